From an optimization exercise on the open Yosys and OpenROAD flow, aimed at small area, a short achievable clock period and few clock cycles; shortcuts taken in it are not production practice. At most, simulation tests tie the RTL to the original design; equivalence was not proved. Order is by start time. A run may have started before the one above it ended, and the first run may already hold edits. Not every run is shown, and edits may drop behaviour that the tests do not exercise. The RTL of runs 2 and 3 was laid out without a check of its function. Power and IR drop assume default switching activity.

===== design/flow/run.sh =====
#!/bin/bash
# synth_recipe.tcl (not shown) runs the flow's synth.tcl, then flattens the netlist and writes it again
# the make line also repeats each setting of config.mk as NAME=value (left out here)
make -C /OpenROAD-flow-scripts/flow DESIGN_CONFIG=/design/flow/config.mk WORK_HOME=/design/flow/orfs CLKGATE_MAP_FILE= SYNTH_SCRIPT=/design/flow/synth_recipe.tcl finish

===== design/flow/constraint.sdc =====
create_clock -name core_clock -period 24.0 [get_ports {clk}]
set_input_delay 4.8000 -clock core_clock [delete_from_list [all_inputs] [get_ports {clk}]]
set_output_delay 4.8000 -clock core_clock [all_outputs]
set_load 0.01 [all_outputs]

===== design/flow/config.mk =====
export PLATFORM = sky130hd
export DESIGN_NAME = txfec
export DESIGN_NICKNAME = txfec
export VERILOG_FILES = /design/flow/design.v
export SDC_FILE = /design/flow/constraint.sdc
export NUM_CORES = 4
export LEC_CHECK = 0
export CAP_MARGIN = 20
export CORE_MARGIN = 2
export CORE_UTILIZATION = 40
export SLEW_MARGIN = 20

===== design/flow/design.v =====
module txfec_h84_lut (
    input  wire [7:0] b,
    output reg  [7:0] lut
);
    always @* begin
        case (b)
            8'h00: lut = 8'h01;
            8'h01: lut = 8'hFF;
            8'h02: lut = 8'h01;
            8'h03: lut = 8'h01;
            8'h04: lut = 8'hFF;
            8'h05: lut = 8'h00;
            8'h06: lut = 8'h01;
            8'h07: lut = 8'hFF;
            8'h08: lut = 8'hFF;
            8'h09: lut = 8'h02;
            8'h0A: lut = 8'h01;
            8'h0B: lut = 8'hFF;
            8'h0C: lut = 8'h0A;
            8'h0D: lut = 8'hFF;
            8'h0E: lut = 8'hFF;
            8'h0F: lut = 8'h07;
            8'h10: lut = 8'hFF;
            8'h11: lut = 8'h00;
            8'h12: lut = 8'h01;
            8'h13: lut = 8'hFF;
            8'h14: lut = 8'h00;
            8'h15: lut = 8'h00;
            8'h16: lut = 8'hFF;
            8'h17: lut = 8'h00;
            8'h18: lut = 8'h06;
            8'h19: lut = 8'hFF;
            8'h1A: lut = 8'hFF;
            8'h1B: lut = 8'h0B;
            8'h1C: lut = 8'hFF;
            8'h1D: lut = 8'h00;
            8'h1E: lut = 8'h03;
            8'h1F: lut = 8'hFF;
            8'h20: lut = 8'hFF;
            8'h21: lut = 8'h0C;
            8'h22: lut = 8'h01;
            8'h23: lut = 8'hFF;
            8'h24: lut = 8'h04;
            8'h25: lut = 8'hFF;
            8'h26: lut = 8'hFF;
            8'h27: lut = 8'h07;
            8'h28: lut = 8'h06;
            8'h29: lut = 8'hFF;
            8'h2A: lut = 8'hFF;
            8'h2B: lut = 8'h07;
            8'h2C: lut = 8'hFF;
            8'h2D: lut = 8'h07;
            8'h2E: lut = 8'h07;
            8'h2F: lut = 8'h07;
            8'h30: lut = 8'h06;
            8'h31: lut = 8'hFF;
            8'h32: lut = 8'hFF;
            8'h33: lut = 8'h05;
            8'h34: lut = 8'hFF;
            8'h35: lut = 8'h00;
            8'h36: lut = 8'h0D;
            8'h37: lut = 8'hFF;
            8'h38: lut = 8'h06;
            8'h39: lut = 8'h06;
            8'h3A: lut = 8'h06;
            8'h3B: lut = 8'hFF;
            8'h3C: lut = 8'h06;
            8'h3D: lut = 8'hFF;
            8'h3E: lut = 8'hFF;
            8'h3F: lut = 8'h07;
            8'h40: lut = 8'hFF;
            8'h41: lut = 8'h02;
            8'h42: lut = 8'h01;
            8'h43: lut = 8'hFF;
            8'h44: lut = 8'h04;
            8'h45: lut = 8'hFF;
            8'h46: lut = 8'hFF;
            8'h47: lut = 8'h09;
            8'h48: lut = 8'h02;
            8'h49: lut = 8'h02;
            8'h4A: lut = 8'hFF;
            8'h4B: lut = 8'h02;
            8'h4C: lut = 8'hFF;
            8'h4D: lut = 8'h02;
            8'h4E: lut = 8'h03;
            8'h4F: lut = 8'hFF;
            8'h50: lut = 8'h08;
            8'h51: lut = 8'hFF;
            8'h52: lut = 8'hFF;
            8'h53: lut = 8'h05;
            8'h54: lut = 8'hFF;
            8'h55: lut = 8'h00;
            8'h56: lut = 8'h03;
            8'h57: lut = 8'hFF;
            8'h58: lut = 8'hFF;
            8'h59: lut = 8'h02;
            8'h5A: lut = 8'h03;
            8'h5B: lut = 8'hFF;
            8'h5C: lut = 8'h03;
            8'h5D: lut = 8'hFF;
            8'h5E: lut = 8'h03;
            8'h5F: lut = 8'h03;
            8'h60: lut = 8'h04;
            8'h61: lut = 8'hFF;
            8'h62: lut = 8'hFF;
            8'h63: lut = 8'h05;
            8'h64: lut = 8'h04;
            8'h65: lut = 8'h04;
            8'h66: lut = 8'h04;
            8'h67: lut = 8'hFF;
            8'h68: lut = 8'hFF;
            8'h69: lut = 8'h02;
            8'h6A: lut = 8'h0F;
            8'h6B: lut = 8'hFF;
            8'h6C: lut = 8'h04;
            8'h6D: lut = 8'hFF;
            8'h6E: lut = 8'hFF;
            8'h6F: lut = 8'h07;
            8'h70: lut = 8'hFF;
            8'h71: lut = 8'h05;
            8'h72: lut = 8'h05;
            8'h73: lut = 8'h05;
            8'h74: lut = 8'h04;
            8'h75: lut = 8'hFF;
            8'h76: lut = 8'hFF;
            8'h77: lut = 8'h05;
            8'h78: lut = 8'h06;
            8'h79: lut = 8'hFF;
            8'h7A: lut = 8'hFF;
            8'h7B: lut = 8'h05;
            8'h7C: lut = 8'hFF;
            8'h7D: lut = 8'h0E;
            8'h7E: lut = 8'h03;
            8'h7F: lut = 8'hFF;
            8'h80: lut = 8'hFF;
            8'h81: lut = 8'h0C;
            8'h82: lut = 8'h01;
            8'h83: lut = 8'hFF;
            8'h84: lut = 8'h0A;
            8'h85: lut = 8'hFF;
            8'h86: lut = 8'hFF;
            8'h87: lut = 8'h09;
            8'h88: lut = 8'h0A;
            8'h89: lut = 8'hFF;
            8'h8A: lut = 8'hFF;
            8'h8B: lut = 8'h0B;
            8'h8C: lut = 8'h0A;
            8'h8D: lut = 8'h0A;
            8'h8E: lut = 8'h0A;
            8'h8F: lut = 8'hFF;
            8'h90: lut = 8'h08;
            8'h91: lut = 8'hFF;
            8'h92: lut = 8'hFF;
            8'h93: lut = 8'h0B;
            8'h94: lut = 8'hFF;
            8'h95: lut = 8'h00;
            8'h96: lut = 8'h0D;
            8'h97: lut = 8'hFF;
            8'h98: lut = 8'hFF;
            8'h99: lut = 8'h0B;
            8'h9A: lut = 8'h0B;
            8'h9B: lut = 8'h0B;
            8'h9C: lut = 8'h0A;
            8'h9D: lut = 8'hFF;
            8'h9E: lut = 8'hFF;
            8'h9F: lut = 8'h0B;
            8'hA0: lut = 8'h0C;
            8'hA1: lut = 8'h0C;
            8'hA2: lut = 8'hFF;
            8'hA3: lut = 8'h0C;
            8'hA4: lut = 8'hFF;
            8'hA5: lut = 8'h0C;
            8'hA6: lut = 8'h0D;
            8'hA7: lut = 8'hFF;
            8'hA8: lut = 8'hFF;
            8'hA9: lut = 8'h0C;
            8'hAA: lut = 8'h0F;
            8'hAB: lut = 8'hFF;
            8'hAC: lut = 8'h0A;
            8'hAD: lut = 8'hFF;
            8'hAE: lut = 8'hFF;
            8'hAF: lut = 8'h07;
            8'hB0: lut = 8'hFF;
            8'hB1: lut = 8'h0C;
            8'hB2: lut = 8'h0D;
            8'hB3: lut = 8'hFF;
            8'hB4: lut = 8'h0D;
            8'hB5: lut = 8'hFF;
            8'hB6: lut = 8'h0D;
            8'hB7: lut = 8'h0D;
            8'hB8: lut = 8'h06;
            8'hB9: lut = 8'hFF;
            8'hBA: lut = 8'hFF;
            8'hBB: lut = 8'h0B;
            8'hBC: lut = 8'hFF;
            8'hBD: lut = 8'h0E;
            8'hBE: lut = 8'h0D;
            8'hBF: lut = 8'hFF;
            8'hC0: lut = 8'h08;
            8'hC1: lut = 8'hFF;
            8'hC2: lut = 8'hFF;
            8'hC3: lut = 8'h09;
            8'hC4: lut = 8'hFF;
            8'hC5: lut = 8'h09;
            8'hC6: lut = 8'h09;
            8'hC7: lut = 8'h09;
            8'hC8: lut = 8'hFF;
            8'hC9: lut = 8'h02;
            8'hCA: lut = 8'h0F;
            8'hCB: lut = 8'hFF;
            8'hCC: lut = 8'h0A;
            8'hCD: lut = 8'hFF;
            8'hCE: lut = 8'hFF;
            8'hCF: lut = 8'h09;
            8'hD0: lut = 8'h08;
            8'hD1: lut = 8'h08;
            8'hD2: lut = 8'h08;
            8'hD3: lut = 8'hFF;
            8'hD4: lut = 8'h08;
            8'hD5: lut = 8'hFF;
            8'hD6: lut = 8'hFF;
            8'hD7: lut = 8'h09;
            8'hD8: lut = 8'h08;
            8'hD9: lut = 8'hFF;
            8'hDA: lut = 8'hFF;
            8'hDB: lut = 8'h0B;
            8'hDC: lut = 8'hFF;
            8'hDD: lut = 8'h0E;
            8'hDE: lut = 8'h03;
            8'hDF: lut = 8'hFF;
            8'hE0: lut = 8'hFF;
            8'hE1: lut = 8'h0C;
            8'hE2: lut = 8'h0F;
            8'hE3: lut = 8'hFF;
            8'hE4: lut = 8'h04;
            8'hE5: lut = 8'hFF;
            8'hE6: lut = 8'hFF;
            8'hE7: lut = 8'h09;
            8'hE8: lut = 8'h0F;
            8'hE9: lut = 8'hFF;
            8'hEA: lut = 8'h0F;
            8'hEB: lut = 8'h0F;
            8'hEC: lut = 8'hFF;
            8'hED: lut = 8'h0E;
            8'hEE: lut = 8'h0F;
            8'hEF: lut = 8'hFF;
            8'hF0: lut = 8'h08;
            8'hF1: lut = 8'hFF;
            8'hF2: lut = 8'hFF;
            8'hF3: lut = 8'h05;
            8'hF4: lut = 8'hFF;
            8'hF5: lut = 8'h0E;
            8'hF6: lut = 8'h0D;
            8'hF7: lut = 8'hFF;
            8'hF8: lut = 8'hFF;
            8'hF9: lut = 8'h0E;
            8'hFA: lut = 8'h0F;
            8'hFB: lut = 8'hFF;
            8'hFC: lut = 8'h0E;
            8'hFD: lut = 8'h0E;
            8'hFE: lut = 8'hFF;
            8'hFF: lut = 8'h0E;
            default: lut = 8'hFF;
        endcase
    end
endmodule
module txfec_h2418 (
    input  wire [23:0] w,
    output reg  [17:0] payload,
    output reg         unc,
    output reg         cor,
    output reg  [5:0]  test
);
    reg [23:0] a;
    reg [5:0]  f;
    integer    i;
    always @* begin
        test = 6'd0;
        for (i = 0; i < 23; i = i + 1)
            if (w[i])
                test = test ^ (i + 33);
        if (w[23])
            test = test ^ 6'd32;
        a   = w;
        unc = 1'b0;
        cor = 1'b0;
        f   = 6'd0;
        if (test[4:0] != 5'h1F) begin
            if (test[5]) begin
                unc = 1'b1;
            end else begin
                cor = 1'b1;
                f   = 6'd30 - test;
                if (f <= 6'd23)
                    a = w ^ (24'd1 << f);
            end
        end
        if (unc)
            payload = 18'h3FFFF;
        else
            payload = {a[22:16], a[14:8], a[6:4], a[2]};
    end
endmodule
module txfec (
    input  wire        clk,
    input  wire        rst_n,       
    input  wire        cmd_valid,
    output wire        cmd_ready,
    input  wire [31:0] cmd,
    output reg         rsp_valid,
    input  wire        rsp_ready,
    output reg  [3:0]  rsp_st,
    output reg  [31:0] rsp_res
);
    localparam [3:0] ST_OK      = 4'h0;
    localparam [3:0] ST_CODEERR = 4'h1;
    localparam [3:0] ST_REGERR  = 4'hE;
    localparam [3:0] ST_ILLEGAL = 4'hF;
    localparam [3:0] OP_BREV  = 4'h1;
    localparam [3:0] OP_H84   = 4'h2;
    localparam [3:0] OP_H84A  = 4'h3;
    localparam [3:0] OP_H2418 = 4'h4;
    localparam [3:0] OP_PAR   = 4'h5;
    localparam [3:0] OP_TSB   = 4'h6;
    localparam [3:0] OP_RD    = 4'h8;
    localparam [3:0] OP_WR    = 4'h9;
    localparam [3:0] EV_PREFIX   = 4'h0;
    localparam [3:0] EV_SYNC     = 4'h1;
    localparam [3:0] EV_DATA     = 4'h2;
    localparam [3:0] EV_PKT      = 4'h3;
    localparam [3:0] EV_SYNCLOSS = 4'h4;
    localparam [3:0] EV_DISCARD  = 4'h5;
    localparam [3:0] EV_RESYNC   = 4'h6;
    localparam [7:0] SYNC_BYTE = 8'h47;
    function [31:0] sat_add;
        input [31:0] c;
        input [1:0]  n;
        reg   [32:0] s;
        begin
            s = {1'b0, c} + {31'd0, n};
            sat_add = s[32] ? 32'hFFFFFFFF : s[31:0];
        end
    endfunction
    reg        cfg_m2ts, cfg_piden;
    reg [12:0] tpid;
    reg [7:0]  idx;
    reg        hunt;
    reg        ccv;
    reg [3:0]  ccl;
    reg [31:0] hdr;
    reg [32:0] pcr_base;
    reg [8:0]  pcr_ext;
    reg        pcrv;
    reg [31:0] pcrms;
    reg [31:0] cnt_h84, cnt_h2418, cnt_par, cnt_sync, cnt_disc;
    reg [31:0] cnt_tei, cnt_cc, cnt_pkt, cnt_ill;
    reg        pkt_we;
    reg [7:0]  pkt_wa;
    reg [7:0]  pkt_wd;
    wire [188*8-1:0] pkt_flat;
    genvar gk;
    generate
        for (gk = 0; gk < 188; gk = gk + 1) begin : g_pkt
            reg [7:0] q;
            always @(posedge clk)
                if (pkt_we && pkt_wa == gk)
                    q <= pkt_wd;
            assign pkt_flat[gk*8 +: 8] = q;
        end
    endgenerate
    wire [3:0]  op  = cmd[31:28];
    wire [3:0]  rsv = cmd[27:24];
    wire [23:0] arg = cmd[23:0];
    wire [7:0]  b   = arg[7:0];
    wire is_brev  = (op == OP_BREV)  && (cmd[27:8]  == 20'd0);
    wire is_h84   = (op == OP_H84)   && (cmd[27:8]  == 20'd0);
    wire is_h84a  = (op == OP_H84A)  && (cmd[27:16] == 12'd0);
    wire is_h2418 = (op == OP_H2418) && (rsv == 4'd0);
    wire is_par   = (op == OP_PAR)   && (cmd[27:8]  == 20'd0);
    wire is_tsb   = (op == OP_TSB)   && (cmd[27:8]  == 20'd0);
    wire is_rd    = (op == OP_RD)    && (rsv == 4'd0) && (cmd[15:0] == 16'd0);
    wire is_wr    = (op == OP_WR)    && (rsv == 4'd0);
    wire [7:0]  addr = arg[23:16];
    wire [15:0] val  = arg[15:0];
    assign cmd_ready = !rsp_valid || rsp_ready;
    wire fire = cmd_valid && cmd_ready;
    wire [7:0] brev_b;
    genvar gi;
    generate
        for (gi = 0; gi < 8; gi = gi + 1) begin : g_brev
            assign brev_b[gi] = b[7-gi];
        end
    endgenerate
    wire [7:0] lut0, lut1;
    txfec_h84_lut u_lut0 (.b(arg[7:0]),  .lut(lut0));
    txfec_h84_lut u_lut1 (.b(arg[15:8]), .lut(lut1));
    wire       unc0 = (lut0 == 8'hFF);
    wire       unc1 = (lut1 == 8'hFF);
    wire [3:0] nib0 = unc0 ? 4'd0 : lut0[3:0];
    wire [3:0] nib1 = unc1 ? 4'd0 : lut1[3:0];
    wire [7:0] haddr = {nib1, nib0};
    wire [3:0] mag   = (haddr[2:0] == 3'd0) ? 4'd8 : {1'b0, haddr[2:0]};
    wire [4:0] row   = haddr[7:3];
    wire [17:0] h24_payload;
    wire        h24_unc, h24_cor;
    wire [5:0]  h24_test;
    txfec_h2418 u_h2418 (
        .w(arg), .payload(h24_payload), .unc(h24_unc), .cor(h24_cor), .test(h24_test)
    );
    wire perr = ~^b;    
    wire [6:0] par_ch = perr ? 7'h20 : b[6:0];
    wire [7:0] h1 = pkt_flat[1*8 +: 8];
    wire [7:0] h2 = pkt_flat[2*8 +: 8];
    wire [7:0] h3 = pkt_flat[3*8 +: 8];
    wire [7:0] b5 = pkt_flat[5*8 +: 8];
    wire        f_tei  = h1[7];
    wire        f_pusi = h1[6];
    wire        f_prio = h1[5];
    wire [12:0] f_pid  = {h1[4:0], h2};
    wire [1:0]  f_tsc  = h3[7:6];
    wire        f_af   = h3[5];
    wire        f_pl   = h3[4];
    wire [3:0]  f_cc   = h3[3:0];
    wire        f_afdisc = !f_tei && f_af && b5[7];
    wire        f_pcrf   = !f_tei && f_af && b5[4];
    wire        f_match  = !f_tei && cfg_piden && (f_pid == tpid);
    wire        cc_ok    = !ccv || f_afdisc || (f_cc == ccl + 4'd1);
    wire        f_ccerr  = f_match && !cc_ok;
    wire [32:0] new_base = {pkt_flat[6*8 +: 8], pkt_flat[7*8 +: 8], pkt_flat[8*8 +: 8],
                            pkt_flat[9*8 +: 8], pkt_flat[10*8 + 7]};
    wire [8:0]  new_ext  = {pkt_flat[10*8], pkt_flat[11*8 +: 8]};
    wire [32:0] new_ms   = new_base / 33'd90;
    wire [31:0] hdr_word = {4'h3, f_pcrf, f_afdisc, f_ccerr, f_match,
                            f_pl, f_af, f_tsc, f_tei, f_prio, f_pusi, f_cc, f_pid};
    wire [7:0]  pfx_len  = cfg_m2ts ? 8'd4 : 8'd0;
    wire [7:0]  pk       = idx - pfx_len;    
    reg        rd_ok;
    reg [31:0] rd_val;
    always @* begin
        rd_ok  = 1'b1;
        rd_val = 32'd0;
        case (addr)
            8'h00: rd_val = {30'd0, cfg_piden, cfg_m2ts};
            8'h01: rd_val = {19'd0, tpid};
            8'h02: rd_val = 32'd0;
            8'h04: rd_val = {23'd0, hunt, idx};
            8'h05: rd_val = {23'd0, ccv, 4'd0, ccl};
            8'h06: rd_val = hdr;
            8'h07: rd_val = pcr_base[31:0];
            8'h08: rd_val = {pcrv, 6'd0, pcr_ext, 15'd0, pcr_base[32]};
            8'h09: rd_val = pcrms;
            8'h10: rd_val = cnt_h84;
            8'h11: rd_val = cnt_h2418;
            8'h12: rd_val = cnt_par;
            8'h13: rd_val = cnt_sync;
            8'h14: rd_val = cnt_disc;
            8'h15: rd_val = cnt_tei;
            8'h16: rd_val = cnt_cc;
            8'h17: rd_val = cnt_pkt;
            8'h18: rd_val = cnt_ill;
            default: begin
                if (addr >= 8'h40 && addr <= 8'hFB)
                    rd_val = {24'd0, pkt_flat[(addr - 8'h40)*8 +: 8]};
                else
                    rd_ok = 1'b0;
            end
        endcase
    end
    always @* begin
        pkt_we = 1'b0;
        pkt_wa = pk;
        pkt_wd = b;
        if (fire && is_tsb) begin
            if (hunt) begin
                pkt_we = (b == SYNC_BYTE);
                pkt_wa = 8'd0;
            end else if (idx == pfx_len) begin
                pkt_we = (b == SYNC_BYTE);
                pkt_wa = 8'd0;
            end else if (idx > pfx_len) begin
                pkt_we = 1'b1;
            end
        end
    end
    always @(posedge clk) begin
        if (!rst_n) begin
            rsp_valid <= 1'b0;
            rsp_st    <= 4'd0;
            rsp_res   <= 32'd0;
            cfg_m2ts  <= 1'b0;
            cfg_piden <= 1'b0;
            tpid      <= 13'd0;
            idx       <= 8'd0;
            hunt      <= 1'b0;
            ccv       <= 1'b0;
            ccl       <= 4'd0;
            hdr       <= 32'd0;
            pcr_base  <= 33'd0;
            pcr_ext   <= 9'd0;
            pcrv      <= 1'b0;
            pcrms     <= 32'd0;
            cnt_h84   <= 32'd0;
            cnt_h2418 <= 32'd0;
            cnt_par   <= 32'd0;
            cnt_sync  <= 32'd0;
            cnt_disc  <= 32'd0;
            cnt_tei   <= 32'd0;
            cnt_cc    <= 32'd0;
            cnt_pkt   <= 32'd0;
            cnt_ill   <= 32'd0;
        end else begin
            if (fire) begin
                rsp_valid <= 1'b1;
                rsp_st    <= ST_OK;
                rsp_res   <= 32'd0;
                if (is_brev) begin
                    rsp_res <= {24'd0, brev_b};
                end else if (is_h84) begin
                    rsp_st  <= unc0 ? ST_CODEERR : ST_OK;
                    rsp_res <= {8'd0, lut0, 7'd0, unc0, 4'd0, nib0};
                    if (unc0)
                        cnt_h84 <= sat_add(cnt_h84, 2'd1);
                end else if (is_h84a) begin
                    rsp_st  <= (unc0 || unc1) ? ST_CODEERR : ST_OK;
                    rsp_res <= {14'd0, unc1, unc0, 3'd0, row, 4'd0, mag};
                    cnt_h84 <= sat_add(cnt_h84, {1'b0, unc0} + {1'b0, unc1});
                end else if (is_h2418) begin
                    rsp_st  <= h24_unc ? ST_CODEERR : ST_OK;
                    rsp_res <= {h24_test, h24_cor, h24_unc, 6'd0, h24_payload};
                    if (h24_unc)
                        cnt_h2418 <= sat_add(cnt_h2418, 2'd1);
                end else if (is_par) begin
                    rsp_st  <= perr ? ST_CODEERR : ST_OK;
                    rsp_res <= {23'd0, perr, 1'b0, par_ch};
                    if (perr)
                        cnt_par <= sat_add(cnt_par, 2'd1);
                end else if (is_tsb) begin
                    if (hunt) begin
                        if (b == SYNC_BYTE) begin
                            hunt    <= 1'b0;
                            idx     <= pfx_len + 8'd1;
                            rsp_res <= {EV_RESYNC, 20'd0, b};
                        end else begin
                            cnt_disc <= sat_add(cnt_disc, 2'd1);
                            rsp_res  <= {EV_DISCARD, 20'd0, b};
                        end
                    end else if (idx < pfx_len) begin
                        idx     <= idx + 8'd1;
                        rsp_res <= {EV_PREFIX, 12'd0, idx, b};
                    end else if (idx == pfx_len) begin
                        if (b == SYNC_BYTE) begin
                            idx     <= idx + 8'd1;
                            rsp_res <= {EV_SYNC, 20'd0, b};
                        end else begin
                            hunt     <= 1'b1;
                            cnt_sync <= sat_add(cnt_sync, 2'd1);
                            cnt_disc <= sat_add(cnt_disc, 2'd1);
                            rsp_res  <= {EV_SYNCLOSS, 20'd0, b};
                        end
                    end else if (pk < 8'd187) begin
                        idx     <= idx + 8'd1;
                        rsp_res <= {EV_DATA, 12'd0, pk, b};
                    end else begin
                        idx     <= 8'd0;
                        cnt_pkt <= sat_add(cnt_pkt, 2'd1);
                        if (f_tei)
                            cnt_tei <= sat_add(cnt_tei, 2'd1);
                        if (f_pcrf) begin
                            pcr_base <= new_base;
                            pcr_ext  <= new_ext;
                            pcrv     <= 1'b1;
                            pcrms    <= new_ms[31:0];
                        end
                        if (f_match) begin
                            if (cc_ok) begin
                                ccv <= 1'b1;
                                ccl <= f_cc;
                            end else begin
                                ccv    <= 1'b0;
                                cnt_cc <= sat_add(cnt_cc, 2'd1);
                            end
                        end
                        hdr     <= hdr_word;
                        rsp_res <= hdr_word;
                    end
                end else if (is_rd) begin
                    rsp_st  <= rd_ok ? ST_OK : ST_REGERR;
                    rsp_res <= rd_ok ? rd_val : 32'd0;
                end else if (is_wr) begin
                    case (addr)
                        8'h00: begin
                            if (val[0] != cfg_m2ts && (idx != 8'd0 || hunt)) begin
                                rsp_st <= ST_REGERR;
                            end else begin
                                cfg_m2ts  <= val[0];
                                cfg_piden <= val[1];
                                ccv       <= 1'b0;
                            end
                        end
                        8'h01: begin
                            if (val[15:13] != 3'd0) begin
                                rsp_st <= ST_REGERR;
                            end else begin
                                tpid <= val[12:0];
                                ccv  <= 1'b0;
                            end
                        end
                        8'h02: begin
                            if (val[0]) begin
                                idx      <= 8'd0;
                                hunt     <= 1'b0;
                                ccv      <= 1'b0;
                                ccl      <= 4'd0;
                                hdr      <= 32'd0;
                                pcr_base <= 33'd0;
                                pcr_ext  <= 9'd0;
                                pcrv     <= 1'b0;
                                pcrms    <= 32'd0;
                            end
                            if (val[1]) begin
                                cnt_h84   <= 32'd0;
                                cnt_h2418 <= 32'd0;
                                cnt_par   <= 32'd0;
                                cnt_sync  <= 32'd0;
                                cnt_disc  <= 32'd0;
                                cnt_tei   <= 32'd0;
                                cnt_cc    <= 32'd0;
                                cnt_pkt   <= 32'd0;
                                cnt_ill   <= 32'd0;
                            end
                        end
                        default: rsp_st <= ST_REGERR;
                    endcase
                end else begin
                    rsp_st  <= ST_ILLEGAL;
                    cnt_ill <= sat_add(cnt_ill, 2'd1);
                end
            end else if (rsp_ready) begin
                rsp_valid <= 1'b0;
            end
        end
    end
endmodule

==> impl_metrics.yaml, run 1 <==
run_status:
  run_status: "timing/DRC/antenna clean"
routing:
  routed_wirelength_um: 312000
  detail-route-antenna-nets: 0
  first_pass_iters: 15
  via_per_instance_ratio: 6.28
  drt-initial-drc-count: 9064
  remaining_design_rule_violation_count: 0
  routed_wire_length_per_instance_um: 27.8
  routed-via-count: 70305
clock_tree:
  cts_setup_buffers: 0
  cts_num_sinks: 1955
  h_tree_depth: 4
  cts.root.buffer_cell: "sky130_fd_sc_hd__clkbuf_16"
  cts.path.max_buffers: 3
  worst_skew_pair.late_latency_ns: 0.87
  tritoncts_clock_tree: "built"
  clkSlewWorstSetupHoldPaths_ns: 0.07
  numCtsBuffers: 192
cells_and_area:
  multi_input_area_mm2: 0.0401
  sequential_cell_area_mm2: 0.0542
  largest_register_ff_count: 1504
  top_regs: "g_pkt.q: 1504 flops, pcr_base: 33 flops"
  largest_register_by_flop_count: "g_pkt.q"
  nets: 7913
  fill_cells: 21774
  drive_above_1_share_pct: 14.2
  areaGrowthSynthToFinish_pct: 10.7
power:
  ir_worst_vdd_v: 0.0000724
  pwr_density_cell_mw_per_mm2: 66.8
  cellLeakagePower_uw: 0.0335
floorplan:
  die_x_um: 496
  row_count: 180
  design.core.area_mm2: 0.241
  fp.dieH_um: 496
  ios: 74
  start_util_pct: 40.2
  die_footprint_mm2: 0.246
yosys:
  number_of_synthesized_flops_with_an_enable_pin: 1504
  ys_async_sr_fraction_pct: 0
  ys_ff_latch: 1955
  post_synthesis_cells: 7998
  synth_flop_cell: "sky130_fd_sc_hd__edfxtp_1"
  syn-cell-area_mm2: 0.0969
  syn_area_per_cell_um2: 12.1
  yosysUniqueCellTypes: 133
  ys.warnings.count: 3
  syn_nets: 8071
  post_synthesis_sequential_area_ratio_pct: 55.9
grt:
  grt_start_max_net_pins: 167
  global_route.overflow_total: 0
  grt_use_total_pct: 24.7
  first_global_vias: 65583
  antenna_found_initial: 16
  global_route_wire_length_before_repair_um: 454000
sta:
  worst_pin_slew_ns: 1.26
  upper_clock_frequency_limit_mhz: 44.9
  hold-worst-slack_ns: 0.465
  clock_skew_ns: 0.0591
  fin_crit_sh_pct: 92.8
  setup_total_negative_slack_ns: 0
  maxSlewViolCount: 0
  timing.final.crit_period_ns: 22.26
  timing.slew.headroom_pct: 15.6
  finalSetupViolations: 0
  finalHoldViolations: 0
  unrepaired_setup_endpoints_after_global_routing: "false"
setup_path:
  critical_path.n_buffers_inverters: 0
  crit_type: "reg2reg"
  timing.critical_path.fanout_max: 19
  timing.critical_path.max_delay_family: "compound AO/OA/AOI/OAI gates"
  largest_incremental_delay_on_the_critical_path_ns: 0.67
  critPathCaptureType: "flop"
  worst_setup_path_start_kind: "flop"
  cp.arrival_ns: 22.95
  worst-endpoint-required_ns: 24.69
  critical_path.most_common_cell: "sky130_fd_sc_hd__o21ai_2"
  crit_path_top_delay_cell: "sky130_fd_sc_hd__edfxtp_1"
worst_hold_path:
  worstHoldPathType: "reg2reg"
placement:
  last_weighted_congestion_value_of_the_routability_driven_placer: 1.01
  io_buffer_count: 73
  place.detailed.hpwl_um: 210000
run:
  timing.max_cap.violations: 0
cell type report:
cell class,count,area share (%)
flip-flops and latches,1955,50.5
inverters,146,0.512
clock buffers,238,4.74
clock inverters,119,1.28
repair buffers,219,1.81
multi-input cells,5326,37.4
well taps,3185,3.72
diodes,2,0.00467
timing repair:
action / in CTS / in global routing
gates resized for setup: 0 / 14
endpoints found under the hold margin: 0 / 0
setup endpoints to repair: 0 / 2
hold buffers: 0 / 0
metal layers:
| metal | vias to the layer above | global-route usage, % | share of wire (%) |
|---|---|---|---|
| met4 | 4 | 11.6 | 5.5 |
| met2 | 3437 | 38.0 | 45 |
| met5 | - | 0 | 0.0048 |
| met1 | 35548 | 34.2 | 41 |
| met3 | 660 | 4.39 | 8.5 |
| li1 | 30656 | - | - |
cells in the final DEF (no fill, tap or decap), types with 43 or more instances in the layout:
cell type,instances
sky130_fd_sc_hd__edfxtp_1,1504
sky130_fd_sc_hd__nor2_1,655
sky130_fd_sc_hd__nand2_1,570
sky130_fd_sc_hd__a21oi_1,569
sky130_fd_sc_hd__o21ai_0,495
sky130_fd_sc_hd__mux4_2,492
sky130_fd_sc_hd__dfxtp_1,451
sky130_fd_sc_hd__nand3_1,239
sky130_fd_sc_hd__clkbuf_16,192
sky130_fd_sc_hd__and3_1,189
sky130_fd_sc_hd__nor2b_1,175
sky130_fd_sc_hd__xnor2_1,142
sky130_fd_sc_hd__buf_4,139
sky130_fd_sc_hd__inv_1,134
sky130_fd_sc_hd__a22oi_1,132
sky130_fd_sc_hd__nor3_1,126
sky130_fd_sc_hd__a21boi_0,116
sky130_fd_sc_hd__nand2b_1,90
sky130_fd_sc_hd__a31oi_1,87
sky130_fd_sc_hd__and2_1,71
sky130_fd_sc_hd__nand4_1,69
sky130_fd_sc_hd__a221oi_1,61
sky130_fd_sc_hd__mux2i_1,60
sky130_fd_sc_hd__clkdlybuf4s50_1,58
sky130_fd_sc_hd__o211ai_1,50
sky130_fd_sc_hd__xor2_1,50
sky130_fd_sc_hd__a211oi_1,48
sky130_fd_sc_hd__a222oi_1,47
sky130_fd_sc_hd__nor3b_1,45
sky130_fd_sc_hd__clkinv_1,43
worst reg2reg max path, delay by kind of cell, from the launching register on:
family	cells	cell delay (ns)
AO/OA/AOI/OAI	52	15.19
AND/OR/NAND/NOR	13	3.96
multiplexers	6	2.37
flip-flops	1	0.67
worst paths after layout:
kind	start	endpoint	slack, ns	cells after the start
worst min-delay path	rsp_res[30]$_SDFFE_PN0P_	rsp_res[30]$_SDFFE_PN0P_	0.47	2
worst max register to register	g_pkt[6].q[2]$_DFFE_PP_	pcrms[0]$_SDFFE_PN0P_	1.74	71
worst max-delay path	g_pkt[6].q[2]$_DFFE_PP_	pcrms[0]$_SDFFE_PN0P_	1.74	71
worst min register to register	rsp_res[30]$_SDFFE_PN0P_	rsp_res[30]$_SDFFE_PN0P_	0.47	2
kinds of logic (layout without fill, tap and decap cells):
group / Yosys count / after routing / synth area share, %
AOI/OAI and AO/OA: 2091 / 2091 / 14.3
muxes: 585 / 585 / 12.5
adders and majority gates: 44 / 44 / 0.559
other: 0 / 2 / 0
DFF: 1955 / 1955 / 55.9
and+or+nand+nor: 2405 / 2405 / 12.1
xor gates and xnor gates: 201 / 201 / 1.87
buffers and inverters: 717 / 722 / 2.87
cell usage after synthesis (90+ instances only):
library cell	number	area, µm²
sky130_fd_sc_hd__dfxtp_1	451	9030
sky130_fd_sc_hd__nand2_1	571	2140
sky130_fd_sc_hd__nor3_1	133	666
sky130_fd_sc_hd__nor2b_1	175	1090
sky130_fd_sc_hd__nor2_1	667	2500
sky130_fd_sc_hd__a22oi_1	132	991
sky130_fd_sc_hd__o21ai_0	497	2490
sky130_fd_sc_hd__mux4_2	492	11100
sky130_fd_sc_hd__nand3_1	244	1220
sky130_fd_sc_hd__xnor2_1	144	1260
sky130_fd_sc_hd__inv_1	134	503
sky130_fd_sc_hd__edfxtp_1	1504	45200
sky130_fd_sc_hd__and3_1	191	1190
sky130_fd_sc_hd__a21boi_0	116	871
sky130_fd_sc_hd__a21oi_1	570	2850
sky130_fd_sc_hd__nand2b_1	90	563
sky130_fd_sc_hd__clkbuf_1	467	1750
where the power goes:
group	internal [µW]	switching, µW	total [µW]	leakage, µW
combinational	159	275	434	0.0132
sequential	3640	1.95	3640	0.0171
clock	1720	1370	3090	0.00311
metrics by stage:
step	area [µm²]	utilization [%]	power, µW	worst slack, ns	instances
finish	107000	44.5	7170	1.74	11190
global route	107000	44.5	7370	0.0776	11188
detailed placement	101000	41.8	4140	1.25	10831
floorplan	96900	-	3970	5.71	7998
CTS	107000	44.5	7210	1.18	11188
global placement	101000	41.8	4140	1.54	10830
Testbench counts, summed over its fixed seeds: cycles 32,913.
==> inputs of run 2 (changes only) <==
--- a/design/flow/design.v
+++ b/design/flow/design.v
@@ -307,10 +307,10 @@
     input  wire        cmd_valid,
     output wire        cmd_ready,
     input  wire [31:0] cmd,
-    output reg         rsp_valid,
+    output wire        rsp_valid,
     input  wire        rsp_ready,
-    output reg  [3:0]  rsp_st,
-    output reg  [31:0] rsp_res
+    output wire [3:0]  rsp_st,
+    output wire [31:0] rsp_res
 );
     localparam [3:0] ST_OK      = 4'h0;
     localparam [3:0] ST_CODEERR = 4'h1;
@@ -341,6 +341,13 @@
             sat_add = s[32] ? 32'hFFFFFFFF : s[31:0];
         end
     endfunction
+    reg [31:0] c_q;
+    reg        c_v;
+    reg        rdy;
+    assign cmd_ready = rdy;
+    wire acc = cmd_valid && rdy;
+    always @(posedge clk)
+        c_q <= cmd;
     reg        cfg_m2ts, cfg_piden;
     reg [12:0] tpid;
     reg [7:0]  idx;
@@ -351,12 +358,14 @@
     reg [32:0] pcr_base;
     reg [8:0]  pcr_ext;
     reg        pcrv;
-    reg [31:0] pcrms;
+    reg [26:0] pcrms;
     reg [31:0] cnt_h84, cnt_h2418, cnt_par, cnt_sync, cnt_disc;
     reg [31:0] cnt_tei, cnt_cc, cnt_pkt, cnt_ill;
+    reg [5:0]  dv_n;        
+    reg [6:0]  dv_r;        
+    reg [26:0] dv_q;        
     reg        pkt_we;
     reg [7:0]  pkt_wa;
-    reg [7:0]  pkt_wd;
     wire [188*8-1:0] pkt_flat;
     genvar gk;
     generate
@@ -364,26 +373,24 @@
             reg [7:0] q;
             always @(posedge clk)
                 if (pkt_we && pkt_wa == gk)
-                    q <= pkt_wd;
+                    q <= c_q[7:0];
             assign pkt_flat[gk*8 +: 8] = q;
         end
     endgenerate
-    wire [3:0]  op  = cmd[31:28];
-    wire [3:0]  rsv = cmd[27:24];
-    wire [23:0] arg = cmd[23:0];
+    wire [3:0]  op  = c_q[31:28];
+    wire [3:0]  rsv = c_q[27:24];
+    wire [23:0] arg = c_q[23:0];
     wire [7:0]  b   = arg[7:0];
-    wire is_brev  = (op == OP_BREV)  && (cmd[27:8]  == 20'd0);
-    wire is_h84   = (op == OP_H84)   && (cmd[27:8]  == 20'd0);
-    wire is_h84a  = (op == OP_H84A)  && (cmd[27:16] == 12'd0);
+    wire is_brev  = (op == OP_BREV)  && (c_q[27:8]  == 20'd0);
+    wire is_h84   = (op == OP_H84)   && (c_q[27:8]  == 20'd0);
+    wire is_h84a  = (op == OP_H84A)  && (c_q[27:16] == 12'd0);
     wire is_h2418 = (op == OP_H2418) && (rsv == 4'd0);
-    wire is_par   = (op == OP_PAR)   && (cmd[27:8]  == 20'd0);
-    wire is_tsb   = (op == OP_TSB)   && (cmd[27:8]  == 20'd0);
-    wire is_rd    = (op == OP_RD)    && (rsv == 4'd0) && (cmd[15:0] == 16'd0);
+    wire is_par   = (op == OP_PAR)   && (c_q[27:8]  == 20'd0);
+    wire is_tsb   = (op == OP_TSB)   && (c_q[27:8]  == 20'd0);
+    wire is_rd    = (op == OP_RD)    && (rsv == 4'd0) && (c_q[15:0] == 16'd0);
     wire is_wr    = (op == OP_WR)    && (rsv == 4'd0);
     wire [7:0]  addr = arg[23:16];
     wire [15:0] val  = arg[15:0];
-    assign cmd_ready = !rsp_valid || rsp_ready;
-    wire fire = cmd_valid && cmd_ready;
     wire [7:0] brev_b;
     genvar gi;
     generate
@@ -429,11 +436,14 @@
     wire [32:0] new_base = {pkt_flat[6*8 +: 8], pkt_flat[7*8 +: 8], pkt_flat[8*8 +: 8],
                             pkt_flat[9*8 +: 8], pkt_flat[10*8 + 7]};
     wire [8:0]  new_ext  = {pkt_flat[10*8], pkt_flat[11*8 +: 8]};
-    wire [32:0] new_ms   = new_base / 33'd90;
     wire [31:0] hdr_word = {4'h3, f_pcrf, f_afdisc, f_ccerr, f_match,
                             f_pl, f_af, f_tsc, f_tei, f_prio, f_pusi, f_cc, f_pid};
     wire [7:0]  pfx_len  = cfg_m2ts ? 8'd4 : 8'd0;
     wire [7:0]  pk       = idx - pfx_len;    
+    wire        dv_bit = new_base[dv_n - 6'd1];
+    wire [7:0]  dv_t   = {dv_r, dv_bit};
+    wire        dv_ge  = (dv_t >= 8'd90);
+    wire [7:0]  dv_s   = dv_t - 8'd90;
     reg        rd_ok;
     reg [31:0] rd_val;
     always @* begin
@@ -448,7 +458,7 @@
             8'h06: rd_val = hdr;
             8'h07: rd_val = pcr_base[31:0];
             8'h08: rd_val = {pcrv, 6'd0, pcr_ext, 15'd0, pcr_base[32]};
-            8'h09: rd_val = pcrms;
+            8'h09: rd_val = {5'd0, pcrms};
             8'h10: rd_val = cnt_h84;
             8'h11: rd_val = cnt_h2418;
             8'h12: rd_val = cnt_par;
@@ -466,11 +476,54 @@
             end
         endcase
     end
+    reg [3:0]  x_st;
+    reg [31:0] x_res;
+    always @* begin
+        x_st  = ST_OK;
+        x_res = 32'd0;
+        if (is_brev) begin
+            x_res = {24'd0, brev_b};
+        end else if (is_h84) begin
+            x_st  = unc0 ? ST_CODEERR : ST_OK;
+            x_res = {8'd0, lut0, 7'd0, unc0, 4'd0, nib0};
+        end else if (is_h84a) begin
+            x_st  = (unc0 || unc1) ? ST_CODEERR : ST_OK;
+            x_res = {14'd0, unc1, unc0, 3'd0, row, 4'd0, mag};
+        end else if (is_h2418) begin
+            x_st  = h24_unc ? ST_CODEERR : ST_OK;
+            x_res = {h24_test, h24_cor, h24_unc, 6'd0, h24_payload};
+        end else if (is_par) begin
+            x_st  = perr ? ST_CODEERR : ST_OK;
+            x_res = {23'd0, perr, 1'b0, par_ch};
+        end else if (is_tsb) begin
+            if (hunt)
+                x_res = {(b == SYNC_BYTE) ? EV_RESYNC : EV_DISCARD, 20'd0, b};
+            else if (idx < pfx_len)
+                x_res = {EV_PREFIX, 12'd0, idx, b};
+            else if (idx == pfx_len)
+                x_res = {(b == SYNC_BYTE) ? EV_SYNC : EV_SYNCLOSS, 20'd0, b};
+            else if (pk < 8'd187)
+                x_res = {EV_DATA, 12'd0, pk, b};
+            else
+                x_res = hdr_word;
+        end else if (is_rd) begin
+            x_st  = rd_ok ? ST_OK : ST_REGERR;
+            x_res = rd_val;
+        end else if (is_wr) begin
+            case (addr)
+                8'h00: x_st = (val[0] != cfg_m2ts && (idx != 8'd0 || hunt)) ? ST_REGERR : ST_OK;
+                8'h01: x_st = (val[15:13] != 3'd0) ? ST_REGERR : ST_OK;
+                8'h02: x_st = ST_OK;
+                default: x_st = ST_REGERR;
+            endcase
+        end else begin
+            x_st = ST_ILLEGAL;
+        end
+    end
     always @* begin
         pkt_we = 1'b0;
         pkt_wa = pk;
-        pkt_wd = b;
-        if (fire && is_tsb) begin
+        if (c_v && is_tsb) begin
             if (hunt) begin
                 pkt_we = (b == SYNC_BYTE);
                 pkt_wa = 8'd0;
@@ -484,9 +537,6 @@
     end
     always @(posedge clk) begin
         if (!rst_n) begin
-            rsp_valid <= 1'b0;
-            rsp_st    <= 4'd0;
-            rsp_res   <= 32'd0;
             cfg_m2ts  <= 1'b0;
             cfg_piden <= 1'b0;
             tpid      <= 13'd0;
@@ -498,7 +548,7 @@
             pcr_base  <= 33'd0;
             pcr_ext   <= 9'd0;
             pcrv      <= 1'b0;
-            pcrms     <= 32'd0;
+            pcrms     <= 27'd0;
             cnt_h84   <= 32'd0;
             cnt_h2418 <= 32'd0;
             cnt_par   <= 32'd0;
@@ -508,58 +558,50 @@
             cnt_cc    <= 32'd0;
             cnt_pkt   <= 32'd0;
             cnt_ill   <= 32'd0;
+            dv_n      <= 6'd0;
         end else begin
-            if (fire) begin
-                rsp_valid <= 1'b1;
-                rsp_st    <= ST_OK;
-                rsp_res   <= 32'd0;
+            if (dv_n != 6'd0) begin
+                dv_n <= dv_n - 6'd1;
+                dv_r <= dv_ge ? dv_s[6:0] : dv_t[6:0];
+                dv_q <= {dv_q[25:0], dv_ge};
+            end
+            if (c_v) begin
                 if (is_brev) begin
-                    rsp_res <= {24'd0, brev_b};
                 end else if (is_h84) begin
-                    rsp_st  <= unc0 ? ST_CODEERR : ST_OK;
-                    rsp_res <= {8'd0, lut0, 7'd0, unc0, 4'd0, nib0};
                     if (unc0)
                         cnt_h84 <= sat_add(cnt_h84, 2'd1);
                 end else if (is_h84a) begin
-                    rsp_st  <= (unc0 || unc1) ? ST_CODEERR : ST_OK;
-                    rsp_res <= {14'd0, unc1, unc0, 3'd0, row, 4'd0, mag};
                     cnt_h84 <= sat_add(cnt_h84, {1'b0, unc0} + {1'b0, unc1});
                 end else if (is_h2418) begin
-                    rsp_st  <= h24_unc ? ST_CODEERR : ST_OK;
-                    rsp_res <= {h24_test, h24_cor, h24_unc, 6'd0, h24_payload};
                     if (h24_unc)
                         cnt_h2418 <= sat_add(cnt_h2418, 2'd1);
                 end else if (is_par) begin
-                    rsp_st  <= perr ? ST_CODEERR : ST_OK;
-                    rsp_res <= {23'd0, perr, 1'b0, par_ch};
                     if (perr)
                         cnt_par <= sat_add(cnt_par, 2'd1);
                 end else if (is_tsb) begin
                     if (hunt) begin
                         if (b == SYNC_BYTE) begin
-                            hunt    <= 1'b0;
-                            idx     <= pfx_len + 8'd1;
-                            rsp_res <= {EV_RESYNC, 20'd0, b};
+                            hunt <= 1'b0;
+                            idx  <= pfx_len + 8'd1;
                         end else begin
                             cnt_disc <= sat_add(cnt_disc, 2'd1);
-                            rsp_res  <= {EV_DISCARD, 20'd0, b};
                         end
                     end else if (idx < pfx_len) begin
-                        idx     <= idx + 8'd1;
-                        rsp_res <= {EV_PREFIX, 12'd0, idx, b};
+                        idx <= idx + 8'd1;
                     end else if (idx == pfx_len) begin
                         if (b == SYNC_BYTE) begin
-                            idx     <= idx + 8'd1;
-                            rsp_res <= {EV_SYNC, 20'd0, b};
+                            idx <= idx + 8'd1;
                         end else begin
                             hunt     <= 1'b1;
                             cnt_sync <= sat_add(cnt_sync, 2'd1);
                             cnt_disc <= sat_add(cnt_disc, 2'd1);
-                            rsp_res  <= {EV_SYNCLOSS, 20'd0, b};
                         end
                     end else if (pk < 8'd187) begin
-                        idx     <= idx + 8'd1;
-                        rsp_res <= {EV_DATA, 12'd0, pk, b};
+                        idx <= idx + 8'd1;
+                        if (pk == 8'd10) begin
+                            dv_n <= 6'd33;
+                            dv_r <= 7'd0;
+                        end
                     end else begin
                         idx     <= 8'd0;
                         cnt_pkt <= sat_add(cnt_pkt, 2'd1);
@@ -569,7 +611,7 @@
                             pcr_base <= new_base;
                             pcr_ext  <= new_ext;
                             pcrv     <= 1'b1;
-                            pcrms    <= new_ms[31:0];
+                            pcrms    <= dv_q;
                         end
                         if (f_match) begin
                             if (cc_ok) begin
@@ -580,27 +622,20 @@
                                 cnt_cc <= sat_add(cnt_cc, 2'd1);
                             end
                         end
-                        hdr     <= hdr_word;
-                        rsp_res <= hdr_word;
+                        hdr <= hdr_word;
                     end
                 end else if (is_rd) begin
-                    rsp_st  <= rd_ok ? ST_OK : ST_REGERR;
-                    rsp_res <= rd_ok ? rd_val : 32'd0;
                 end else if (is_wr) begin
                     case (addr)
                         8'h00: begin
-                            if (val[0] != cfg_m2ts && (idx != 8'd0 || hunt)) begin
-                                rsp_st <= ST_REGERR;
-                            end else begin
+                            if (!(val[0] != cfg_m2ts && (idx != 8'd0 || hunt))) begin
                                 cfg_m2ts  <= val[0];
                                 cfg_piden <= val[1];
                                 ccv       <= 1'b0;
                             end
                         end
                         8'h01: begin
-                            if (val[15:13] != 3'd0) begin
-                                rsp_st <= ST_REGERR;
-                            end else begin
+                            if (val[15:13] == 3'd0) begin
                                 tpid <= val[12:0];
                                 ccv  <= 1'b0;
                             end
@@ -615,7 +650,7 @@
                                 pcr_base <= 33'd0;
                                 pcr_ext  <= 9'd0;
                                 pcrv     <= 1'b0;
-                                pcrms    <= 32'd0;
+                                pcrms    <= 27'd0;
                             end
                             if (val[1]) begin
                                 cnt_h84   <= 32'd0;
@@ -629,15 +664,43 @@
                                 cnt_ill   <= 32'd0;
                             end
                         end
-                        default: rsp_st <= ST_REGERR;
+                        default: ;
                     endcase
                 end else begin
-                    rsp_st  <= ST_ILLEGAL;
                     cnt_ill <= sat_add(cnt_ill, 2'd1);
                 end
-            end else if (rsp_ready) begin
-                rsp_valid <= 1'b0;
             end
         end
     end
+    reg [35:0] q0, q1, q2;
+    reg [1:0]  qn;                     
+    wire       pop  = (qn != 2'd0) && rsp_ready;
+    wire       push = c_v;
+    wire [35:0] x = {x_st, x_res};
+    assign rsp_valid = (qn != 2'd0);
+    assign rsp_st    = q0[35:32];
+    assign rsp_res   = q0[31:0];
+    wire [1:0] qn_next = qn + {1'b0, push} - {1'b0, pop};
+    always @(posedge clk) begin
+        if (pop) begin
+            q0 <= (push && qn == 2'd1) ? x : q1;
+            q1 <= (push && qn == 2'd2) ? x : q2;
+            q2 <= x;
+        end else begin
+            if (push && qn == 2'd0) q0 <= x;
+            if (push && qn == 2'd1) q1 <= x;
+            if (push && qn == 2'd2) q2 <= x;
+        end
+    end
+    always @(posedge clk) begin
+        if (!rst_n) begin
+            c_v <= 1'b0;
+            rdy <= 1'b0;
+            qn  <= 2'd0;
+        end else begin
+            c_v <= acc;
+            qn  <= qn_next;
+            rdy <= ({1'b0, qn_next} + {2'd0, acc}) < 3'd3;
+        end
+    end
 endmodule
==> run 2 against run 1 <==
Against the previous run: synthesized cell count down 5.3%; clock skew up 0.046 ns; clock-buffer cell count up 32; largest power group unchanged; wire length up 9.8%; setup slack better by 15 ns; utilization up 0.35 points; sequential power up 14%.
==> impl_metrics.yaml, run 2 <==
run_status:
  run_status: "timing/DRC/antenna clean"
cells_and_area:
  layout_common_cells: "sky130_fd_sc_hd__edfxtp_1 (1574), sky130_fd_sc_hd__nor2_1 (742), sky130_fd_sc_hd__nand2_1 (596)"
  areaGrowthSynthToFinish_pct: 11.7
  utilization_pct: 44.9
  drive_above_1_share_pct: 14.3
  final_cell_count_no_fill: 10866
  largest_register_by_flop_count: "g_pkt.q"
  nets: 7599
  largest_register_ff_count: 1504
  layout.cells.most_common: "sky130_fd_sc_hd__edfxtp_1"
run:
  timing.max_cap.violations: 0
placement:
  last_weighted_congestion_value_of_the_routability_driven_placer: 1.04
  place.detailed.hpwl_um: 231000
  pre_cts_slack_ns: 16.19
  io_buffer_count: 73
  place_inst: 10457
setup_path:
  regToRegEndpoint: "q0[7]$_DFFE_PP_"
  worst_setup_path_start_kind: "flop"
  largest_incremental_delay_on_the_critical_path_ns: 0.77
  regToRegSetupSlack_ns: 17.01
  crit_path_cell_trace: "buf_4 -> buf_4 -> buf_4 -> buf_12 -> mux4_2 -> a22o_1 -> a221oi_1 -> o22ai_1 -> nor3_1 -> o311ai_0 -> buf_4 -> and4_1 -> nor4_1 -> a21oi_1"
  cp-startpoint: "c_q[16]$_DFF_P_"
  critical_path.n_buffers_inverters: 5
  critPathCaptureType: "flop"
  worst_r2r_path_depth: 14
  timing.critical_path.fanout_max: 61
  crit_path_top_delay_cell: "sky130_fd_sc_hd__a221oi_1"
  worst-endpoint-required_ns: 24.56
  cp.arrival_ns: 7.55
  crit_type: "reg2reg"
  critical_path.most_common_cell: "sky130_fd_sc_hd__buf_4"
  worst_r2r_src: "c_q[16]$_DFF_P_"
  timing.critical_path.max_delay_family: "buffers and inverters"
routing:
  drt-initial-drc-count: 8962
  routed-via-count: 68473
  via_per_instance_ratio: 6.30
  routed_wire_length_per_instance_um: 31.5
  first_pass_iters: 26
  routed_wirelength_um: 342000
  remaining_design_rule_violation_count: 0
  detail-route-antenna-nets: 0
clock_tree:
  post_cts_resize_count: 0
  cts.path.max_buffers: 3
  cts_setup_buffers: 0
  tritoncts_clock_tree: "built"
  worst_skew_pair.late_latency_ns: 0.92
  postCtsHoldBufs: 0
  numCtsBuffers: 218
  cts_num_sinks: 2114
  clkSlewWorstSetupHoldPaths_ns: 0.06
  cts.root.buffer_cell: "sky130_fd_sc_hd__clkbuf_16"
  h_tree_depth: 4
yosys:
  synth_most_common_cell: "sky130_fd_sc_hd__edfxtp_1"
  syn-cell-area_mm2: 0.0956
  ys_async_sr_fraction_pct: 0
  cell_type_with_the_largest_total_area_after_synthesis: "sky130_fd_sc_hd__edfxtp_1"
  synth_largest_type_area_fraction_pct: 49.4
  post_synthesis_cells: 7578
  syn_area_per_cell_um2: 12.6
  ys.warnings.count: 3
  top_cells_by_count_synth: "sky130_fd_sc_hd__edfxtp_1 (1574), sky130_fd_sc_hd__nor2_1 (753), sky130_fd_sc_hd__nand2_1 (600)"
  yosysUniqueCellTypes: 114
  syn_nets: 7665
  yosys-top-cells-area: "sky130_fd_sc_hd__edfxtp_1 (49%), sky130_fd_sc_hd__dfxtp_1 (11%), sky130_fd_sc_hd__mux4_2 (9.6%)"
  ys_ff_latch: 2114
  synth_flop_cell: "sky130_fd_sc_hd__edfxtp_1"
  number_of_synthesized_flops_with_an_enable_pin: 1574
  post_synthesis_sequential_area_ratio_pct: 60.7
power:
  pwr_density_cell_mw_per_mm2: 78.6
  ir_worst_vdd_v: 0.0000814
  clock_power_share_pct: 40.7
  intPower_uw: 6270
  power.share.sequential_pct: 49.5
  power.share.switching_pct: 25.3
  cellLeakagePower_uw: 0.0339
  netSwitchingPower_uw: 2120
  comb_power_share_pct: 9.9
sta:
  clock_skew_ns: 0.105
  setup_total_negative_slack_ns: 0
  fin_crit_sh_pct: 29.1
  finalHoldViolations: 0
  maxSlewViolCount: 0
  fin_ws_ns: 17.01
  unrepaired_setup_endpoints_after_global_routing: "false"
  timing.final.crit_period_ns: 6.99
  worst_pin_slew_ns: 1.24
  finalSetupViolations: 0
  timing.slew.headroom_pct: 16.7
  upper_clock_frequency_limit_mhz: 143
  hold-worst-slack_ns: 0.448
worst_hold_path:
  worstHoldPathType: "reg2reg"
  hold_end: "dv_q[5]$_DFFE_PP_"
  hold_path_startpoint: "dv_q[4]$_DFFE_PP_"
  hold_path_stages: 0
grt:
  first_global_vias: 64702
  antenna_found_initial: 13
  global_route.overflow_total: 0
  global_route_wire_length_before_repair_um: 484000
  grt_use_total_pct: 27.4
  grt_start_max_net_pins: 187
floorplan:
  ios: 74
  design.core.area_mm2: 0.238
  die_footprint_mm2: 0.243
  fp.dieH_um: 493
  die_x_um: 493
  row_count: 179
  start_util_pct: 40.2
[run 2: kinds of logic (layout without fill, tap and decap cells)]
group | count (synthesis) | in the layout | synth area share [%]
other | 0 | 3 | 0
AND/OR/NAND/NOR | 2268 | 2268 | 11.0
adder cells (fa/ha/maj) | 51 | 51 | 0.675
buffers and inverters | 607 | 725 | 2.85
multiplexers | 508 | 508 | 10.7
AO/OA/AOI/OAI | 1892 | 1892 | 12.7
XOR/XNOR | 138 | 138 | 1.41
flip-flops | 2114 | 2114 | 60.7
[run 2: worst register-to-register path: stages (launching register included)]
cell	delay, ns
sky130_fd_sc_hd__dfxtp_4	0.47
sky130_fd_sc_hd__buf_4	0.53
sky130_fd_sc_hd__buf_4	0.64
sky130_fd_sc_hd__buf_4	0.73
sky130_fd_sc_hd__buf_12	0.52
sky130_fd_sc_hd__mux4_2	0.60
sky130_fd_sc_hd__a22o_1	0.28
sky130_fd_sc_hd__a221oi_1	0.77
sky130_fd_sc_hd__o22ai_1	0.19
sky130_fd_sc_hd__nor3_1	0.51
sky130_fd_sc_hd__o311ai_0	0.22
sky130_fd_sc_hd__buf_4	0.23
sky130_fd_sc_hd__and4_1	0.20
sky130_fd_sc_hd__nor4_1	0.61
sky130_fd_sc_hd__a21oi_1	0.15
[run 2: per-layer routing]
layer	vias to the layer above	GRT usage, %	wire (µm)
met3	874	5.93	31900
met4	12	15.7	23500
met2	3637	42.7	156000
met1	34673	35.6	131000
met5	-	0	93
li1	29277	-	-
[run 2: metrics by stage]
step / total power [µW] / instance area (µm²)
after floorplan: 4730 / 95600
after global placement: 5030 / 99500
after detailed placement: 5050 / 99500
after CTS: 8430 / 107000
after global routing: 8640 / 107000
final: 8390 / 107000
[run 2: layout make-up]
type | instances | area [µm²]
Fill cell | 21325 | 131000
Sequential cell | 2114 | 58100
Multi-Input combinational cell | 4857 | 35100
Clock buffer | 270 | 5720
Tap cell | 3167 | 3960
Timing Repair Buffer | 253 | 2160
Clock inverter | 134 | 1460
Inverter | 68 | 263
Antenna cell | 3 | 7.51
[run 2: how the worst max path moves through the flow]
| stage | endpoint | cells after the start |
|---|---|---|
| floorplan | q0[0]$_DFFE_PP_ | 4 |
| global placement | lut0[3]$_DFF_P_ | 12 |
| detailed placement | lut0[3]$_DFF_P_ | 12 |
| CTS | q0[7]$_DFFE_PP_ | 14 |
| global route | q1[0]$_DFF_P_ | 13 |
| finish | q0[7]$_DFFE_PP_ | 14 |
[run 2: power by group through the flow]
stage | clock network, µW | logic (µW) | registers, µW
after floorplan | 0 | 517 | 4210
after CTS | 3450 | 824 | 4150
final | 3410 | 827 | 4150
after global placement | 0 | 805 | 4230
after detailed placement | 0 | 821 | 4230
after global routing | 3590 | 890 | 4160
==> inputs of run 3 (changes only) <==
==> design/flow/design.v (replaced) <==
module txfec_h84_lut (
    input  wire [7:0] b,
    output wire [7:0] lut
);
    wire ca = ~(b[0] ^ b[1] ^ b[5] ^ b[7]);
    wire cb = ~(b[1] ^ b[2] ^ b[3] ^ b[7]);
    wire cc = ~(b[1] ^ b[3] ^ b[4] ^ b[5]);
    wire ok = ^b;                     
    wire unc = ok & (ca | cb | cc);
    wire [3:0] n = {b[7] ^ ( ca &  cb & ~cc),
                    b[5] ^ ( ca & ~cb &  cc),
                    b[3] ^ (~ca &  cb &  cc),
                    b[1] ^ ( ca &  cb &  cc)};
    assign lut = unc ? 8'hFF : {4'h0, n};
endmodule
module txfec_h2418 (
    input  wire [23:0] w,
    output reg  [17:0] payload,
    output reg         unc,
    output reg         cor,
    output reg  [5:0]  test
);
    reg [23:0] a;
    reg [5:0]  f;
    integer    i;
    always @* begin
        test = 6'd0;
        for (i = 0; i < 23; i = i + 1)
            if (w[i])
                test = test ^ (i + 33);
        if (w[23])
            test = test ^ 6'd32;
        a   = w;
        unc = 1'b0;
        cor = 1'b0;
        f   = 6'd0;
        if (test[4:0] != 5'h1F) begin
            if (test[5]) begin
                unc = 1'b1;
            end else begin
                cor = 1'b1;
                f   = 6'd30 - test;
                if (f <= 6'd23)
                    a = w ^ (24'd1 << f);
            end
        end
        if (unc)
            payload = 18'h3FFFF;
        else
            payload = {a[22:16], a[14:8], a[6:4], a[2]};
    end
endmodule
module txfec (
    input  wire        clk,
    input  wire        rst_n,       
    input  wire        cmd_valid,
    output wire        cmd_ready,
    input  wire [31:0] cmd,
    output wire        rsp_valid,
    input  wire        rsp_ready,
    output wire [3:0]  rsp_st,
    output wire [31:0] rsp_res
);
    localparam [3:0] ST_OK      = 4'h0;
    localparam [3:0] ST_CODEERR = 4'h1;
    localparam [3:0] ST_REGERR  = 4'hE;
    localparam [3:0] ST_ILLEGAL = 4'hF;
    localparam [3:0] EV_PREFIX   = 4'h0;
    localparam [3:0] EV_SYNC     = 4'h1;
    localparam [3:0] EV_DATA     = 4'h2;
    localparam [3:0] EV_SYNCLOSS = 4'h4;
    localparam [3:0] EV_DISCARD  = 4'h5;
    localparam [3:0] EV_RESYNC   = 4'h6;
    localparam [7:0] SYNC_BYTE = 8'h47;
    reg [31:0] c_q;
    reg        c_v;
    reg        rdy;
    assign cmd_ready = rdy;
    wire acc = cmd_valid && rdy;
    always @(posedge clk)
        c_q <= cmd;
    reg        cfg_m2ts, cfg_piden;
    reg [12:0] tpid;
    reg [7:0]  k;             
    reg        hunt;
    reg        ccv;
    reg [3:0]  ccl;
    reg        hdr_v;         
    reg [27:0] hdr;           
    reg [32:0] pcr_base;
    reg [8:0]  pcr_ext;
    reg        pcrv;
    reg [26:0] pcrms;         
    wire [31:0] cnt_h84, cnt_h2418, cnt_par, cnt_sync, cnt_disc;
    wire [31:0] cnt_tei, cnt_cc, cnt_pkt, cnt_ill;
    reg [5:0]  dv_n;          
    reg [6:0]  dv_r;          
    reg [26:0] dv_q;          
    wire [3:0]  op   = c_q[31:28];
    wire [7:0]  b    = c_q[7:0];
    wire [7:0]  addr = c_q[23:16];
    wire [15:0] val  = c_q[15:0];
    wire z27_8  = (c_q[27:8]  == 20'd0);
    wire z27_24 = (c_q[27:24] == 4'd0);
    wire is_brev  = (op == 4'h1) && z27_8;
    wire is_h84   = (op == 4'h2) && z27_8;
    wire is_h84a  = (op == 4'h3) && (c_q[27:16] == 12'd0);
    wire is_h2418 = (op == 4'h4) && z27_24;
    wire is_par   = (op == 4'h5) && z27_8;
    wire is_tsb   = (op == 4'h6) && z27_8;
    wire is_rd    = (op == 4'h8) && z27_24 && (c_q[15:0] == 16'd0);
    wire is_wr    = (op == 4'h9) && z27_24;
    wire legal    = is_brev || is_h84 || is_h84a || is_h2418 || is_par ||
                    is_tsb || is_rd || is_wr;
    wire b47 = (b == SYNC_BYTE);
    wire a_cfg   = (addr == 8'h00);
    wire a_tpid  = (addr == 8'h01);
    wire a_ctrl  = (addr == 8'h02);
    wire [7:0] brev_b = {b[0], b[1], b[2], b[3], b[4], b[5], b[6], b[7]};
    wire [7:0] lut0, lut1;
    txfec_h84_lut u_lut0 (.b(c_q[7:0]),  .lut(lut0));
    txfec_h84_lut u_lut1 (.b(c_q[15:8]), .lut(lut1));
    wire       unc0 = lut0[7];
    wire       unc1 = lut1[7];
    wire [3:0] nib0 = unc0 ? 4'd0 : lut0[3:0];
    wire [3:0] nib1 = unc1 ? 4'd0 : lut1[3:0];
    wire [3:0] mag  = (nib0[2:0] == 3'd0) ? 4'd8 : {1'b0, nib0[2:0]};
    wire [4:0] row  = {nib1, nib0[3]};
    wire [17:0] h24_payload;
    wire        h24_unc, h24_cor;
    wire [5:0]  h24_test;
    txfec_h2418 u_h2418 (
        .w(c_q[23:0]), .payload(h24_payload), .unc(h24_unc), .cor(h24_cor), .test(h24_test)
    );
    wire perr = ~^b;    
    wire [6:0] par_ch = perr ? 7'h20 : b[6:0];
    wire k_pfx  = (k[7:2] == 6'b111111);         
    wire k_zero = (k == 8'd0);                   
    wire k_last = (k == 8'd187);
    wire tsb_go = c_v && is_tsb;
    wire [187:0] k_hot;
    wire [187:0] a_hot;
    wire [8*188-1:0] pkt_flat;
    genvar gk;
    generate
        for (gk = 0; gk < 188; gk = gk + 1) begin : g_pkt
            reg [7:0] q;
            assign k_hot[gk] = (k == gk);
            assign a_hot[gk] = (addr == gk + 64);
            wire we = tsb_go && k_hot[gk] && (gk != 0 || b47);
            always @(posedge clk)
                if (we)
                    q <= b;
            assign pkt_flat[gk*8 +: 8] = q;
        end
    endgenerate
    reg [7:0] pkt_rd;
    integer ri;
    always @* begin
        pkt_rd = 8'd0;
        for (ri = 0; ri < 188; ri = ri + 1)
            pkt_rd = pkt_rd | ({8{a_hot[ri]}} & pkt_flat[ri*8 +: 8]);
    end
    wire [7:0] h1 = pkt_flat[1*8 +: 8];
    wire [7:0] h2 = pkt_flat[2*8 +: 8];
    wire [7:0] h3 = pkt_flat[3*8 +: 8];
    wire [7:0] b5 = pkt_flat[5*8 +: 8];
    wire        f_tei  = h1[7];
    wire [12:0] f_pid  = {h1[4:0], h2};
    wire        f_af   = h3[5];
    wire [3:0]  f_cc   = h3[3:0];
    wire        f_afdisc = !f_tei && f_af && b5[7];
    wire        f_pcrf   = !f_tei && f_af && b5[4];
    wire        f_match  = !f_tei && cfg_piden && (f_pid == tpid);
    wire        cc_ok    = !ccv || f_afdisc || (f_cc == ccl + 4'd1);
    wire        f_ccerr  = f_match && !cc_ok;
    wire [32:0] new_base = {pkt_flat[6*8 +: 8], pkt_flat[7*8 +: 8], pkt_flat[8*8 +: 8],
                            pkt_flat[9*8 +: 8], pkt_flat[10*8 + 7]};
    wire [8:0]  new_ext  = {pkt_flat[10*8], pkt_flat[11*8 +: 8]};
    wire [27:0] hdr_word = {f_pcrf, f_afdisc, f_ccerr, f_match,
                            h3[4], f_af, h3[7:6], f_tei, h1[5], h1[6], f_cc, f_pid};
    wire        dv_bit = new_base[dv_n - 6'd1];
    wire [7:0]  dv_t   = {dv_r, dv_bit};
    wire        dv_ge  = (dv_t >= 8'd90);
    wire [7:0]  dv_s   = dv_t - 8'd90;
    wire [7:0] idx = cfg_m2ts ? k + 8'd4 : k;
    wire a_pkt = (addr >= 8'h40) && (addr <= 8'hFB);
    wire [31:0] rd_val =
          ({32{a_cfg}}           & {30'd0, cfg_piden, cfg_m2ts})
        | ({32{a_tpid}}          & {19'd0, tpid})
        | ({32{addr == 8'h04}}   & {23'd0, hunt, idx})
        | ({32{addr == 8'h05}}   & {23'd0, ccv, 4'd0, ccl})
        | ({32{addr == 8'h06}}   & {2'd0, hdr_v, hdr_v, hdr})
        | ({32{addr == 8'h07}}   & pcr_base[31:0])
        | ({32{addr == 8'h08}}   & {pcrv, 6'd0, pcr_ext, 15'd0, pcr_base[32]})
        | ({32{addr == 8'h09}}   & {5'd0, pcrms})
        | ({32{addr == 8'h10}}   & cnt_h84)
        | ({32{addr == 8'h11}}   & cnt_h2418)
        | ({32{addr == 8'h12}}   & cnt_par)
        | ({32{addr == 8'h13}}   & cnt_sync)
        | ({32{addr == 8'h14}}   & cnt_disc)
        | ({32{addr == 8'h15}}   & cnt_tei)
        | ({32{addr == 8'h16}}   & cnt_cc)
        | ({32{addr == 8'h17}}   & cnt_pkt)
        | ({32{addr == 8'h18}}   & cnt_ill)
        | {24'd0, pkt_rd};
    wire rd_ok = (addr <= 8'h02) || (addr >= 8'h04 && addr <= 8'h09) ||
                 (addr >= 8'h10 && addr <= 8'h18) || a_pkt;
    wire [31:0] tsb_res =
        hunt   ? {b47 ? EV_RESYNC : EV_DISCARD, 20'd0, b} :
        k_pfx  ? {EV_PREFIX, 12'd0, 6'd0, k[1:0], b} :
        k_zero ? {b47 ? EV_SYNC : EV_SYNCLOSS, 20'd0, b} :
        k_last ? {4'h3, hdr_word} :
                 {EV_DATA, 12'd0, k, b};
    wire cfg_refuse = (val[0] != cfg_m2ts) &&
                      ((k != (cfg_m2ts ? 8'd252 : 8'd0)) || hunt);
    wire wr_err = a_cfg ? cfg_refuse : a_tpid ? (val[15:13] != 3'd0) : !a_ctrl;
    wire [31:0] x_res =
          ({32{is_brev}}  & {24'd0, brev_b})
        | ({32{is_h84}}   & {8'd0, lut0, 7'd0, unc0, 4'd0, nib0})
        | ({32{is_h84a}}  & {14'd0, unc1, unc0, 3'd0, row, 4'd0, mag})
        | ({32{is_h2418}} & {h24_test, h24_cor, h24_unc, 6'd0, h24_payload})
        | ({32{is_par}}   & {23'd0, perr, 1'b0, par_ch})
        | ({32{is_tsb}}   & tsb_res)
        | ({32{is_rd}}    & rd_val);
    wire x_code = (is_h84 && unc0) || (is_h84a && (unc0 || unc1)) ||
                  (is_h2418 && h24_unc) || (is_par && perr);
    wire x_reg  = (is_rd && !rd_ok) || (is_wr && wr_err);
    wire [3:0] x_st = !legal ? ST_ILLEGAL : x_reg ? ST_REGERR :
                      x_code ? ST_CODEERR : ST_OK;
    wire wr_go   = c_v && is_wr;
    wire srst    = wr_go && a_ctrl && val[0];
    wire cfg_ok  = wr_go && a_cfg && !cfg_refuse;
    wire tpid_ok = wr_go && a_tpid && (val[15:13] == 3'd0);
    wire pkt_end = tsb_go && !hunt && k_last;
    always @(posedge clk) begin
        if (!rst_n) begin
            cfg_m2ts  <= 1'b0;
            cfg_piden <= 1'b0;
            tpid      <= 13'd0;
            k         <= 8'd0;
            hunt      <= 1'b0;
            ccv       <= 1'b0;
            ccl       <= 4'd0;
            hdr_v     <= 1'b0;
            hdr       <= 28'd0;
            pcr_base  <= 33'd0;
            pcr_ext   <= 9'd0;
            pcrv      <= 1'b0;
            pcrms     <= 27'd0;
            dv_n      <= 6'd0;
        end else begin
            if (dv_n != 6'd0) begin
                dv_n <= dv_n - 6'd1;
                dv_r <= dv_ge ? dv_s[6:0] : dv_t[6:0];
                dv_q <= {dv_q[25:0], dv_ge};
            end
            if (tsb_go) begin
                if (hunt) begin
                    if (b47) begin
                        hunt <= 1'b0;
                        k    <= 8'd1;
                    end
                end else if (k_zero) begin
                    if (b47)
                        k <= 8'd1;
                    else
                        hunt <= 1'b1;
                end else if (k_last) begin
                    k <= cfg_m2ts ? 8'd252 : 8'd0;
                end else begin
                    k <= k + 8'd1;
                    if (k == 8'd10) begin
                        dv_n <= 6'd33;
                        dv_r <= 7'd0;
                    end
                end
            end
            if (pkt_end) begin
                if (f_pcrf) begin
                    pcr_base <= new_base;
                    pcr_ext  <= new_ext;
                    pcrv     <= 1'b1;
                    pcrms    <= dv_q;
                end
                if (f_match) begin
                    ccv <= cc_ok;
                    if (cc_ok)
                        ccl <= f_cc;
                end
                hdr_v <= 1'b1;
                hdr   <= hdr_word;
            end
            if (cfg_ok) begin
                cfg_m2ts  <= val[0];
                cfg_piden <= val[1];
                ccv       <= 1'b0;
                if (val[0] != cfg_m2ts)
                    k <= val[0] ? 8'd252 : 8'd0;
            end
            if (tpid_ok) begin
                tpid <= val[12:0];
                ccv  <= 1'b0;
            end
            if (srst) begin
                k        <= cfg_m2ts ? 8'd252 : 8'd0;
                hunt     <= 1'b0;
                ccv      <= 1'b0;
                ccl      <= 4'd0;
                hdr_v    <= 1'b0;
                hdr      <= 28'd0;
                pcr_base <= 33'd0;
                pcr_ext  <= 9'd0;
                pcrv     <= 1'b0;
                pcrms    <= 27'd0;
            end
        end
    end
    wire cnt_clr = !rst_n || (wr_go && a_ctrl && val[1]);
    wire t_sync  = tsb_go && !hunt && k_zero && !b47;
    txfec_cnt2 u_cnt_h84 (.clk(clk), .clr(cnt_clr),
        .inc1(c_v && ((is_h84 && unc0) || (is_h84a && (unc0 ^ unc1)))),
        .inc2(c_v && is_h84a && unc0 && unc1), .c(cnt_h84));
    txfec_cnt u_cnt_h2418 (.clk(clk), .clr(cnt_clr), .inc(c_v && is_h2418 && h24_unc), .c(cnt_h2418));
    txfec_cnt u_cnt_par   (.clk(clk), .clr(cnt_clr), .inc(c_v && is_par && perr), .c(cnt_par));
    txfec_cnt u_cnt_sync  (.clk(clk), .clr(cnt_clr), .inc(t_sync), .c(cnt_sync));
    txfec_cnt u_cnt_disc  (.clk(clk), .clr(cnt_clr), .inc(t_sync || (tsb_go && hunt && !b47)), .c(cnt_disc));
    txfec_cnt u_cnt_tei   (.clk(clk), .clr(cnt_clr), .inc(pkt_end && f_tei), .c(cnt_tei));
    txfec_cnt u_cnt_cc    (.clk(clk), .clr(cnt_clr), .inc(pkt_end && f_ccerr), .c(cnt_cc));
    txfec_cnt u_cnt_pkt   (.clk(clk), .clr(cnt_clr), .inc(pkt_end), .c(cnt_pkt));
    txfec_cnt u_cnt_ill   (.clk(clk), .clr(cnt_clr), .inc(c_v && !legal), .c(cnt_ill));
    reg [35:0] q0, q1, q2;
    reg [2:0]  qv;
    wire [35:0] x = {x_st, x_res};
    assign rsp_valid = qv[0];
    assign rsp_st    = q0[35:32];
    assign rsp_res   = q0[31:0];
    always @(posedge clk) begin
        q0 <= rsp_ready ? (qv[1] ? q1 : x) : (qv[0] ? q0 : x);
        q1 <= rsp_ready ? (qv[2] ? q2 : x) : (qv[1] ? q1 : x);
        q2 <= qv[2] ? q2 : x;
    end
    wire       pop = rsp_ready && qv[0];
    wire [2:0] qv_next = (c_v && !pop) ? {qv[1:0], 1'b1} :
                         (pop && !c_v) ? {1'b0, qv[2:1]} : qv;
    always @(posedge clk) begin
        if (!rst_n) begin
            c_v <= 1'b0;
            rdy <= 1'b1;
            qv  <= 3'd0;
        end else begin
            c_v <= acc;
            qv  <= qv_next;
            rdy <= !(qv_next[2] || (qv_next[1] && acc));
        end
    end
endmodule
module txfec_cnt (
    input  wire        clk,
    input  wire        clr,
    input  wire        inc,
    output reg  [31:0] c
);
    wire [31:0] pre;
    genvar i;
    assign pre[0] = 1'b1;
    generate
        for (i = 1; i < 32; i = i + 1) begin : g_pre
            assign pre[i] = &c[i-1:0];
        end
    endgenerate
    wire go = inc && !(&c);
    always @(posedge clk)
        c <= clr ? 32'd0 : (c ^ ({32{go}} & pre));
endmodule
module txfec_cnt2 (
    input  wire        clk,
    input  wire        clr,
    input  wire        inc1,
    input  wire        inc2,
    output reg  [31:0] c
);
    wire [31:0] pre;           
    genvar i;
    assign pre[0] = 1'b1;
    assign pre[1] = 1'b1;
    generate
        for (i = 2; i < 32; i = i + 1) begin : g_pre
            assign pre[i] = &c[i-1:1];
        end
    endgenerate
    wire hfull = &c[31:1];
    wire t0 = (inc1 && !(hfull && c[0])) || (inc2 && hfull && !c[0]);
    wire t1 = !hfull && (inc2 || (inc1 && c[0]));
    always @(posedge clk)
        c <= clr ? 32'd0 : (c ^ {{31{t1}} & pre[31:1], t0});
endmodule
==> run 3 against run 2 <==
Against the previous run: largest power group unchanged; setup slack got worse by 0.35 ns; sequential share of layout area rose by 2.7 points; still clean on timing, DRC and antenna; largest cell class unchanged; final cell count fell by 5.4%.
==> impl_metrics.yaml, run 3 <==
power:
  comb_power_share_pct: 7.2
  power.share.switching_pct: 24.8
  pwr_density_cell_mw_per_mm2: 80.2
  power.share.sequential_pct: 49.2
  ir_worst_vdd_v: 0.0000706
  cellLeakagePower_uw: 0.0320
  intPower_uw: 6110
  netSwitchingPower_uw: 2020
  clock_power_share_pct: 43.6
routing:
  detail-route-antenna-nets: 0
  routed_wirelength_um: 482000
  first_pass_iters: 11
  drt-initial-drc-count: 17210
  routed_wire_length_per_instance_um: 46.9
  remaining_design_rule_violation_count: 0
  topRoutingLayerUsed: "met5"
  via_per_instance_ratio: 7.26
  routed-via-count: 74606
  met3WireLength_um: 81400
  routedLengthMet1_um: 157000
  routed-wl-met2_um: 187000
clock_tree:
  cts_setup_buffers: 0
  post_cts_resize_count: 0
  tritoncts_clock_tree: "built"
  numCtsBuffers: 217
  cts_num_sinks: 2105
  worst_skew_pair.late_latency_ns: 0.95
  h_tree_depth: 4
  clkSlewWorstSetupHoldPaths_ns: 0.06
  cts.root.buffer_cell: "sky130_fd_sc_hd__clkbuf_16"
  cts.path.max_buffers: 3
  postCtsHoldBufs: 0
setup_path:
  timing.critical_path.fanout_max: 34
  worst-endpoint-required_ns: 24.72
  crit_type: "reg2reg"
  regToRegSetupSlack_ns: 16.66
  regToRegEndpoint: "q1[7]$_DFF_P_"
  worst_r2r_path_depth: 12
  cp-startpoint: "c_q[19]$_DFF_P_"
  worst_r2r_src: "c_q[19]$_DFF_P_"
  critical_path.endpoint: "q1[7]$_DFF_P_"
  cp.arrival_ns: 8.06
  worst_setup_path_start_kind: "flop"
  critPathCaptureType: "flop"
sta:
  upper_clock_frequency_limit_mhz: 136
  finalSetupViolations: 0
  clock_skew_ns: 0.133
  worst_pin_slew_ns: 1.47
  unrepaired_setup_endpoints_after_global_routing: "false"
  hold-worst-slack_ns: 0.449
  maxSlewViolCount: 0
  timing.final.crit_period_ns: 7.34
  setup_total_negative_slack_ns: 0
  fin_ws_ns: 16.66
  timing.slew.headroom_pct: 2.27
  finalHoldViolations: 0
  fin_crit_sh_pct: 30.6
worst_hold_path:
  worstHoldPathType: "reg2reg"
yosys:
  post_synthesis_sequential_area_ratio_pct: 66.3
  yosys-top-cells-area: "sky130_fd_sc_hd__edfxtp_1 (54%), sky130_fd_sc_hd__dfxtp_1 (12%), sky130_fd_sc_hd__a22oi_1 (3.9%)"
  ys_async_sr_fraction_pct: 0
  syn_area_per_cell_um2: 12.5
  ys_ff_latch: 2105
  syn-cell-area_mm2: 0.0873
  syn_nets: 7059
  synth_most_common_cell: "sky130_fd_sc_hd__edfxtp_1"
  number_of_synthesized_flops_with_an_enable_pin: 1574
  top_cells_by_count_synth: "sky130_fd_sc_hd__edfxtp_1 (1574), sky130_fd_sc_hd__nor2_1 (737), sky130_fd_sc_hd__dfxtp_1 (531)"
  synth_largest_type_area_fraction_pct: 54.1
  synth_flop_cell: "sky130_fd_sc_hd__edfxtp_1"
  post_synthesis_cells: 6987
  ys.warnings.count: 4
  yosysUniqueCellTypes: 98
  cell_type_with_the_largest_total_area_after_synthesis: "sky130_fd_sc_hd__edfxtp_1"
floorplan:
  die_x_um: 471
  row_count: 171
  ios: 74
  die_footprint_mm2: 0.222
  fp.dieH_um: 471
  start_util_pct: 40.2
  design.core.area_mm2: 0.217
run:
  timing.max_cap.violations: 0
placement:
  last_weighted_congestion_value_of_the_routability_driven_placer: 1.14
  io_buffer_count: 73
  pre_cts_slack_ns: 16.14
  place.detailed.hpwl_um: 320000
  place_area_mm2: 0.0931
  place_inst: 9746
grt:
  global_route.overflow_total: 0
  grt_start_max_net_pins: 90
  antenna_found_initial: 91
  global_route_wire_length_before_repair_um: 628000
  first_global_vias: 65050
  grt_use_total_pct: 42.6
cells_and_area:
  largest_register_by_flop_count: "g_pkt.q"
  final_cell_count_no_fill: 10275
  nets: 7221
  multi_input_area_mm2: 0.0282
  largest_register_ff_count: 1504
  areaGrowthSynthToFinish_pct: 16.1
  design_area_mm2: 0.101
  fill_cells: 19227
  drive_above_1_share_pct: 13.9
  layout_common_cells: "sky130_fd_sc_hd__edfxtp_1 (1574), sky130_fd_sc_hd__nor2_1 (590), sky130_fd_sc_hd__dfxtp_1 (515)"
  sequential_cell_area_mm2: 0.0580
  layout.cells.most_common: "sky130_fd_sc_hd__edfxtp_1"
run_status:
  run_status: "timing/DRC/antenna clean"
run 3: final cells by class:
cell class | count | area share (%)
well taps | 2854 | 3.52
inverters | 90 | 0.333
clock buffers | 292 | 5.92
flip-flops and latches | 2105 | 57.2
clock inverters | 114 | 1.37
repair buffers | 431 | 3.61
multi-input cells | 4304 | 27.9
diodes | 85 | 0.210
run 3: worst min path at each step:
stage | startpoint | endpoint | depth (start not counted)
floorplan | q2[5]$_DFF_P_ | q2[5]$_DFF_P_ | 2
global route | dv_q[19]$_DFFE_PP_ | dv_q[20]$_DFFE_PP_ | 0
CTS | dv_q[19]$_DFFE_PP_ | dv_q[20]$_DFFE_PP_ | 0
detailed placement | dv_q[19]$_DFFE_PP_ | dv_q[20]$_DFFE_PP_ | 0
finish | dv_q[20]$_DFFE_PP_ | dv_q[21]$_DFFE_PP_ | 0
global placement | dv_q[18]$_DFFE_PP_ | dv_q[19]$_DFFE_PP_ | 0
run 3: metal layers:
metal,track usage (%),vias up
li1,-,27431
met1,47.9,36680
met2,55.7,8018
met3,25.4,2420
met4,37.7,57
met5,4.72,-
run 3: critical path: stages (launching register included):
cell                        delay (ns)
sky130_fd_sc_hd__dfxtp_4          0.90
sky130_fd_sc_hd__buf_4            0.68
sky130_fd_sc_hd__nand4bb_1        0.60
sky130_fd_sc_hd__buf_4            0.56
sky130_fd_sc_hd__nor2_2           0.07
sky130_fd_sc_hd__buf_4            0.32
sky130_fd_sc_hd__a32oi_1          0.24
sky130_fd_sc_hd__nand4_1          0.88
sky130_fd_sc_hd__nor4_1           0.88
sky130_fd_sc_hd__nand4_1          0.68
sky130_fd_sc_hd__a221oi_1         0.89
sky130_fd_sc_hd__a2bb2oi_1        0.17
sky130_fd_sc_hd__a22o_1           0.27
run 3: through the flow:
step	power (µW)	util [%]
final	8130	46.7
after floorplan	4380	-
after global placement	4610	42.8
after global routing	8250	46.6
after detailed placement	4620	42.8
after CTS	8070	46.2
run 3: kinds of logic (layout without fill, tap and decap cells):
kind of cell | after synthesis | count (layout) | synth area share (%)
and+or+nand+nor | 2224 | 2224 | 12.4
other | 0 | 85 | 0
DFF | 2105 | 2105 | 66.3
adders and majority gates | 36 | 36 | 0.516
muxes | 86 | 86 | 1.15
buffers and inverters | 578 | 927 | 2.69
xor gates and xnor gates | 345 | 345 | 3.57
AOI/OAI and AO/OA | 1613 | 1613 | 13.3
run 3: power groups by stage:
stage	Sequential, µW	Combinational [µW]	Clock (µW)
after detailed placement	4080	542	0
after CTS	4000	544	3530
after global routing	4000	588	3660
final	4000	584	3540
after global placement	4080	532	0
after floorplan	4080	302	0
==> inputs of run 4 (changes only) <==
--- a/design/flow/design.v
+++ b/design/flow/design.v
@@ -77,8 +77,22 @@
     reg        rdy;
     assign cmd_ready = rdy;
     wire acc = cmd_valid && rdy;
+    wire c_go;
+    reg q1v;
+    reg [11:0] ra_hi;
+    reg [15:0] ra_lo;
+    integer di;
     always @(posedge clk)
-        c_q <= cmd;
+        if (!(c_v && q1v)) begin
+            c_q <= cmd;
+            for (di = 0; di < 12; di = di + 1)
+                ra_hi[di] <= (cmd[23:20] == di + 4);
+            for (di = 0; di < 16; di = di + 1)
+                ra_lo[di] <= (cmd[19:16] == di);
+        end
+    reg rst_q;
+    always @(posedge clk)
+        rst_q <= rst_n;
     reg        cfg_m2ts, cfg_piden;
     reg [12:0] tpid;
     reg [7:0]  k;             
@@ -137,17 +151,20 @@
     wire k_pfx  = (k[7:2] == 6'b111111);         
     wire k_zero = (k == 8'd0);                   
     wire k_last = (k == 8'd187);
-    wire tsb_go = c_v && is_tsb;
+    wire tsb_go = c_go && is_tsb;
     wire [187:0] k_hot;
     wire [187:0] a_hot;
     wire [8*188-1:0] pkt_flat;
     genvar gk;
     generate
-        for (gk = 0; gk < 188; gk = gk + 1) begin : g_pkt
+        assign k_hot[0] = (k == 8'd0);
+        assign a_hot[0] = ra_hi[0] && ra_lo[0];
+        assign pkt_flat[7:0] = SYNC_BYTE;
+        for (gk = 1; gk < 188; gk = gk + 1) begin : g_pkt
             reg [7:0] q;
             assign k_hot[gk] = (k == gk);
-            assign a_hot[gk] = (addr == gk + 64);
-            wire we = tsb_go && k_hot[gk] && (gk != 0 || b47);
+            assign a_hot[gk] = ra_hi[gk / 16] && ra_lo[gk % 16];
+            wire we = tsb_go && k_hot[gk];
             always @(posedge clk)
                 if (we)
                     q <= b;
@@ -184,7 +201,7 @@
     wire        dv_ge  = (dv_t >= 8'd90);
     wire [7:0]  dv_s   = dv_t - 8'd90;
     wire [7:0] idx = cfg_m2ts ? k + 8'd4 : k;
-    wire a_pkt = (addr >= 8'h40) && (addr <= 8'hFB);
+    wire a_pkt = (addr >= 8'h40) && (addr <= 8'hFB);    
     wire [31:0] rd_val =
           ({32{a_cfg}}           & {30'd0, cfg_piden, cfg_m2ts})
         | ({32{a_tpid}}          & {19'd0, tpid})
@@ -228,13 +245,13 @@
     wire x_reg  = (is_rd && !rd_ok) || (is_wr && wr_err);
     wire [3:0] x_st = !legal ? ST_ILLEGAL : x_reg ? ST_REGERR :
                       x_code ? ST_CODEERR : ST_OK;
-    wire wr_go   = c_v && is_wr;
+    wire wr_go   = c_go && is_wr;
     wire srst    = wr_go && a_ctrl && val[0];
     wire cfg_ok  = wr_go && a_cfg && !cfg_refuse;
     wire tpid_ok = wr_go && a_tpid && (val[15:13] == 3'd0);
     wire pkt_end = tsb_go && !hunt && k_last;
     always @(posedge clk) begin
-        if (!rst_n) begin
+        if (!rst_q) begin
             cfg_m2ts  <= 1'b0;
             cfg_piden <= 1'b0;
             tpid      <= 13'd0;
@@ -316,42 +333,47 @@
             end
         end
     end
-    wire cnt_clr = !rst_n || (wr_go && a_ctrl && val[1]);
+    wire cnt_clr = !rst_q || (wr_go && a_ctrl && val[1]);
     wire t_sync  = tsb_go && !hunt && k_zero && !b47;
     txfec_cnt2 u_cnt_h84 (.clk(clk), .clr(cnt_clr),
-        .inc1(c_v && ((is_h84 && unc0) || (is_h84a && (unc0 ^ unc1)))),
-        .inc2(c_v && is_h84a && unc0 && unc1), .c(cnt_h84));
-    txfec_cnt u_cnt_h2418 (.clk(clk), .clr(cnt_clr), .inc(c_v && is_h2418 && h24_unc), .c(cnt_h2418));
-    txfec_cnt u_cnt_par   (.clk(clk), .clr(cnt_clr), .inc(c_v && is_par && perr), .c(cnt_par));
+        .inc1(c_go && ((is_h84 && unc0) || (is_h84a && (unc0 ^ unc1)))),
+        .inc2(c_go && is_h84a && unc0 && unc1), .c(cnt_h84));
+    txfec_cnt u_cnt_h2418 (.clk(clk), .clr(cnt_clr), .inc(c_go && is_h2418 && h24_unc), .c(cnt_h2418));
+    txfec_cnt u_cnt_par   (.clk(clk), .clr(cnt_clr), .inc(c_go && is_par && perr), .c(cnt_par));
     txfec_cnt u_cnt_sync  (.clk(clk), .clr(cnt_clr), .inc(t_sync), .c(cnt_sync));
     txfec_cnt u_cnt_disc  (.clk(clk), .clr(cnt_clr), .inc(t_sync || (tsb_go && hunt && !b47)), .c(cnt_disc));
     txfec_cnt u_cnt_tei   (.clk(clk), .clr(cnt_clr), .inc(pkt_end && f_tei), .c(cnt_tei));
     txfec_cnt u_cnt_cc    (.clk(clk), .clr(cnt_clr), .inc(pkt_end && f_ccerr), .c(cnt_cc));
     txfec_cnt u_cnt_pkt   (.clk(clk), .clr(cnt_clr), .inc(pkt_end), .c(cnt_pkt));
-    txfec_cnt u_cnt_ill   (.clk(clk), .clr(cnt_clr), .inc(c_v && !legal), .c(cnt_ill));
-    reg [35:0] q0, q1, q2;
-    reg [2:0]  qv;
-    wire [35:0] x = {x_st, x_res};
-    assign rsp_valid = qv[0];
-    assign rsp_st    = q0[35:32];
+    txfec_cnt u_cnt_ill   (.clk(clk), .clr(cnt_clr), .inc(c_go && !legal), .c(cnt_ill));
+    reg [33:0] q0, q1;
+    reg        qe, rv;
+    assign c_go = c_v && !q1v;
+    wire [33:0] x = {x_st[3], x_st[0], x_res};
+    assign rsp_valid = rv;
+    assign rsp_st    = {q0[33], q0[33], q0[33], q0[32]};
     assign rsp_res   = q0[31:0];
     always @(posedge clk) begin
-        q0 <= rsp_ready ? (qv[1] ? q1 : x) : (qv[0] ? q0 : x);
-        q1 <= rsp_ready ? (qv[2] ? q2 : x) : (qv[1] ? q1 : x);
-        q2 <= qv[2] ? q2 : x;
+        q0 <= rsp_ready ? (q1v ? q1 : x) : (qe ? x : q0);
+        q1 <= q1v ? q1 : x;
     end
-    wire       pop = rsp_ready && qv[0];
-    wire [2:0] qv_next = (c_v && !pop) ? {qv[1:0], 1'b1} :
-                         (pop && !c_v) ? {1'b0, qv[2:1]} : qv;
+    wire pop     = rsp_ready && !qe;
+    wire n0      = c_go || (!qe && !pop) || q1v;
+    wire n1      = (c_go && !qe && !pop) || (q1v && !pop);
+    wire cv_next = acc || (c_v && q1v);
     always @(posedge clk) begin
         if (!rst_n) begin
             c_v <= 1'b0;
             rdy <= 1'b1;
-            qv  <= 3'd0;
+            q1v <= 1'b0;
+            qe  <= 1'b1;
+            rv  <= 1'b0;
         end else begin
-            c_v <= acc;
-            qv  <= qv_next;
-            rdy <= !(qv_next[2] || (qv_next[1] && acc));
+            c_v <= cv_next;
+            q1v <= n1;
+            qe  <= !n0;
+            rv  <= n0;
+            rdy <= !(cv_next && n1);
         end
     end
 endmodule
==> design/flow/flow/run.sh (new file) <==
#!/bin/bash
# The standard layout, with the port buffers made of buf_4 cells instead of
# the slow delay buffer buffer_ports picks by default.
set -euo pipefail
export BUFFER_PORTS_ARGS="-buffer_cell sky130_fd_sc_hd__buf_4"
bash standard.sh > standard.log 2>&1
==> design/flow/standard.sh (new file) <==
#!/bin/bash
# synth_recipe.tcl (not shown) runs the flow's synth.tcl, then flattens the netlist and writes it again
# the make line also repeats each setting of config.mk as NAME=value (left out here)
make -C /OpenROAD-flow-scripts/flow DESIGN_CONFIG=/design/flow/config.mk WORK_HOME=/design/flow/orfs CLKGATE_MAP_FILE= SYNTH_SCRIPT=/design/flow/synth_recipe.tcl "${@:-finish}"
--- a/design/flow/config.mk
+++ b/design/flow/config.mk
@@ -7,5 +7,7 @@
 export LEC_CHECK = 0
 export CAP_MARGIN = 20
 export CORE_MARGIN = 2
-export CORE_UTILIZATION = 40
+export CORE_UTILIZATION = 50
+export CTS_CLUSTER_DIAMETER = 70
+export CTS_CLUSTER_SIZE = 20
 export SLEW_MARGIN = 20
removed: design/flow/run.sh
==> run 4 against run 3 <==
Against the previous run: still clean on timing, DRC and antenna; first-iteration DRC count shrank 16%; sequential share of layout area is 3.3 points higher; worst hold slack improved by 0.0060 ns; clock power is 28% lower; largest power group unchanged; highest routed layer unchanged.
==> impl_metrics.yaml, run 4 <==
setup_path:
  worst_r2r_path_depth: 7
  cp.arrival_ns: 1.45
  timing.critical_path.fanout_max: 3
  crit_path_top_delay_cell: "sky130_fd_sc_hd__edfxtp_1"
  regToRegSetupSlack_ns: 17.78
  worst-endpoint-required_ns: 19.20
  regToRegEndpoint: "g_pkt[117].q[1]$_DFFE_PP_"
  crit_type: "reg2out"
  worst_r2r_src: "c_q[27]$_DFFE_PN_"
  worst_setup_path_start_kind: "flop"
  largest_incremental_delay_on_the_critical_path_ns: 0.43
  critPathCaptureType: "output port"
  critical_path.n_buffers_inverters: 1
  crit_path_cell_trace: "buf_4"
  timing.critical_path.max_delay_family: "flip-flops"
grt:
  grt_start_max_net_pins: 224
  global_route_wire_length_before_repair_um: 579000
  grt_use_total_pct: 49.4
  global_route.overflow_total: 0
  first_global_vias: 63210
  antenna_found_initial: 47
placement:
  io_buffer_count: 73
  pre_cts_slack_ns: 17.92
  place.detailed.hpwl_um: 296000
  last_weighted_congestion_value_of_the_routability_driven_placer: 1.11
power:
  pwr_density_cell_mw_per_mm2: 74.8
  cellLeakagePower_uw: 0.0299
  ir_worst_vdd_v: 0.0000718
yosys:
  yosysUniqueCellTypes: 91
  synth_xor_area_share_pct: 3.23
  syn_nets: 7074
  post_synthesis_sequential_area_ratio_pct: 66.8
  post_synthesis_cells: 7004
  synth_largest_type_area_fraction_pct: 56.1
  ys.warnings.count: 4
  top_cells_by_count_synth: "sky130_fd_sc_hd__edfxtp_1 (1624), sky130_fd_sc_hd__nor2_1 (631), sky130_fd_sc_hd__nand3_1 (620)"
  synthAdderAreaFrac_pct: 0.490
  post_synth_and_or_nand_nor_area_fraction_pct: 13.6
  synth_comb_area_leader: "simple AND/OR/NAND/NOR gates"
  syn-cell-area_mm2: 0.0869
  synth_most_common_cell: "sky130_fd_sc_hd__edfxtp_1"
  number_of_synthesized_flops_with_an_enable_pin: 1624
  synth_compound_area_share_pct: 11.9
  ys_ff_latch: 2086
  synth_flop_cell: "sky130_fd_sc_hd__edfxtp_1"
  cell_type_with_the_largest_total_area_after_synthesis: "sky130_fd_sc_hd__edfxtp_1"
  yosys-top-cells-area: "sky130_fd_sc_hd__edfxtp_1 (56%), sky130_fd_sc_hd__dfxtp_1 (11%), sky130_fd_sc_hd__a22oi_1 (3.8%)"
  syn_area_per_cell_um2: 12.4
  ys_async_sr_fraction_pct: 0
  yosys-mux-area-fraction_pct: 1.41
routing:
  routed_wire_length_per_instance_um: 46.7
  routed_wirelength_um: 441000
  routed-via-count: 71020
  detail-route-antenna-nets: 0
  via_per_instance_ratio: 7.52
  remaining_design_rule_violation_count: 0
  first_pass_iters: 9
  drt-initial-drc-count: 14440
cells_and_area:
  layout_common_cells: "sky130_fd_sc_hd__edfxtp_1 (1624), sky130_fd_sc_hd__nand3_1 (619), sky130_fd_sc_hd__nor2_1 (530)"
  sequential_cell_area_mm2: 0.0580
  largest_register_ff_count: 1496
  nets: 7091
  drive_above_1_share_pct: 11.1
  top_regs: "g_pkt.q: 1496 flops, q0: 34 flops, q1: 34 flops"
  multi_input_area_mm2: 0.0272
  fill_cells: 14540
  layout.cells.most_common: "sky130_fd_sc_hd__edfxtp_1"
  largest_register_by_flop_count: "g_pkt.q"
  areaGrowthSynthToFinish_pct: 10.4
clock_tree:
  h_tree_depth: 4
  numCtsBuffers: 142
  postCtsHoldBufs: 0
  worst_skew_pair.late_latency_ns: 0.87
  cts_num_sinks: 2086
  post_cts_resize_count: 0
  cts.root.buffer_cell: "sky130_fd_sc_hd__clkbuf_16"
  cts.path.max_buffers: 3
  cts_setup_buffers: 0
  tritoncts_clock_tree: "built"
  clkSlewWorstSetupHoldPaths_ns: 0.08
sta:
  setup_total_negative_slack_ns: 0
  timing.final.crit_period_ns: 6.25
  timing.slew.headroom_pct: 5.75
  finalSetupViolations: 0
  unrepaired_setup_endpoints_after_global_routing: "false"
  fin_crit_sh_pct: 26.0
  maxSlewViolCount: 0
  upper_clock_frequency_limit_mhz: 160
  finalHoldViolations: 0
  fin_ws_ns: 17.75
  worst_pin_slew_ns: 1.41
  hold-worst-slack_ns: 0.455
  clock_skew_ns: 0.0566
worst_hold_path:
  hold_path_stages: 0
  hold_end: "dv_q[13]$_DFFE_PP_"
  hold_path_startpoint: "dv_q[12]$_DFFE_PP_"
  worstHoldPathType: "reg2reg"
floorplan:
  fp.dieH_um: 421
  start_util_pct: 50.5
  ios: 74
  die_x_um: 421
  row_count: 152
  die_footprint_mm2: 0.177
  design.core.area_mm2: 0.172
run:
  timing.max_cap.violations: 0
run_status:
  run_status: "timing/DRC/antenna clean"
-- run 4: final cells by class --
class / count / share of cell area [%]
tap: 2310 / 3.01
sequential: 2086 / 60.5
multi-input combinational: 4330 / 28.4
timing repair buffer: 360 / 3.08
clock inverter: 62 / 0.700
inverter: 101 / 0.395
clock buffer: 164 / 3.89
antenna: 27 / 0.0704
-- run 4: worst max path at each step --
stage	cells past startpoint	to	from	slack, ns
2_1_floorplan	19	u_cnt_h84.c[17]$_SDFF_PP0_	c_q[1]$_DFFE_PN_	17.78
3_3_place_gp	5	q0[12]$_DFFE_PP_	rsp_ready	17.90
3_5_place_dp	5	q0[11]$_DFFE_PP_	rsp_ready	17.92
4_1_cts	1	rsp_res[6]	q0[6]$_DFFE_PP_	17.71
5_1_grt	1	rsp_st[1]	q0[33]$_DFFE_PP_	17.73
6_report	1	rsp_st[3]	q0[33]$_DFFE_PP_	17.75
-- run 4: stage by stage --
| step | cell area (µm²) | total power [µW] | cells | util, % |
|---|---|---|---|---|
| floorplan | 86900 | 4390 | 7004 | - |
| global route | 95900 | 7290 | 9415 | 55.7 |
| finish | 95900 | 7180 | 9440 | 55.7 |
| detailed placement | 91200 | 4670 | 9178 | 53.0 |
| CTS | 95600 | 7130 | 9404 | 55.6 |
| global placement | 91100 | 4660 | 9176 | 52.9 |
-- run 4: logic make-up (layout without fill, tap and decap cells) --
family | count (synthesis) | count (layout)
adder cells (fa/ha/maj) | 34 | 34
multiplexers | 98 | 98
flip-flops | 2086 | 2086
AND/OR/NAND/NOR | 2417 | 2417
other | 0 | 27
buffers and inverters | 588 | 687
AO/OA/AOI/OAI | 1477 | 1477
XOR/XNOR | 304 | 304
-- run 4: power by group --
group | leakage (µW) | internal [µW] | total [µW] | switching (µW)
sequential | 0.0186 | 3940 | 3970 | 36.4
clock | 0.00215 | 1200 | 2550 | 1350
combinational | 0.00918 | 166 | 650 | 483
-- run 4: metal layers --
| layer | share of wire [%] | GRT usage, % |
|---|---|---|
| met3 | 15 | 20.2 |
| met5 | 0.11 | 1.50 |
| met1 | 32 | 56.7 |
| met4 | 12 | 46.1 |
| met2 | 41 | 69.7 |
Testbench counts for the RTL of run 4, summed over its fixed seeds: cycles 32,921.
==> inputs of run 5 (changes only) <==
--- a/design/flow/config.mk
+++ b/design/flow/config.mk
@@ -8,6 +8,4 @@
 export CAP_MARGIN = 20
 export CORE_MARGIN = 2
 export CORE_UTILIZATION = 50
-export CTS_CLUSTER_DIAMETER = 70
-export CTS_CLUSTER_SIZE = 20
 export SLEW_MARGIN = 20
==> run 5 against run 4 <==
Against the previous run: critical path type unchanged; global-route usage increased by 0.24 points; clock power rose by 33%; flip-flop and latch count did not move; sequential share of layout area fell by 1.6 points; sequential power hardly changed; combinational power about the same; register-to-register slack gained 0.08 ns.
==> impl_metrics.yaml, run 5 <==
sta:
  upper_clock_frequency_limit_mhz: 160
  fin_crit_sh_pct: 26.1
  clock_skew_ns: 0.0585
  hold-worst-slack_ns: 0.448
  setup_total_negative_slack_ns: 0
  finalHoldViolations: 0
  maxSlewViolCount: 0
  timing.slew.headroom_pct: 7.07
  worst_pin_slew_ns: 1.39
  unrepaired_setup_endpoints_after_global_routing: "false"
  timing.final.crit_period_ns: 6.26
  finalSetupViolations: 0
setup_path:
  cp.arrival_ns: 1.46
  worst-endpoint-required_ns: 19.20
  largest_incremental_delay_on_the_critical_path_ns: 0.43
  worst_setup_path_start_kind: "flop"
  critical_path.n_buffers_inverters: 1
  crit_path_cell_trace: "buf_4"
  timing.critical_path.fanout_max: 1
  crit_type: "reg2out"
  critPathCaptureType: "output port"
  crit_path_top_delay_cell: "sky130_fd_sc_hd__edfxtp_1"
  timing.critical_path.max_delay_family: "flip-flops"
cells_and_area:
  layout.cells.most_common: "sky130_fd_sc_hd__edfxtp_1"
  layout_common_cells: "sky130_fd_sc_hd__edfxtp_1 (1624), sky130_fd_sc_hd__nand3_1 (620), sky130_fd_sc_hd__nor2_1 (530)"
  areaGrowthSynthToFinish_pct: 13.5
  drive_above_1_share_pct: 12.3
  nets: 7166
  top_regs: "g_pkt.q: 1496 flops, q0: 34 flops, q1: 34 flops"
  fill_cells: 14357
  largest_register_by_flop_count: "g_pkt.q"
  largest_register_ff_count: 1496
grt:
  grt_start_max_net_pins: 224
  global_route_wire_length_before_repair_um: 582000
  antenna_found_initial: 40
  first_global_vias: 63976
  global_route.overflow_total: 0
  grt_use_total_pct: 49.6
clock_tree:
  postCtsHoldBufs: 0
  worst_skew_pair.late_latency_ns: 0.90
  cts.path.max_buffers: 3
  cts_num_sinks: 2086
  tritoncts_clock_tree: "built"
  post_cts_resize_count: 0
  h_tree_depth: 4
  cts.root.buffer_cell: "sky130_fd_sc_hd__clkbuf_16"
  clkSlewWorstSetupHoldPaths_ns: 0.06
  numCtsBuffers: 214
  cts_setup_buffers: 0
yosys:
  top_cells_by_count_synth: "sky130_fd_sc_hd__edfxtp_1 (1624), sky130_fd_sc_hd__nor2_1 (631), sky130_fd_sc_hd__nand3_1 (620)"
  cell_type_with_the_largest_total_area_after_synthesis: "sky130_fd_sc_hd__edfxtp_1"
  yosysUniqueCellTypes: 91
  post_synthesis_cells: 7004
  number_of_synthesized_flops_with_an_enable_pin: 1624
  ys_async_sr_fraction_pct: 0
  syn-cell-area_mm2: 0.0869
  yosys-top-cells-area: "sky130_fd_sc_hd__edfxtp_1 (56%), sky130_fd_sc_hd__dfxtp_1 (11%), sky130_fd_sc_hd__a22oi_1 (3.8%)"
  syn_nets: 7074
  post_synthesis_sequential_area_ratio_pct: 66.8
  synth_most_common_cell: "sky130_fd_sc_hd__edfxtp_1"
  syn_area_per_cell_um2: 12.4
  synth_largest_type_area_fraction_pct: 56.1
  ys_ff_latch: 2086
  ys.warnings.count: 4
  synth_flop_cell: "sky130_fd_sc_hd__edfxtp_1"
routing:
  first_pass_iters: 9
  routed-via-count: 71604
  remaining_design_rule_violation_count: 0
  routed_wirelength_um: 443000
  routed-wl-met2_um: 182000
  routed_wire_length_per_instance_um: 46.0
  detail-route-antenna-nets: 0
  via_per_instance_ratio: 7.43
  drt-initial-drc-count: 14379
  topRoutingLayerUsed: "met5"
  met3WireLength_um: 66400
  routedLengthMet1_um: 141000
power:
  cellLeakagePower_uw: 0.0312
  clock_power_share_pct: 42.4
  ir_worst_vdd_v: 0.0000690
  power.share.sequential_pct: 49.5
  total_power_uw: 8030
  pwr_density_cell_mw_per_mm2: 81.5
  comb_power_share_pct: 8.1
  intPower_uw: 6010
  power.share.switching_pct: 25.2
  netSwitchingPower_uw: 2020
run:
  timing.max_cap.violations: 0
floorplan:
  die_x_um: 421
  ios: 74
  design.core.area_mm2: 0.172
  fp.dieH_um: 421
  row_count: 152
  die_footprint_mm2: 0.177
  start_util_pct: 50.5
run_status:
  run_status: "timing/DRC/antenna clean"
placement:
  io_buffer_count: 73
  last_weighted_congestion_value_of_the_routability_driven_placer: 1.11
  place.detailed.hpwl_um: 296000
worst_hold_path:
  worstHoldPathType: "reg2reg"
==> run 5: cell counts after synthesis <==
No cell type changed its count.
==> run 5: kinds of logic (layout without fill, tap and decap cells) <==
kind of cell	Yosys count	after routing	synth area share, %
xor+xnor	304	304	3.23
buf+inv	588	863	2.62
mux	98	98	1.41
fa+ha+maj	34	34	0.490
flops	2086	2086	66.8
compound gates	1477	1477	11.9
simple gates	2417	2417	13.6
other cells	0	45	0
==> run 5: path summary, 6_finish.rpt <==
| check | start | to | slack (ns) | cells past startpoint |
|---|---|---|---|---|
| worst min register to register | dv_q[15]$_DFFE_PP_ | dv_q[16]$_DFFE_PP_ | 0.45 | 0 |
| worst min-delay path | dv_q[15]$_DFFE_PP_ | dv_q[16]$_DFFE_PP_ | 0.45 | 0 |
| worst max register to register | c_q[13]$_DFFE_PN_ | g_pkt[117].q[1]$_DFFE_PP_ | 17.86 | 9 |
| worst max-delay path | q0[6]$_DFFE_PP_ | rsp_res[6] | 17.74 | 1 |
==> run 5: cell type report <==
class | count | area, µm² | share of cell area, %
diodes | 45 | 113 | 0.114
clock inverters | 133 | 1340 | 1.36
flip-flops and latches | 2086 | 58000 | 58.8
repair buffers | 363 | 2980 | 3.02
clock buffers | 266 | 5670 | 5.75
inverters | 101 | 379 | 0.385
multi-input cells | 4330 | 27200 | 27.6
well taps | 2310 | 2890 | 2.93
==> run 5: per-stage QoR <==
stage	area (µm²)	util, %	setup WS (ns)	std cells
after floorplan	86900	-	17.78	7004
after global placement	91100	52.9	17.90	9176
after detailed placement	91200	53.0	17.92	9178
after CTS	98200	57.1	17.70	9577
after global routing	98500	57.2	17.71	9601
final	98600	57.3	17.74	9634
==> run 5: layer usage <==
layer  GRT usage, %  vias to the layer above
met5           1.61                        -
li1               -                    27293
met3           21.3                     2063
met2           69.7                     7153
met4           46.8                       22
met1           56.4                    35073
==> run 5: power groups by stage <==
stage                     Combinational, µW  Sequential (µW)  Clock (µW)
after global routing                    655             3980        3530
after detailed placement                613             4060           0
after floorplan                         325             4060           0
after global placement                  609             4050           0
final                                   652             3980        3400
after CTS                               614             3980        3390
==> inputs of run 6 (changes only) <==
--- a/design/flow/design.v
+++ b/design/flow/design.v
@@ -81,6 +81,7 @@
     reg q1v;
     reg [11:0] ra_hi;
     reg [15:0] ra_lo;
+    reg [7:0]  op_q;          
     integer di;
     always @(posedge clk)
         if (!(c_v && q1v)) begin
@@ -89,6 +90,15 @@
                 ra_hi[di] <= (cmd[23:20] == di + 4);
             for (di = 0; di < 16; di = di + 1)
                 ra_lo[di] <= (cmd[19:16] == di);
+            op_q[0] <= (cmd[31:28] == 4'h1) && (cmd[27:8]  == 20'd0);   
+            op_q[1] <= (cmd[31:28] == 4'h2) && (cmd[27:8]  == 20'd0);   
+            op_q[2] <= (cmd[31:28] == 4'h3) && (cmd[27:16] == 12'd0);   
+            op_q[3] <= (cmd[31:28] == 4'h4) && (cmd[27:24] == 4'd0);    
+            op_q[4] <= (cmd[31:28] == 4'h5) && (cmd[27:8]  == 20'd0);   
+            op_q[5] <= (cmd[31:28] == 4'h6) && (cmd[27:8]  == 20'd0);   
+            op_q[6] <= (cmd[31:28] == 4'h8) && (cmd[27:24] == 4'd0) &&
+                       (cmd[15:0] == 16'd0);                           
+            op_q[7] <= (cmd[31:28] == 4'h9) && (cmd[27:24] == 4'd0);    
         end
     reg rst_q;
     always @(posedge clk)
@@ -110,20 +120,17 @@
     reg [5:0]  dv_n;          
     reg [6:0]  dv_r;          
     reg [26:0] dv_q;          
-    wire [3:0]  op   = c_q[31:28];
     wire [7:0]  b    = c_q[7:0];
     wire [7:0]  addr = c_q[23:16];
     wire [15:0] val  = c_q[15:0];
-    wire z27_8  = (c_q[27:8]  == 20'd0);
-    wire z27_24 = (c_q[27:24] == 4'd0);
-    wire is_brev  = (op == 4'h1) && z27_8;
-    wire is_h84   = (op == 4'h2) && z27_8;
-    wire is_h84a  = (op == 4'h3) && (c_q[27:16] == 12'd0);
-    wire is_h2418 = (op == 4'h4) && z27_24;
-    wire is_par   = (op == 4'h5) && z27_8;
-    wire is_tsb   = (op == 4'h6) && z27_8;
-    wire is_rd    = (op == 4'h8) && z27_24 && (c_q[15:0] == 16'd0);
-    wire is_wr    = (op == 4'h9) && z27_24;
+    wire is_brev  = op_q[0];
+    wire is_h84   = op_q[1];
+    wire is_h84a  = op_q[2];
+    wire is_h2418 = op_q[3];
+    wire is_par   = op_q[4];
+    wire is_tsb   = op_q[5];
+    wire is_rd    = op_q[6];
+    wire is_wr    = op_q[7];
     wire legal    = is_brev || is_h84 || is_h84a || is_h2418 || is_par ||
                     is_tsb || is_rd || is_wr;
     wire b47 = (b == SYNC_BYTE);
--- a/design/flow/config.mk
+++ b/design/flow/config.mk
@@ -8,4 +8,6 @@
 export CAP_MARGIN = 20
 export CORE_MARGIN = 2
 export CORE_UTILIZATION = 50
+export CTS_CLUSTER_DIAMETER = 70
+export CTS_CLUSTER_SIZE = 20
 export SLEW_MARGIN = 20
==> run 6 against run 5 <==
Against the previous run: largest power group unchanged; combinational power is 29% lower; sequential power decreased by 2%; highest routed layer unchanged; critical path depth did not move.
==> impl_metrics.yaml, run 6 <==
run_status:
  run_status: "timing/DRC/antenna clean"
sta:
  timing.slew.headroom_pct: 6.19
  fin_ws_ns: 17.78
  finalHoldViolations: 0
  worst_pin_slew_ns: 1.41
  hold-worst-slack_ns: 0.457
  timing.final.crit_period_ns: 6.22
  finalSetupViolations: 0
  upper_clock_frequency_limit_mhz: 161
  clock_skew_ns: 0.0497
  setup_total_negative_slack_ns: 0
  maxSlewViolCount: 0
  unrepaired_setup_endpoints_after_global_routing: "false"
  fin_crit_sh_pct: 25.9
setup_path:
  worst_r2r_src: "ra_lo[9]$_DFFE_PN_"
  worst_setup_path_start_kind: "flop"
  cp-startpoint: "q0[33]$_DFFE_PP_"
  timing.critical_path.fanout_max: 3
  crit_path_cell_trace: "buf_4"
  regToRegSetupSlack_ns: 18.04
  worst-endpoint-required_ns: 19.20
  crit_type: "reg2out"
  critical_path.n_buffers_inverters: 1
  worstSetupPathDepth: 1
  critical_path.endpoint: "rsp_st[1]"
  crit_path_top_delay_cell: "sky130_fd_sc_hd__edfxtp_1"
  timing.critical_path.max_delay_family: "flip-flops"
  regToRegEndpoint: "q0[5]$_DFFE_PP_"
  critPathCaptureType: "output port"
  worst_r2r_path_depth: 12
  largest_incremental_delay_on_the_critical_path_ns: 0.43
  cp.arrival_ns: 1.42
routing:
  via_per_instance_ratio: 7.33
  routed_wirelength_um: 410000
  routed_wire_length_per_instance_um: 43.7
  remaining_design_rule_violation_count: 0
  routed-via-count: 68778
  drt-initial-drc-count: 13557
  first_pass_iters: 13
  detail-route-antenna-nets: 0
floorplan:
  die_x_um: 421
  start_util_pct: 50.5
  die_footprint_mm2: 0.177
  design.core.area_mm2: 0.172
  row_count: 152
  fp.dieH_um: 421
  ios: 74
cells_and_area:
  design_area_mm2: 0.0960
  layout_common_cells: "sky130_fd_sc_hd__edfxtp_1 (1624), sky130_fd_sc_hd__nand3_1 (626), sky130_fd_sc_hd__nand2_1 (471)"
  largest_register_by_flop_count: "g_pkt.q"
  drive_above_1_share_pct: 12.1
  fill_cells: 14400
  final_cell_count_no_fill: 9386
  nets: 7022
  areaGrowthSynthToFinish_pct: 10.6
  largest_register_ff_count: 1496
  layout.cells.most_common: "sky130_fd_sc_hd__edfxtp_1"
  top_regs: "g_pkt.q: 1496 flops, q0: 34 flops, q1: 34 flops"
power:
  cellLeakagePower_uw: 0.0306
  pwr_density_cell_mw_per_mm2: 71.7
  ir_worst_vdd_v: 0.0000929
clock_tree:
  h_tree_depth: 4
  post_cts_resize_count: 0
  cts_num_sinks: 2086
  postCtsHoldBufs: 0
  worst_skew_pair.late_latency_ns: 0.87
  cts.root.buffer_cell: "sky130_fd_sc_hd__clkbuf_16"
  tritoncts_clock_tree: "built"
  cts.path.max_buffers: 3
  clkSlewWorstSetupHoldPaths_ns: 0.08
  cts_setup_buffers: 0
  numCtsBuffers: 139
yosys:
  yosysUniqueCellTypes: 91
  syn_nets: 7019
  synth_largest_type_area_fraction_pct: 56.2
  number_of_synthesized_flops_with_an_enable_pin: 1624
  ys_async_sr_fraction_pct: 0
  synth_flop_cell: "sky130_fd_sc_hd__edfxtp_1"
  top_cells_by_count_synth: "sky130_fd_sc_hd__edfxtp_1 (1624), sky130_fd_sc_hd__nand3_1 (630), sky130_fd_sc_hd__nor2_1 (617)"
  ys.warnings.count: 4
  ys_ff_latch: 2086
  yosys-top-cells-area: "sky130_fd_sc_hd__edfxtp_1 (56%), sky130_fd_sc_hd__dfxtp_1 (11%), sky130_fd_sc_hd__nand3_1 (3.6%)"
  post_synthesis_cells: 6956
  synth_most_common_cell: "sky130_fd_sc_hd__edfxtp_1"
  post_synthesis_sequential_area_ratio_pct: 66.8
  syn-cell-area_mm2: 0.0868
  syn_area_per_cell_um2: 12.5
  cell_type_with_the_largest_total_area_after_synthesis: "sky130_fd_sc_hd__edfxtp_1"
placement:
  pre_cts_slack_ns: 17.62
  io_buffer_count: 73
  place_inst: 9122
  last_weighted_congestion_value_of_the_routability_driven_placer: 1.05
  place_area_mm2: 0.0914
  place.detailed.hpwl_um: 264000
worst_hold_path:
  worstHoldPathType: "reg2reg"
grt:
  first_global_vias: 61252
  grt_start_max_net_pins: 190
  global_route_wire_length_before_repair_um: 545000
  antenna_found_initial: 43
  global_route.overflow_total: 0
  grt_use_total_pct: 46.1
run:
  timing.max_cap.violations: 0
-- run 6: cell families after synthesis --
kind of cell               Yosys count  share of synthesized area [%]
and+or+nand+nor                   2443                           13.7
DFF                               2086                           66.8
AOI/OAI and AO/OA                 1438                           12.1
buffers and inverters              579                           2.55
xor gates and xnor gates           288                           3.13
muxes                               95                           1.32
adders and majority gates           27                          0.389
-- run 6: layer usage --
layer / track usage (%) / part of all wire, % / vias up
li1: - / - / 26784
met1: 54.3 / 33 / 34007
met2: 64.4 / 41 / 6216
met3: 20.6 / 15 / 1731
met4: 37.8 / 11 / 40
met5: 1.78 / 0.12 / -
-- run 6: power breakdown --
| part | switching [µW] | internal [µW] | total, µW | leakage (µW) |
|---|---|---|---|---|
| logic | 349 | 113 | 462 | 0.00990 |
| registers | 14.4 | 3900 | 3910 | 0.0186 |
| clock network | 1320 | 1200 | 2510 | 0.00213 |
| total | 1680 | 5210 | 6890 | 0.0306 |
-- run 6: worst min path at each step --
| stage | cells past startpoint | end | startpoint | slack [ns] |
|---|---|---|---|---|
| after CTS | 0 | dv_q[14]$_DFFE_PP_ | dv_q[13]$_DFFE_PP_ | 0.46 |
| after global routing | 0 | dv_q[14]$_DFFE_PP_ | dv_q[13]$_DFFE_PP_ | 0.47 |
| after detailed placement | 0 | dv_q[5]$_DFFE_PP_ | dv_q[4]$_DFFE_PP_ | 0.44 |
| final | 0 | dv_q[5]$_DFFE_PP_ | dv_q[4]$_DFFE_PP_ | 0.46 |
| after floorplan | 0 | dv_q[10]$_DFFE_PP_ | dv_q[9]$_DFFE_PP_ | 0.43 |
| after global placement | 0 | dv_q[20]$_DFFE_PP_ | dv_q[19]$_DFFE_PP_ | 0.43 |
-- run 6: cell type report --
class | count | area (µm²) | area share (%)
sequential | 2086 | 58000 | 60.4
multi-input combinational | 4291 | 27400 | 28.5
clock buffer | 161 | 3700 | 3.85
timing repair buffer | 361 | 2980 | 3.10
tap | 2310 | 2890 | 3.01
clock inverter | 61 | 661 | 0.688
inverter | 80 | 300 | 0.313
antenna | 36 | 90.1 | 0.0938
-- run 6: through the flow --
step	power, µW	util (%)
6_report	6890	55.8
4_1_cts	6850	55.6
3_5_place_dp	4430	53.1
5_1_grt	7010	55.7
3_3_place_gp	4430	53.0
2_1_floorplan	4240	-
Testbench counts for the RTL of run 6, summed over its fixed seeds: cycles 32,921.
==> inputs of run 7 (changes only) <==
--- a/design/flow/config.mk
+++ b/design/flow/config.mk
@@ -9,5 +9,5 @@
 export CORE_MARGIN = 2
 export CORE_UTILIZATION = 50
 export CTS_CLUSTER_DIAMETER = 70
-export CTS_CLUSTER_SIZE = 20
+export CTS_CLUSTER_SIZE = 25
 export SLEW_MARGIN = 20
==> run 7 against run 6 <==
Against the previous run: clock power rose by 2%; critical path depth is the same; wire length increased by 0.12%; worst hold slack worse by 0.00056 ns; sequential power is essentially flat; synthesized cell count unchanged; first-iteration DRC count grew 0.71%; global-route usage about the same.
==> impl_metrics.yaml, run 7 <==
clock_tree:
  post_cts_resize_count: 0
  numCtsBuffers: 132
  cts_num_sinks: 2086
  clkSlewWorstSetupHoldPaths_ns: 0.10
  cts.path.max_buffers: 3
  tritoncts_clock_tree: "built"
  worst_skew_pair.late_latency_ns: 0.87
  cts.root.buffer_cell: "sky130_fd_sc_hd__clkbuf_16"
  cts_setup_buffers: 0
  h_tree_depth: 4
  postCtsHoldBufs: 0
sta:
  hold-worst-slack_ns: 0.456
  finalHoldViolations: 0
  clock_skew_ns: 0.0389
  maxSlewViolCount: 0
  finalSetupViolations: 0
  setup_total_negative_slack_ns: 0
  upper_clock_frequency_limit_mhz: 160
  fin_crit_sh_pct: 26.1
  unrepaired_setup_endpoints_after_global_routing: "false"
  timing.slew.headroom_pct: 10.0
  timing.final.crit_period_ns: 6.26
  worst_pin_slew_ns: 1.35
  fin_ws_ns: 17.74
cells_and_area:
  largest_register_by_flop_count: "g_pkt.q"
  largest_register_ff_count: 1496
  drive_above_1_share_pct: 12.4
  top_regs: "g_pkt.q: 1496 flops, q0: 34 flops, q1: 34 flops"
  layout.cells.most_common: "sky130_fd_sc_hd__edfxtp_1"
  sequential_cell_area_mm2: 0.0580
  fill_cells: 14386
  areaGrowthSynthToFinish_pct: 10.7
  multi_input_area_mm2: 0.0274
  design_area_mm2: 0.0961
  nets: 7017
  layout_common_cells: "sky130_fd_sc_hd__edfxtp_1 (1624), sky130_fd_sc_hd__nand3_1 (626), sky130_fd_sc_hd__nand2_1 (471)"
floorplan:
  ios: 74
  start_util_pct: 50.5
  fp.dieH_um: 421
  design.core.area_mm2: 0.172
  die_x_um: 421
  die_footprint_mm2: 0.177
  row_count: 152
yosys:
  ys_ff_latch: 2086
  number_of_synthesized_flops_with_an_enable_pin: 1624
  synth_most_common_cell: "sky130_fd_sc_hd__edfxtp_1"
  yosysUniqueCellTypes: 91
  post_synthesis_sequential_area_ratio_pct: 66.8
  syn_nets: 7019
  syn-cell-area_mm2: 0.0868
  cell_type_with_the_largest_total_area_after_synthesis: "sky130_fd_sc_hd__edfxtp_1"
  synth_largest_type_area_fraction_pct: 56.2
  ys_async_sr_fraction_pct: 0
  top_cells_by_count_synth: "sky130_fd_sc_hd__edfxtp_1 (1624), sky130_fd_sc_hd__nand3_1 (630), sky130_fd_sc_hd__nor2_1 (617)"
  syn_area_per_cell_um2: 12.5
  post_synthesis_cells: 6956
  synth_flop_cell: "sky130_fd_sc_hd__edfxtp_1"
  ys.warnings.count: 4
  yosys-top-cells-area: "sky130_fd_sc_hd__edfxtp_1 (56%), sky130_fd_sc_hd__dfxtp_1 (11%), sky130_fd_sc_hd__nand3_1 (3.6%)"
placement:
  pre_cts_slack_ns: 17.62
  last_weighted_congestion_value_of_the_routability_driven_placer: 1.05
  io_buffer_count: 73
  place_area_mm2: 0.0914
  place.detailed.hpwl_um: 264000
power:
  ir_worst_vdd_v: 0.0000736
  power.share.switching_pct: 24.6
  intPower_uw: 5220
  power.share.sequential_pct: 56.5
  clock_power_share_pct: 36.8
  comb_power_share_pct: 6.7
  cellLeakagePower_uw: 0.0306
  pwr_density_cell_mw_per_mm2: 72.0
  netSwitchingPower_uw: 1700
setup_path:
  worst_setup_path_start_kind: "flop"
  crit_type: "reg2out"
  timing.critical_path.max_delay_family: "flip-flops"
  timing.critical_path.fanout_max: 3
  cp.arrival_ns: 1.46
  crit_path_top_delay_cell: "sky130_fd_sc_hd__edfxtp_1"
  largest_incremental_delay_on_the_critical_path_ns: 0.43
  critPathCaptureType: "output port"
  critical_path.n_buffers_inverters: 1
  crit_path_cell_trace: "buf_4"
  worst-endpoint-required_ns: 19.20
worst_hold_path:
  worstHoldPathType: "reg2reg"
routing:
  remaining_design_rule_violation_count: 0
  drt-initial-drc-count: 13653
  routed_wire_length_per_instance_um: 43.7
  routed-via-count: 68780
  routed_wirelength_um: 411000
  via_per_instance_ratio: 7.32
  first_pass_iters: 8
  detail-route-antenna-nets: 0
grt:
  grt_use_total_pct: 46.0
  global_route.overflow_total: 0
  global_route_wire_length_before_repair_um: 544000
  grt_start_max_net_pins: 190
  antenna_found_initial: 52
  first_global_vias: 60982
run_status:
  run_status: "timing/DRC/antenna clean"
run:
  timing.max_cap.violations: 0
[run 7: power groups by stage]
stage	Combinational, µW	Sequential [µW]	Clock, µW
finish	464	3910	2550
global route	469	3920	2650
CTS	437	3910	2530
detailed placement	436	4000	0
global placement	432	4000	0
floorplan	222	4020	0
[run 7: per-layer routing]
| layer | vias to the layer above | GRT usage (%) | share of wire (%) |
|---|---|---|---|
| met5 | - | 1.39 | 0.11 |
| met4 | 42 | 39.5 | 11 |
| met3 | 1714 | 20.5 | 15 |
| met2 | 6278 | 63.9 | 41 |
| met1 | 33949 | 54.2 | 33 |
| li1 | 26797 | - | - |
[run 7: cell families (layout without fill, tap and decap cells)]
| group | after synthesis | after routing | synth area share (%) |
|---|---|---|---|
| fa+ha+maj | 27 | 27 | 0.389 |
| mux | 95 | 95 | 1.32 |
| simple gates | 2443 | 2443 | 13.7 |
| buf+inv | 579 | 675 | 2.55 |
| other cells | 0 | 32 | 0 |
| xor+xnor | 288 | 288 | 3.13 |
| compound gates | 1438 | 1438 | 12.1 |
| flops | 2086 | 2086 | 66.8 |
[run 7: area by class of cell]
cell class | count | area share (%)
Inverter | 80 | 0.312
Clock inverter | 80 | 0.932
Timing Repair Buffer | 363 | 3.13
Clock buffer | 152 | 3.70
Sequential cell | 2086 | 60.4
Antenna cell | 32 | 0.0833
Multi-Input combinational cell | 4291 | 28.5
Tap cell | 2310 | 3.01
[run 7: metrics by stage]
step / util (%) / power [µW] / instances
4_1_cts: 55.7 / 6880 / 9354
5_1_grt: 55.8 / 7040 / 9364
2_1_floorplan: - / 4240 / 6956
3_5_place_dp: 53.1 / 4430 / 9122
3_3_place_gp: 53.0 / 4430 / 9118
6_report: 55.8 / 6920 / 9394
[run 7: worst paths after layout]
kind | depth (start not counted) | start | slack (ns) | end
hold reg to reg | 0 | dv_q[4]$_DFFE_PP_ | 0.46 | dv_q[5]$_DFFE_PP_
setup reg to reg | 12 | ra_lo[9]$_DFFE_PN_ | 17.89 | q0[5]$_DFFE_PP_
setup / recovery | 1 | q0[33]$_DFFE_PP_ | 17.74 | rsp_st[1]
hold / removal | 0 | dv_q[4]$_DFFE_PP_ | 0.46 | dv_q[5]$_DFFE_PP_
==> inputs of run 8 (changes only) <==
--- a/design/flow/design.v
+++ b/design/flow/design.v
@@ -353,12 +353,12 @@
     txfec_cnt u_cnt_cc    (.clk(clk), .clr(cnt_clr), .inc(pkt_end && f_ccerr), .c(cnt_cc));
     txfec_cnt u_cnt_pkt   (.clk(clk), .clr(cnt_clr), .inc(pkt_end), .c(cnt_pkt));
     txfec_cnt u_cnt_ill   (.clk(clk), .clr(cnt_clr), .inc(c_go && !legal), .c(cnt_ill));
-    reg [33:0] q0, q1;
+    reg [35:0] q0, q1;
     reg        qe, rv;
     assign c_go = c_v && !q1v;
-    wire [33:0] x = {x_st[3], x_st[0], x_res};
+    wire [35:0] x = {x_st, x_res};
     assign rsp_valid = rv;
-    assign rsp_st    = {q0[33], q0[33], q0[33], q0[32]};
+    assign rsp_st    = q0[35:32];
     assign rsp_res   = q0[31:0];
     always @(posedge clk) begin
         q0 <= rsp_ready ? (q1v ? q1 : x) : (qe ? x : q0);
--- a/design/flow/config.mk
+++ b/design/flow/config.mk
@@ -9,5 +9,5 @@
 export CORE_MARGIN = 2
 export CORE_UTILIZATION = 50
 export CTS_CLUSTER_DIAMETER = 70
-export CTS_CLUSTER_SIZE = 25
+export CTS_CLUSTER_SIZE = 20
 export SLEW_MARGIN = 20
==> run 8 against run 7 <==
Against the previous run: the layout now fails its checks (max-capacitance violations, max-slew violations); area after synthesis is 0.12% lower; first-iteration DRC count increased by 6.1%; utilization hardly changed; clock-buffer cell count rose by 15; highest routed layer unchanged; combinational power up 39%; setup slack improved by 0.072 ns; critical path depth stayed put.
==> impl_metrics.yaml, run 8 <==
run_status:
  run_status: "complete, but fails checks"
  so.violations: "max-capacitance violations, max-slew violations"
yosys:
  synth_comb_area_leader: "simple AND/OR/NAND/NOR gates"
  syn-cell-area_mm2: 0.0867
  number_of_synthesized_flops_with_an_enable_pin: 1626
  synth_most_common_cell: "sky130_fd_sc_hd__edfxtp_1"
  yosysUniqueCellTypes: 95
  ys_async_sr_fraction_pct: 0
  syn_nets: 7024
  synth_compound_area_share_pct: 11.3
  post_synthesis_sequential_area_ratio_pct: 67.0
  syn_area_per_cell_um2: 12.5
  synth_flop_cell: "sky130_fd_sc_hd__edfxtp_1"
  top_cells_by_count_synth: "sky130_fd_sc_hd__edfxtp_1 (1626), sky130_fd_sc_hd__nor2_1 (663), sky130_fd_sc_hd__nand3_1 (626)"
  post_synth_and_or_nand_nor_area_fraction_pct: 13.5
  ys_ff_latch: 2090
  yosys-top-cells-area: "sky130_fd_sc_hd__edfxtp_1 (56%), sky130_fd_sc_hd__dfxtp_1 (11%), sky130_fd_sc_hd__a22oi_1 (4.1%)"
  cell_type_with_the_largest_total_area_after_synthesis: "sky130_fd_sc_hd__edfxtp_1"
  yosys-mux-area-fraction_pct: 1.40
  synth_xor_area_share_pct: 3.73
  synthAdderAreaFrac_pct: 0.389
  post_synthesis_cells: 6961
  ys.warnings.count: 4
  synth_largest_type_area_fraction_pct: 56.3
sta:
  unrepaired_setup_endpoints_after_global_routing: "false"
  clock_skew_ns: 0.0550
  upper_clock_frequency_limit_mhz: 162
  finalHoldViolations: 0
  setup_total_negative_slack_ns: 0
  finalSetupViolations: 0
  fin_crit_sh_pct: 25.8
  worst_pin_slew_ns: 1.55
  timing.final.crit_period_ns: 6.19
  maxSlewViolCount: 2
  fin_ws_ns: 17.81
  timing.slew.headroom_pct: -3.96
grt:
  grt_use_total_pct: 47.8
  first_global_vias: 61781
  grt_start_max_net_pins: 151
  global_route_wire_length_before_repair_um: 562000
  antenna_found_initial: 42
  global_route.overflow_total: 0
worst_hold_path:
  worstHoldPathType: "reg2reg"
  hold_path_stages: 2
floorplan:
  row_count: 152
  fp.dieH_um: 421
  design.core.area_mm2: 0.172
  ios: 74
  start_util_pct: 50.5
  die_x_um: 421
  die_footprint_mm2: 0.177
routing:
  remaining_design_rule_violation_count: 0
  drt-initial-drc-count: 14480
  first_pass_iters: 9
  routed_wirelength_um: 426000
  detail-route-antenna-nets: 0
  routed_wire_length_per_instance_um: 45.2
  via_per_instance_ratio: 7.43
  routed-via-count: 69943
setup_path:
  timing.critical_path.fanout_max: 1
  critical_path.n_buffers_inverters: 1
  largest_incremental_delay_on_the_critical_path_ns: 0.40
  crit_type: "reg2out"
  cp.arrival_ns: 1.39
  worst-endpoint-required_ns: 19.20
  crit_path_cell_trace: "buf_4"
  crit_path_top_delay_cell: "sky130_fd_sc_hd__edfxtp_1"
  timing.critical_path.max_delay_family: "flip-flops"
  critPathCaptureType: "output port"
  worst_setup_path_start_kind: "flop"
  worstSetupPathDepth: 1
  worst_r2r_path_depth: 13
cells_and_area:
  drive_above_1_share_pct: 12.2
  layout.cells.most_common: "sky130_fd_sc_hd__edfxtp_1"
  top_regs: "g_pkt.q: 1496 flops, q0: 36 flops, q1: 36 flops"
  design_area_mm2: 0.0961
  largest_register_by_flop_count: "g_pkt.q"
  layout_common_cells: "sky130_fd_sc_hd__edfxtp_1 (1626), sky130_fd_sc_hd__nand3_1 (621), sky130_fd_sc_hd__nor2_1 (516)"
  areaGrowthSynthToFinish_pct: 10.8
  largest_register_ff_count: 1496
  nets: 7053
power:
  power.share.switching_pct: 25.7
  power.share.sequential_pct: 55.2
  intPower_uw: 5370
  cellLeakagePower_uw: 0.0299
  netSwitchingPower_uw: 1850
  clock_power_share_pct: 35.9
  total_power_uw: 7220
  ir_worst_vdd_v: 0.0000752
  pwr_density_cell_mw_per_mm2: 75.2
  comb_power_share_pct: 8.9
clock_tree:
  post_cts_resize_count: 0
  cts_setup_buffers: 0
  cts.root.buffer_cell: "sky130_fd_sc_hd__clkbuf_16"
  clkSlewWorstSetupHoldPaths_ns: 0.08
  worst_skew_pair.late_latency_ns: 0.88
  cts.path.max_buffers: 3
  h_tree_depth: 4
  tritoncts_clock_tree: "built"
  postCtsHoldBufs: 0
  numCtsBuffers: 143
  cts_num_sinks: 2090
placement:
  pre_cts_slack_ns: 17.36
  place_area_mm2: 0.0913
  place.detailed.hpwl_um: 279000
  io_buffer_count: 73
  last_weighted_congestion_value_of_the_routability_driven_placer: 1.08
run:
  timing.max_cap.violations: 1
[run 8: cell count changes in the layout (fill, tap and decap cells not counted), sizes merged, moves of 24 or more]
cell   previous run  this run
a22oi           399       471
nor2            617       663
nor3             61       115
a32oi            20        46
or3              58        34
o21ai           120        94
nor2b            41        17
nor4             70        95
xor2            147       172
a22o            202        51
o22ai            32       140
[run 8: final timing paths]
path / from / endpoint / slack [ns]
setup reg to reg: ra_hi[1]$_DFFE_PN_ / q0[3]$_DFFE_PP_ / 18.03
setup / recovery: q0[1]$_DFFE_PP_ / rsp_res[1] / 17.81
hold reg to reg: q1[3]$_DFF_P_ / q1[3]$_DFF_P_ / 0.45
hold / removal: q1[3]$_DFF_P_ / q1[3]$_DFF_P_ / 0.45
[run 8: cell type report]
| cell class | count | area, µm² |
|---|---|---|
| Fill cell | 14516 | 75800 |
| Inverter | 102 | 383 |
| Multi-Input combinational cell | 4287 | 27100 |
| Timing Repair Buffer | 366 | 2950 |
| Tap cell | 2310 | 2890 |
| Clock buffer | 167 | 3900 |
| Clock inverter | 60 | 647 |
| Antenna cell | 32 | 80.1 |
| Sequential cell | 2090 | 58100 |
[run 8: power groups by stage]
stage / registers, µW / logic, µW / clock network, µW
after floorplan: 4080 / 339 / 0
after global placement: 4070 / 598 / 0
after detailed placement: 4070 / 604 / 0
after CTS: 3990 / 605 / 2570
after global routing: 3990 / 655 / 2690
final: 3990 / 643 / 2590
[run 8: cell families after synthesis]
logic type,count (synthesis)
and+or+nand+nor,2427
AOI/OAI and AO/OA,1398
buffers and inverters,584
adders and majority gates,27
muxes,97
xor gates and xnor gates,338
DFF,2090
[run 8: through the flow]
stage          utilization (%)  cells  hold slack [ns]
5_1_grt                   55.8   9383            0.457
2_1_floorplan                -   6961            0.419
4_1_cts                   55.7   9377            0.448
6_report                  55.9   9414            0.451
3_5_place_dp              53.1   9150            0.435
3_3_place_gp              53.1   9148            0.431
[run 8: layer usage]
layer / track usage, % / wire (µm)
met2: 67.1 / 176000
met1: 55.3 / 137000
met3: 20.8 / 65100
met5: 0.528 / 240
met4: 42.3 / 47200
Testbench counts for the RTL of run 8, summed over its fixed seeds: cycles 32,921.
==> inputs of run 9 (changes only) <==
==> design/flow/config.mk (replaced) <==
export PLATFORM = sky130hd
export DESIGN_NAME = txfec
export DESIGN_NICKNAME = txfec
export VERILOG_FILES = /design/flow/design.v
export SDC_FILE = /design/flow/constraint.sdc
export NUM_CORES = 4
export LEC_CHECK = 0
export CAP_MARGIN = 30
export CORE_MARGIN = 2
export CORE_UTILIZATION = 50
export CTS_CLUSTER_DIAMETER = 70
export CTS_CLUSTER_SIZE = 20
export SLEW_MARGIN = 30
==> run 9 against run 8 <==
Against the previous run: the run now finishes clean; total power is essentially flat; sequential power hardly changed; setup slack got worse by 0.018 ns; synthesized cell count unchanged; via count is 0.17% higher; final area rose by 0.67%; non-clock buffer count is 16 higher; global-route usage increased by 0.14 points; register-to-register slack worse by 0.06 ns; die area unchanged; flip-flop and latch count unchanged; critical endpoint is now rsp_res[4]; largest power group unchanged.
==> impl_metrics.yaml, run 9 <==
grt:
  grt_use_total_pct: 48.0
  global_route_wire_length_before_repair_um: 563000
  antenna_found_initial: 41
  global_route.overflow_total: 0
  first_global_vias: 61856
  grt_start_max_net_pins: 151
sta:
  upper_clock_frequency_limit_mhz: 161
  unrepaired_setup_endpoints_after_global_routing: "false"
  hold-worst-slack_ns: 0.453
  worst_pin_slew_ns: 1.19
  finalSetupViolations: 0
  finalHoldViolations: 0
  timing.slew.headroom_pct: 20.4
  maxSlewViolCount: 0
  clock_skew_ns: 0.0449
  fin_crit_sh_pct: 25.9
  setup_total_negative_slack_ns: 0
  timing.final.crit_period_ns: 6.21
cells_and_area:
  layout.cells.most_common: "sky130_fd_sc_hd__edfxtp_1"
  drive_above_1_share_pct: 12.8
  top_regs: "g_pkt.q: 1496 flops, q0: 36 flops, q1: 36 flops"
  areaGrowthSynthToFinish_pct: 11.5
  nets: 7068
  layout_common_cells: "sky130_fd_sc_hd__edfxtp_1 (1626), sky130_fd_sc_hd__nand3_1 (619), sky130_fd_sc_hd__nor2_1 (514)"
  largest_register_ff_count: 1496
  largest_register_by_flop_count: "g_pkt.q"
  utilization_pct: 56.3
setup_path:
  timing.critical_path.max_delay_family: "flip-flops"
  critical_path.n_buffers_inverters: 1
  worst-endpoint-required_ns: 19.20
  critPathCaptureType: "output port"
  largest_incremental_delay_on_the_critical_path_ns: 0.41
  crit_path_cell_trace: "buf_4"
  regToRegEndpoint: "q0[3]$_DFFE_PP_"
  cp.arrival_ns: 1.41
  crit_type: "reg2out"
  worst_r2r_src: "ra_hi[1]$_DFFE_PN_"
  timing.critical_path.fanout_max: 1
  regToRegSetupSlack_ns: 17.97
  worst_setup_path_start_kind: "flop"
  worst_r2r_path_depth: 13
  crit_path_top_delay_cell: "sky130_fd_sc_hd__edfxtp_1"
placement:
  io_buffer_count: 73
  last_weighted_congestion_value_of_the_routability_driven_placer: 1.08
  place.detailed.hpwl_um: 280000
clock_tree:
  worst_skew_pair.late_latency_ns: 0.86
  numCtsBuffers: 142
  cts.path.max_buffers: 3
  tritoncts_clock_tree: "built"
  postCtsHoldBufs: 0
  h_tree_depth: 4
  post_cts_resize_count: 0
  cts_setup_buffers: 0
  cts.root.buffer_cell: "sky130_fd_sc_hd__clkbuf_16"
  cts_num_sinks: 2090
  clkSlewWorstSetupHoldPaths_ns: 0.08
floorplan:
  die_x_um: 421
  design.core.area_mm2: 0.172
  die_footprint_mm2: 0.177
  ios: 74
  start_util_pct: 50.5
  row_count: 152
  fp.dieH_um: 421
worst_hold_path:
  hold_path_startpoint: "q1[3]$_DFF_P_"
  worstHoldPathType: "reg2reg"
  hold_end: "q1[3]$_DFF_P_"
  hold_path_stages: 2
yosys:
  synth_flop_cell: "sky130_fd_sc_hd__edfxtp_1"
  ys.warnings.count: 4
  number_of_synthesized_flops_with_an_enable_pin: 1626
  post_synthesis_sequential_area_ratio_pct: 67.0
  cell_type_with_the_largest_total_area_after_synthesis: "sky130_fd_sc_hd__edfxtp_1"
  ys_async_sr_fraction_pct: 0
  top_cells_by_count_synth: "sky130_fd_sc_hd__edfxtp_1 (1626), sky130_fd_sc_hd__nor2_1 (663), sky130_fd_sc_hd__nand3_1 (626)"
  syn_nets: 7024
  syn_area_per_cell_um2: 12.5
  ys_ff_latch: 2090
  synth_largest_type_area_fraction_pct: 56.3
  synth_most_common_cell: "sky130_fd_sc_hd__edfxtp_1"
  post_synthesis_cells: 6961
  yosys-top-cells-area: "sky130_fd_sc_hd__edfxtp_1 (56%), sky130_fd_sc_hd__dfxtp_1 (11%), sky130_fd_sc_hd__a22oi_1 (4.1%)"
  syn-cell-area_mm2: 0.0867
  yosysUniqueCellTypes: 95
power:
  ir_worst_vdd_v: 0.0000732
  pwr_density_cell_mw_per_mm2: 74.7
  cellLeakagePower_uw: 0.0301
  total_power_uw: 7230
routing:
  routed-via-count: 70059
  remaining_design_rule_violation_count: 0
  routed_wire_length_per_instance_um: 45.4
  detail-route-antenna-nets: 0
  routed_wirelength_um: 427000
  first_pass_iters: 9
  drt-initial-drc-count: 13958
  via_per_instance_ratio: 7.43
run:
  timing.max_cap.violations: 0
run_status:
  run_status: "timing/DRC/antenna clean"
## run 9: how the worst max path moves through the flow
| stage | from | end | slack, ns | cells after the start |
|---|---|---|---|---|
| global placement | cmd[17] | op_q[0]$_DFFE_PN_ | 17.36 | 6 |
| detailed placement | cmd[17] | op_q[1]$_DFFE_PN_ | 17.35 | 6 |
| global route | q0[7]$_DFFE_PP_ | rsp_res[7] | 17.76 | 1 |
| CTS | q0[7]$_DFFE_PP_ | rsp_res[7] | 17.78 | 1 |
| finish | q0[4]$_DFFE_PP_ | rsp_res[4] | 17.79 | 1 |
| floorplan | c_q[5]$_DFFE_PN_ | u_cnt_h84.c[1]$_SDFF_PP0_ | 17.78 | 14 |
## run 9: stage by stage
stage | instance area, µm² | std cells | setup WS (ns)
5_1_grt | 96700 | 9403 | 17.76
4_1_cts | 96300 | 9382 | 17.78
3_3_place_gp | 91200 | 9148 | 17.36
3_5_place_dp | 91700 | 9155 | 17.35
2_1_floorplan | 86700 | 6961 | 17.78
6_report | 96700 | 9425 | 17.79
## run 9: report_power, final
group	total, µW	switching, µW	internal [µW]
combinational	648	471	178
sequential	3990	39.9	3950
clock	2590	1330	1260
total	7230	1840	5390
## run 9: logic make-up after synthesis
kind of cell	Yosys count	share of synthesized area, %
simple gates	2427	13.5
flops	2090	67.0
compound gates	1398	11.3
buf+inv	584	2.63
xor+xnor	338	3.73
mux	97	1.40
fa+ha+maj	27	0.389
## run 9: final cells by class
type,instances,area (µm²)
inverters,102,383
well taps,2310,2890
multi-input cells,4287,27500
flip-flops and latches,2090,58100
repair buffers,382,3200
diodes,27,67.6
clock buffers,168,3880
fillers,14455,75200
clock inverters,59,678
## run 9: layer usage
metal  GRT usage (%)  share of wire, %  up-vias  wire (µm)
met2            66.6                41     6884     174000
li1                -                 -    26808          -
met5            1.89              0.11        -        452
met3            21.1                15     1943      65800
met4            43.4                12       34      49800
met1            55.5                32    34390     137000
==> inputs of run 10 (changes only) <==
==> design/flow/config.mk (replaced) <==
export PLATFORM = sky130hd
export DESIGN_NAME = txfec
export DESIGN_NICKNAME = txfec
export VERILOG_FILES = /design/flow/design.v
export SDC_FILE = /design/flow/constraint.sdc
export NUM_CORES = 4
export LEC_CHECK = 0
export CAP_MARGIN = 25
export CORE_MARGIN = 2
export CORE_UTILIZATION = 50
export CTS_CLUSTER_DIAMETER = 70
export CTS_CLUSTER_SIZE = 20
export SLEW_MARGIN = 25
==> run 10 against run 9 <==
Against the previous run: global-route usage fell by 0.24 points; total power down 0.87%; flip-flop and latch count unchanged; critical path type unchanged; highest routed layer unchanged.
==> impl_metrics.yaml, run 10 <==
clock_tree:
  post_cts_resize_count: 0
  postCtsHoldBufs: 0
  h_tree_depth: 4
  numCtsBuffers: 143
  cts.root.buffer_cell: "sky130_fd_sc_hd__clkbuf_16"
  cts.path.max_buffers: 3
  cts_setup_buffers: 0
  worst_skew_pair.late_latency_ns: 0.87
  tritoncts_clock_tree: "built"
  cts_num_sinks: 2090
  clkSlewWorstSetupHoldPaths_ns: 0.08
cells_and_area:
  top_regs: "g_pkt.q: 1496 flops, q0: 36 flops, q1: 36 flops"
  layout.cells.most_common: "sky130_fd_sc_hd__edfxtp_1"
  largest_register_ff_count: 1496
  nets: 7061
  layout_common_cells: "sky130_fd_sc_hd__edfxtp_1 (1626), sky130_fd_sc_hd__nand3_1 (619), sky130_fd_sc_hd__nor2_1 (516)"
  areaGrowthSynthToFinish_pct: 11.0
  design_area_mm2: 0.0963
  drive_above_1_share_pct: 12.5
  largest_register_by_flop_count: "g_pkt.q"
floorplan:
  fp.dieH_um: 421
  start_util_pct: 50.5
  design.core.area_mm2: 0.172
  die_footprint_mm2: 0.177
  row_count: 152
  ios: 74
  die_x_um: 421
yosys:
  synth_compound_area_share_pct: 11.3
  synth_most_common_cell: "sky130_fd_sc_hd__edfxtp_1"
  syn_area_per_cell_um2: 12.5
  yosysUniqueCellTypes: 95
  post_synthesis_cells: 6961
  syn_nets: 7024
  yosys-mux-area-fraction_pct: 1.40
  post_synth_and_or_nand_nor_area_fraction_pct: 13.5
  synth_largest_type_area_fraction_pct: 56.3
  yosys-top-cells-area: "sky130_fd_sc_hd__edfxtp_1 (56%), sky130_fd_sc_hd__dfxtp_1 (11%), sky130_fd_sc_hd__a22oi_1 (4.1%)"
  cell_type_with_the_largest_total_area_after_synthesis: "sky130_fd_sc_hd__edfxtp_1"
  ys_ff_latch: 2090
  synthAdderAreaFrac_pct: 0.389
  synth_flop_cell: "sky130_fd_sc_hd__edfxtp_1"
  top_cells_by_count_synth: "sky130_fd_sc_hd__edfxtp_1 (1626), sky130_fd_sc_hd__nor2_1 (663), sky130_fd_sc_hd__nand3_1 (626)"
  synth_xor_area_share_pct: 3.73
  post_synthesis_sequential_area_ratio_pct: 67.0
  ys_async_sr_fraction_pct: 0
  number_of_synthesized_flops_with_an_enable_pin: 1626
  ys.warnings.count: 4
  synth_comb_area_leader: "simple AND/OR/NAND/NOR gates"
  syn-cell-area_mm2: 0.0867
setup_path:
  worst-endpoint-required_ns: 19.20
  critPathCaptureType: "output port"
  cp.arrival_ns: 1.41
  largest_incremental_delay_on_the_critical_path_ns: 0.41
  crit_path_top_delay_cell: "sky130_fd_sc_hd__edfxtp_1"
  critical_path.n_buffers_inverters: 1
  crit_path_cell_trace: "buf_4"
  worst_setup_path_start_kind: "flop"
  timing.critical_path.max_delay_family: "flip-flops"
  crit_type: "reg2out"
  timing.critical_path.fanout_max: 1
placement:
  last_weighted_congestion_value_of_the_routability_driven_placer: 1.08
  place.detailed.hpwl_um: 280000
  place_area_mm2: 0.0915
  pre_cts_slack_ns: 17.40
  io_buffer_count: 73
power:
  power.share.switching_pct: 25.5
  total_power_uw: 7160
  pwr_density_cell_mw_per_mm2: 74.4
  netSwitchingPower_uw: 1830
  ir_worst_vdd_v: 0.0000736
  power.share.sequential_pct: 55.7
  intPower_uw: 5330
  clock_power_share_pct: 35.4
  cellLeakagePower_uw: 0.0299
  comb_power_share_pct: 9.0
sta:
  unrepaired_setup_endpoints_after_global_routing: "false"
  hold-worst-slack_ns: 0.455
  worst_pin_slew_ns: 1.30
  setup_total_negative_slack_ns: 0
  fin_ws_ns: 17.79
  finalHoldViolations: 0
  timing.slew.headroom_pct: 13.2
  upper_clock_frequency_limit_mhz: 161
  finalSetupViolations: 0
  fin_crit_sh_pct: 25.9
  timing.final.crit_period_ns: 6.21
  clock_skew_ns: 0.0404
  maxSlewViolCount: 0
grt:
  global_route_wire_length_before_repair_um: 560000
  grt_use_total_pct: 47.7
  global_route.overflow_total: 0
  grt_start_max_net_pins: 151
  antenna_found_initial: 32
  first_global_vias: 61622
routing:
  detail-route-antenna-nets: 0
  first_pass_iters: 13
  drt-initial-drc-count: 14011
  routed-via-count: 70097
  routed_wirelength_um: 425000
  routed_wire_length_per_instance_um: 45.1
  via_per_instance_ratio: 7.44
  remaining_design_rule_violation_count: 0
run:
  timing.max_cap.violations: 0
worst_hold_path:
  worstHoldPathType: "reg2reg"
run_status:
  run_status: "timing/DRC/antenna clean"
## run 10: cell counts after synthesis
No cell type changed its count.
## run 10: cell type report
class | count | area (µm²)
flip-flops and latches | 2090 | 58100
clock inverters | 61 | 541
well taps | 2310 | 2890
inverters | 102 | 383
repair buffers | 374 | 3090
diodes | 31 | 77.6
multi-input cells | 4287 | 27300
fillers | 14575 | 75600
clock buffers | 166 | 3900
## run 10: cells by family after synthesis
| kind of cell | after synthesis |
|---|---|
| AND/OR/NAND/NOR | 2427 |
| multiplexers | 97 |
| AO/OA/AOI/OAI | 1398 |
| buffers and inverters | 584 |
| adder cells (fa/ha/maj) | 27 |
| XOR/XNOR | 338 |
| flip-flops | 2090 |
## run 10: power by group through the flow
| stage | clock [µW] | combinational, µW | sequential (µW) |
|---|---|---|---|
| after floorplan | 0 | 339 | 4080 |
| final | 2530 | 641 | 3990 |
| after detailed placement | 0 | 605 | 4070 |
| after CTS | 2520 | 606 | 3990 |
| after global placement | 0 | 598 | 4070 |
| after global routing | 2640 | 652 | 3990 |
## run 10: metrics by stage
step,std cells,utilization (%)
floorplan,6961,-
global placement,9148,53.1
detailed placement,9154,53.2
CTS,9381,55.8
global route,9393,56.0
finish,9421,56.0
## run 10: metal layers
metal | routed length [µm] | track usage [%] | up-vias
met4 | 49800 | 43.8 | 28
met2 | 173000 | 65.9 | 6791
li1 | - | - | 26771
met3 | 65100 | 20.6 | 1938
met5 | 296 | 0.528 | -
met1 | 137000 | 55.7 | 34569
## run 10: worst paths after layout
path / end / depth (start not counted) / slack (ns) / from
setup / recovery: rsp_res[4] / 1 / 17.79 / q0[4]$_DFFE_PP_
hold / removal: dv_q[11]$_DFFE_PP_ / 0 / 0.45 / dv_q[10]$_DFFE_PP_
setup reg to reg: q0[3]$_DFFE_PP_ / 13 / 17.99 / ra_hi[1]$_DFFE_PN_
hold reg to reg: dv_q[11]$_DFFE_PP_ / 0 / 0.45 / dv_q[10]$_DFFE_PP_

what the ideal ports hide:
Ports are ideal in the flow. The routed layouts listed here were re-timed in OpenROAD. Step 1 sets driving cells, clkbuf_16 on the clock port and buf_2 on the other inputs (assumed; they add their load-dependent delay and slew). Step 2, shift: input delay + t, output delay - t, t = (earliest + latest rising clock arrival at the registers) / 2. This alone moves slack from input paths to output paths. a / b / c = ideal ports / drivers / drivers and shift; a / b = the first two.
| run | t, ns | setup WS [ns] | worst setup path at the end | cell pins on the clock port's net |
|---|---|---|---|---|
| run 1 | 0.919 | 1.736 / 1.736 / 1.736 | register to register | 1 |
| run 2 | 0.964 | 17.012 / 16.983 / 16.204 | input to register | 1 |
| run 3 | 0.984 | 16.662 / 16.662 / 16.007 | input to register | 1 |
| run 4 | 0.940 | 17.752 / 17.657 / 17.779 | register to register | 1 |
| run 5 | 0.978 | 17.740 / 17.636 / 17.865 | register to register | 1 |
| run 6 | 0.940 | 17.776 / 17.682 / 17.592 | input to register | 1 |
| run 7 | 0.957 | 17.740 / 17.639 / 17.629 | input to register | 1 |
| run 8 | 0.943 | 17.812 / 17.715 / 17.160 | input to register | 1 |
| run 9 | 0.939 | 17.794 / 17.693 / 17.278 | input to register | 1 |
| run 10 | 0.944 | 17.792 / 17.690 / 17.659 | input to register | 1 |
For run 2, which loses most, drivers alone change the setup slack by -0.029 ns; drivers and shift together by -0.808 ns.
